Background: an optimization exercise with open tools, aiming at small area. Do not read the settings as production practice. RTL that was checked went through simulation tests only; none was proved equivalent to the original. The runs stand in the order in which they began. Some may have run side by side, so a run need not build on the results above it, and the first need not be the original design. The series may have gaps, and a smaller design here may also do less where the tests do not look. Function not checked in run 3: the RTL went through the layout flow alone. The flow treats the clock pin as an ideal source, which a real chip does not have. Power figures rest on the tool's default switching activity, not on a simulated workload.

==> design.v <==
module kt8_core (
    input  wire        clk,
    input  wire        rst,           
    input  wire        start,         
    input  wire [15:0] start_addr,    
    input  wire        suspend,       
    output reg         mem_req,
    output reg         mem_we,
    output reg  [15:0] mem_addr,
    output reg  [7:0]  mem_wdata,
    input  wire [7:0]  mem_rdata,
    input  wire        mem_ready,
    output wire        busy,
    output wire        halted,
    output wire        faulted,
    output wire [2:0]  fault_code,
    output wire        retire,
    output wire [15:0] pc,
    output wire [7:0]  a,
    output wire [7:0]  w,
    output wire [7:0]  x,
    output wire [7:0]  y,
    output wire [7:0]  z,
    output wire [7:0]  sp,
    output wire [7:0]  flags
);
    localparam [15:0] PROG_LO    = 16'h4000;
    localparam [7:0]  HDR_MARK   = 8'h7F;
    localparam [7:0]  STACK_PAGE = 8'h01;     
    localparam [7:0]  SP_TOP     = 8'hFF;
    localparam [7:0]  SP_MIN     = 8'h00;     
    localparam [2:0] F_SEGMENT = 3'd1;
    localparam [2:0] F_HEADER  = 3'd2;
    localparam [2:0] F_ILLEGAL = 3'd3;
    localparam [2:0] F_STACK   = 3'd4;
    localparam [2:0] F_ADDRESS = 3'd5;
    localparam [4:0] S_IDLE  = 5'd0,
                     S_HDR0  = 5'd1,
                     S_HDR1  = 5'd2,
                     S_HDR2  = 5'd3,
                     S_CHECK = 5'd4,
                     S_F0    = 5'd5,
                     S_F1    = 5'd6,
                     S_F2    = 5'd7,
                     S_EXEC  = 5'd8,
                     S_MRD   = 5'd9,
                     S_OPER  = 5'd10,
                     S_MWR   = 5'd11,
                     S_PUSHH = 5'd12,
                     S_PUSHL = 5'd13,
                     S_POPR  = 5'd14,
                     S_POPW  = 5'd15,
                     S_IND0  = 5'd16,
                     S_IND1  = 5'd17;
    localparam [4:0] K_NOP = 5'd0,  K_MOV = 5'd1,  K_LD  = 5'd2,  K_ST  = 5'd3,
                     K_JMP = 5'd4,  K_JMPI= 5'd5,  K_JFN = 5'd6,  K_RET = 5'd7,
                     K_BR  = 5'd8,  K_CLC = 5'd9,  K_SEC = 5'd10, K_CLO = 5'd11,
                     K_PHS = 5'd12, K_POS = 5'd13, K_PHA = 5'd14, K_POA = 5'd15,
                     K_CMP = 5'd16, K_AND = 5'd17, K_ORA = 5'd18, K_XOR = 5'd19,
                     K_ROL = 5'd20, K_ROR = 5'd21, K_BSR = 5'd22, K_BSL = 5'd23,
                     K_ADD = 5'd24, K_SUB = 5'd25, K_INC = 5'd26, K_DEC = 5'd27,
                     K_INR = 5'd28, K_DER = 5'd29;
    localparam [1:0] M_IMP = 2'd0, M_IMM = 2'd1, M_ABS = 2'd2, M_IDX = 2'd3;
    localparam [2:0] R_A = 3'd1, R_W = 3'd2, R_X = 3'd3, R_Y = 3'd4, R_Z = 3'd5;
    reg [4:0]  state;
    reg        st_busy, st_halted, st_faulted;
    reg [2:0]  st_fault;
    reg        retire_r;
    reg [15:0] start_r;
    reg [16:0] end_r;
    reg [15:0] pc_r;
    reg [7:0]  ra, rw, rx, ry, rz, rsp, rfl;
    reg [7:0]  op, a1, a2;
    reg [7:0]  tmp;           
    reg [7:0]  tmp2;          
    reg [7:0]  wbuf;          
    reg        second;        
    assign busy       = st_busy;
    assign halted     = st_halted;
    assign faulted    = st_faulted;
    assign fault_code = st_fault;
    assign retire     = retire_r;
    assign pc         = pc_r;
    assign a          = ra;
    assign w          = rw;
    assign x          = rx;
    assign y          = ry;
    assign z          = rz;
    assign sp         = rsp;
    assign flags      = rfl;
    wire fl_n = rfl[7];
    wire fl_z = rfl[1];
    wire fl_c = rfl[0];
    reg [4:0] kind;
    reg [1:0] mode;
    reg [2:0] rsel;      
    reg       bad_op;
    always @(*) begin
        kind   = K_NOP;
        mode   = M_IMP;
        rsel   = R_A;
        bad_op = 1'b0;
        case (op)
            8'd0:  kind = K_NOP;
            8'd1:  kind = K_MOV;
            8'd2:  begin kind = K_LD;  mode = M_ABS; rsel = R_A; end
            8'd3:  begin kind = K_LD;  mode = M_IDX; rsel = R_A; end
            8'd4:  begin kind = K_LD;  mode = M_IMM; rsel = R_A; end
            8'd5:  begin kind = K_LD;  mode = M_ABS; rsel = R_W; end
            8'd6:  begin kind = K_LD;  mode = M_IDX; rsel = R_W; end
            8'd7:  begin kind = K_LD;  mode = M_IMM; rsel = R_W; end
            8'd8:  begin kind = K_LD;  mode = M_ABS; rsel = R_X; end
            8'd9:  begin kind = K_LD;  mode = M_IDX; rsel = R_X; end
            8'd10: begin kind = K_LD;  mode = M_IMM; rsel = R_X; end
            8'd11: begin kind = K_LD;  mode = M_ABS; rsel = R_Y; end
            8'd12: begin kind = K_LD;  mode = M_IDX; rsel = R_Y; end
            8'd13: begin kind = K_LD;  mode = M_IMM; rsel = R_Y; end
            8'd14: begin kind = K_LD;  mode = M_ABS; rsel = R_Z; end
            8'd15: begin kind = K_LD;  mode = M_IDX; rsel = R_Z; end
            8'd16: begin kind = K_LD;  mode = M_IMM; rsel = R_Z; end
            8'd17: begin kind = K_ST;  mode = M_ABS; rsel = R_A; end
            8'd18: begin kind = K_ST;  mode = M_IDX; rsel = R_A; end
            8'd19: begin kind = K_ST;  mode = M_ABS; rsel = R_W; end
            8'd20: begin kind = K_ST;  mode = M_IDX; rsel = R_W; end
            8'd21: begin kind = K_ST;  mode = M_ABS; rsel = R_X; end
            8'd22: begin kind = K_ST;  mode = M_IDX; rsel = R_X; end
            8'd23: begin kind = K_ST;  mode = M_ABS; rsel = R_Y; end
            8'd24: begin kind = K_ST;  mode = M_IDX; rsel = R_Y; end
            8'd25: begin kind = K_ST;  mode = M_ABS; rsel = R_Z; end
            8'd26: begin kind = K_ST;  mode = M_IDX; rsel = R_Z; end
            8'd27: kind = K_JMP;
            8'd28: kind = K_JMPI;
            8'd29: kind = K_JFN;
            8'd30: kind = K_RET;
            8'd31, 8'd32, 8'd33, 8'd34, 8'd35, 8'd36: kind = K_BR;
            8'd37: kind = K_CLC;
            8'd38: kind = K_SEC;
            8'd39: kind = K_CLO;
            8'd40: kind = K_PHS;
            8'd41: kind = K_POS;
            8'd42: kind = K_PHA;
            8'd43: kind = K_POA;
            8'd44: begin kind = K_CMP; mode = M_ABS; rsel = R_A; end
            8'd45: begin kind = K_CMP; mode = M_IDX; rsel = R_A; end
            8'd46: begin kind = K_CMP; mode = M_IMM; rsel = R_A; end
            8'd47: begin kind = K_CMP; mode = M_ABS; rsel = R_W; end
            8'd48: begin kind = K_CMP; mode = M_IDX; rsel = R_W; end
            8'd49: begin kind = K_CMP; mode = M_IMM; rsel = R_W; end
            8'd50: begin kind = K_CMP; mode = M_ABS; rsel = R_X; end
            8'd51: begin kind = K_CMP; mode = M_IDX; rsel = R_X; end
            8'd52: begin kind = K_CMP; mode = M_IMM; rsel = R_X; end
            8'd53: begin kind = K_AND; mode = M_ABS; end
            8'd54: begin kind = K_AND; mode = M_IDX; end
            8'd55: begin kind = K_AND; mode = M_IMM; end
            8'd56: begin kind = K_ORA; mode = M_ABS; end
            8'd57: begin kind = K_ORA; mode = M_IDX; end
            8'd58: begin kind = K_ORA; mode = M_IMM; end
            8'd59: begin kind = K_XOR; mode = M_ABS; end
            8'd60: begin kind = K_XOR; mode = M_IDX; end
            8'd61: begin kind = K_XOR; mode = M_IMM; end
            8'd62: begin kind = K_ROL; mode = M_ABS; end
            8'd63: begin kind = K_ROL; mode = M_IMP; end
            8'd64: begin kind = K_ROR; mode = M_ABS; end
            8'd65: begin kind = K_ROR; mode = M_IMP; end
            8'd66: kind = K_BSR;
            8'd67: kind = K_BSL;
            8'd69: begin kind = K_ADD; mode = M_ABS; end
            8'd70: begin kind = K_ADD; mode = M_IDX; end
            8'd71: begin kind = K_ADD; mode = M_IMM; end
            8'd72: begin kind = K_SUB; mode = M_ABS; end
            8'd73: begin kind = K_SUB; mode = M_IDX; end
            8'd74: begin kind = K_SUB; mode = M_IMM; end
            8'd75: begin kind = K_INC; mode = M_ABS; end
            8'd76: begin kind = K_INC; mode = M_IDX; end
            8'd77: begin kind = K_DEC; mode = M_ABS; end
            8'd78: begin kind = K_DEC; mode = M_IDX; end
            8'd79: begin kind = K_INR; rsel = R_W; end
            8'd80: begin kind = K_DER; rsel = R_W; end
            8'd81: begin kind = K_INR; rsel = R_X; end
            8'd82: begin kind = K_DER; rsel = R_X; end
            default: bad_op = 1'b1;
        endcase
    end
    wire mov_ok = (a1 >= 8'd1) && (a1 <= 8'd5) && (a2 >= 8'd1) && (a2 <= 8'd5);
    wire illegal = bad_op || (kind == K_MOV && !mov_ok);
    wire [7:0]  idx_lo = a2 + rw;
    wire [15:0] ea     = (mode == M_IDX) ? {8'h00, idx_lo} : {a1, a2};
    function [7:0] reg_rd;
        input [2:0] sel;
        begin
            case (sel)
                R_A:     reg_rd = ra;
                R_W:     reg_rd = rw;
                R_X:     reg_rd = rx;
                R_Y:     reg_rd = ry;
                default: reg_rd = rz;
            endcase
        end
    endfunction
    reg br_taken;
    always @(*) begin
        case (op)
            8'd31:   br_taken = !fl_c;   
            8'd32:   br_taken =  fl_c;   
            8'd33:   br_taken = !fl_z;   
            8'd34:   br_taken =  fl_z;   
            8'd35:   br_taken = !fl_n;   
            default: br_taken =  fl_n;   
        endcase
    end
    wire [15:0] pc_plus3 = pc_r + 16'd3;
    wire [15:0] br_next  = pc_r + {{8{a1[7]}}, a1};
    wire [7:0] opnd = (state == S_OPER) ? tmp : a1;
    wire [7:0] rot_in = (state == S_OPER) ? tmp : ra;    
    wire [8:0] add_sum = {1'b0, ra} + {1'b0, opnd} + {8'd0, fl_c};
    wire       add_v   = (ra[7] == opnd[7]) && (add_sum[7] != ra[7]);
    wire [7:0] nopnd   = ~opnd;
    wire [8:0] sub_sum = {1'b0, ra} + {1'b0, nopnd} + {8'd0, fl_c};
    wire       sub_v   = (ra[7] == nopnd[7]) && (sub_sum[7] != ra[7]);
    wire [7:0] cmp_reg = reg_rd(rsel);
    wire       cmp_lt  = cmp_reg < opnd;
    wire       cmp_eq  = cmp_reg == opnd;
    wire [7:0] rol_r   = {rot_in[6:0], fl_c};
    wire [7:0] ror_r   = {fl_c, rot_in[7:1]};
    wire [7:0] inc_r   = opnd + 8'd1;
    wire [7:0] dec_r   = opnd - 8'd1;
    always @(*) begin
        mem_req   = 1'b0;
        mem_we    = 1'b0;
        mem_addr  = 16'h0000;
        mem_wdata = 8'h00;
        case (state)
            S_HDR0: begin mem_req = 1'b1; mem_addr = start_r; end
            S_HDR1: begin mem_req = (start_r != 16'hFFFF); mem_addr = start_r + 16'd1; end
            S_HDR2: begin mem_req = (start_r < 16'hFFFE);  mem_addr = start_r + 16'd2; end
            S_F0:   begin mem_req = 1'b1; mem_addr = pc_r; end
            S_F1:   begin mem_req = (pc_r != 16'hFFFF); mem_addr = pc_r + 16'd1; end
            S_F2:   begin mem_req = (pc_r < 16'hFFFE);  mem_addr = pc_r + 16'd2; end
            S_MRD:  begin mem_req = 1'b1; mem_addr = ea; end
            S_MWR:  begin mem_req = 1'b1; mem_we = 1'b1; mem_addr = ea; mem_wdata = wbuf; end
            S_PUSHH: begin
                mem_req = (rsp != SP_MIN); mem_we = 1'b1;
                mem_addr = {STACK_PAGE, rsp}; mem_wdata = pc_r[15:8];
            end
            S_PUSHL: begin
                mem_req = (rsp != SP_MIN); mem_we = 1'b1;
                mem_addr = {STACK_PAGE, rsp}; mem_wdata = wbuf;
            end
            S_POPR: begin mem_req = (rsp != SP_TOP); mem_addr = {STACK_PAGE, rsp + 8'd1}; end
            S_POPW: begin mem_req = 1'b1; mem_we = 1'b1; mem_addr = {STACK_PAGE, rsp}; end
            S_IND0: begin mem_req = 1'b1; mem_addr = {a1, a2}; end
            S_IND1: begin mem_req = ({a1, a2} != 16'hFFFF); mem_addr = {a1, a2} + 16'd1; end
            default: ;
        endcase
    end
    wire xfer = mem_req && mem_ready;
    task write_reg;
        input [2:0] sel;
        input [7:0] v;
        begin
            case (sel)
                R_A:     ra <= v;
                R_W:     rw <= v;
                R_X:     rx <= v;
                R_Y:     ry <= v;
                default: rz <= v;
            endcase
        end
    endtask
    task set_nz;
        input [7:0] v;
        begin
            rfl[7] <= v[7];
            rfl[1] <= (v == 8'h00);
        end
    endtask
    task finish;
        input [15:0] next_pc;
        begin
            pc_r     <= next_pc;
            retire_r <= 1'b1;
            state    <= S_CHECK;
        end
    endtask
    task fault;
        input [2:0] code;
        begin
            st_busy    <= 1'b0;
            st_faulted <= 1'b1;
            st_fault   <= code;
            state      <= S_IDLE;
        end
    endtask
    always @(posedge clk) begin
        if (rst) begin
            state      <= S_IDLE;
            st_busy    <= 1'b0;
            st_halted  <= 1'b0;
            st_faulted <= 1'b0;
            st_fault   <= 3'd0;
            retire_r   <= 1'b0;
            start_r    <= 16'h0000;
            end_r      <= 17'd0;
            pc_r       <= 16'h0000;
            ra <= 8'h00; rw <= 8'h00; rx <= 8'h00; ry <= 8'h00; rz <= 8'h00;
            rsp        <= SP_TOP;
            rfl        <= 8'h24;
            op <= 8'h00; a1 <= 8'h00; a2 <= 8'h00;
            tmp <= 8'h00; tmp2 <= 8'h00; wbuf <= 8'h00;
            second     <= 1'b0;
        end else begin
            retire_r <= 1'b0;
            case (state)
                S_IDLE: begin
                    if (start) begin
                        st_busy    <= 1'b1;
                        st_halted  <= 1'b0;
                        st_faulted <= 1'b0;
                        st_fault   <= 3'd0;
                        start_r    <= start_addr;
                        end_r      <= 17'd0;
                        pc_r       <= 16'h0000;
                        ra <= 8'h00; rw <= 8'h00; rx <= 8'h00; ry <= 8'h00; rz <= 8'h00;
                        rsp        <= SP_TOP;
                        rfl        <= 8'h24;
                        if (start_addr < PROG_LO) begin
                            st_busy    <= 1'b0;
                            st_faulted <= 1'b1;
                            st_fault   <= F_SEGMENT;
                        end else begin
                            state <= S_HDR0;
                        end
                    end
                end
                S_HDR0: if (xfer) begin tmp <= mem_rdata; state <= S_HDR1; end
                S_HDR1: begin
                    if (start_r == 16'hFFFF) fault(F_ADDRESS);
                    else if (xfer) begin tmp2 <= mem_rdata; state <= S_HDR2; end
                end
                S_HDR2: begin
                    if (start_r >= 16'hFFFE) fault(F_ADDRESS);
                    else if (xfer) begin
                        if (tmp != HDR_MARK) fault(F_HEADER);
                        else begin
                            end_r <= {1'b0, start_r} + 17'd3 + {1'b0, tmp2, mem_rdata};
                            pc_r  <= start_r + 16'd3;
                            state <= S_CHECK;
                        end
                    end
                end
                S_CHECK: begin
                    if ({1'b0, pc_r} >= end_r) begin
                        st_busy   <= 1'b0;
                        st_halted <= 1'b1;
                        state     <= S_IDLE;
                    end else if (!suspend) begin
                        state <= S_F0;
                    end
                end
                S_F0: if (xfer) begin op <= mem_rdata; state <= S_F1; end
                S_F1: begin
                    if (pc_r == 16'hFFFF) fault(F_ADDRESS);
                    else if (xfer) begin a1 <= mem_rdata; state <= S_F2; end
                end
                S_F2: begin
                    if (pc_r >= 16'hFFFE) fault(F_ADDRESS);
                    else if (xfer) begin a2 <= mem_rdata; state <= S_EXEC; end
                end
                S_EXEC: begin
                    second <= 1'b0;
                    if (illegal) begin
                        fault(F_ILLEGAL);
                    end else if (mode == M_ABS || mode == M_IDX) begin
                        if (kind == K_ST) begin
                            wbuf  <= reg_rd(rsel);
                            state <= S_MWR;
                        end else begin
                            state <= S_MRD;
                        end
                    end else begin
                        case (kind)
                            K_NOP: finish(pc_plus3);
                            K_MOV: begin
                                write_reg(a2[2:0], reg_rd(a1[2:0]));
                                set_nz(reg_rd(a1[2:0]));
                                finish(pc_plus3);
                            end
                            K_LD: begin
                                write_reg(rsel, a1);
                                set_nz(a1);
                                finish(pc_plus3);
                            end
                            K_JMP:  finish({a1, a2} + 16'd3);
                            K_JMPI: state <= S_IND0;
                            K_JFN:  state <= S_PUSHH;
                            K_RET:  state <= S_POPR;
                            K_BR:   finish(br_taken ? br_next : pc_plus3);
                            K_CLC:  begin rfl[0] <= 1'b0; finish(pc_plus3); end
                            K_SEC:  begin rfl[0] <= 1'b1; finish(pc_plus3); end
                            K_CLO:  begin rfl[6] <= 1'b0; finish(pc_plus3); end
                            K_PHS:  begin wbuf <= rfl; state <= S_PUSHL; end
                            K_PHA:  begin wbuf <= ra;  state <= S_PUSHL; end
                            K_POS, K_POA: state <= S_POPR;
                            K_CMP: begin
                                rfl[0] <= !cmp_lt;
                                rfl[1] <= cmp_eq;
                                rfl[7] <= cmp_lt;
                                finish(pc_plus3);
                            end
                            K_AND: begin ra <= ra & opnd; set_nz(ra & opnd); finish(pc_plus3); end
                            K_ORA: begin ra <= ra | opnd; set_nz(ra | opnd); finish(pc_plus3); end
                            K_XOR: begin ra <= ra ^ opnd; set_nz(ra ^ opnd); finish(pc_plus3); end
                            K_ROL: begin
                                ra <= rol_r; rfl[0] <= ra[7]; set_nz(rol_r);
                                finish(pc_plus3);
                            end
                            K_ROR: begin
                                ra <= ror_r; rfl[0] <= ra[0]; set_nz(ror_r);
                                finish(pc_plus3);
                            end
                            K_BSR: begin
                                ra <= {1'b0, ra[7:1]}; rfl[0] <= ra[0]; rfl[7] <= 1'b0;
                                finish(pc_plus3);
                            end
                            K_BSL: begin
                                ra <= {ra[6:0], 1'b0}; rfl[0] <= ra[7]; rfl[7] <= ra[6];
                                finish(pc_plus3);
                            end
                            K_ADD: begin
                                ra <= add_sum[7:0]; rfl[0] <= add_sum[8]; rfl[6] <= add_v;
                                set_nz(add_sum[7:0]);
                                finish(pc_plus3);
                            end
                            K_SUB: begin
                                ra <= sub_sum[7:0]; rfl[0] <= sub_sum[8]; rfl[6] <= sub_v;
                                set_nz(sub_sum[7:0]);
                                finish(pc_plus3);
                            end
                            K_INR: begin
                                write_reg(rsel, reg_rd(rsel) + 8'd1);
                                set_nz(reg_rd(rsel) + 8'd1);
                                finish(pc_plus3);
                            end
                            K_DER: begin
                                write_reg(rsel, reg_rd(rsel) - 8'd1);
                                set_nz(reg_rd(rsel) - 8'd1);
                                finish(pc_plus3);
                            end
                            default: finish(pc_plus3);
                        endcase
                    end
                end
                S_MRD: if (xfer) begin tmp <= mem_rdata; state <= S_OPER; end
                S_OPER: begin
                    case (kind)
                        K_LD: begin
                            write_reg(rsel, tmp); set_nz(tmp); finish(pc_plus3);
                        end
                        K_CMP: begin
                            rfl[0] <= !cmp_lt;
                            rfl[1] <= cmp_eq;
                            rfl[7] <= cmp_lt;
                            finish(pc_plus3);
                        end
                        K_AND: begin ra <= ra & opnd; set_nz(ra & opnd); finish(pc_plus3); end
                        K_ORA: begin ra <= ra | opnd; set_nz(ra | opnd); finish(pc_plus3); end
                        K_XOR: begin ra <= ra ^ opnd; set_nz(ra ^ opnd); finish(pc_plus3); end
                        K_ADD: begin
                            ra <= add_sum[7:0]; rfl[0] <= add_sum[8]; rfl[6] <= add_v;
                            set_nz(add_sum[7:0]);
                            finish(pc_plus3);
                        end
                        K_SUB: begin
                            ra <= sub_sum[7:0]; rfl[0] <= sub_sum[8]; rfl[6] <= sub_v;
                            set_nz(sub_sum[7:0]);
                            finish(pc_plus3);
                        end
                        K_ROL: begin
                            wbuf <= rol_r; rfl[0] <= tmp[7]; rfl[7] <= rol_r[7];
                            state <= S_MWR;
                        end
                        K_ROR: begin
                            wbuf <= ror_r; rfl[0] <= tmp[0]; rfl[7] <= ror_r[7];
                            state <= S_MWR;
                        end
                        K_INC: begin wbuf <= inc_r; set_nz(inc_r); state <= S_MWR; end
                        default: begin wbuf <= dec_r; set_nz(dec_r); state <= S_MWR; end   
                    endcase
                end
                S_MWR: if (xfer) finish(pc_plus3);
                S_PUSHH: begin
                    if (rsp == SP_MIN) fault(F_STACK);
                    else if (xfer) begin
                        rsp   <= rsp - 8'd1;
                        wbuf  <= pc_r[7:0];
                        state <= S_PUSHL;
                    end
                end
                S_PUSHL: begin
                    if (rsp == SP_MIN) fault(F_STACK);
                    else if (xfer) begin
                        rsp <= rsp - 8'd1;
                        if (kind == K_JFN) finish({a1, a2} + 16'd3);
                        else               finish(pc_plus3);
                    end
                end
                S_POPR: begin
                    if (rsp == SP_TOP) fault(F_STACK);
                    else if (xfer) begin
                        rsp   <= rsp + 8'd1;
                        tmp   <= mem_rdata;
                        state <= S_POPW;
                    end
                end
                S_POPW: begin
                    if (xfer) begin
                        case (kind)
                            K_POA: begin ra <= tmp; set_nz(tmp); finish(pc_plus3); end
                            K_POS: begin rfl <= tmp | 8'h20; finish(pc_plus3); end
                            default: begin   
                                if (!second) begin
                                    tmp2   <= tmp;
                                    second <= 1'b1;
                                    state  <= S_POPR;
                                end else begin
                                    finish({tmp, tmp2} + 16'd3);
                                end
                            end
                        endcase
                    end
                end
                S_IND0: if (xfer) begin tmp <= mem_rdata; state <= S_IND1; end
                S_IND1: begin
                    if ({a1, a2} == 16'hFFFF) fault(F_ADDRESS);
                    else if (xfer) finish({tmp, mem_rdata} + 16'd3);
                end
                default: state <= S_IDLE;
            endcase
        end
    end
endmodule
==> run.sh <==
#!/bin/bash
# synth_recipe.tcl (not shown) runs the flow's synth.tcl, then flattens the netlist and writes it again
# the make line also repeats each setting of config.mk as NAME=value (left out here)
make -C /OpenROAD-flow-scripts/flow DESIGN_CONFIG=/design/flow/config.mk WORK_HOME=/design/flow/orfs CLKGATE_MAP_FILE= SYNTH_SCRIPT=/design/flow/synth_recipe.tcl finish
==> config.mk <==
export PLATFORM = sky130hd
export DESIGN_NAME = kt8_core
export DESIGN_NICKNAME = kt8_core
export VERILOG_FILES = /design/flow/design.v
export SDC_FILE = /design/flow/constraint.sdc
export NUM_CORES = 4
export LEC_CHECK = 0
export CAP_MARGIN = 20
export CORE_MARGIN = 2
export CORE_UTILIZATION = 40
export SLEW_MARGIN = 20
==> constraint.sdc <==
create_clock -name core_clock -period 10.0 [get_ports {clk}]
set_input_delay 2.0000 -clock core_clock [delete_from_list [all_inputs] [get_ports {clk}]]
set_output_delay 2.0000 -clock core_clock [all_outputs]
set_load 0.01 [all_outputs]
==> results.yml, run 1 <==
synthesis:
  synthArstFlopShare: 0
  synthesis.nets: 3026
  netlist_area_mm2: 0.0202
  synth.avg_cell_area_um2: 7.03
  synth_simple_gate_area_frac: 0.256
  syn_inst: 2870
  synthMuxAreaShare: 0.0326
  synth_comb_area_leader: "compound AO/OA/AOI/OAI gates"
  synth_adder_area_share: 0.0807
  synth-main-ff-cell: "dfxtp_1"
  yosys_warnings: 1
  synth_cell_types: 106
  synth_xor_area_frac: 0.0725
  synth_compound_area_frac: 0.315
  seq_area_frac_synth: 0.175
  synth_edf_count: 0
  ys_ff_latch: 176
placement:
  io_buffer_count: 132
  detailed_place.area_mm2: 0.0220
  place_congestion: 1.00
  dp_hpwl_um: 75100
timing:
  period_needed_ns: 6.90
  maxSlewViolCount: 0
  skew_ns: 0.0273
  grt_setup_unrepaired: "no"
  worstMarginPinSlew_ns: 1.13
  max_freq_ghz: 0.145
  max-slew-margin-rel: 0.243
  setup_violations: 0
  fin_setup_tns_ns: 0
  finalHoldViolations: 0
  fin_crit_sh: 0.690
finish:
  drive_gt1_frac: 0.0647
  fillers: 5245
  fin_nets: 3034
  multi_input_area_mm2: 0.0153
  finish.instance_area_mm2: 0.0226
  top_regs: "end_r: 17 flops, pc_r: 16 flops, start_r: 16 flops"
  diodes: 0
  regMostFlops: "end_r"
  regArea_mm2: 0.00352
  syn_to_final_growth_pct: 11.8
  largest_reg_flops: 17
clock_network:
  htree_levels: 4
  cts_resized: 0
  clk_pin_slew_worst_paths_ns: 0.08
  cts_sinks: 176
  post_cts_buffers: 0
  cts_buffers: 17
  cts_root_buf: "clkbuf_16"
  clock_latency_ns: 0.53
  hold_buffers: 0
  cts_tree: "built"
  clock_path_buffers: 2
power:
  p_per_area_mw_per_mm2: 173
  total_leakage_power_nw: 8.32
  pwr-share-clk: 0.180
  pwr-share-seq: 0.264
  p_sw_frac: 0.500
  peakVddDrop_mv: 0.142
  p_int_mw: 1.95
  combPwrFrac: 0.555
  p_sw_mw: 1.96
setup_path:
  reg2reg_depth: 18
  cp-end-kind: "primary output"
  rr_endpoint: "ra[4]"
  slowest_delay_ns: 0.86
  crit_start: "state[3]"
  cp-start-kind: "flop"
  required_ns: 8.00
  cp_data_arrival_time_ns: 4.90
  cp.depth: 14
  rr_startpoint: "state[3]"
  cpMaxStageDelayCell: "nor3b_4"
  cp_common_cell: "a21oi_1"
  critical_path_class: "flop to primary output"
  cp_cell_sequence: "nor3b_4 -> nand3_1 -> nor2_1 -> a21oi_1 -> inv_1 -> ha_1 -> nor2b_1 -> nand4_1 -> xnor2_1 -> nor2_1 -> a21oi_1 -> a21oi_1 -> o221ai_1 -> clkdlybuf4s50_1"
  cp_max_fo: 21
  critical-path-top-delay-family: "simple AND/OR/NAND/NOR gates"
  endpoint: "mem_addr[7]"
  r2r_slack_ns: 4.36
  path_buf_inv: 2
grt:
  track_usage: 0.374
  grt_pass1_vias: 22043
  grt_max_degree: 74
  antenna_found_initial: 4
  globalRoute.totalOverflow: 0
  grt_pass1_wl_um: 149000
die:
  start_util: 0.404
  core_mm2: 0.0500
  fp.dieArea_mm2: 0.0522
  die_h_um: 229
  ios: 134
  die_w_um: 229
  fp-row-count: 82
route:
  avgViaCountPerCell: 6.81
  drtIter0Drc: 3339
  drc: 0
  vias: 24253
  wirelength_um: 101000
  dr.pass1.iters: 8
  drtAntennaViolNets: 0
  wire_per_inst_um: 28.4
worst_hold_path:
  hold_class: "flop to flop"
flow_run:
  drv_cap: 0
outcome:
  status: "complete, no violations"
## power by group through the flow
stage	clock, mW	combinational, mW	sequential (mW)
after CTS	0.716	2.10	1.02
after global routing	0.737	2.32	1.04
final	0.706	2.17	1.03
after detailed placement	0	2.08	1.04
after global placement	0	2.07	1.04
after floorplan	0	1.36	0.946
## metrics by stage
stage	utilization	hold slack (ns)	std cells	power (mW)	worst slack [ns]
after floorplan	-	0.432	2870	2.31	5.16
after global placement	0.439	0.440	3528	3.11	3.46
after detailed placement	0.439	0.448	3528	3.12	3.77
after CTS	0.451	0.460	3559	3.83	3.19
after global routing	0.451	0.484	3562	4.10	2.87
final	0.451	0.460	3562	3.91	3.10
## cells in the mapped netlist (11+ instances only)
cell type	number	share of area
a211o_1	11	0.0048
a211oi_1	25	0.0093
a21o_1	29	0.011
a21oi_1	256	0.064
a221o_1	11	0.0055
a221oi_1	19	0.0083
a222oi_1	14	0.0069
a22o_1	32	0.014
a22oi_1	38	0.014
a311oi_1	20	0.0087
a31oi_1	38	0.012
and2_1	11	0.0034
and3_1	38	0.012
buf_1	14	0.0026
buf_2	29	0.0072
buf_4	15	0.0056
clkbuf_1	160	0.030
dfxtp_1	176	0.17
ha_1	122	0.076
inv_1	97	0.018
mux2i_1	60	0.030
nand2_1	287	0.053
nand2b_1	35	0.011
nand3_1	117	0.029
nand4_1	43	0.013
nor2_1	310	0.058
nor2b_1	31	0.0096
nor3_1	71	0.018
nor3b_1	13	0.0048
nor4_1	14	0.0043
o2111ai_1	12	0.0052
o211ai_1	26	0.0097
o21a_1	16	0.0060
o21ai_0	151	0.037
o21ai_1	12	0.0030
o221ai_1	34	0.015
o22a_1	14	0.0061
o22ai_1	55	0.017
o311ai_1	11	0.0048
or2_2	21	0.0065
or3_1	18	0.0056
xnor2_1	98	0.043
xor2_1	69	0.030
## layout make-up
| class | count | share of cell area |
|---|---|---|
| timing repair buffer | 214 | 0.0858 |
| multi-input combinational | 2365 | 0.678 |
| clock buffer | 17 | 0.0189 |
| sequential | 176 | 0.156 |
| inverter | 104 | 0.0173 |
| tap | 672 | 0.0373 |
| clock inverter | 14 | 0.00644 |
## worst min-delay path: stages, from the launching register on
cell     delay, ns
dfxtp_1       0.32
nand2_1       0.05
a21oi_1       0.05
## per-layer routing
layer | share of wire | global-route usage | up-vias
met4 | 0.044 | 0.158 | 0
li1 | - | - | 10648
met2 | 0.41 | 0.542 | 1677
met3 | 0.12 | 0.0881 | 284
met1 | 0.42 | 0.527 | 11644
met5 | 0 | 0 | -
## cell usage in the layout, fill, tap and decap left out, types with 60 or more instances in the layout
| master | n |
|---|---|
| nor2_1 | 307 |
| nand2_1 | 287 |
| a21oi_1 | 255 |
| dfxtp_1 | 176 |
| o21ai_0 | 151 |
| clkdlybuf4s50_1 | 131 |
| ha_1 | 122 |
| nand3_1 | 117 |
| xnor2_1 | 98 |
| inv_1 | 97 |
| buf_4 | 83 |
| nor3_1 | 70 |
| xor2_1 | 69 |
| mux2i_1 | 60 |
## worst min path at each step
stage / startpoint / end / depth (start not counted)
floorplan: end_r[1] / end_r[1] / 2
global placement: end_r[2] / end_r[2] / 2
detailed placement: end_r[1] / end_r[1] / 2
CTS: end_r[1] / end_r[1] / 2
global route: wbuf[0] / wbuf[0] / 2
finish: end_r[1] / end_r[1] / 2
## cell families after synthesis
| group | after synthesis |
|---|---|
| multiplexers | 64 |
| other | 1 |
| flip-flops | 176 |
| buffers and inverters | 329 |
| adder cells (fa/ha/maj) | 127 |
| AO/OA/AOI/OAI | 936 |
| AND/OR/NAND/NOR | 1070 |
| XOR/XNOR | 167 |
==> inputs of run 2 (changes only) <==
==> design.v (replaced) <==
module kt8_core (
    input  wire        clk,
    input  wire        rst,           
    input  wire        start,         
    input  wire [15:0] start_addr,    
    input  wire        suspend,       
    output reg         mem_req,
    output reg         mem_we,
    output reg  [15:0] mem_addr,
    output reg  [7:0]  mem_wdata,
    input  wire [7:0]  mem_rdata,
    input  wire        mem_ready,
    output wire        busy,
    output wire        halted,
    output wire        faulted,
    output wire [2:0]  fault_code,
    output wire        retire,
    output wire [15:0] pc,
    output wire [7:0]  a,
    output wire [7:0]  w,
    output wire [7:0]  x,
    output wire [7:0]  y,
    output wire [7:0]  z,
    output wire [7:0]  sp,
    output wire [7:0]  flags
);
    localparam [4:0] S_BND  = 5'd0,    
                     S_WAIT = 5'd1,    
                     S_OPF  = 5'd2,    
                     S_INC  = 5'd3,    
                     S_RD1  = 5'd4,    
                     S_RD2  = 5'd5,    
                     S_SHH  = 5'd6,    
                     S_IDX  = 5'd7,    
                     S_DSP  = 5'd8,    
                     S_RDM  = 5'd9,    
                     S_EX   = 5'd10,   
                     S_WR   = 5'd11,   
                     S_PCX  = 5'd12,   
                     S_ENDP = 5'd13,   
                     S_RET  = 5'd14,   
                     S_PSHT = 5'd15,   
                     S_SPX  = 5'd16,   
                     S_PMOV = 5'd17,   
                     S_INCJ = 5'd18,   
                     S_IDLE = 5'd24,
                     S_HALT = 5'd30;
    localparam [2:0] F_SEGMENT = 3'd1, F_HEADER = 3'd2, F_ILLEGAL = 3'd3,
                     F_STACK   = 3'd4, F_ADDRESS = 3'd5;
    reg [4:0]  state;
    reg [3:0]  cnt;
    reg        cy;         
    reg        ph;         
    reg        boot;       
    reg [15:0] rpc, ar;
    reg [15:0] endr;
    reg        e16;
    reg [7:0]  ra, rw, rx, ry, rz, rsp, t;
    reg [6:0]  op;
    reg        fn, fv, f4, f3, f2, fz, fc;
    wire ended = state[4] & state[3];
    assign busy       = ~ended;
    assign halted     = (state == S_HALT);
    assign faulted    = ended & (state[2:0] != 3'd0) & (state[2:0] != 3'd6) & (state[2:0] != 3'd7);
    assign fault_code = faulted ? state[2:0] : 3'd0;
    assign retire     = (state == S_RET);
    assign pc    = rpc;
    assign a     = ra;
    assign w     = rw;
    assign x     = rx;
    assign y     = ry;
    assign z     = rz;
    assign sp    = rsp;
    assign flags = {fn, fv, 1'b1, f4, f3, f2, fz, fc};
    localparam [4:0] K_NOP = 5'd0,  K_MOV = 5'd1,  K_LD  = 5'd2,  K_ST  = 5'd3,
                     K_JMP = 5'd4,  K_JMPI= 5'd5,  K_JFN = 5'd6,  K_RET = 5'd7,
                     K_BR  = 5'd8,  K_CLC = 5'd9,  K_SEC = 5'd10, K_CLO = 5'd11,
                     K_PHS = 5'd12, K_POS = 5'd13, K_PHA = 5'd14, K_POA = 5'd15,
                     K_CMP = 5'd16, K_AND = 5'd17, K_ORA = 5'd18, K_XOR = 5'd19,
                     K_ROL = 5'd20, K_ROR = 5'd21, K_BSR = 5'd22, K_BSL = 5'd23,
                     K_ADD = 5'd24, K_SUB = 5'd25, K_INC = 5'd26, K_DEC = 5'd27,
                     K_INR = 5'd28, K_DER = 5'd29, K_ILL = 5'd31;
    localparam [1:0] M_IMP = 2'd0, M_IMM = 2'd1, M_ABS = 2'd2, M_IDX = 2'd3;
    reg [4:0] kind;
    reg [1:0] mode;
    reg [2:0] rix;
    always @(*) begin
        kind = K_ILL;
        mode = M_IMP;
        rix  = 3'd1;
        case (op)
            7'd0:  kind = K_NOP;
            7'd1:  kind = K_MOV;
            7'd2:  begin kind = K_LD;  mode = M_ABS; rix = 3'd1; end
            7'd3:  begin kind = K_LD;  mode = M_IDX; rix = 3'd1; end
            7'd4:  begin kind = K_LD;  mode = M_IMM; rix = 3'd1; end
            7'd5:  begin kind = K_LD;  mode = M_ABS; rix = 3'd2; end
            7'd6:  begin kind = K_LD;  mode = M_IDX; rix = 3'd2; end
            7'd7:  begin kind = K_LD;  mode = M_IMM; rix = 3'd2; end
            7'd8:  begin kind = K_LD;  mode = M_ABS; rix = 3'd3; end
            7'd9:  begin kind = K_LD;  mode = M_IDX; rix = 3'd3; end
            7'd10: begin kind = K_LD;  mode = M_IMM; rix = 3'd3; end
            7'd11: begin kind = K_LD;  mode = M_ABS; rix = 3'd4; end
            7'd12: begin kind = K_LD;  mode = M_IDX; rix = 3'd4; end
            7'd13: begin kind = K_LD;  mode = M_IMM; rix = 3'd4; end
            7'd14: begin kind = K_LD;  mode = M_ABS; rix = 3'd5; end
            7'd15: begin kind = K_LD;  mode = M_IDX; rix = 3'd5; end
            7'd16: begin kind = K_LD;  mode = M_IMM; rix = 3'd5; end
            7'd17: begin kind = K_ST;  mode = M_ABS; rix = 3'd1; end
            7'd18: begin kind = K_ST;  mode = M_IDX; rix = 3'd1; end
            7'd19: begin kind = K_ST;  mode = M_ABS; rix = 3'd2; end
            7'd20: begin kind = K_ST;  mode = M_IDX; rix = 3'd2; end
            7'd21: begin kind = K_ST;  mode = M_ABS; rix = 3'd3; end
            7'd22: begin kind = K_ST;  mode = M_IDX; rix = 3'd3; end
            7'd23: begin kind = K_ST;  mode = M_ABS; rix = 3'd4; end
            7'd24: begin kind = K_ST;  mode = M_IDX; rix = 3'd4; end
            7'd25: begin kind = K_ST;  mode = M_ABS; rix = 3'd5; end
            7'd26: begin kind = K_ST;  mode = M_IDX; rix = 3'd5; end
            7'd27: kind = K_JMP;
            7'd28: kind = K_JMPI;
            7'd29: kind = K_JFN;
            7'd30: kind = K_RET;
            7'd31, 7'd32, 7'd33, 7'd34, 7'd35, 7'd36: kind = K_BR;
            7'd37: kind = K_CLC;
            7'd38: kind = K_SEC;
            7'd39: kind = K_CLO;
            7'd40: kind = K_PHS;
            7'd41: kind = K_POS;
            7'd42: kind = K_PHA;
            7'd43: kind = K_POA;
            7'd44: begin kind = K_CMP; mode = M_ABS; rix = 3'd1; end
            7'd45: begin kind = K_CMP; mode = M_IDX; rix = 3'd1; end
            7'd46: begin kind = K_CMP; mode = M_IMM; rix = 3'd1; end
            7'd47: begin kind = K_CMP; mode = M_ABS; rix = 3'd2; end
            7'd48: begin kind = K_CMP; mode = M_IDX; rix = 3'd2; end
            7'd49: begin kind = K_CMP; mode = M_IMM; rix = 3'd2; end
            7'd50: begin kind = K_CMP; mode = M_ABS; rix = 3'd3; end
            7'd51: begin kind = K_CMP; mode = M_IDX; rix = 3'd3; end
            7'd52: begin kind = K_CMP; mode = M_IMM; rix = 3'd3; end
            7'd53: begin kind = K_AND; mode = M_ABS; end
            7'd54: begin kind = K_AND; mode = M_IDX; end
            7'd55: begin kind = K_AND; mode = M_IMM; end
            7'd56: begin kind = K_ORA; mode = M_ABS; end
            7'd57: begin kind = K_ORA; mode = M_IDX; end
            7'd58: begin kind = K_ORA; mode = M_IMM; end
            7'd59: begin kind = K_XOR; mode = M_ABS; end
            7'd60: begin kind = K_XOR; mode = M_IDX; end
            7'd61: begin kind = K_XOR; mode = M_IMM; end
            7'd62: begin kind = K_ROL; mode = M_ABS; end
            7'd63: begin kind = K_ROL; mode = M_IMP; end
            7'd64: begin kind = K_ROR; mode = M_ABS; end
            7'd65: begin kind = K_ROR; mode = M_IMP; end
            7'd66: kind = K_BSR;
            7'd67: kind = K_BSL;
            7'd69: begin kind = K_ADD; mode = M_ABS; end
            7'd70: begin kind = K_ADD; mode = M_IDX; end
            7'd71: begin kind = K_ADD; mode = M_IMM; end
            7'd72: begin kind = K_SUB; mode = M_ABS; end
            7'd73: begin kind = K_SUB; mode = M_IDX; end
            7'd74: begin kind = K_SUB; mode = M_IMM; end
            7'd75: begin kind = K_INC; mode = M_ABS; end
            7'd76: begin kind = K_INC; mode = M_IDX; end
            7'd77: begin kind = K_DEC; mode = M_ABS; end
            7'd78: begin kind = K_DEC; mode = M_IDX; end
            7'd79: begin kind = K_INR; rix = 3'd2; end
            7'd80: begin kind = K_DER; rix = 3'd2; end
            7'd81: begin kind = K_INR; rix = 3'd3; end
            7'd82: begin kind = K_DER; rix = 3'd3; end
            default: kind = K_ILL;
        endcase
    end
    wire is_push = (kind == K_PHS) || (kind == K_PHA) || (kind == K_JFN);
    wire is_pop  = (kind == K_POS) || (kind == K_POA) || (kind == K_RET);
    wire is_stk  = is_push || is_pop;
    wire memop   = (mode == M_ABS) || (mode == M_IDX);
    wire rmw     = memop && ((kind == K_ROL) || (kind == K_ROR) ||
                             (kind == K_INC) || (kind == K_DEC));
    wire sp_zero = (rsp == 8'h00);
    wire sp_full = (rsp == 8'hFF);
    wire ar_hi1  = &ar[15:1];                  
    wire mov_ok  = (ar[15:11] == 5'd0) && (ar[10:8] != 3'd0) && (ar[10:9] != 2'b11) &&
                   (ar[7:3] == 5'd0)   && (ar[2:0] != 3'd0)  && (ar[2:1] != 2'b11);
    reg br_taken;
    always @(*) begin
        case (op[2:0])
            3'd7:    br_taken = !fc;    
            3'd0:    br_taken =  fc;    
            3'd1:    br_taken = !fz;    
            3'd2:    br_taken =  fz;    
            3'd3:    br_taken = !fn;    
            default: br_taken =  fn;    
        endcase
    end
    wire first = (cnt == 4'd0);
    reg  len16;
    always @(*) begin
        case (state)
            S_EX, S_SPX: len16 = 1'b0;
            S_PSHT:      len16 = (kind == K_JFN);
            S_PMOV:      len16 = (kind == K_RET) || (kind == K_JMPI);
            default:     len16 = 1'b1;
        endcase
    end
    wire last = len16 ? (cnt == 4'd15) : (cnt[2:0] == 3'd7);
    wire half_hi = (kind == K_RET) ? ph : ~ph;
    wire hsel    = (cnt[3] == half_hi);
    function [7:0] rf;
        input [2:0] i;
        begin
            case (i)
                3'd1:    rf = ra;
                3'd2:    rf = rw;
                3'd3:    rf = rx;
                3'd4:    rf = ry;
                default: rf = rz;
            endcase
        end
    endfunction
    wire [2:0] src_i = (kind == K_MOV) ? ar[10:8] : rix;
    wire [2:0] dst_i = (kind == K_MOV) ? ar[2:0]  : rix;
    wire [7:0] src_v = rf(src_i);
    wire [7:0] fl_v  = {fn, fv, 1'b1, f4, f3, f2, fz, fc};
    reg  u, bb, cinit;
    reg  res;
    reg  cy_n;
    wire cin  = first ? cinit : cy;
    wire sum  = u ^ bb ^ cin;
    wire cout = (u & bb) | (cin & (u ^ bb));
    reg pc_sh, ar_sh, end_sh, t_sh, sp_sh;
    reg pc_in, ar_in, end_in, t_in, sp_in;
    reg rf_sh_src, rf_sh_dst;    
    reg setnz, zacc;             
    reg last_c, last_v, last_ncmp;
    always @(*) begin
        u = 1'b0; bb = 1'b0; cinit = 1'b0; res = sum; cy_n = cout;
        pc_sh = 1'b0; ar_sh = 1'b0; end_sh = 1'b0; t_sh = 1'b0; sp_sh = 1'b0;
        pc_in = rpc[0]; ar_in = ar[0]; end_in = endr[0]; t_in = t[0]; sp_in = rsp[0];
        rf_sh_src = 1'b0; rf_sh_dst = 1'b0;
        setnz = 1'b0; zacc = 1'b0;
        last_c = 1'b0; last_v = 1'b0; last_ncmp = 1'b0;
        case (state)
            S_BND: begin
                u = rpc[0]; bb = ~endr[0]; cinit = 1'b1;
                pc_sh = 1'b1; end_sh = 1'b1;
                ar_sh = 1'b1; ar_in = rpc[0];
            end
            S_INC, S_INCJ: begin
                u = ar[0]; cinit = 1'b1;
                ar_sh = 1'b1; ar_in = sum;
                pc_sh = boot & ph; pc_in = sum;
            end
            S_SHH: begin
                ar_sh = 1'b1; ar_in = cnt[3] ? t[0] : ar[0];
                t_sh = cnt[3];
            end
            S_IDX: begin
                u = ar[0]; bb = rw[0];
                ar_sh = 1'b1; ar_in = cnt[3] ? 1'b0 : sum;
            end
            S_PCX: begin
                if (kind == K_JMP || kind == K_JFN) begin
                    u = ar[0]; ar_sh = 1'b1;
                end else
                    u = rpc[0];
                if (kind == K_BR && br_taken && !boot) begin
                    bb = cnt[3] ? t[7] : t[0];
                    t_sh = ~cnt[3];
                end else
                    bb = (cnt == 4'd0) | ((cnt == 4'd1) & ~boot);
                pc_sh = 1'b1; pc_in = sum;
            end
            S_ENDP: begin
                u = rpc[0]; bb = ar[0];
                pc_sh = 1'b1; ar_sh = 1'b1;
                end_sh = 1'b1; end_in = sum;
            end
            S_SPX: begin
                u = rsp[0]; bb = ~is_pop; cinit = is_pop;
                sp_sh = ~(is_pop & first & sp_full); sp_in = sum;
            end
            S_PSHT: begin
                if (kind == K_JFN) begin
                    pc_sh = 1'b1;
                    t_sh = 1'b1; t_in = hsel ? rpc[0] : t[0];
                end else begin
                    t_sh = 1'b1;
                    t_in = (kind == K_PHS) ? fl_v[cnt[2:0]] : ra[0];
                    rf_sh_src = (kind == K_PHA);    
                end
                if (first & sp_zero) begin t_sh = 1'b0; pc_sh = 1'b0; rf_sh_src = 1'b0; end
            end
            S_PMOV: begin
                if (kind == K_RET || kind == K_JMPI) begin
                    pc_sh = 1'b1;
                    pc_in = (hsel && !(kind == K_RET && !ph && sp_full)) ? t[0] : rpc[0];
                    t_sh = hsel; t_in = 1'b0;
                end else begin
                    t_sh = 1'b1; t_in = 1'b0;
                    res = t[0];
                    if (kind == K_POA) begin rf_sh_dst = 1'b1; setnz = 1'b1; zacc = 1'b1; end
                end
            end
            S_EX: begin
                case (kind)
                    K_LD: begin
                        res = t[0]; t_sh = 1'b1;
                        rf_sh_dst = 1'b1; setnz = 1'b1; zacc = 1'b1;
                    end
                    K_ST: begin
                        u = src_v[0]; res = u;
                        rf_sh_src = 1'b1; t_sh = 1'b1; t_in = res;
                    end
                    K_MOV: begin
                        u = src_v[0]; res = u;
                        rf_sh_src = 1'b1; rf_sh_dst = 1'b1; setnz = 1'b1; zacc = 1'b1;
                    end
                    K_CMP: begin
                        u = src_v[0]; bb = ~t[0]; cinit = 1'b1;
                        rf_sh_src = 1'b1; t_sh = 1'b1; zacc = 1'b1;
                        last_c = 1'b1; last_ncmp = 1'b1;
                    end
                    K_AND, K_ORA, K_XOR: begin
                        u = ra[0]; bb = t[0];
                        res = (kind == K_AND) ? (u & bb) : (kind == K_ORA) ? (u | bb) : (u ^ bb);
                        rf_sh_dst = 1'b1; t_sh = 1'b1; setnz = 1'b1; zacc = 1'b1;
                    end
                    K_ADD, K_SUB: begin
                        u = ra[0]; bb = t[0] ^ (kind == K_SUB); cinit = fc;
                        rf_sh_dst = 1'b1; t_sh = 1'b1; setnz = 1'b1; zacc = 1'b1;
                        last_c = 1'b1; last_v = 1'b1;
                    end
                    K_ROL, K_BSL: begin
                        u = memop ? t[0] : ra[0];
                        cinit = (kind == K_ROL) & fc;
                        res = cin; cy_n = u;
                        if (memop) begin t_sh = 1'b1; t_in = res; end
                        else rf_sh_dst = 1'b1;
                        setnz = 1'b1; zacc = (kind == K_ROL) & ~memop;
                        last_c = 1'b1;
                    end
                    K_ROR, K_BSR: begin
                        u = memop ? t[0] : ra[0];
                        res = last ? ((kind == K_ROR) & fc) : (memop ? t[1] : ra[1]);
                        cy_n = first ? u : cy;
                        if (memop) begin t_sh = 1'b1; t_in = res; end
                        else rf_sh_dst = 1'b1;
                        setnz = 1'b1; zacc = (kind == K_ROR) & ~memop;
                        last_c = 1'b1;
                    end
                    K_INC, K_DEC: begin
                        u = t[0]; bb = (kind == K_DEC); cinit = (kind == K_INC);
                        t_sh = 1'b1; t_in = res; setnz = 1'b1; zacc = 1'b1;
                    end
                    K_INR, K_DER: begin
                        u = src_v[0]; bb = (kind == K_DER); cinit = (kind == K_INR);
                        rf_sh_dst = 1'b1; setnz = 1'b1; zacc = 1'b1;
                    end
                    default: ;
                endcase
            end
            default: ;
        endcase
    end
    always @(*) begin
        mem_req   = (state == S_OPF) || (state == S_RD1) || (state == S_RD2) ||
                    (state == S_RDM) || (state == S_WR);
        mem_we    = (state == S_WR);
        mem_addr  = (is_stk && (state == S_RDM || state == S_WR)) ? {8'h01, rsp} : ar;
        mem_wdata = t;
    end
    wire xfer = mem_req && mem_ready;
    wire pass = (state == S_BND) || (state == S_INC) || (state == S_SHH) || (state == S_IDX) ||
                (state == S_EX)  || (state == S_PCX) || (state == S_ENDP) || (state == S_PSHT) ||
                (state == S_SPX) || (state == S_PMOV) || (state == S_INCJ);
    wire start_take = start && ended;
    wire clr = rst || start_take;
    wire [5:1] rf_en, rf_dst;
    genvar gi;
    generate for (gi = 1; gi <= 5; gi = gi + 1) begin : g_rf
        assign rf_dst[gi] = rf_sh_dst && (dst_i == gi);
        assign rf_en[gi]  = rf_dst[gi] || (rf_sh_src && (src_i == gi)) ||
                            (gi == 2 && state == S_IDX && !cnt[3]);
    end endgenerate
    always @(posedge clk) begin
        if (pc_sh)  rpc  <= {pc_in, rpc[15:1]};
        if (ar_sh)  ar   <= {ar_in, ar[15:1]};
        if (end_sh) endr <= {end_in, endr[15:1]};
        if (t_sh)   t    <= {t_in, t[7:1]};
        if (sp_sh)  rsp  <= {sp_in, rsp[7:1]};
        if (rf_en[1]) ra <= {rf_dst[1] ? res : ra[0], ra[7:1]};
        if (rf_en[2]) rw <= {rf_dst[2] ? res : rw[0], rw[7:1]};
        if (rf_en[3]) rx <= {rf_dst[3] ? res : rx[0], rx[7:1]};
        if (rf_en[4]) ry <= {rf_dst[4] ? res : ry[0], ry[7:1]};
        if (rf_en[5]) rz <= {rf_dst[5] ? res : rz[0], rz[7:1]};
        if (pass) cy <= cy_n;
        cnt <= (pass && !last) ? cnt + 4'd1 : 4'd0;
        if (setnz) fn <= res;
        if (zacc)  fz <= (first ? 1'b1 : fz) & ~res;
        if (last && last_c)    fc <= cy_n;
        if (last && last_v)    fv <= cin ^ cout;
        if (last && last_ncmp) fn <= ~cout;
        case (state)
            S_WAIT: begin
                if (boot || !suspend) begin
                    if (boot && ar[15:14] == 2'b00) state <= 5'b11000 | F_SEGMENT;
                    else if (ar_hi1)                state <= 5'b11000 | F_ADDRESS;
                    else                            state <= S_OPF;
                end
            end
            S_BND: if (last) state <= (cout && !e16) ? S_HALT : S_WAIT;
            S_OPF: if (xfer) begin
                op <= mem_rdata[6:0];
                ph <= 1'b0;
                if (boot ? (mem_rdata != 8'h7F) : mem_rdata[7])
                    state <= 5'b11000 | (boot ? F_HEADER : F_ILLEGAL);
                else
                    state <= S_INC;
            end
            S_INC: if (last) state <= ph ? S_RD2 : S_RD1;
            S_RD1: if (xfer) begin t <= mem_rdata; ph <= 1'b1; state <= S_INC; end
            S_RD2: if (xfer) begin ar[7:0] <= mem_rdata; state <= S_SHH; end
            S_SHH: if (last) state <= (mode == M_IDX && !boot) ? S_IDX : S_DSP;
            S_IDX: if (last) state <= S_DSP;
            S_DSP: begin
                ph <= 1'b0;
                if (boot) state <= S_PCX;
                else if (kind == K_ILL || (kind == K_MOV && !mov_ok))
                    state <= 5'b11000 | F_ILLEGAL;
                else case (kind)
                    K_JMPI: state <= (ar_hi1 && ar[0]) ? (5'b11000 | F_ADDRESS) : S_RDM;
                    K_NOP, K_JMP, K_BR: state <= S_PCX;
                    K_CLC: begin fc <= 1'b0; state <= S_PCX; end
                    K_SEC: begin fc <= 1'b1; state <= S_PCX; end
                    K_CLO: begin fv <= 1'b0; state <= S_PCX; end
                    K_JFN, K_PHS, K_PHA: state <= S_PSHT;
                    K_POS, K_POA, K_RET: state <= S_SPX;
                    default: state <= memop && (kind != K_ST) ? S_RDM : S_EX;
                endcase
            end
            S_RDM: if (xfer) begin
                t <= mem_rdata;
                state <= (is_pop || kind == K_JMPI) ? S_PMOV : S_EX;
            end
            S_EX: if (last) state <= (kind == K_ST || rmw) ? S_WR : S_PCX;
            S_WR: if (xfer) begin
                if (is_push) state <= S_SPX;
                else if (kind == K_RET && !ph) begin ph <= 1'b1; state <= S_SPX; end
                else state <= S_PCX;
            end
            S_SPX: begin
                if (first && is_pop && sp_full) state <= 5'b11000 | F_STACK;
                else if (last) begin
                    if (is_pop) state <= S_RDM;
                    else if (kind == K_JFN && !ph) begin ph <= 1'b1; state <= S_PSHT; end
                    else state <= S_PCX;
                end
            end
            S_PSHT: begin
                if (first && sp_zero) state <= 5'b11000 | F_STACK;
                else if (last) state <= S_WR;
            end
            S_PMOV: if (last) begin
                if (kind == K_JMPI) begin
                    if (!ph) begin ph <= 1'b1; state <= S_INCJ; end
                    else state <= S_PCX;
                end else
                    state <= S_WR;
            end
            S_INCJ: if (last) state <= S_RDM;
            S_PCX: if (last) begin
                if (boot) begin e16 <= cout; state <= S_ENDP; end
                else state <= S_RET;
            end
            S_ENDP: if (last) begin e16 <= e16 | cout; boot <= 1'b0; state <= S_BND; end
            S_RET: state <= S_BND;
            default: begin    
                if (start) begin
                    ar   <= start_addr;
                    boot <= 1'b1;
                    state <= S_WAIT;
                end
            end
        endcase
        if (state == S_PMOV && kind == K_POS && first) begin
            {fn, fv, f4, f3, f2, fz, fc} <= {t[7:6], t[4:0]};
        end
        if (clr) begin
            rpc <= 16'h0000;
            ra <= 8'h00; rw <= 8'h00; rx <= 8'h00; ry <= 8'h00; rz <= 8'h00;
            rsp <= 8'hFF;
            {fn, fv, f4, f3, f2, fz, fc} <= 7'b0000100;
        end
        if (rst) state <= S_IDLE;
    end
endmodule
==> results.yml, run 2 <==
clock_network:
  cts_buffers: 17
  clock_latency_ns: 0.44
  htree_levels: 4
  cts_tree: "built"
  clk_pin_slew_worst_paths_ns: 0.07
  cts_resized: 0
  hold_buffers: 0
  cts_sinks: 141
  cts_root_buf: "clkbuf_16"
  clock_path_buffers: 2
  post_cts_buffers: 0
grt:
  grt_max_degree: 61
  antenna_found_initial: 0
  grt_pass1_wl_um: 50900
  grt_pass1_vias: 8692
  globalRoute.totalOverflow: 0
  track_usage: 0.264
route:
  wirelength_um: 33100
  routed-wl-met2_um: 15100
  wl_met3_um: 2290
  drtAntennaViolNets: 0
  dr.pass1.iters: 5
  drc: 0
  wire_per_inst_um: 20.4
  avgViaCountPerCell: 5.97
  drtIter0Drc: 887
  routed.top_layer: "met4"
  vias: 9657
  met1_length_um: 14600
synthesis:
  synth_most_common_cell: "nor2_1"
  yosys.area.top_type_share: 0.240
  seq_area_frac_synth: 0.325
  synth.top_cells.by_count: "nor2_1 (169), nand2_1 (120), dfxtp_1 (114), mux2i_1 (90)"
  yosys-top-cells-area: "dfxtp_1 (24%), mux2i_1 (9.5%), edfxtp_1 (8.5%), nor2_1 (6.7%), nand2_1 (4.7%)"
  netlist_area_mm2: 0.00953
  synthArstFlopShare: 0
  synthesis.nets: 1249
  ys_ff_latch: 141
  synth_edf_count: 27
  synth-main-ff-cell: "dfxtp_1"
  syn_inst: 1208
  synth_cell_types: 92
  yosys.area.top_type: "dfxtp_1"
  yosys_warnings: 1
  synth.avg_cell_area_um2: 7.89
power:
  p_per_area_mw_per_mm2: 215
  total_leakage_power_nw: 4.09
  peakVddDrop_mv: 0.111
finish:
  top_regs: "ar: 16 flops, endr: 16 flops, rpc: 16 flops"
  drive_gt1_frac: 0.0885
  fillers: 2369
  final_cell_mix: "nor2_1 (169), clkdlybuf4s50_1 (132), nand2_1 (120)"
  diodes: 0
  final_common_cell: "nor2_1"
  syn_to_final_growth_pct: 21.6
  fin_nets: 1327
  finish.instance_area_mm2: 0.0116
placement:
  place_congestion: 0.956
  dp_hpwl_um: 23600
  detailed_place.area_mm2: 0.0110
  io_buffer_count: 132
  place_ws_ns: 4.21
setup_path:
  slowest_delay_ns: 0.91
  required_ns: 10.38
  critical_path_class: "primary input to flop"
  cp-end-kind: "flop"
  cp_common_cell: "a21oi_1"
  cp_data_arrival_time_ns: 5.84
  cp_max_fo: 19
  cpMaxStageDelayCell: "and3_1"
  cp-start-kind: "primary input"
  cp_cell_sequence: "clkdlybuf4s50_1 -> and3_1 -> mux2i_2 -> inv_1 -> ha_1 -> nand2b_1 -> nand3_1 -> a21oi_1 -> a211oi_1 -> a311oi_1 -> a21oi_1"
timing:
  period_needed_ns: 5.47
  hold_ws_ns: 0.418
  max-slew-margin-rel: 0.205
  skew_ns: 0.0132
  setup_slack_ns: 4.53
  setup_violations: 0
  fin_setup_tns_ns: 0
  finalHoldViolations: 0
  max_freq_ghz: 0.183
  fin_crit_sh: 0.547
  grt_setup_unrepaired: "no"
  maxSlewViolCount: 0
  worstMarginPinSlew_ns: 1.18
die:
  fp.dieArea_mm2: 0.0251
  ios: 134
  start_util: 0.407
  fp-row-count: 56
  die_w_um: 158
  die_h_um: 158
  core_mm2: 0.0234
outcome:
  status: "complete, no violations"
worst_hold_path:
  hold_class: "flop to flop"
flow_run:
  drv_cap: 0
-- run 2: changes by cell type after synthesis, sizes merged, moves of 75 or more --
| cell | change |
|---|---|
| nor2 | -141 |
| a21oi | -170 |
| xnor2 | -93 |
| nand2 | -165 |
| o21ai | -75 |
| ha | -111 |
| clkbuf | -118 |
-- run 2: layout make-up --
| cell class | count | area (µm²) | share of cell area |
|---|---|---|---|
| clock inverters | 13 | 140 | 0.0121 |
| well taps | 319 | 399 | 0.0345 |
| multi-input cells | 946 | 5910 | 0.511 |
| repair buffers | 153 | 1480 | 0.128 |
| flip-flops and latches | 141 | 3090 | 0.267 |
| inverters | 27 | 101 | 0.00875 |
| clock buffers | 19 | 454 | 0.0392 |
-- run 2: cell families after synthesis --
group	synth area share
compound gates	0.233
mux	0.120
buf+inv	0.0575
simple gates	0.236
xor+xnor	0.0110
fa+ha+maj	0.0176
other cells	0.000394
flops	0.325
-- run 2: critical path, delay by kind of cell --
kind | cells | cell delay (ns)
buffers and inverters | 2 | 0.84
and+or+nand+nor | 3 | 1.28
muxes | 1 | 0.74
AOI/OAI and AO/OA | 4 | 0.55
adders and majority gates | 1 | 0.41
-- run 2: report_power, final --
| part | internal (mW) | switching, mW | total [mW] |
|---|---|---|---|
| sequential | 0.662 | 0.116 | 0.779 |
| clock | 0.368 | 0.283 | 0.651 |
| combinational | 0.424 | 0.639 | 1.06 |
| total | 1.45 | 1.04 | 2.49 |
-- run 2: worst paths after layout --
check / startpoint / to / slack, ns / cells after the start
max: mem_ready / rix[0] / 4.53 / 11
min: endr[9] / endr[8] / 0.42 / 0
max reg2reg: kind[0] / fn / 5.46 / 13
min reg2reg: endr[9] / endr[8] / 0.42 / 0
-- run 2: stage by stage --
| step | power (mW) | cells | util |
|---|---|---|---|
| 2_1_floorplan | 1.45 | 1208 | - |
| 3_3_place_gp | 1.83 | 1585 | 0.469 |
| 3_5_place_dp | 1.83 | 1585 | 0.469 |
| 4_1_cts | 2.49 | 1617 | 0.494 |
| 5_1_grt | 2.63 | 1618 | 0.495 |
| 6_report | 2.49 | 1618 | 0.495 |
-- run 2: per-layer routing --
layer	track usage	vias to the layer above
li1	-	4555
met1	0.374	4622
met2	0.403	421
met3	0.0403	59
met4	0.106	0
met5	0	-
==> inputs of run 3 (changes only) <==
--- a/design.v
+++ b/design.v
@@ -25,25 +25,23 @@
     output wire [7:0]  flags
 );
-    localparam [4:0] S_BND  = 5'd0,    
-                     S_WAIT = 5'd1,    
-                     S_OPF  = 5'd2,    
-                     S_INC  = 5'd3,    
-                     S_RD1  = 5'd4,    
-                     S_RD2  = 5'd5,    
-                     S_SHH  = 5'd6,    
-                     S_IDX  = 5'd7,    
-                     S_DSP  = 5'd8,    
-                     S_RDM  = 5'd9,    
-                     S_EX   = 5'd10,   
-                     S_WR   = 5'd11,   
-                     S_PCX  = 5'd12,   
-                     S_ENDP = 5'd13,   
-                     S_RET  = 5'd14,   
-                     S_PSHT = 5'd15,   
-                     S_SPX  = 5'd16,   
-                     S_PMOV = 5'd17,   
-                     S_INCJ = 5'd18,   
-                     S_IDLE = 5'd24,
-                     S_HALT = 5'd30;
+    localparam [4:0] S_BND  = 5'b00000,   
+                     S_INC  = 5'b00001,   
+                     S_SHH  = 5'b00010,   
+                     S_IDX  = 5'b00011,   
+                     S_PCX  = 5'b00100,   
+                     S_ENDP = 5'b00101,   
+                     S_PSHT = 5'b00110,   
+                     S_EX   = 5'b01000,   
+                     S_SPX  = 5'b01001,   
+                     S_OPF  = 5'b10000,   
+                     S_RD1  = 5'b10001,   
+                     S_RD2  = 5'b10010,   
+                     S_RDM  = 5'b10011,   
+                     S_WR   = 5'b10100,   
+                     S_WAIT = 5'b10101,   
+                     S_DSP  = 5'b10110,   
+                     S_RET  = 5'b10111,   
+                     S_IDLE = 5'b11000,
+                     S_HALT = 5'b11110;
     localparam [2:0] F_SEGMENT = 3'd1, F_HEADER = 3'd2, F_ILLEGAL = 3'd3,
                      F_STACK   = 3'd4, F_ADDRESS = 3'd5;
@@ -52,4 +50,5 @@
     reg        cy;         
     reg        ph;         
+    reg        ex;         
     reg        boot;       
     reg [15:0] rpc, ar;
@@ -62,5 +61,5 @@
     assign busy       = ~ended;
     assign halted     = (state == S_HALT);
-    assign faulted    = ended & (state[2:0] != 3'd0) & (state[2:0] != 3'd6) & (state[2:0] != 3'd7);
+    assign faulted    = ended & (state[2:0] != 3'd0) & (state[2:1] != 2'b11);
     assign fault_code = faulted ? state[2:0] : 3'd0;
     assign retire     = (state == S_RET);
@@ -76,5 +75,5 @@
                      K_JMP = 5'd4,  K_JMPI= 5'd5,  K_JFN = 5'd6,  K_RET = 5'd7,
                      K_BR  = 5'd8,  K_CLC = 5'd9,  K_SEC = 5'd10, K_CLO = 5'd11,
-                     K_PHS = 5'd12, K_POS = 5'd13, K_PHA = 5'd14, K_POA = 5'd15,
+                     K_PHS = 5'd12, K_POS = 5'd13,
                      K_CMP = 5'd16, K_AND = 5'd17, K_ORA = 5'd18, K_XOR = 5'd19,
                      K_ROL = 5'd20, K_ROR = 5'd21, K_BSR = 5'd22, K_BSL = 5'd23,
@@ -127,6 +126,6 @@
             7'd40: kind = K_PHS;
             7'd41: kind = K_POS;
-            7'd42: kind = K_PHA;
-            7'd43: kind = K_POA;
+            7'd42: kind = K_ST;    
+            7'd43: kind = K_LD;    
             7'd44: begin kind = K_CMP; mode = M_ABS; rix = 3'd1; end
             7'd45: begin kind = K_CMP; mode = M_IDX; rix = 3'd1; end
@@ -170,8 +169,8 @@
         endcase
     end
-    wire is_push = (kind == K_PHS) || (kind == K_PHA) || (kind == K_JFN);
-    wire is_pop  = (kind == K_POS) || (kind == K_POA) || (kind == K_RET);
+    wire is_push = (op == 7'd29) || (op == 7'd40) || (op == 7'd42);    
+    wire is_pop  = (op == 7'd30) || (op == 7'd41) || (op == 7'd43);    
     wire is_stk  = is_push || is_pop;
-    wire memop   = (mode == M_ABS) || (mode == M_IDX);
+    wire memop   = mode[1];
     wire rmw     = memop && ((kind == K_ROL) || (kind == K_ROR) ||
                              (kind == K_INC) || (kind == K_DEC));
@@ -192,17 +191,9 @@
         endcase
     end
+    wire pass  = ~state[4];
     wire first = (cnt == 4'd0);
-    reg  len16;
-    always @(*) begin
-        case (state)
-            S_EX, S_SPX: len16 = 1'b0;
-            S_PSHT:      len16 = (kind == K_JFN);
-            S_PMOV:      len16 = (kind == K_RET) || (kind == K_JMPI);
-            default:     len16 = 1'b1;
-        endcase
-    end
-    wire last = len16 ? (cnt == 4'd15) : (cnt[2:0] == 3'd7);
-    wire half_hi = (kind == K_RET) ? ph : ~ph;
-    wire hsel    = (cnt[3] == half_hi);
+    wire last  = (cnt[2:0] == 3'd7) && (cnt[3] || state[3]);
+    wire hsel_ar = (cnt[3] == ph);       
+    wire hsel_pc = (cnt[3] == ~ph);      
     function [7:0] rf;
         input [2:0] i;
@@ -245,12 +236,12 @@
                 ar_sh = 1'b1; ar_in = rpc[0];
             end
-            S_INC, S_INCJ: begin
+            S_INC: begin
                 u = ar[0]; cinit = 1'b1;
                 ar_sh = 1'b1; ar_in = sum;
-                pc_sh = boot & ph; pc_in = sum;
+                pc_sh = boot & ~ph; pc_in = ar[0];
             end
             S_SHH: begin
-                ar_sh = 1'b1; ar_in = cnt[3] ? t[0] : ar[0];
-                t_sh = cnt[3];
+                ar_sh = 1'b1; ar_in = hsel_ar ? t[0] : ar[0];
+                t_sh = 1'b1; t_in = (hsel_ar && is_pop) ? 1'b0 : t[0];
             end
             S_IDX: begin
@@ -259,13 +250,13 @@
             end
             S_PCX: begin
-                if (kind == K_JMP || kind == K_JFN) begin
+                if (kind == K_JMP || kind == K_JFN || kind == K_JMPI || kind == K_RET) begin
                     u = ar[0]; ar_sh = 1'b1;
                 end else
                     u = rpc[0];
-                if (kind == K_BR && br_taken && !boot) begin
+                if (kind == K_BR && br_taken) begin
                     bb = cnt[3] ? t[7] : t[0];
                     t_sh = ~cnt[3];
                 end else
-                    bb = (cnt == 4'd0) | ((cnt == 4'd1) & ~boot);
+                    bb = (cnt[3:1] == 3'd0);
                 pc_sh = 1'b1; pc_in = sum;
             end
@@ -277,38 +268,26 @@
             S_SPX: begin
                 u = rsp[0]; bb = ~is_pop; cinit = is_pop;
-                sp_sh = ~(is_pop & first & sp_full); sp_in = sum;
+                sp_sh = 1'b1; sp_in = sum;
             end
             S_PSHT: begin
-                if (kind == K_JFN) begin
-                    pc_sh = 1'b1;
-                    t_sh = 1'b1; t_in = hsel ? rpc[0] : t[0];
-                end else begin
-                    t_sh = 1'b1;
-                    t_in = (kind == K_PHS) ? fl_v[cnt[2:0]] : ra[0];
-                    rf_sh_src = (kind == K_PHA);    
-                end
-                if (first & sp_zero) begin t_sh = 1'b0; pc_sh = 1'b0; rf_sh_src = 1'b0; end
-            end
-            S_PMOV: begin
-                if (kind == K_RET || kind == K_JMPI) begin
-                    pc_sh = 1'b1;
-                    pc_in = (hsel && !(kind == K_RET && !ph && sp_full)) ? t[0] : rpc[0];
-                    t_sh = hsel; t_in = 1'b0;
-                end else begin
-                    t_sh = 1'b1; t_in = 1'b0;
-                    res = t[0];
-                    if (kind == K_POA) begin rf_sh_dst = 1'b1; setnz = 1'b1; zacc = 1'b1; end
-                end
+                pc_sh = 1'b1;
+                t_sh = 1'b1; t_in = hsel_pc ? rpc[0] : t[0];
             end
             S_EX: begin
                 case (kind)
-                    K_LD: begin
-                        res = t[0]; t_sh = 1'b1;
+                    K_LD: begin    
+                        res = t[0]; t_sh = 1'b1; t_in = is_pop ? 1'b0 : t[0];
                         rf_sh_dst = 1'b1; setnz = 1'b1; zacc = 1'b1;
                     end
-                    K_ST: begin
+                    K_ST: begin    
                         u = src_v[0]; res = u;
                         rf_sh_src = 1'b1; t_sh = 1'b1; t_in = res;
                     end
+                    K_PHS: begin
+                        t_sh = 1'b1; t_in = fl_v[cnt[2:0]];
+                    end
+                    K_POS: begin
+                        t_sh = 1'b1; t_in = 1'b0;
+                    end
                     K_MOV: begin
                         u = src_v[0]; res = u;
@@ -362,7 +341,8 @@
         endcase
     end
+    wire push_flt = is_push && sp_zero;
     always @(*) begin
         mem_req   = (state == S_OPF) || (state == S_RD1) || (state == S_RD2) ||
-                    (state == S_RDM) || (state == S_WR);
+                    (state == S_RDM) || (state == S_WR && !push_flt);
         mem_we    = (state == S_WR);
         mem_addr  = (is_stk && (state == S_RDM || state == S_WR)) ? {8'h01, rsp} : ar;
@@ -370,7 +350,4 @@
     end
     wire xfer = mem_req && mem_ready;
-    wire pass = (state == S_BND) || (state == S_INC) || (state == S_SHH) || (state == S_IDX) ||
-                (state == S_EX)  || (state == S_PCX) || (state == S_ENDP) || (state == S_PSHT) ||
-                (state == S_SPX) || (state == S_PMOV) || (state == S_INCJ);
     wire start_take = start && ended;
     wire clr = rst || start_take;
@@ -400,4 +377,6 @@
         if (last && last_v)    fv <= cin ^ cout;
         if (last && last_ncmp) fn <= ~cout;
+        if (state == S_EX && kind == K_POS && first)
+            {fn, fv, f4, f3, f2, fz, fc} <= {t[7:6], t[4:0]};
         case (state)
             S_WAIT: begin
@@ -412,4 +391,5 @@
                 op <= mem_rdata[6:0];
                 ph <= 1'b0;
+                ex <= 1'b0;
                 if (boot ? (mem_rdata != 8'h7F) : mem_rdata[7])
                     state <= 5'b11000 | (boot ? F_HEADER : F_ILLEGAL);
@@ -420,52 +400,50 @@
             S_RD1: if (xfer) begin t <= mem_rdata; ph <= 1'b1; state <= S_INC; end
             S_RD2: if (xfer) begin ar[7:0] <= mem_rdata; state <= S_SHH; end
-            S_SHH: if (last) state <= (mode == M_IDX && !boot) ? S_IDX : S_DSP;
+            S_SHH: if (last) state <= (ex && is_pop) ? S_WR :
+                                      (mode == M_IDX && !boot) ? S_IDX : S_DSP;
             S_IDX: if (last) state <= S_DSP;
             S_DSP: begin
                 ph <= 1'b0;
+                ex <= 1'b1;
                 if (boot) state <= S_PCX;
                 else if (kind == K_ILL || (kind == K_MOV && !mov_ok))
                     state <= 5'b11000 | F_ILLEGAL;
+                else if (is_pop)
+                    state <= sp_full ? (5'b11000 | F_STACK) : S_SPX;
                 else case (kind)
-                    K_JMPI: state <= (ar_hi1 && ar[0]) ? (5'b11000 | F_ADDRESS) : S_RDM;
+                    K_JMPI: begin
+                        if (ex) state <= S_PCX;
+                        else if (ar_hi1 && ar[0]) state <= 5'b11000 | F_ADDRESS;
+                        else state <= S_RD1;
+                    end
                     K_NOP, K_JMP, K_BR: state <= S_PCX;
                     K_CLC: begin fc <= 1'b0; state <= S_PCX; end
                     K_SEC: begin fc <= 1'b1; state <= S_PCX; end
                     K_CLO: begin fv <= 1'b0; state <= S_PCX; end
-                    K_JFN, K_PHS, K_PHA: state <= S_PSHT;
-                    K_POS, K_POA, K_RET: state <= S_SPX;
-                    default: state <= memop && (kind != K_ST) ? S_RDM : S_EX;
+                    K_JFN: state <= S_PSHT;
+                    default: state <= (memop && kind != K_ST) ? S_RDM : S_EX;
                 endcase
             end
             S_RDM: if (xfer) begin
                 t <= mem_rdata;
-                state <= (is_pop || kind == K_JMPI) ? S_PMOV : S_EX;
-            end
-            S_EX: if (last) state <= (kind == K_ST || rmw) ? S_WR : S_PCX;
-            S_WR: if (xfer) begin
-                if (is_push) state <= S_SPX;
-                else if (kind == K_RET && !ph) begin ph <= 1'b1; state <= S_SPX; end
-                else state <= S_PCX;
+                state <= (kind == K_RET) ? S_SHH : S_EX;
             end
-            S_SPX: begin
-                if (first && is_pop && sp_full) state <= 5'b11000 | F_STACK;
-                else if (last) begin
-                    if (is_pop) state <= S_RDM;
-                    else if (kind == K_JFN && !ph) begin ph <= 1'b1; state <= S_PSHT; end
-                    else state <= S_PCX;
+            S_EX: if (last) state <= (kind == K_ST || rmw || is_stk) ? S_WR : S_PCX;
+            S_WR: begin
+                if (push_flt) state <= 5'b11000 | F_STACK;
+                else if (xfer) begin
+                    if (is_push) state <= S_SPX;
+                    else if (kind == K_RET && !ph) begin
+                        ph <= 1'b1;
+                        state <= sp_full ? (5'b11000 | F_STACK) : S_SPX;
+                    end else state <= S_PCX;
                 end
             end
-            S_PSHT: begin
-                if (first && sp_zero) state <= 5'b11000 | F_STACK;
-                else if (last) state <= S_WR;
-            end
-            S_PMOV: if (last) begin
-                if (kind == K_JMPI) begin
-                    if (!ph) begin ph <= 1'b1; state <= S_INCJ; end
-                    else state <= S_PCX;
-                end else
-                    state <= S_WR;
+            S_SPX: if (last) begin
+                if (is_pop) state <= S_RDM;
+                else if (kind == K_JFN && !ph) begin ph <= 1'b1; state <= S_PSHT; end
+                else state <= S_PCX;
             end
-            S_INCJ: if (last) state <= S_RDM;
+            S_PSHT: if (last) state <= S_WR;
             S_PCX: if (last) begin
                 if (boot) begin e16 <= cout; state <= S_ENDP; end
@@ -482,7 +460,4 @@
             end
         endcase
-        if (state == S_PMOV && kind == K_POS && first) begin
-            {fn, fv, f4, f3, f2, fz, fc} <= {t[7:6], t[4:0]};
-        end
         if (clr) begin
             rpc <= 16'h0000;
==> flow/run.sh (new file) <==
#!/bin/bash
# probe: run the standard flow unchanged
bash standard.sh > standard.log 2>&1
==> standard.sh (new file) <==
#!/bin/bash
# synth_recipe.tcl (not shown) runs the flow's synth.tcl, then flattens the netlist and writes it again
# the make line also repeats each setting of config.mk as NAME=value (left out here)
make -C /OpenROAD-flow-scripts/flow DESIGN_CONFIG=/design/flow/config.mk WORK_HOME=/design/flow/orfs CLKGATE_MAP_FILE= SYNTH_SCRIPT=/design/flow/synth_recipe.tcl "${@:-finish}"
removed: run.sh
==> results.yml, run 3 <==
outcome:
  status: "complete, no violations"
synthesis:
  seq_area_frac_synth: 0.335
  yosys.area.top_type: "dfxtp_1"
  synth-main-ff-cell: "dfxtp_1"
  synth.avg_cell_area_um2: 8.12
  yosys.area.top_type_share: 0.245
  netlist_area_mm2: 0.00932
  synth_most_common_cell: "dfxtp_1"
  syn_inst: 1147
  synthesis.nets: 1186
  yosys_warnings: 1
  synth_cell_types: 96
  synth_edf_count: 28
  yosys-top-cells-area: "dfxtp_1 (24%), edfxtp_1 (9.0%), mux2i_1 (8.4%), o21ai_0 (4.6%), nor2_1 (4.4%)"
  ys_ff_latch: 142
  synth.top_cells.by_count: "dfxtp_1 (114), nor2_1 (109), nand2_1 (105), o21ai_0 (85), mux2i_1 (78)"
  synthArstFlopShare: 0
setup_path:
  required_ns: 10.35
  cp_data_arrival_time_ns: 5.92
  cp-start-kind: "primary input"
  cp_max_fo: 12
  critical_path_class: "primary input to flop"
  cp-end-kind: "flop"
timing:
  finalHoldViolations: 0
  hold_ws_ns: 0.421
  fin_setup_tns_ns: 0
  grt_setup_unrepaired: "no"
  max_freq_ghz: 0.179
  fin_crit_sh: 0.558
  maxSlewViolCount: 0
  max-slew-margin-rel: 0.274
  worstMarginPinSlew_ns: 1.09
  skew_ns: 0.0142
  setup_violations: 0
  period_needed_ns: 5.58
route:
  wire_per_inst_um: 20.3
  dr.pass1.iters: 6
  drc: 0
  drtAntennaViolNets: 0
  wirelength_um: 31500
  vias: 9242
  drtIter0Drc: 1155
  avgViaCountPerCell: 5.95
grt:
  grt_pass1_vias: 8258
  antenna_found_initial: 0
  globalRoute.totalOverflow: 0
  grt_max_degree: 58
  grt_pass1_wl_um: 48500
  track_usage: 0.255
power:
  peakVddDrop_mv: 0.105
  total_leakage_power_nw: 4.13
  finalPower_mw: 2.79
  p_per_area_mw_per_mm2: 245
clock_network:
  clk_pin_slew_worst_paths_ns: 0.06
  post_cts_buffers: 0
  htree_levels: 4
  cts_root_buf: "clkbuf_16"
  cts_buffers: 17
  hold_buffers: 0
  clock_path_buffers: 2
  cts_sinks: 142
  cts_resized: 0
  clock_latency_ns: 0.43
  cts_tree: "built"
die:
  fp.dieArea_mm2: 0.0245
  ios: 134
  fp-row-count: 55
  core_mm2: 0.0228
  die_w_um: 157
  start_util: 0.409
  die_h_um: 157
finish:
  drive_gt1_frac: 0.0815
  syn_to_final_growth_pct: 22.2
  top_regs: "ar: 16 flops, endr: 16 flops, rpc: 16 flops"
  fin_cells: 1552
  fin_nets: 1265
  final_common_cell: "clkdlybuf4s50_1"
  diodes: 0
  final_cell_mix: "clkdlybuf4s50_1 (132), dfxtp_1 (114), nor2_1 (109)"
flow_run:
  drv_cap: 0
placement:
  dp.cells: 1520
  place_congestion: 0.954
  io_buffer_count: 132
  dp_hpwl_um: 22800
worst_hold_path:
  hold_class: "flop to flop"
==> run 3: cell count changes in the layout (fill, tap and decap cells not counted), sizes merged, moves of 6 or more <==
| cell | delta |
|---|---|
| o211ai | -8 |
| and2 | +7 |
| mux2i | -9 |
| nor2 | -58 |
| a21oi | -20 |
| nand2 | -17 |
| a22oi | +8 |
| o21ai | +6 |
| or3 | +6 |
==> run 3: where the power goes <==
| group | switching (mW) | internal [mW] |
|---|---|---|
| sequential | 0.167 | 0.681 |
| clock | 0.264 | 0.387 |
| combinational | 0.796 | 0.496 |
==> run 3: metrics by stage <==
step | cell area (µm²) | util | worst slack, ns
after floorplan | 9320 | - | 5.81
after global placement | 10800 | 0.473 | 4.20
after detailed placement | 10800 | 0.473 | 4.10
after CTS | 11400 | 0.500 | 4.54
after global routing | 11400 | 0.500 | 4.26
final | 11400 | 0.500 | 4.42
==> run 3: layout make-up <==
class                           instances  area, µm²
Multi-Input combinational cell        883       5680
Timing Repair Buffer                  151       1460
Inverter                               31        116
Fill cell                            2237      11400
Sequential cell                       142       3120
Tap cell                              313        392
Clock buffer                           19        454
Clock inverter                         13        151
==> run 3: cell families (layout without fill, tap and decap cells) <==
kind of cell | count (synthesis) | count (layout) | synth area share
AOI/OAI and AO/OA | 343 | 343 | 0.244
adders and majority gates | 10 | 10 | 0.0142
DFF | 142 | 142 | 0.335
muxes | 103 | 103 | 0.118
buffers and inverters | 122 | 214 | 0.0572
xor gates and xnor gates | 10 | 10 | 0.00940
and+or+nand+nor | 416 | 416 | 0.222
other | 1 | 1 | 0.000402
==> run 3: layer usage <==
layer	part of all wire	up-vias	routed length, µm	GRT usage
met1	0.45	4376	14100	0.359
met4	0.023	0	709	0.0830
li1	-	4408	-	-
met5	0	-	0	0
met2	0.45	414	14300	0.395
met3	0.076	44	2390	0.0468
==> run 3: path summary, 6_finish.rpt <==
| kind | startpoint | endpoint | slack (ns) | cells past startpoint |
|---|---|---|---|---|
| worst min register to register | endr[12] | endr[11] | 0.42 | 0 |
| worst max-delay path | mem_ready | memop | 4.42 | 10 |
| worst max register to register | kind[0] | t[7] | 5.38 | 15 |
| worst min-delay path | endr[12] | endr[11] | 0.42 | 0 |
==> run 3: critical path, stage by stage <==
cell             delay, ns
clkdlybuf4s50_1       0.74
nor3b_2               0.42
nand2_2               0.31
mux2i_2               0.52
inv_2                 0.20
ha_1                  0.41
nor3_1                0.62
o2bb2ai_1             0.17
a211o_1               0.32
a32oi_1               0.18
==> inputs of run 4 (changes only) <==
--- a/design.v
+++ b/design.v
@@ -120,5 +120,5 @@
             7'd29: kind = K_JFN;
             7'd30: kind = K_RET;
-            7'd31, 7'd32, 7'd33, 7'd34, 7'd35, 7'd36: kind = K_BR;
+            7'd31, 7'd32, 7'd33, 7'd34, 7'd35, 7'd36: begin kind = K_BR; rix = op[2:0]; end
             7'd37: kind = K_CLC;
             7'd38: kind = K_SEC;
@@ -182,5 +182,5 @@
     reg br_taken;
     always @(*) begin
-        case (op[2:0])
+        case (rix)
             3'd7:    br_taken = !fc;    
             3'd0:    br_taken =  fc;    
==> flow/run.sh (replaced) <==
#!/bin/bash
# Standard layout, with the smallest buffer on the ports and a small clock tree.
set -euo pipefail
export BUFFER_PORTS_ARGS="-buffer_cell sky130_fd_sc_hd__buf_1"
export CTS_ARGS="-sink_clustering_enable -repair_clock_nets -dont_use_dummy_load -buf_list sky130_fd_sc_hd__clkbuf_8 -sink_clustering_size 20"
bash standard.sh > standard.log 2>&1
--- a/config.mk
+++ b/config.mk
@@ -6,4 +6,5 @@
 export NUM_CORES = 4
 export LEC_CHECK = 0
+export ABC_AREA = 1
 export CAP_MARGIN = 20
 export CORE_MARGIN = 2
==> results.yml, run 4 <==
outcome:
  status: "complete, no violations"
clock_network:
  clk_pin_slew_worst_paths_ns: 0.09
  cts_buffers: 17
  cts_resized: 0
  clock_path_buffers: 2
  hold_buffers: 0
  post_cts_buffers: 0
  cts_root_buf: "clkbuf_8"
  cts_tree: "built"
  cts_sinks: 132
  clock_latency_ns: 0.45
  htree_levels: 4
timing:
  finalHoldViolations: 0
  max-slew-margin-rel: 0.372
  worstMarginPinSlew_ns: 0.939
  setup_slack_ns: 4.56
  grt_setup_unrepaired: "no"
  period_needed_ns: 5.44
  maxSlewViolCount: 0
  fin_crit_sh: 0.544
  fin_setup_tns_ns: 0
  skew_ns: 0.0319
  setup_violations: 0
  max_freq_ghz: 0.184
  hold_ws_ns: 0.413
synthesis:
  yosys.area.top_type_share: 0.245
  seq_area_frac_synth: 0.344
  yosys-top-cells-area: "dfxtp_1 (25%), nand2_1 (12%), nor2_1 (10%), edfxtp_1 (9.9%), inv_1 (7.2%)"
  synth_edf_count: 28
  synth-main-ff-cell: "dfxtp_1"
  yosys_warnings: 1
  synth_most_common_cell: "nand2_1"
  synth.avg_cell_area_um2: 6.35
  syn_inst: 1339
  synthesis.nets: 1374
  synth_cell_types: 49
  yosys.area.top_type: "dfxtp_1"
  ys_ff_latch: 132
  netlist_area_mm2: 0.00850
  synthArstFlopShare: 0
  synth.top_cells.by_count: "nand2_1 (276), nor2_1 (231), inv_1 (162), o21ai_0 (121), dfxtp_1 (104)"
worst_hold_path:
  hold_depth: 0
  hold_class: "flop to flop"
grt:
  antenna_found_initial: 0
  grt_pass1_wl_um: 49400
  globalRoute.totalOverflow: 0
  grt_max_degree: 60
  grt_pass1_vias: 8888
  track_usage: 0.284
finish:
  final_cell_mix: "nand2_1 (276), nor2_1 (231), inv_1 (161)"
  fin_nets: 1496
  diodes: 0
  drive_gt1_frac: 0.0583
  top_regs: "ar: 16 flops, endr: 16 flops, rpc: 16 flops"
  final_common_cell: "nand2_1"
  syn_to_final_growth_pct: 11.1
setup_path:
  critical-path-top-delay-family: "simple AND/OR/NAND/NOR gates"
  cp-end-kind: "primary output"
  cp_data_arrival_time_ns: 3.44
  slowest_delay_ns: 0.56
  cp-start-kind: "flop"
  cpMaxStageDelayCell: "edfxtp_1"
  required_ns: 8.00
  cp_common_cell: "nor2_1"
  cp_max_fo: 22
  path_buf_inv: 4
  cp_cell_sequence: "inv_2 -> nor2_2 -> nand2_1 -> nor2_1 -> nor2_1 -> nand2_1 -> nor2_1 -> a21oi_1 -> buf_4 -> inv_1 -> o21ai_0 -> buf_1"
  reg2reg_depth: 24
  critical_path_class: "flop to primary output"
  cp.depth: 12
placement:
  place_ws_ns: 5.17
  place_congestion: 1.00
  dp_hpwl_um: 24700
  io_buffer_count: 132
route:
  wirelength_um: 31900
  wire_per_inst_um: 18.4
  avgViaCountPerCell: 5.58
  dr.pass1.iters: 6
  drtAntennaViolNets: 0
  drc: 0
  vias: 9680
  drtIter0Drc: 810
die:
  start_util: 0.405
  fp-row-count: 53
  die_h_um: 150
  die_w_um: 150
  fp.dieArea_mm2: 0.0224
  ios: 134
  core_mm2: 0.0210
flow_run:
  drv_cap: 0
power:
  p_per_area_mw_per_mm2: 209
  total_leakage_power_nw: 4.37
  peakVddDrop_mv: 0.109
## run 4: cell types whose count changed in the layout (fill, tap and decap cells not counted), moves of 18 or more
cell             change
a31oi_1             -24
inv_1              +131
clkbuf_16           -18
nor2_1             +122
clkdlybuf4s50_1    -132
buf_1              +132
nand3_1             +60
mux2i_1             -77
nand2_1            +171
o21ai_0             +38
## run 4: worst paths after layout
kind	to	slack [ns]	start
max	mem_addr[6]	4.56	op[1]
max reg2reg	t[7]	5.43	op[3]
min	endr[3]	0.41	endr[4]
min reg2reg	endr[3]	0.41	endr[4]
## run 4: metal layers
layer / up-vias / part of all wire / track usage
li1: 4663 / - / -
met4: 0 / 0.044 / 0.124
met5: - / 0 / 0
met1: 4488 / 0.44 / 0.388
met2: 436 / 0.45 / 0.444
met3: 93 / 0.068 / 0.0470
## run 4: final cells by class
cell class / instances / area [µm²]
Multi-Input combinational cell: 991 / 4720
Inverter: 180 / 676
Tap cell: 275 / 344
Clock buffer: 17 / 234
Fill cell: 2334 / 11500
Timing Repair Buffer: 139 / 548
Sequential cell: 132 / 2920
## run 4: cell families (layout without fill, tap and decap cells)
family / count (synthesis) / count (layout) / synth area share
fa+ha+maj: 6 / 6 / 0.00972
buf+inv: 216 / 336 / 0.101
xor+xnor: 2 / 2 / 0.00206
mux: 1 / 1 / 0.00118
compound gates: 261 / 261 / 0.175
simple gates: 720 / 720 / 0.367
other cells: 1 / 1 / 0.000441
flops: 132 / 132 / 0.344
## run 4: report_power, final
group | switching (mW) | internal (mW) | leakage [nW]
combinational | 0.619 | 0.257 | 3.15
sequential | 0.113 | 0.642 | 1.10
clock | 0.194 | 0.150 | 0.122
total | 0.925 | 1.05 | 4.37
## run 4: per-stage QoR
stage | std cells | power [mW] | instance area, µm² | utilization
floorplan | 1339 | 1.32 | 8500 | -
global placement | 1717 | 1.62 | 9210 | 0.439
detailed placement | 1717 | 1.62 | 9210 | 0.439
CTS | 1734 | 1.97 | 9440 | 0.451
global route | 1734 | 2.11 | 9440 | 0.451
finish | 1734 | 1.97 | 9440 | 0.451
==> inputs of run 5 (changes only) <==
==> flow/run.sh (replaced) <==
#!/bin/bash
# The standard layout (standard.sh), changed in three ways:
#  - synthesis maps the logic with a deeper area-oriented ABC script
#    (flow/abc_deep.script); everything else in synth_recipe.tcl is unchanged,
#    so the registers are the standard synthesis's;
#  - ports are buffered with the smallest buffer (buf_1);
#  - the clock tree uses clkbuf_16 buffers and no dummy loads.
# Each tool's output is in orfs/logs; make's output is in standard.log.
set -euo pipefail
HERE=$PWD
{
  echo "proc abc {args} {"
  echo "  set i [lsearch \$args -script]"
  echo "  set args [lreplace \$args [expr {\$i+1}] [expr {\$i+1}] $HERE/flow/abc_deep.script]"
  echo "  yosys abc {*}\$args"
  echo "}"
  cat synth_recipe.tcl
} > my_synth.tcl
sed "s#SYNTH_SCRIPT=[^ ]*#SYNTH_SCRIPT=$HERE/my_synth.tcl#" standard.sh > my_standard.sh
export BUFFER_PORTS_ARGS="-buffer_cell sky130_fd_sc_hd__buf_1"
export CTS_ARGS="-sink_clustering_enable -repair_clock_nets -dont_use_dummy_load -buf_list sky130_fd_sc_hd__clkbuf_16 -sink_clustering_size 50"
bash my_standard.sh > standard.log 2>&1
==> flow/abc_deep.script (new file) <==
strash
&get -n
&deepsyn -T 60
&put
dch -f
amap
topo
dnsize
==> results.yml, run 5 <==
timing:
  finalHoldViolations: 0
  grt_setup_unrepaired: "no"
  period_needed_ns: 7.32
  maxSlewViolCount: 0
  fin_crit_sh: 0.732
  fin_setup_tns_ns: 0
  max_freq_ghz: 0.137
  setup_violations: 0
  skew_ns: 0.0217
  max-slew-margin-rel: 0.396
  worstMarginPinSlew_ns: 0.903
  hold_ws_ns: 0.411
grt:
  track_usage: 0.289
  grt_max_degree: 28
  globalRoute.totalOverflow: 0
  busiest_layer: "met2"
  grtUsageMet3: 0.0717
  use_met2: 0.415
  grt_pass1_wl_um: 39900
  grt_util_met1: 0.400
  antenna_found_initial: 0
  grt_pass1_vias: 6982
clock_network:
  post_cts_buffers: 0
  clock_latency_ns: 0.42
  clock_path_buffers: 2
  cts_resized: 0
  cts_root_buf: "clkbuf_16"
  hold_buffers: 0
  cts_buffers: 17
  clk_pin_slew_worst_paths_ns: 0.05
  cts_tree: "built"
  cts_sinks: 132
  htree_levels: 4
die:
  ios: 134
  die_h_um: 135
  fp-row-count: 47
  core_mm2: 0.0166
  fp.dieArea_mm2: 0.0182
  die_w_um: 135
  start_util: 0.411
finish:
  drive_gt1_frac: 0.0246
  syn_to_final_growth_pct: 17.4
  finish.instance_area_mm2: 0.00803
  diodes: 0
  post-route-util: 0.483
  fin_nets: 1053
  top_regs: "ar: 16 flops, endr: 16 flops, rpc: 16 flops"
  fillers: 1728
  final_common_cell: "clkinv_1"
  final_cell_mix: "clkinv_1 (159), nor2_1 (139), buf_1 (132)"
setup_path:
  cp_max_fo: 5
  path_buf_inv: 6
  cp-start-kind: "flop"
  cpMaxStageDelayCell: "fa_1"
  cp_data_arrival_time_ns: 7.59
  critical_path_class: "flop to flop"
  cp_common_cell: "clkinv_1"
  r2r_slack_ns: 2.68
  cp-end-kind: "flop"
  critical-path-top-delay-family: "compound AO/OA/AOI/OAI gates"
  required_ns: 10.27
  slowest_delay_ns: 0.63
synthesis:
  syn_inst: 869
  yosys-top-cells-area: "dfxtp_1 (30%), edfxtp_1 (12%), clkinv_1 (8.7%), nor2_1 (7.6%), o22ai_1 (5.9%)"
  synth.top_cells.by_count: "clkinv_1 (159), nor2_1 (139), dfxtp_1 (104), o22ai_1 (64), nand2_1 (59)"
  synth.avg_cell_area_um2: 7.87
  yosys.area.top_type_share: 0.304
  synth_comb_area_leader: "compound AO/OA/AOI/OAI gates"
  ys_ff_latch: 132
  synth_simple_gate_area_frac: 0.195
  synth_compound_area_frac: 0.269
  synth_xor_area_frac: 0
  yosys_warnings: 1
  synthMuxAreaShare: 0
  synth_most_common_cell: "clkinv_1"
  yosys.area.top_type: "dfxtp_1"
  synthesis.nets: 904
  synth-main-ff-cell: "dfxtp_1"
  synth_edf_count: 28
  synth_adder_area_share: 0.0121
  seq_area_frac_synth: 0.427
  synthArstFlopShare: 0
  netlist_area_mm2: 0.00684
  synth_cell_types: 45
route:
  dr.pass1.iters: 5
  drtIter0Drc: 745
  vias: 7371
  wirelength_um: 26200
  wire_per_inst_um: 21.2
  avgViaCountPerCell: 5.96
  drtAntennaViolNets: 0
  drc: 0
placement:
  detailed_place.area_mm2: 0.00760
  place_congestion: 1.05
  dp_hpwl_um: 20500
  io_buffer_count: 132
worst_hold_path:
  hold_class: "flop to flop"
power:
  p_sw_frac: 0.411
  p_sw_uw: 778
  p_per_area_mw_per_mm2: 236
  pwr-share-seq: 0.378
  p_int_mw: 1.11
  pwr-share-clk: 0.265
  combPwrFrac: 0.357
  total_leakage_power_nw: 2.55
  peakVddDrop_mv: 0.145
  finalPower_mw: 1.89
outcome:
  status: "complete, no violations"
flow_run:
  drv_cap: 0
## run 5: cell type report
class,instances,area (µm²),area share
Timing Repair Buffer,138,541,0.0673
Tap cell,220,275,0.0343
Multi-Input combinational cell,570,3270,0.407
Sequential cell,132,2920,0.364
Clock buffer,17,425,0.0530
Inverter,159,597,0.0743
## run 5: power by group through the flow
stage	Clock [mW]	Sequential, mW	Combinational [mW]
2_1_floorplan	0	0.696	0.426
3_5_place_dp	0	0.720	0.658
4_1_cts	0.510	0.710	0.660
5_1_grt	0.535	0.720	0.734
3_3_place_gp	0	0.721	0.669
6_report	0.502	0.714	0.676
## run 5: cell families after synthesis
group	count (synthesis)
buffers and inverters	167
AND/OR/NAND/NOR	303
flip-flops	132
AO/OA/AOI/OAI	260
adder cells (fa/ha/maj)	6
other	1
## run 5: per-stage QoR
step           instances  worst slack, ns
6_report            1236             2.68
3_3_place_gp        1219             3.07
2_1_floorplan        869             4.59
4_1_cts             1236             3.01
3_5_place_dp        1219             3.08
5_1_grt             1236             2.09
## run 5: metal layers
metal	vias up	wire, µm
li1	3490	-
met5	-	0
met2	442	11000
met1	3356	11200
met4	0	1400
met3	83	2660
## run 5: worst paths after layout
path / start / to / cells past startpoint
worst max-delay path: op[5] / fz / 27
worst min-delay path: endr[2] / endr[1] / 0
worst max register to register: op[5] / fz / 27
worst min register to register: endr[2] / endr[1] / 0
==> inputs of run 6 (changes only) <==
--- a/flow/run.sh
+++ b/flow/run.sh
@@ -5,5 +5,5 @@
 #    so the registers are the standard synthesis's;
 #  - ports are buffered with the smallest buffer (buf_1);
-#  - the clock tree uses clkbuf_16 buffers and no dummy loads.
+#  - the clock tree uses clkbuf_8 buffers and no dummy loads.
 # Each tool's output is in orfs/logs; make's output is in standard.log.
 set -euo pipefail
@@ -19,4 +19,4 @@
 sed "s#SYNTH_SCRIPT=[^ ]*#SYNTH_SCRIPT=$HERE/my_synth.tcl#" standard.sh > my_standard.sh
 export BUFFER_PORTS_ARGS="-buffer_cell sky130_fd_sc_hd__buf_1"
-export CTS_ARGS="-sink_clustering_enable -repair_clock_nets -dont_use_dummy_load -buf_list sky130_fd_sc_hd__clkbuf_16 -sink_clustering_size 50"
+export CTS_ARGS="-sink_clustering_enable -repair_clock_nets -dont_use_dummy_load -buf_list sky130_fd_sc_hd__clkbuf_8 -sink_clustering_size 20"
 bash my_standard.sh > standard.log 2>&1
==> results.yml, run 6 <==
setup_path:
  reg2reg_depth: 27
  cp_max_fo: 5
  cp-end-kind: "flop"
  rr_endpoint: "fz"
  r2r_slack_ns: 2.80
  cp_data_arrival_time_ns: 7.49
  rr_startpoint: "op[5]"
  cp-start-kind: "flop"
  critical_path_class: "flop to flop"
  required_ns: 10.30
route:
  wirelength_um: 26300
  avgViaCountPerCell: 6.01
  drtIter0Drc: 750
  wire_per_inst_um: 21.2
  dr.pass1.iters: 5
  drtAntennaViolNets: 0
  vias: 7427
  drc: 0
die:
  start_util: 0.411
  fp-row-count: 47
  die_w_um: 135
  fp.dieArea_mm2: 0.0182
  die_h_um: 135
  ios: 134
  core_mm2: 0.0166
placement:
  place_congestion: 1.05
  dp_hpwl_um: 20500
  io_buffer_count: 132
outcome:
  status: "complete, no violations"
finish:
  final_common_cell: "clkinv_1"
  post-route-util: 0.471
  final_cell_mix: "clkinv_1 (159), nor2_1 (139), buf_1 (132)"
  fin_nets: 1053
  syn_to_final_growth_pct: 14.6
  diodes: 0
  top_regs: "ar: 16 flops, endr: 16 flops, rpc: 16 flops"
  fillers: 1746
  drive_gt1_frac: 0.0246
clock_network:
  cts_buffers: 17
  clock_path_buffers: 2
  post_cts_buffers: 0
  cts_root_buf: "clkbuf_8"
  clock_latency_ns: 0.45
  hold_buffers: 0
  cts_resized: 0
  cts_sinks: 132
  clk_pin_slew_worst_paths_ns: 0.07
  htree_levels: 4
  cts_tree: "built"
synthesis:
  synth.avg_cell_area_um2: 7.87
  netlist_area_mm2: 0.00684
  yosys-top-cells-area: "dfxtp_1 (30%), edfxtp_1 (12%), clkinv_1 (8.7%), nor2_1 (7.6%), o22ai_1 (5.9%)"
  ys_ff_latch: 132
  synth_most_common_cell: "clkinv_1"
  synth_cell_types: 45
  yosys.area.top_type: "dfxtp_1"
  syn_inst: 869
  seq_area_frac_synth: 0.427
  synth_edf_count: 28
  synth-main-ff-cell: "dfxtp_1"
  yosys_warnings: 1
  synth.top_cells.by_count: "clkinv_1 (159), nor2_1 (139), dfxtp_1 (104), o22ai_1 (64), nand2_1 (59)"
  synthesis.nets: 904
  synthArstFlopShare: 0
  yosys.area.top_type_share: 0.304
timing:
  maxSlewViolCount: 0
  fin_crit_sh: 0.720
  fin_setup_tns_ns: 0
  period_needed_ns: 7.20
  max_freq_ghz: 0.139
  skew_ns: 0.0316
  worstMarginPinSlew_ns: 0.931
  setup_violations: 0
  finalHoldViolations: 0
  max-slew-margin-rel: 0.377
  grt_setup_unrepaired: "no"
worst_hold_path:
  hold_depth: 0
  worstHoldStart: "endr[2]"
  whs_endpoint: "endr[1]"
  hold_class: "flop to flop"
grt:
  track_usage: 0.288
  grt_max_degree: 28
  globalRoute.totalOverflow: 0
  grt_pass1_vias: 6987
  grt_pass1_wl_um: 39800
  antenna_found_initial: 0
power:
  total_leakage_power_nw: 2.46
  peakVddDrop_mv: 0.120
  p_per_area_mw_per_mm2: 221
flow_run:
  drv_cap: 0
-- run 6: cell types whose count changed in the layout (fill, tap and decap cells not counted) --
cell       delta
clkbuf_16    -17
clkbuf_8     +17
-- run 6: report_power, final --
part	leakage (nW)	switching, mW	total (mW)	internal [mW]
sequential	1.10	0.0910	0.713	0.622
combinational	1.24	0.479	0.676	0.197
clock	0.122	0.190	0.340	0.150
total	2.46	0.760	1.73	0.969
-- run 6: cell families (layout without fill, tap and decap cells) --
group | after synthesis | in the layout | share of synthesized area
adder cells (fa/ha/maj) | 6 | 6 | 0.0121
AO/OA/AOI/OAI | 260 | 260 | 0.269
flip-flops | 132 | 132 | 0.427
other | 1 | 1 | 0.000548
buffers and inverters | 167 | 314 | 0.0960
AND/OR/NAND/NOR | 303 | 303 | 0.195
-- run 6: metal layers --
layer | vias up | track usage | share of wire
li1 | 3485 | - | -
met2 | 442 | 0.414 | 0.42
met4 | 0 | 0.152 | 0.049
met5 | - | 0 | 0
met3 | 80 | 0.0736 | 0.093
met1 | 3420 | 0.398 | 0.43
-- run 6: worst max path at each step --
| stage | cells after the start | end | startpoint |
|---|---|---|---|
| 5_1_grt | 27 | fz | op[5] |
| 2_1_floorplan | 27 | fz | op[5] |
| 6_report | 27 | fz | op[5] |
| 3_3_place_gp | 27 | fz | op[5] |
| 4_1_cts | 27 | fz | op[5] |
| 3_5_place_dp | 27 | fz | op[5] |
-- run 6: final cells by class --
| cell class | instances | area, µm² | share of cell area |
|---|---|---|---|
| clock buffers | 17 | 234 | 0.0298 |
| well taps | 220 | 275 | 0.0351 |
| inverters | 159 | 597 | 0.0761 |
| flip-flops and latches | 132 | 2920 | 0.373 |
| multi-input cells | 570 | 3270 | 0.417 |
| repair buffers | 138 | 541 | 0.0689 |
-- run 6: worst max-delay path, stage by stage, from the launching register on --
cell and delay, ns:
edfxtp_1 0.44, clkinv_1 0.17, nor3_1 0.37, clkinv_1 0.17, nor2_1 0.27, clkinv_1 0.15
o21ai_0 0.23, o311a_1 0.33, a31oi_1 0.10, a31oi_1 0.43, clkinv_1 0.27, o32ai_1 0.16
o21ai_0 0.23, o21ai_0 0.28, clkinv_1 0.25, a211oi_1 0.41, o311a_1 0.28, a31oi_1 0.07
nor2_1 0.13, nor2_1 0.05, a2111oi_0 0.60, fa_1 0.63, nor3_1 0.22, a222oi_1 0.09
o211ai_1 0.20, clkinv_1 0.10, o311ai_0 0.28, o21ai_0 0.13
-- run 6: metrics by stage --
| stage | instances | hold WS, ns | cell area, µm² | setup slack [ns] | total power [mW] |
|---|---|---|---|---|---|
| after floorplan | 869 | 0.400 | 6840 | 4.59 | 1.12 |
| after CTS | 1236 | 0.410 | 7840 | 3.00 | 1.72 |
| final | 1236 | 0.411 | 7840 | 2.80 | 1.73 |
| after detailed placement | 1219 | 0.405 | 7600 | 3.08 | 1.38 |
| after global routing | 1236 | 0.420 | 7840 | 2.08 | 1.82 |
| after global placement | 1219 | 0.402 | 7600 | 3.07 | 1.39 |
==> inputs of run 7 (changes only) <==
--- a/design.v
+++ b/design.v
@@ -57,5 +57,5 @@
     reg [7:0]  ra, rw, rx, ry, rz, rsp, t;
     reg [6:0]  op;
-    reg        fn, fv, f4, f3, f2, fz, fc;
+    reg  [7:0] rfl;
     wire ended = state[4] & state[3];
     assign busy       = ~ended;
@@ -71,5 +71,5 @@
     assign z     = rz;
     assign sp    = rsp;
-    assign flags = {fn, fv, 1'b1, f4, f3, f2, fz, fc};
+    assign flags = rfl;
     localparam [4:0] K_NOP = 5'd0,  K_MOV = 5'd1,  K_LD  = 5'd2,  K_ST  = 5'd3,
                      K_JMP = 5'd4,  K_JMPI= 5'd5,  K_JFN = 5'd6,  K_RET = 5'd7,
@@ -183,10 +183,10 @@
     always @(*) begin
         case (rix)
-            3'd7:    br_taken = !fc;    
-            3'd0:    br_taken =  fc;    
-            3'd1:    br_taken = !fz;    
-            3'd2:    br_taken =  fz;    
-            3'd3:    br_taken = !fn;    
-            default: br_taken =  fn;    
+            3'd7:    br_taken = !rfl[0];    
+            3'd0:    br_taken =  rfl[0];    
+            3'd1:    br_taken = !rfl[1];    
+            3'd2:    br_taken =  rfl[1];    
+            3'd3:    br_taken = !rfl[7];    
+            default: br_taken =  rfl[7];    
         endcase
     end
@@ -211,5 +211,5 @@
     wire [2:0] dst_i = (kind == K_MOV) ? ar[2:0]  : rix;
     wire [7:0] src_v = rf(src_i);
-    wire [7:0] fl_v  = {fn, fv, 1'b1, f4, f3, f2, fz, fc};
+    wire [7:0] fl_v  = rfl;
     reg  u, bb, cinit;
     reg  res;
@@ -305,5 +305,5 @@
                     end
                     K_ADD, K_SUB: begin
-                        u = ra[0]; bb = t[0] ^ (kind == K_SUB); cinit = fc;
+                        u = ra[0]; bb = t[0] ^ (kind == K_SUB); cinit = rfl[0];
                         rf_sh_dst = 1'b1; t_sh = 1'b1; setnz = 1'b1; zacc = 1'b1;
                         last_c = 1'b1; last_v = 1'b1;
@@ -311,5 +311,5 @@
                     K_ROL, K_BSL: begin
                         u = memop ? t[0] : ra[0];
-                        cinit = (kind == K_ROL) & fc;
+                        cinit = (kind == K_ROL) & rfl[0];
                         res = cin; cy_n = u;
                         if (memop) begin t_sh = 1'b1; t_in = res; end
@@ -320,5 +320,5 @@
                     K_ROR, K_BSR: begin
                         u = memop ? t[0] : ra[0];
-                        res = last ? ((kind == K_ROR) & fc) : (memop ? t[1] : ra[1]);
+                        res = last ? ((kind == K_ROR) & rfl[0]) : (memop ? t[1] : ra[1]);
                         cy_n = first ? u : cy;
                         if (memop) begin t_sh = 1'b1; t_in = res; end
@@ -372,11 +372,11 @@
         if (pass) cy <= cy_n;
         cnt <= (pass && !last) ? cnt + 4'd1 : 4'd0;
-        if (setnz) fn <= res;
-        if (zacc)  fz <= (first ? 1'b1 : fz) & ~res;
-        if (last && last_c)    fc <= cy_n;
-        if (last && last_v)    fv <= cin ^ cout;
-        if (last && last_ncmp) fn <= ~cout;
+        if (setnz) rfl[7] <= res;
+        if (zacc)  rfl[1] <= (first ? 1'b1 : rfl[1]) & ~res;
+        if (last && last_c)    rfl[0] <= cy_n;
+        if (last && last_v)    rfl[6] <= cin ^ cout;
+        if (last && last_ncmp) rfl[7] <= ~cout;
         if (state == S_EX && kind == K_POS && first)
-            {fn, fv, f4, f3, f2, fz, fc} <= {t[7:6], t[4:0]};
+            rfl <= t | 8'h20;
         case (state)
             S_WAIT: begin
@@ -418,7 +418,7 @@
                     end
                     K_NOP, K_JMP, K_BR: state <= S_PCX;
-                    K_CLC: begin fc <= 1'b0; state <= S_PCX; end
-                    K_SEC: begin fc <= 1'b1; state <= S_PCX; end
-                    K_CLO: begin fv <= 1'b0; state <= S_PCX; end
+                    K_CLC: begin rfl[0] <= 1'b0; state <= S_PCX; end
+                    K_SEC: begin rfl[0] <= 1'b1; state <= S_PCX; end
+                    K_CLO: begin rfl[6] <= 1'b0; state <= S_PCX; end
                     K_JFN: state <= S_PSHT;
                     default: state <= (memop && kind != K_ST) ? S_RDM : S_EX;
@@ -464,5 +464,5 @@
             ra <= 8'h00; rw <= 8'h00; rx <= 8'h00; ry <= 8'h00; rz <= 8'h00;
             rsp <= 8'hFF;
-            {fn, fv, f4, f3, f2, fz, fc} <= 7'b0000100;
+            rfl <= 8'h24;
         end
         if (rst) state <= S_IDLE;
==> results.yml, run 7 <==
outcome:
  status: "complete, no violations"
timing:
  worstMarginPinSlew_ns: 1.02
  skew_ns: 0.0291
  setup_violations: 0
  max-slew-margin-rel: 0.319
  finalHoldViolations: 0
  period_needed_ns: 6.99
  setup_slack_ns: 3.01
  max_freq_ghz: 0.143
  grt_setup_unrepaired: "no"
  hold_ws_ns: 0.410
  maxSlewViolCount: 0
  fin_crit_sh: 0.699
  fin_setup_tns_ns: 0
finish:
  final_common_cell: "clkinv_1"
  drive_gt1_frac: 0.0246
  fillers: 1733
  post-route-util: 0.474
  fin_nets: 1052
  syn_to_final_growth_pct: 15.7
  finish.instance_area_mm2: 0.00786
  diodes: 0
  final_cell_mix: "clkinv_1 (154), nor2_1 (143), buf_1 (132)"
  top_regs: "ar: 16 flops, endr: 16 flops, rpc: 16 flops"
setup_path:
  cp-start-kind: "flop"
  cp-end-kind: "flop"
  cp_data_arrival_time_ns: 7.30
  required_ns: 10.30
  critical_path_class: "flop to flop"
  cp_max_fo: 13
clock_network:
  hold_buffers: 0
  cts_tree: "built"
  clock_latency_ns: 0.45
  clock_path_buffers: 2
  post_cts_buffers: 0
  cts_root_buf: "clkbuf_8"
  cts_sinks: 132
  cts_buffers: 17
  cts_resized: 0
  htree_levels: 4
  clk_pin_slew_worst_paths_ns: 0.08
synthesis:
  seq_area_frac_synth: 0.430
  synth-main-ff-cell: "dfxtp_1"
  synth.top_cells.by_count: "clkinv_1 (154), nor2_1 (143), dfxtp_1 (104), nand2_1 (60), o21ai_0 (57)"
  ys_ff_latch: 132
  synth_cell_types: 46
  synth_most_common_cell: "clkinv_1"
  netlist_area_mm2: 0.00679
  synth_edf_count: 28
  yosys.area.top_type_share: 0.306
  yosys-top-cells-area: "dfxtp_1 (31%), edfxtp_1 (12%), clkinv_1 (8.5%), nor2_1 (7.9%), o22ai_1 (4.2%)"
  yosys.area.top_type: "dfxtp_1"
  syn_inst: 860
  synthesis.nets: 895
  synthArstFlopShare: 0
  synth.avg_cell_area_um2: 7.90
  yosys_warnings: 1
route:
  vias: 7435
  drtIter0Drc: 907
  drc: 0
  wirelength_um: 25800
  dr.pass1.iters: 6
  avgViaCountPerCell: 6.02
  drtAntennaViolNets: 0
  wire_per_inst_um: 20.9
die:
  fp-row-count: 47
  start_util: 0.410
  die_h_um: 134
  die_w_um: 134
  ios: 134
  fp.dieArea_mm2: 0.0180
  core_mm2: 0.0166
grt:
  antenna_found_initial: 0
  track_usage: 0.285
  grt_max_degree: 44
  grt_pass1_vias: 6950
  grt_pass1_wl_um: 39500
  globalRoute.totalOverflow: 0
flow_run:
  drv_cap: 0
placement:
  detailed_place.area_mm2: 0.00762
  io_buffer_count: 132
  dp_hpwl_um: 20100
  place_congestion: 1.03
  place_ws_ns: 3.21
power:
  p_per_area_mw_per_mm2: 230
  total_leakage_power_nw: 2.48
  peakVddDrop_mv: 0.111
worst_hold_path:
  hold_class: "flop to flop"
## run 7: logic make-up after synthesis
logic type	synth area share
AO/OA/AOI/OAI	0.284
adder cells (fa/ha/maj)	0.0122
buffers and inverters	0.0862
flip-flops	0.430
other	0.000552
AND/OR/NAND/NOR	0.187
## run 7: worst max-delay path, stage by stage, from the launching register on
cell	delay (ns)
edfxtp_1	0.60
clkinv_1	0.37
nor2_1	0.24
clkinv_1	0.10
nor2_1	0.44
clkinv_1	0.26
o221ai_1	0.37
nor3_1	0.18
o21ai_0	0.19
clkinv_1	0.18
nand3_1	0.15
o221ai_1	0.18
nand2_1	0.11
o221ai_1	0.19
o21ai_0	0.23
clkinv_1	0.23
nor2_1	0.18
o21ai_0	0.09
o22ai_1	0.32
nand2_1	0.09
o2111ai_1	0.12
a221oi_1	0.14
fa_1	0.62
clkinv_1	0.28
a32oi_1	0.28
o2111ai_1	0.19
a222oi_1	0.39
o21ai_0	0.13
## run 7: layout make-up
class / count / area [µm²] / area share
multi-input cells: 573 / 3300 / 0.420
flip-flops and latches: 132 / 2920 / 0.372
inverters: 154 / 578 / 0.0736
clock buffers: 17 / 234 / 0.0298
repair buffers: 139 / 548 / 0.0697
well taps: 220 / 275 / 0.0350
## run 7: stage by stage
stage / power, mW / instances
5_1_grt: 1.91 / 1235
3_3_place_gp: 1.48 / 1218
3_5_place_dp: 1.47 / 1218
6_report: 1.81 / 1235
4_1_cts: 1.80 / 1235
2_1_floorplan: 1.17 / 860
## run 7: path summary, 6_finish.rpt
path            start        to  slack, ns  cells past startpoint
max             op[3]      t[7]       3.01                     27
min          endr[13]  endr[12]       0.41                      0
max reg2reg     op[3]      t[7]       3.01                     27
min reg2reg  endr[13]  endr[12]       0.41                      0
## run 7: report_power, final
| part | internal (mW) | switching, mW |
|---|---|---|
| combinational | 0.218 | 0.535 |
| sequential | 0.620 | 0.104 |
| clock | 0.149 | 0.180 |
## run 7: routing by layer
layer / up-vias / share of wire / global-route usage
li1: 3491 / - / -
met1: 3533 / 0.44 / 0.386
met2: 351 / 0.46 / 0.441
met3: 60 / 0.065 / 0.0586
met4: 0 / 0.036 / 0.125
met5: - / 0 / 0
==> inputs of run 8 (changes only) <==
==> flow/run.sh (replaced) <==
#!/bin/bash
set -euo pipefail
HERE=$PWD
{
  echo "proc abc {args} {"
  echo "  set i [lsearch \$args -script]"
  echo "  set args [lreplace \$args [expr {\$i+1}] [expr {\$i+1}] $HERE/flow/abc_deep.script]"
  echo "  yosys abc {*}\$args"
  echo "}"
  cat synth_recipe.tcl
} > my_synth.tcl
sed "s#SYNTH_SCRIPT=[^ ]*#SYNTH_SCRIPT=$HERE/my_synth.tcl#" standard.sh > my_standard.sh
export BUFFER_PORTS_ARGS="-buffer_cell sky130_fd_sc_hd__buf_1"
export CTS_ARGS="-sink_clustering_enable -repair_clock_nets -dont_use_dummy_load -buf_list sky130_fd_sc_hd__clkbuf_4"
export POST_CTS_TCL="$HERE/flow/post_cts.tcl"
bash my_standard.sh > standard.log 2>&1
==> flow/post_cts.tcl (new file) <==
proc clkbuf_sink_slew {inst} {
  set net [get_nets -of_objects [get_pins [get_full_name $inst]/X]]
  set ws 0
  foreach p [get_pins -of_objects $net] {
    set s [get_property $p slew_max]
    if {$s > $ws} { set ws $s }
  }
  return $ws
}
proc clkbuf4s {} {
  set l {}
  foreach inst [get_cells *] {
    if {[get_property $inst ref_name] eq "sky130_fd_sc_hd__clkbuf_4"} { lappend l $inst }
  }
  return $l
}
estimate_parasitics -placement
set up 0
foreach inst [clkbuf4s] {
  set drives_buf 0
  set net [get_nets -of_objects [get_pins [get_full_name $inst]/X]]
  foreach p [get_pins -of_objects $net] {
    if {[string match *clkbuf* [get_property [get_cells -of_objects $p] ref_name]] && [get_property $p direction] eq "input"} { set drives_buf 1 }
  }
  if {$drives_buf} { replace_cell $inst sky130_fd_sc_hd__clkbuf_8; incr up }
}
estimate_parasitics -placement
foreach inst [clkbuf4s] {
  if {[clkbuf_sink_slew $inst] > 0.110} { replace_cell $inst sky130_fd_sc_hd__clkbuf_8; incr up }
}
puts "post_cts: upsized $up clock buffers"
detailed_placement
check_placement
estimate_parasitics -placement
set ws 0
foreach p [get_pins -hierarchical */CLK] { set s [get_property $p slew_max]; if {$s > $ws} {set ws $s} }
puts "post_cts: worst flip-flop clock slew $ws"
==> results.yml, run 8 <==
synthesis:
  synth.avg_cell_area_um2: 7.87
  synth_edf_count: 28
  synthesis.nets: 897
  seq_area_frac_synth: 0.431
  yosys_warnings: 1
  synth-main-ff-cell: "dfxtp_1"
  yosys-top-cells-area: "dfxtp_1 (31%), edfxtp_1 (12%), clkinv_1 (8.8%), nor2_1 (7.4%), o22ai_1 (5.1%)"
  syn_inst: 862
  yosys.area.top_type_share: 0.307
  yosys.area.top_type: "dfxtp_1"
  synth_cell_types: 45
  netlist_area_mm2: 0.00678
  synthArstFlopShare: 0
  synth.top_cells.by_count: "clkinv_1 (159), nor2_1 (133), dfxtp_1 (104), nand2_1 (59), o21ai_0 (56)"
  ys_ff_latch: 132
  synth_most_common_cell: "clkinv_1"
power:
  finalPower_mw: 1.64
  p_per_area_mw_per_mm2: 211
  total_leakage_power_nw: 2.43
  peakVddDrop_mv: 0.136
route:
  drc: 0
  dr.pass1.iters: 5
  drtAntennaViolNets: 0
  vias: 7247
  drtIter0Drc: 749
  wirelength_um: 24500
  wire_per_inst_um: 19.8
  avgViaCountPerCell: 5.86
setup_path:
  path_buf_inv: 6
  required_ns: 10.30
  r2r_slack_ns: 2.57
  critical_path_class: "flop to flop"
  cpMaxStageDelayCell: "fa_1"
  cp_data_arrival_time_ns: 7.73
  cp-start-kind: "flop"
  cp_max_fo: 7
  critical-path-top-delay-family: "compound AO/OA/AOI/OAI gates"
  cp_common_cell: "clkinv_1"
  cp-end-kind: "flop"
  slowest_delay_ns: 0.55
timing:
  fin_crit_sh: 0.743
  setup_slack_ns: 2.57
  maxSlewViolCount: 0
  finalHoldViolations: 0
  max_freq_ghz: 0.135
  grt_setup_unrepaired: "no"
  fin_setup_tns_ns: 0
  period_needed_ns: 7.43
  hold_ws_ns: 0.422
  worstMarginPinSlew_ns: 0.992
  setup_violations: 0
  skew_ns: 0.0292
  max-slew-margin-rel: 0.332
clock_network:
  clock_latency_ns: 0.42
  cts_tree: "built"
  clk_pin_slew_worst_paths_ns: 0.10
  cts_sinks: 132
grt:
  globalRoute.totalOverflow: 0
  grt_max_degree: 35
  track_usage: 0.273
  grt_pass1_wl_um: 37900
  grt_pass1_vias: 6715
  antenna_found_initial: 0
placement:
  io_buffer_count: 132
  dp_hpwl_um: 19300
  place_congestion: 0.985
  dp.cells: 1219
  place_ws_ns: 2.91
die:
  core_mm2: 0.0166
  die_w_um: 134
  fp.dieArea_mm2: 0.0180
  start_util: 0.409
  die_h_um: 134
  ios: 134
  fp-row-count: 47
finish:
  multi_input_area_mm2: 0.00328
  drive_gt1_frac: 0.0246
  final_cell_mix: "clkinv_1 (159), nor2_1 (133), buf_1 (132)"
  fin_nets: 1053
  final_common_cell: "clkinv_1"
  syn_to_final_growth_pct: 14.5
  fin_cells: 1236
  diodes: 0
  top_regs: "ar: 16 flops, endr: 16 flops, rpc: 16 flops"
  regArea_mm2: 0.00292
  fillers: 1764
flow_run:
  drv_cap: 0
worst_hold_path:
  hold_class: "flop to flop"
outcome:
  status: "complete, no violations"
==> run 8: changes by cell type after synthesis, sizes merged, moves of 5 or more <==
| cell | previous run | this run |
|---|---|---|
| a22oi | 3 | 16 |
| clkinv | 154 | 159 |
| a31oi | 11 | 16 |
| o221ai | 10 | 19 |
| nor2 | 143 | 133 |
| a222oi | 17 | 5 |
| a32o | 27 | 18 |
| o22ai | 46 | 55 |
==> run 8: logic make-up (layout without fill, tap and decap cells) <==
family | after synthesis | after routing | synth area share
AOI/OAI and AO/OA | 280 | 280 | 0.286
adders and majority gates | 6 | 6 | 0.0122
buffers and inverters | 160 | 314 | 0.0891
DFF | 132 | 132 | 0.431
other | 1 | 1 | 0.000553
and+or+nand+nor | 283 | 283 | 0.181
==> run 8: path summary, 6_finish.rpt <==
check / to / startpoint / depth (start not counted)
hold / removal: endr[11] / endr[12] / 0
setup reg to reg: rfl[1] / op[6] / 26
setup / recovery: rfl[1] / op[6] / 26
hold reg to reg: endr[11] / endr[12] / 0
==> run 8: layer usage <==
layer  vias up  share of wire  wire, µm  global-route usage
li1       3486              -         -                   -
met1      3354           0.44     10800               0.368
met2       346           0.44     10700               0.418
met3        61          0.080      1960              0.0582
met4         0          0.042      1020               0.126
met5         -              0         0                   0
==> run 8: power by group <==
group	internal [mW]	total, mW	switching [mW]	leakage (nW)
clock network	0.0961	0.266	0.170	0.0886
logic	0.196	0.667	0.471	1.24
registers	0.618	0.706	0.0885	1.10
total	0.910	1.64	0.730	2.43
==> run 8: layout make-up <==
| class | instances | share of cell area |
|---|---|---|
| multi-input cells | 570 | 0.422 |
| flip-flops and latches | 132 | 0.376 |
| inverters | 159 | 0.0769 |
| repair buffers | 138 | 0.0696 |
| well taps | 220 | 0.0355 |
| clock buffers | 17 | 0.0197 |
==> run 8: through the flow <==
step | util | instance area (µm²)
global placement | 0.459 | 7610
global route | 0.468 | 7760
detailed placement | 0.459 | 7610
floorplan | - | 6780
finish | 0.468 | 7760
==> inputs of run 9 (changes only) <==
--- a/config.mk
+++ b/config.mk
@@ -7,6 +7,7 @@
 export LEC_CHECK = 0
 export ABC_AREA = 1
-export CAP_MARGIN = 20
+export CAP_MARGIN = 0
 export CORE_MARGIN = 2
 export CORE_UTILIZATION = 40
-export SLEW_MARGIN = 20
+export GPL_TIMING_DRIVEN = 0
+export SLEW_MARGIN = 0
==> results.yml, run 9 <==
grt:
  grt_max_degree: 37
  grt_pass1_wl_um: 38700
  track_usage: 0.276
  grtUsageMet3: 0.0514
  use_met2: 0.433
  grt_util_met1: 0.381
  globalRoute.totalOverflow: 0
  antenna_found_initial: 0
  grt_pass1_vias: 6954
  busiest_layer: "met2"
synthesis:
  ys_ff_latch: 132
  synth_most_common_cell: "clkinv_1"
  yosys_warnings: 1
  synth.top_cells.by_count: "clkinv_1 (154), nor2_1 (143), dfxtp_1 (104), nand2_1 (60), o21ai_0 (57)"
  synth_simple_gate_area_frac: 0.187
  syn_inst: 860
  synth.avg_cell_area_um2: 7.90
  netlist_area_mm2: 0.00679
  synth_cell_types: 46
  synth_adder_area_share: 0.0122
  synth_edf_count: 28
  synthMuxAreaShare: 0
  yosys.area.top_type: "dfxtp_1"
  synthesis.nets: 895
  synth-main-ff-cell: "dfxtp_1"
  synthArstFlopShare: 0
  seq_area_frac_synth: 0.430
  synth_comb_area_leader: "compound AO/OA/AOI/OAI gates"
  synth_compound_area_frac: 0.284
  yosys.area.top_type_share: 0.306
  yosys-top-cells-area: "dfxtp_1 (31%), edfxtp_1 (12%), clkinv_1 (8.5%), nor2_1 (7.9%), o22ai_1 (4.2%)"
  synth_xor_area_frac: 0
worst_hold_path:
  hold_class: "flop to flop"
finish:
  regArea_mm2: 0.00292
  diodes: 0
  multi_input_area_mm2: 0.00331
  drive_gt1_frac: 0.0227
  fillers: 1749
  final_common_cell: "clkinv_1"
  final_cell_mix: "clkinv_1 (154), nor2_1 (143), buf_1 (132)"
  syn_to_final_growth_pct: 14.5
  fin_cells: 1232
  top_regs: "ar: 16 flops, endr: 16 flops, rpc: 16 flops"
  fin_nets: 1049
placement:
  dp.cells: 1215
  dp_hpwl_um: 19100
  place_congestion: 1.02
  io_buffer_count: 132
route:
  drtAntennaViolNets: 0
  drc: 0
  dr.pass1.iters: 6
  wirelength_um: 24400
  vias: 7280
  wire_per_inst_um: 19.8
  avgViaCountPerCell: 5.91
  drtIter0Drc: 899
outcome:
  status: "complete, no violations"
timing:
  fin_crit_sh: 0.790
  hold_ws_ns: 0.425
  period_needed_ns: 7.90
  max_freq_ghz: 0.127
  finalHoldViolations: 0
  maxSlewViolCount: 0
  setup_violations: 0
  fin_setup_tns_ns: 0
  max-slew-margin-rel: 0.339
  grt_setup_unrepaired: "no"
  worstMarginPinSlew_ns: 0.981
  skew_ns: 0.0256
die:
  start_util: 0.410
  ios: 134
  core_mm2: 0.0166
  die_w_um: 134
  die_h_um: 134
  fp-row-count: 47
  fp.dieArea_mm2: 0.0180
setup_path:
  cp-end-kind: "flop"
  required_ns: 10.26
  critical_path_class: "flop to flop"
  cp_max_fo: 13
  cp-start-kind: "flop"
  cp_data_arrival_time_ns: 8.16
power:
  peakVddDrop_mv: 0.115
  total_leakage_power_nw: 2.44
  finalPower_mw: 1.74
  p_per_area_mw_per_mm2: 223
clock_network:
  clk_pin_slew_worst_paths_ns: 0.08
  cts_sinks: 132
  cts_tree: "built"
  clock_latency_ns: 0.43
flow_run:
  drv_cap: 0
## run 9: cell count changes in the layout (fill, tap and decap cells not counted), sizes merged, moves of 3 or more
cell	before	now
o311ai	1	4
o41ai	4	1
clkinv	159	154
o32ai	4	7
nor2	133	143
a222oi	5	17
a31oi	16	11
a22oi	16	3
o2111ai	5	2
o221ai	19	10
o22ai	55	46
a221oi	7	4
a32o	18	27
nand3	18	21
## run 9: final timing paths
check             slack [ns]    start       to  cells after the start
setup / recovery        2.10    op[3]     t[7]                     27
hold / removal          0.42  endr[1]  endr[0]                      0
setup reg to reg        2.10    op[3]     t[7]                     27
hold reg to reg         0.42  endr[1]  endr[0]                      0
## run 9: through the flow
| step | utilization | cell area (µm²) | worst slack [ns] |
|---|---|---|---|
| 6_report | 0.469 | 7780 | 2.10 |
| 3_5_place_dp | 0.460 | 7620 | 2.32 |
| 5_1_grt | 0.469 | 7780 | 1.42 |
| 3_3_place_gp | 0.456 | 7560 | 2.23 |
| 2_1_floorplan | - | 6790 | 4.71 |
## run 9: report_power, final
part           switching [mW]  leakage (nW)  internal (mW)
clock                   0.169        0.0912          0.100
sequential              0.101          1.10          0.619
combinational           0.528          1.25          0.219
## run 9: per-layer routing
layer | wire length (µm) | up-vias
li1 | - | 3487
met4 | 629 | 0
met1 | 11000 | 3436
met2 | 11200 | 304
met5 | 0 | -
met3 | 1570 | 53
## run 9: final cells by class
| type | count | area share |
|---|---|---|
| inverters | 154 | 0.0743 |
| repair buffers | 135 | 0.0683 |
| clock buffers | 17 | 0.0204 |
| plain buffers | 1 | 0.000965 |
| multi-input cells | 573 | 0.425 |
| flip-flops and latches | 132 | 0.376 |
| well taps | 220 | 0.0354 |
## run 9: cells by family (layout without fill, tap and decap cells)
logic type | count (synthesis) | after routing
AO/OA/AOI/OAI | 271 | 271
adder cells (fa/ha/maj) | 6 | 6
buffers and inverters | 155 | 307
flip-flops | 132 | 132
other | 1 | 1
AND/OR/NAND/NOR | 295 | 295
## run 9: worst max-delay path, cell delays in order, from the launching register on
cell and delay, ns:
edfxtp_1 0.67, clkinv_1 0.46, nor2_1 0.25, clkinv_1 0.11
nor2_1 0.55, clkinv_1 0.32, o221ai_1 0.41, nor3_1 0.19
o21ai_0 0.25, clkinv_1 0.21, nand3_1 0.18, o221ai_1 0.17
nand2_1 0.11, o221ai_1 0.24, o21ai_0 0.31, clkinv_1 0.25
nor2_1 0.19, o21ai_0 0.10, o22ai_1 0.29, nand2_1 0.10
o2111ai_1 0.10, a221oi_1 0.13, fa_1 0.63, clkinv_1 0.31
a32oi_1 0.28, o2111ai_1 0.16, a222oi_1 0.62, o21ai_0 0.16
==> inputs of run 10 (changes only) <==
==> flow/abc_deep.script (replaced) <==
strash
&get -n
&deepsyn -T 120
&put
dch -f
amap -F 10 -A 30
topo
dnsize
--- a/config.mk
+++ b/config.mk
@@ -7,7 +7,6 @@
 export LEC_CHECK = 0
 export ABC_AREA = 1
-export CAP_MARGIN = 0
+export CAP_MARGIN = 20
 export CORE_MARGIN = 2
 export CORE_UTILIZATION = 40
-export GPL_TIMING_DRIVEN = 0
-export SLEW_MARGIN = 0
+export SLEW_MARGIN = 20
==> results.yml, run 10 <==
outcome:
  status: "complete, no violations"
power:
  p_sw_frac: 0.464
  combPwrFrac: 0.421
  p_per_area_mw_per_mm2: 228
  peakVddDrop_mv: 0.120
  p_int_uw: 945
  p_sw_uw: 818
  pwr-share-clk: 0.164
  pwr-share-seq: 0.415
  total_leakage_power_nw: 2.41
clock_network:
  cts_sinks: 132
  cts_tree: "built"
  clock_latency_ns: 0.43
  clk_pin_slew_worst_paths_ns: 0.10
synthesis:
  syn_inst: 826
  ys_ff_latch: 132
  synth-main-ff-cell: "dfxtp_1"
  synthArstFlopShare: 0
  netlist_area_mm2: 0.00671
  synth_edf_count: 28
  synth_compound_area_frac: 0.301
  synth_cell_types: 49
  yosys.area.top_type_share: 0.310
  synth_comb_area_leader: "compound AO/OA/AOI/OAI gates"
  synth.avg_cell_area_um2: 8.13
  synth_simple_gate_area_frac: 0.164
  seq_area_frac_synth: 0.435
  synth_xor_area_frac: 0
  synth.top_cells.by_count: "clkinv_1 (153), dfxtp_1 (104), nor2_1 (104), o22ai_1 (65), o21ai_0 (59)"
  synth_most_common_cell: "clkinv_1"
  synthesis.nets: 861
  yosys-top-cells-area: "dfxtp_1 (31%), edfxtp_1 (13%), clkinv_1 (8.6%), o22ai_1 (6.1%), nor2_1 (5.8%)"
  yosys.area.top_type: "dfxtp_1"
  yosys_warnings: 1
  synthMuxAreaShare: 0
  synth_adder_area_share: 0.0123
setup_path:
  critical_path_class: "flop to flop"
  r2r_slack_ns: 2.87
  cp-start-kind: "flop"
  cpMaxStageDelayCell: "edfxtp_1"
  cp_data_arrival_time_ns: 7.44
  reg2reg_depth: 27
  critical-path-top-delay-family: "compound AO/OA/AOI/OAI gates"
  cp_max_fo: 14
  rr_startpoint: "op[2]"
  required_ns: 10.31
  cp-end-kind: "flop"
  path_buf_inv: 4
  rr_endpoint: "t[7]"
  slowest_delay_ns: 0.64
die:
  die_w_um: 134
  core_mm2: 0.0165
  ios: 134
  start_util: 0.408
  fp-row-count: 47
  fp.dieArea_mm2: 0.0178
  die_h_um: 134
worst_hold_path:
  hold_class: "flop to flop"
  worstHoldStart: "endr[8]"
  hold_depth: 0
  whs_endpoint: "endr[7]"
route:
  drtAntennaViolNets: 0
  drtIter0Drc: 946
  avgViaCountPerCell: 6.20
  wire_per_inst_um: 21.8
  wirelength_um: 26200
  vias: 7453
  drc: 0
  dr.pass1.iters: 6
timing:
  grt_setup_unrepaired: "no"
  setup_violations: 0
  skew_ns: 0.0247
  max_freq_ghz: 0.140
  fin_crit_sh: 0.713
  worstMarginPinSlew_ns: 0.991
  hold_ws_ns: 0.427
  maxSlewViolCount: 0
  period_needed_ns: 7.13
  max-slew-margin-rel: 0.334
  fin_setup_tns_ns: 0
  finalHoldViolations: 0
finish:
  fillers: 1734
  final_common_cell: "clkinv_1"
  drive_gt1_frac: 0.0305
  fin_nets: 1020
  multi_input_area_mm2: 0.00325
  regArea_mm2: 0.00292
  diodes: 0
  fin_cells: 1203
  final_cell_mix: "clkinv_1 (153), buf_1 (132), nor2_1 (104), dfxtp_1 (104), o22ai_1 (65)"
  top_regs: "ar: 16 flops, endr: 16 flops, rpc: 16 flops"
  syn_to_final_growth_pct: 15.4
  finish.instance_area_mm2: 0.00775
grt:
  grt_pass1_vias: 6993
  track_usage: 0.291
  grt_max_degree: 37
  antenna_found_initial: 0
  grt_pass1_wl_um: 39800
  globalRoute.totalOverflow: 0
placement:
  detailed_place.area_mm2: 0.00758
  dp.cells: 1186
  io_buffer_count: 132
  dp_hpwl_um: 20000
  place_congestion: 1.00
flow_run:
  drv_cap: 0
## run 10: changes by cell type after synthesis, moves of 7 or more
cell | before | now
a211oi_1 | 14 | 2
nor4_1 | 6 | 15
nor2_1 | 143 | 104
o22ai_1 | 46 | 65
nand3_1 | 21 | 14
nor3_1 | 35 | 25
## run 10: area by class of cell
cell class                      count  share of cell area
Tap cell                          220              0.0355
Timing Repair Buffer              141              0.0727
Sequential cell                   132               0.377
Clock buffer                       17              0.0213
Multi-Input combinational cell    540               0.419
Inverter                          153              0.0741
## run 10: through the flow
stage                     setup slack, ns  total power, mW   util
after floorplan                      4.68             1.17      -
after global placement               3.34             1.47  0.460
after detailed placement             3.20             1.46  0.460
after global routing                 2.37             1.86  0.470
final                                2.87             1.76  0.470
## run 10: worst register-to-register path: stages (launching register included)
cell and delay, ns:
edfxtp_1 0.64, clkinv_1 0.34, a31oi_1 0.57, clkinv_1 0.28
or3_1 0.41, nor2_1 0.26, clkinv_1 0.14, nor2_1 0.27
nand3_1 0.17, o22ai_1 0.17, a31oi_1 0.11, o221ai_1 0.39
o21ai_0 0.26, or2_0 0.32, nor2_1 0.11, a21oi_1 0.05
a31oi_1 0.26, o21ai_0 0.17, a31oi_1 0.29, a311oi_1 0.10
fa_1 0.60, clkinv_1 0.20, a21oi_1 0.18, o221ai_1 0.12
o21ai_0 0.26, o311ai_0 0.18, nand2_1 0.10, nand2_1 0.07
## run 10: worst max-delay path by stage
stage | startpoint | endpoint | slack [ns] | depth (start not counted)
floorplan | op[2] | state[3] | 4.68 | 25
global placement | op[0] | t[7] | 3.34 | 28
detailed placement | op[2] | t[7] | 3.20 | 27
global route | op[2] | t[7] | 2.37 | 27
finish | op[2] | t[7] | 2.87 | 27
## run 10: routing by layer
layer  track usage  up-vias  part of all wire
li1              -     3433                 -
met1         0.366     3489              0.41
met2         0.454      432              0.44
met3        0.0795       99             0.092
met4         0.160        0             0.053
met5             0        -                 0
## run 10: cells by family (layout without fill, tap and decap cells)
| group | count (synthesis) | after routing |
|---|---|---|
| AND/OR/NAND/NOR | 245 | 245 |
| AO/OA/AOI/OAI | 288 | 288 |
| buffers and inverters | 154 | 311 |
| flip-flops | 132 | 132 |
| adder cells (fa/ha/maj) | 6 | 6 |
| other | 1 | 1 |
## run 10: power by group through the flow
stage / Sequential [mW] / Clock (mW) / Combinational, mW
after floorplan: 0.704 / 0 / 0.463
after global placement: 0.740 / 0 / 0.733
after detailed placement: 0.736 / 0 / 0.719
after global routing: 0.738 / 0.310 / 0.808
final: 0.731 / 0.289 / 0.743
==> inputs of run 11 (changes only) <==
--- a/config.mk
+++ b/config.mk
@@ -10,3 +10,4 @@
 export CORE_MARGIN = 2
 export CORE_UTILIZATION = 40
+export GPL_TIMING_DRIVEN = 0
 export SLEW_MARGIN = 20
==> results.yml, run 11 <==
outcome:
  status: "complete, no violations"
flow_run:
  drv_cap: 0
grt:
  globalRoute.totalOverflow: 0
  antenna_found_initial: 0
  track_usage: 0.270
  grt_pass1_vias: 6813
  grt_max_degree: 29
  grt_pass1_wl_um: 37400
clock_network:
  clock_latency_ns: 0.44
  clk_pin_slew_worst_paths_ns: 0.10
  cts_sinks: 132
  cts_tree: "built"
setup_path:
  slowest_delay_ns: 0.61
  cp-start-kind: "flop"
  cp_max_fo: 11
  cp.depth: 28
  r2r_slack_ns: 1.79
  reg2reg_depth: 28
  cp_common_cell: "nor2_1"
  required_ns: 10.33
  cp-end-kind: "flop"
  critical_path_class: "flop to flop"
  path_buf_inv: 3
  cpMaxStageDelayCell: "edfxtp_1"
  critical-path-top-delay-family: "compound AO/OA/AOI/OAI gates"
  cp_data_arrival_time_ns: 8.53
timing:
  max-slew-margin-rel: 0.228
  maxSlewViolCount: 0
  worstMarginPinSlew_ns: 1.14
  skew_ns: 0.0356
  fin_setup_tns_ns: 0
  finalHoldViolations: 0
  period_needed_ns: 8.21
  max_freq_ghz: 0.122
  setup_slack_ns: 1.79
  setup_violations: 0
  fin_crit_sh: 0.821
  grt_setup_unrepaired: "no"
synthesis:
  synth-main-ff-cell: "dfxtp_1"
  synthArstFlopShare: 0
  netlist_area_mm2: 0.00671
  synth_cell_types: 49
  seq_area_frac_synth: 0.435
  synth_edf_count: 28
  synth.avg_cell_area_um2: 8.13
  yosys.area.top_type: "dfxtp_1"
  yosys-top-cells-area: "dfxtp_1 (31%), edfxtp_1 (13%), clkinv_1 (8.6%), o22ai_1 (6.1%), nor2_1 (5.8%)"
  yosys.area.top_type_share: 0.310
  yosys_warnings: 1
  ys_ff_latch: 132
  synth.top_cells.by_count: "clkinv_1 (153), dfxtp_1 (104), nor2_1 (104), o22ai_1 (65), o21ai_0 (59)"
  syn_inst: 826
  synthesis.nets: 861
  synth_most_common_cell: "clkinv_1"
die:
  fp.dieArea_mm2: 0.0178
  fp-row-count: 47
  die_h_um: 134
  start_util: 0.408
  die_w_um: 134
  core_mm2: 0.0165
  ios: 134
placement:
  io_buffer_count: 132
  dp_hpwl_um: 18400
  place_ws_ns: 2.22
  place_congestion: 0.974
route:
  avgViaCountPerCell: 6.08
  routed.top_layer: "met4"
  vias: 7285
  wirelength_um: 24100
  drc: 0
  met1_length_um: 10500
  routed-wl-met2_um: 10400
  wire_per_inst_um: 20.1
  dr.pass1.iters: 6
  drtIter0Drc: 873
  wl_met3_um: 2290
  drtAntennaViolNets: 0
finish:
  final_cell_mix: "clkinv_1 (153), buf_1 (132), nor2_1 (104), dfxtp_1 (104), o22ai_1 (65)"
  diodes: 0
  final_common_cell: "clkinv_1"
  fin_nets: 1016
  syn_to_final_growth_pct: 15.3
  drive_gt1_frac: 0.0286
  multi_input_area_mm2: 0.00325
  regArea_mm2: 0.00292
  post-route-util: 0.470
  top_regs: "ar: 16 flops, endr: 16 flops, rpc: 16 flops"
  fillers: 1739
power:
  peakVddDrop_mv: 0.144
  p_per_area_mw_per_mm2: 226
  total_leakage_power_nw: 2.39
worst_hold_path:
  hold_class: "flop to flop"
  hold_depth: 0
-- run 11: through the flow --
step | power, mW | area [µm²] | hold WS, ns | std cells
floorplan | 1.17 | 6710 | 0.400 | 826
global placement | 1.46 | 7480 | 0.402 | 1178
detailed placement | 1.45 | 7580 | 0.406 | 1182
global route | 1.85 | 7740 | 0.400 | 1199
finish | 1.75 | 7740 | 0.396 | 1199
-- run 11: worst register-to-register path: cells and delay by family (launching register included) --
kind	cells	cell delay (ns)
AND/OR/NAND/NOR	10	2.43
buffers and inverters	3	0.73
adder cells (fa/ha/maj)	1	0.61
AO/OA/AOI/OAI	14	3.77
flip-flops	1	0.61
-- run 11: worst paths after layout --
check             startpoint  endpoint
setup / recovery       op[0]      t[7]
hold reg to reg      endr[3]   endr[2]
hold / removal       endr[3]   endr[2]
setup reg to reg       op[0]      t[7]
-- run 11: layer usage --
layer	track usage	up-vias
met5	0	-
met2	0.417	416
li1	-	3411
met4	0.124	0
met1	0.355	3388
met3	0.0719	70
-- run 11: logic make-up after synthesis --
family,share of synthesized area
AND/OR/NAND/NOR,0.164
AO/OA/AOI/OAI,0.301
buffers and inverters,0.0867
flip-flops,0.435
adder cells (fa/ha/maj),0.0123
other,0.000559
-- run 11: cell type report --
class                           instances  share of cell area
Buffer                                  1            0.000970
Clock buffer                           17              0.0213
Inverter                              153              0.0742
Multi-Input combinational cell        540               0.420
Sequential cell                       132               0.378
Tap cell                              220              0.0356
Timing Repair Buffer                  136              0.0705
-- run 11: power by group --
part / leakage, nW / internal [mW] / switching [mW] / total (mW)
Clock: 0.0937 / 0.104 / 0.175 / 0.280
Combinational: 1.20 / 0.220 / 0.508 / 0.728
Sequential: 1.10 / 0.620 / 0.119 / 0.738
==> inputs of run 12 (changes only) <==
--- a/design.v
+++ b/design.v
@@ -28,5 +28,4 @@
                      S_INC  = 5'b00001,   
                      S_SHH  = 5'b00010,   
-                     S_IDX  = 5'b00011,   
                      S_PCX  = 5'b00100,   
                      S_ENDP = 5'b00101,   
@@ -196,4 +195,5 @@
     wire hsel_ar = (cnt[3] == ph);       
     wire hsel_pc = (cnt[3] == ~ph);      
+    wire idxm    = (mode == M_IDX) && !ex && !boot;
     function [7:0] rf;
         input [2:0] i;
@@ -242,10 +242,8 @@
             end
             S_SHH: begin
-                ar_sh = 1'b1; ar_in = hsel_ar ? t[0] : ar[0];
-                t_sh = 1'b1; t_in = (hsel_ar && is_pop) ? 1'b0 : t[0];
-            end
-            S_IDX: begin
                 u = ar[0]; bb = rw[0];
-                ar_sh = 1'b1; ar_in = cnt[3] ? 1'b0 : sum;
+                ar_sh = 1'b1;
+                ar_in = hsel_ar ? (idxm ? 1'b0 : t[0]) : (idxm ? sum : ar[0]);
+                t_sh = 1'b1; t_in = (hsel_ar && is_pop) ? 1'b0 : t[0];
             end
             S_PCX: begin
@@ -357,5 +355,5 @@
         assign rf_dst[gi] = rf_sh_dst && (dst_i == gi);
         assign rf_en[gi]  = rf_dst[gi] || (rf_sh_src && (src_i == gi)) ||
-                            (gi == 2 && state == S_IDX && !cnt[3]);
+                            (gi == 2 && state == S_SHH && idxm && !cnt[3]);
     end endgenerate
     always @(posedge clk) begin
@@ -400,7 +398,5 @@
             S_RD1: if (xfer) begin t <= mem_rdata; ph <= 1'b1; state <= S_INC; end
             S_RD2: if (xfer) begin ar[7:0] <= mem_rdata; state <= S_SHH; end
-            S_SHH: if (last) state <= (ex && is_pop) ? S_WR :
-                                      (mode == M_IDX && !boot) ? S_IDX : S_DSP;
-            S_IDX: if (last) state <= S_DSP;
+            S_SHH: if (last) state <= (ex && is_pop) ? S_WR : S_DSP;
             S_DSP: begin
                 ph <= 1'b0;
--- a/config.mk
+++ b/config.mk
@@ -10,4 +10,3 @@
 export CORE_MARGIN = 2
 export CORE_UTILIZATION = 40
-export GPL_TIMING_DRIVEN = 0
 export SLEW_MARGIN = 20
==> results.yml, run 12 <==
finish:
  top_regs: "ar: 16 flops, endr: 16 flops, rpc: 16 flops"
  final_common_cell: "clkinv_1"
  syn_to_final_growth_pct: 14.7
  fillers: 1743
  regArea_mm2: 0.00292
  diodes: 0
  final_cell_mix: "clkinv_1 (164), buf_1 (132), nor2_1 (107)"
  multi_input_area_mm2: 0.00313
  drive_gt1_frac: 0.0254
  post-route-util: 0.465
  fin_nets: 1020
timing:
  hold_ws_ns: 0.394
  fin_setup_tns_ns: 0
  setup_violations: 0
  finalHoldViolations: 0
  maxSlewViolCount: 0
  fin_crit_sh: 0.611
  period_needed_ns: 6.11
  max-slew-margin-rel: 0.271
  max_freq_ghz: 0.164
  skew_ns: 0.0359
  worstMarginPinSlew_ns: 1.09
  grt_setup_unrepaired: "no"
synthesis:
  netlist_area_mm2: 0.00666
  yosys.area.top_type_share: 0.313
  ys_ff_latch: 132
  synth-main-ff-cell: "dfxtp_1"
  yosys_warnings: 1
  yosys-top-cells-area: "dfxtp_1 (31%), edfxtp_1 (13%), clkinv_1 (9.2%), o22ai_1 (6.2%), nor2_1 (6.0%)"
  syn_inst: 831
  synth_edf_count: 28
  seq_area_frac_synth: 0.439
  yosys.area.top_type: "dfxtp_1"
  synth.top_cells.by_count: "clkinv_1 (164), nor2_1 (107), dfxtp_1 (104), o22ai_1 (66), o21ai_0 (56)"
  synthArstFlopShare: 0
  synth.avg_cell_area_um2: 8.01
  synthesis.nets: 866
  synth_cell_types: 47
  synth_most_common_cell: "clkinv_1"
setup_path:
  cp_max_fo: 10
  cpMaxStageDelayCell: "edfxtp_1"
  r2r_slack_ns: 3.89
  rr_startpoint: "op[0]"
  cp-start-kind: "flop"
  reg2reg_depth: 29
  slowest_delay_ns: 0.58
  critical_path_class: "flop to flop"
  cp_common_cell: "clkinv_1"
  rr_endpoint: "t[7]"
  cp-end-kind: "flop"
  cp_data_arrival_time_ns: 6.43
  required_ns: 10.32
die:
  fp-row-count: 47
  die_w_um: 133
  die_h_um: 133
  core_mm2: 0.0164
  start_util: 0.406
  ios: 134
  fp.dieArea_mm2: 0.0177
worst_hold_path:
  whs_endpoint: "endr[4]"
  worstHoldStart: "endr[5]"
  hold_class: "flop to flop"
  hold_depth: 0
grt:
  grt_pass1_vias: 6652
  grt_pass1_wl_um: 37800
  busiest_layer: "met2"
  track_usage: 0.277
  grt_max_degree: 29
  antenna_found_initial: 1
  grt_util_met1: 0.370
  grtUsageMet3: 0.0563
  globalRoute.totalOverflow: 0
  use_met2: 0.429
power:
  p_per_area_mw_per_mm2: 222
  peakVddDrop_mv: 0.177
  total_leakage_power_nw: 2.41
route:
  avgViaCountPerCell: 5.97
  drtAntennaViolNets: 0
  dr.pass1.iters: 7
  drc: 0
  drtIter0Drc: 863
  vias: 7185
  wire_per_inst_um: 20.4
  wirelength_um: 24500
placement:
  place_congestion: 1.02
  dp_hpwl_um: 19300
  io_buffer_count: 132
outcome:
  status: "complete, no violations"
flow_run:
  drv_cap: 0
clock_network:
  clk_pin_slew_worst_paths_ns: 0.11
  cts_sinks: 132
  clock_latency_ns: 0.44
  cts_tree: "built"
run 12: routing by layer:
layer	vias to the layer above	routed length, µm
met5	-	11
met2	341	10900
met4	2	1080
met3	71	1790
li1	3399	-
met1	3372	10700
run 12: cell families (layout without fill, tap and decap cells):
group	Yosys count	count (layout)	share of synthesized area
DFF	132	132	0.439
and+or+nand+nor	254	254	0.170
other	1	1	0.000563
AOI/OAI and AO/OA	273	273	0.284
adders and majority gates	6	6	0.0124
buffers and inverters	165	317	0.0936
run 12: worst max path at each step:
stage,start,end
after global placement,op[1],t[7]
after detailed placement,op[3],t[7]
final,op[0],t[7]
after global routing,op[0],rfl[1]
after floorplan,op[1],t[7]
run 12: stage by stage:
stage                     setup WS (ns)  cell area [µm²]  instances  power [mW]
after floorplan                    5.22             6660        831        1.14
after global placement             4.22             7460       1186        1.41
after detailed placement           4.17             7460       1186        1.40
after global routing               3.41             7630       1203        1.79
final                              3.89             7630       1203        1.69
run 12: power by group:
part           switching, mW  leakage (nW)  internal (mW)  total [mW]
Combinational          0.508          1.22          0.202       0.710
Clock                  0.174        0.0937          0.104       0.278
Sequential            0.0864          1.10          0.618       0.704
Total                  0.768          2.41          0.924        1.69
run 12: worst max-delay path: cells and delay by family (launching register included):
kind | cells | cell delay [ns]
compound gates | 16 | 2.83
fa+ha+maj | 1 | 0.54
buf+inv | 6 | 1.11
flops | 1 | 0.58
simple gates | 6 | 0.93
run 12: final cells by class:
class	count	area share
Multi-Input combinational cell	534	0.410
Timing Repair Buffer	136	0.0688
Tap cell	220	0.0361
Clock buffer	17	0.0216
Inverter	164	0.0806
Sequential cell	132	0.383
==> inputs of run 13 (changes only) <==
--- a/config.mk
+++ b/config.mk
@@ -9,4 +9,4 @@
 export CAP_MARGIN = 20
 export CORE_MARGIN = 2
-export CORE_UTILIZATION = 40
+export CORE_UTILIZATION = 50
 export SLEW_MARGIN = 20
==> results.yml, run 13 <==
outcome:
  status: "complete, no violations"
synthesis:
  syn_inst: 831
  synth_compound_area_frac: 0.284
  netlist_area_mm2: 0.00666
  synth.top_cells.by_count: "clkinv_1 (164), nor2_1 (107), dfxtp_1 (104), o22ai_1 (66), o21ai_0 (56)"
  ys_ff_latch: 132
  synthesis.nets: 866
  synth_xor_area_frac: 0
  synth.avg_cell_area_um2: 8.01
  yosys-top-cells-area: "dfxtp_1 (31%), edfxtp_1 (13%), clkinv_1 (9.2%), o22ai_1 (6.2%), nor2_1 (6.0%)"
  synth_adder_area_share: 0.0124
  yosys.area.top_type: "dfxtp_1"
  synth_most_common_cell: "clkinv_1"
  synth_comb_area_leader: "compound AO/OA/AOI/OAI gates"
  synth-main-ff-cell: "dfxtp_1"
  seq_area_frac_synth: 0.439
  synth_edf_count: 28
  yosys.area.top_type_share: 0.313
  synthArstFlopShare: 0
  synthMuxAreaShare: 0
  synth_cell_types: 47
  synth_simple_gate_area_frac: 0.170
  yosys_warnings: 1
die:
  fp.dieArea_mm2: 0.0142
  start_util: 0.507
  ios: 134
  fp-row-count: 42
  die_h_um: 119
  die_w_um: 119
  core_mm2: 0.0131
power:
  pwr-share-clk: 0.155
  p_per_area_mw_per_mm2: 221
  finalPower_mw: 1.67
  p_int_uw: 911
  p_sw_frac: 0.455
  combPwrFrac: 0.421
  pwr-share-seq: 0.424
  p_sw_uw: 760
  peakVddDrop_mv: 0.149
  total_leakage_power_nw: 2.40
setup_path:
  rr_endpoint: "t[7]"
  rr_startpoint: "op[0]"
  reg2reg_depth: 26
  cpMaxStageDelayCell: "edfxtp_1"
  cp-start-kind: "flop"
  r2r_slack_ns: 3.57
  required_ns: 10.32
  critical_path_class: "flop to flop"
  cp_max_fo: 10
  slowest_delay_ns: 0.64
  path_buf_inv: 6
  cp-end-kind: "flop"
  cp_data_arrival_time_ns: 6.75
  critical-path-top-delay-family: "compound AO/OA/AOI/OAI gates"
route:
  drtAntennaViolNets: 0
  drc: 0
  avgViaCountPerCell: 6.54
  wire_per_inst_um: 21.6
  vias: 7580
  wirelength_um: 25100
  dr.pass1.iters: 9
  drtIter0Drc: 1027
clock_network:
  cts_sinks: 132
  cts_tree: "built"
  clk_pin_slew_worst_paths_ns: 0.11
  clock_latency_ns: 0.43
finish:
  final_common_cell: "clkinv_1"
  final_cell_mix: "clkinv_1 (164), buf_1 (132), nor2_1 (107)"
  top_regs: "ar: 16 flops, endr: 16 flops, rpc: 16 flops"
  fillers: 1239
  syn_to_final_growth_pct: 13.5
  drive_gt1_frac: 0.0244
  fin_nets: 1020
  diodes: 0
  post-route-util: 0.575
flow_run:
  drv_cap: 0
timing:
  maxSlewViolCount: 0
  max-slew-margin-rel: 0.343
  max_freq_ghz: 0.156
  finalHoldViolations: 0
  skew_ns: 0.0385
  worstMarginPinSlew_ns: 0.976
  fin_setup_tns_ns: 0
  setup_slack_ns: 3.57
  period_needed_ns: 6.43
  hold_ws_ns: 0.406
  fin_crit_sh: 0.643
  grt_setup_unrepaired: "no"
  setup_violations: 0
placement:
  dp_hpwl_um: 19400
  place_ws_ns: 4.00
  place_congestion: 1.01
  io_buffer_count: 132
grt:
  grt_pass1_wl_um: 38200
  antenna_found_initial: 0
  grt_pass1_vias: 7014
  grt_max_degree: 29
  globalRoute.totalOverflow: 0
  track_usage: 0.349
worst_hold_path:
  worstHoldStart: "endr[5]"
  whs_endpoint: "endr[4]"
  hold_depth: 0
  hold_class: "flop to flop"
==> run 13: cells by family (layout without fill, tap and decap cells) <==
group	after synthesis	in the layout
and+or+nand+nor	254	254
AOI/OAI and AO/OA	273	273
other	1	1
DFF	132	132
adders and majority gates	6	6
buffers and inverters	165	317
==> run 13: metal layers <==
layer | wire length, µm | vias to the layer above | track usage | part of all wire
met5 | 0 | - | 0 | 0
met4 | 1440 | 0 | 0.184 | 0.057
met3 | 2610 | 122 | 0.0867 | 0.10
met2 | 11500 | 558 | 0.560 | 0.46
met1 | 9540 | 3502 | 0.433 | 0.38
li1 | - | 3398 | - | -
==> run 13: area by class of cell <==
type,count,area [µm²],area share
clock buffer,17,146,0.0194
timing repair buffer,136,526,0.0696
tap,176,220,0.0291
inverter,164,616,0.0815
multi-input combinational,534,3120,0.414
sequential,132,2920,0.387
==> run 13: worst max path at each step <==
stage	from	to	slack, ns	cells past startpoint
6_report	op[0]	t[7]	3.57	26
5_1_grt	op[0]	rfl[1]	3.23	27
3_5_place_dp	op[0]	t[7]	4.00	26
3_3_place_gp	op[1]	t[7]	4.24	29
2_1_floorplan	op[1]	t[7]	5.22	26
==> run 13: stage by stage <==
step                instance area, µm²  cells
floorplan                         6660    831
global placement                  7400   1142
detailed placement                7400   1142
global route                      7550   1159
finish                            7550   1159
==> run 13: power groups by stage <==
stage	sequential [mW]	combinational [mW]	clock, mW
2_1_floorplan	0.687	0.452	0
3_3_place_gp	0.712	0.668	0
3_5_place_dp	0.714	0.674	0
5_1_grt	0.714	0.754	0.283
6_report	0.708	0.704	0.259
==> inputs of run 14 (changes only) <==
--- a/config.mk
+++ b/config.mk
@@ -9,4 +9,5 @@
 export CAP_MARGIN = 20
 export CORE_MARGIN = 2
-export CORE_UTILIZATION = 50
+export CORE_UTILIZATION = 40
+export PLACE_DENSITY = 0.8
 export SLEW_MARGIN = 20
==> results.yml, run 14 <==
setup_path:
  cpMaxStageDelayCell: "edfxtp_1"
  cp-end-kind: "flop"
  endpoint: "t[7]"
  required_ns: 10.28
  crit_start: "op[0]"
  cp_common_cell: "clkinv_1"
  reg2reg_depth: 29
  cp_max_fo: 10
  rr_endpoint: "t[7]"
  r2r_slack_ns: 3.99
  cp-start-kind: "flop"
  critical_path_class: "flop to flop"
  slowest_delay_ns: 0.60
  cp_data_arrival_time_ns: 6.29
  rr_startpoint: "op[0]"
finish:
  syn_to_final_growth_pct: 14.7
  fillers: 1674
  drive_gt1_frac: 0.0264
  final_common_cell: "clkinv_1"
  final_cell_mix: "clkinv_1 (164), buf_1 (132), nor2_1 (107)"
  fin_nets: 1022
  top_regs: "ar: 16 flops, endr: 16 flops, rpc: 16 flops"
  diodes: 0
timing:
  max-slew-margin-rel: 0.320
  grt_setup_unrepaired: "no"
  max_freq_ghz: 0.166
  worstMarginPinSlew_ns: 1.01
  setup_violations: 0
  period_needed_ns: 6.01
  skew_ns: 0.0401
  maxSlewViolCount: 0
  fin_crit_sh: 0.601
  fin_setup_tns_ns: 0
  finalHoldViolations: 0
clock_network:
  cts_sinks: 132
  cts_tree: "built"
  clk_pin_slew_worst_paths_ns: 0.08
  clock_latency_ns: 0.43
die:
  fp-row-count: 47
  core_mm2: 0.0164
  die_w_um: 133
  die_h_um: 133
  start_util: 0.406
  fp.dieArea_mm2: 0.0177
  ios: 134
route:
  drtAntennaViolNets: 0
  avgViaCountPerCell: 6.05
  wire_per_inst_um: 20.1
  vias: 7295
  wirelength_um: 24200
  dr.pass1.iters: 8
  drc: 0
  drtIter0Drc: 943
power:
  peakVddDrop_mv: 0.150
  p_per_area_mw_per_mm2: 219
  total_leakage_power_nw: 2.41
  finalPower_mw: 1.67
placement:
  io_buffer_count: 132
  dp_hpwl_um: 18900
  place_congestion: 1.03
synthesis:
  yosys-top-cells-area: "dfxtp_1 (31%), edfxtp_1 (13%), clkinv_1 (9.2%), o22ai_1 (6.2%), nor2_1 (6.0%)"
  ys_ff_latch: 132
  synth_cell_types: 47
  synthArstFlopShare: 0
  netlist_area_mm2: 0.00666
  synth-main-ff-cell: "dfxtp_1"
  synth_edf_count: 28
  synth.top_cells.by_count: "clkinv_1 (164), nor2_1 (107), dfxtp_1 (104), o22ai_1 (66), o21ai_0 (56)"
  synth_most_common_cell: "clkinv_1"
  yosys.area.top_type: "dfxtp_1"
  yosys_warnings: 1
  synthesis.nets: 866
  syn_inst: 831
  synth.avg_cell_area_um2: 8.01
  seq_area_frac_synth: 0.439
  yosys.area.top_type_share: 0.313
grt:
  grt_pass1_wl_um: 37500
  grt_pass1_vias: 6732
  globalRoute.totalOverflow: 0
  antenna_found_initial: 0
  grt_max_degree: 29
  track_usage: 0.272
flow_run:
  drv_cap: 0
worst_hold_path:
  hold_class: "flop to flop"
outcome:
  status: "complete, no violations"
-- run 14: logic make-up after synthesis --
| group | after synthesis | share of synthesized area |
|---|---|---|
| buf+inv | 165 | 0.0936 |
| compound gates | 273 | 0.284 |
| simple gates | 254 | 0.170 |
| other cells | 1 | 0.000563 |
| flops | 132 | 0.439 |
| fa+ha+maj | 6 | 0.0124 |
-- run 14: how the worst min path moves through the flow --
stage	startpoint	to	slack (ns)	cells past startpoint
5_1_grt	endr[8]	endr[7]	0.42	0
2_1_floorplan	endr[1]	endr[0]	0.40	0
6_report	endr[8]	endr[7]	0.42	0
3_5_place_dp	endr[1]	endr[0]	0.40	0
3_3_place_gp	endr[9]	endr[8]	0.40	0
-- run 14: metrics by stage --
| step | util | area (µm²) | hold WS (ns) | std cells | worst slack [ns] |
|---|---|---|---|---|---|
| 2_1_floorplan | - | 6660 | 0.400 | 831 | 5.22 |
| 3_3_place_gp | 0.455 | 7470 | 0.403 | 1188 | 4.32 |
| 3_5_place_dp | 0.455 | 7470 | 0.405 | 1188 | 4.30 |
| 5_1_grt | 0.465 | 7630 | 0.422 | 1205 | 3.34 |
| 6_report | 0.465 | 7630 | 0.415 | 1205 | 3.99 |
-- run 14: layout make-up --
class                   instances  area [µm²]  area share
clock buffers                  17         153      0.0200
inverters                     164         616      0.0807
multi-input cells             534        3120       0.409
flip-flops and latches        132        2920       0.383
well taps                     220         275      0.0361
repair buffers                138         541      0.0708
-- run 14: where the power goes --
group          total [mW]  leakage [nW]  switching, mW  internal (mW)
clock network       0.260        0.0886          0.165         0.0959
registers           0.706          1.10         0.0882          0.618
logic               0.707          1.23          0.504          0.202
-- run 14: metal layers --
metal / track usage / part of all wire
met3: 0.0567 / 0.088
met2: 0.434 / 0.45
met1: 0.352 / 0.41
met5: 0 / 0
met4: 0.130 / 0.049
-- run 14: critical path: cells and delay by family (launching register included) --
family                   cells  cell delay [ns]
AND/OR/NAND/NOR              6             0.89
flip-flops                   1             0.60
AO/OA/AOI/OAI               16             2.83
adder cells (fa/ha/maj)      1             0.55
buffers and inverters        6             1.04
==> inputs of run 15 (changes only) <==
--- a/config.mk
+++ b/config.mk
@@ -9,5 +9,4 @@
 export CAP_MARGIN = 20
 export CORE_MARGIN = 2
-export CORE_UTILIZATION = 40
-export PLACE_DENSITY = 0.8
+export CORE_UTILIZATION = 55
 export SLEW_MARGIN = 20
==> results.yml, run 15 <==
die:
  start_util: 0.559
  fp.dieArea_mm2: 0.0130
  core_mm2: 0.0119
  ios: 134
  fp-row-count: 40
  die_w_um: 114
  die_h_um: 114
route:
  drc: 0
  vias: 7668
  dr.pass1.iters: 9
  drtIter0Drc: 1027
  drtAntennaViolNets: 0
  wirelength_um: 24700
  wire_per_inst_um: 21.8
  avgViaCountPerCell: 6.79
placement:
  place_congestion: 1.08
  detailed_place.area_mm2: 0.00737
  dp_hpwl_um: 19000
  io_buffer_count: 132
  place_ws_ns: 4.14
finish:
  diodes: 0
  final_cell_mix: "clkinv_1 (164), buf_1 (132), nor2_1 (107)"
  drive_gt1_frac: 0.0234
  syn_to_final_growth_pct: 12.9
  finish.instance_area_mm2: 0.00751
  final_common_cell: "clkinv_1"
  post-route-util: 0.631
  fin_nets: 1020
  top_regs: "ar: 16 flops, endr: 16 flops, rpc: 16 flops"
timing:
  setup_violations: 0
  setup_slack_ns: 3.82
  fin_crit_sh: 0.618
  worstMarginPinSlew_ns: 0.983
  finalHoldViolations: 0
  maxSlewViolCount: 0
  max-slew-margin-rel: 0.339
  hold_ws_ns: 0.402
  max_freq_ghz: 0.162
  skew_ns: 0.0347
  fin_setup_tns_ns: 0
  period_needed_ns: 6.18
  grt_setup_unrepaired: "no"
grt:
  antenna_found_initial: 1
  track_usage: 0.380
  globalRoute.totalOverflow: 0
  grt_pass1_vias: 7067
  grt_max_degree: 29
  grt_pass1_wl_um: 37800
synthesis:
  synth.avg_cell_area_um2: 8.01
  synthesis.nets: 866
  ys_ff_latch: 132
  yosys_warnings: 1
  synth.top_cells.by_count: "clkinv_1 (164), nor2_1 (107), dfxtp_1 (104), o22ai_1 (66), o21ai_0 (56)"
  synthArstFlopShare: 0
  synth_cell_types: 47
  netlist_area_mm2: 0.00666
  seq_area_frac_synth: 0.439
  synth-main-ff-cell: "dfxtp_1"
  yosys.area.top_type_share: 0.313
  syn_inst: 831
  yosys.area.top_type: "dfxtp_1"
  yosys-top-cells-area: "dfxtp_1 (31%), edfxtp_1 (13%), clkinv_1 (9.2%), o22ai_1 (6.2%), nor2_1 (6.0%)"
  synth_edf_count: 28
  synth_most_common_cell: "clkinv_1"
power:
  p_per_area_mw_per_mm2: 223
  total_leakage_power_nw: 2.40
  peakVddDrop_mv: 0.208
flow_run:
  drv_cap: 0
setup_path:
  required_ns: 10.32
  cp-start-kind: "flop"
  r2r_slack_ns: 3.82
  cp_data_arrival_time_ns: 6.50
  cp-end-kind: "flop"
  critical_path_class: "flop to flop"
  cp_max_fo: 10
outcome:
  status: "complete, no violations"
worst_hold_path:
  hold_class: "flop to flop"
clock_network:
  cts_tree: "built"
  clock_latency_ns: 0.43
  clk_pin_slew_worst_paths_ns: 0.10
  cts_sinks: 132
-- run 15: logic make-up (layout without fill, tap and decap cells) --
logic type / count (synthesis) / after routing / synth area share
adders and majority gates: 6 / 6 / 0.0124
and+or+nand+nor: 254 / 254 / 0.170
buffers and inverters: 165 / 317 / 0.0936
other: 1 / 1 / 0.000563
AOI/OAI and AO/OA: 273 / 273 / 0.284
DFF: 132 / 132 / 0.439
-- run 15: metrics by stage --
stage	std cells	total power, mW
floorplan	831	1.14
global placement	1113	1.38
detailed placement	1113	1.38
global route	1130	1.75
finish	1130	1.67
-- run 15: cell type report --
class | instances | area (µm²)
fill | 1062 | 4400
multi-input combinational | 534 | 3120
sequential | 132 | 2920
inverter | 164 | 616
timing repair buffer | 136 | 526
tap | 147 | 184
clock buffer | 17 | 146
-- run 15: final timing paths --
kind	start	end	cells after the start
worst max-delay path	op[0]	rfl[1]	24
worst min-delay path	endr[4]	endr[3]	0
worst max register to register	op[0]	rfl[1]	24
worst min register to register	endr[4]	endr[3]	0
-- run 15: worst max-delay path: stages (launching register included) --
cell	delay [ns]
edfxtp_1	0.60
clkinv_1	0.28
nor2_1	0.25
nor2_1	0.13
nor2_1	0.20
clkinv_1	0.13
o32a_1	0.31
nor2_1	0.26
o311ai_0	0.32
o21ai_0	0.26
clkinv_1	0.23
nor2_1	0.20
clkinv_1	0.11
o21ai_0	0.19
o22ai_1	0.14
a31oi_1	0.20
nor2_1	0.07
o21ai_0	0.17
a21oi_1	0.08
fa_1	0.55
clkinv_1	0.17
o32ai_1	0.40
clkinv_1	0.34
and3_1	0.27
o32ai_1	0.20
-- run 15: metal layers --
| layer | track usage | up-vias | share of wire |
|---|---|---|---|
| met1 | 0.472 | 3472 | 0.37 |
| met3 | 0.101 | 165 | 0.12 |
| met2 | 0.587 | 655 | 0.44 |
| met5 | 0 | - | 0.00045 |
| met4 | 0.241 | 2 | 0.069 |
| li1 | - | 3374 | - |
-- run 15: report_power, final --
part           leakage, nW  internal (mW)  switching, mW
Combinational         1.21          0.201          0.502
Sequential            1.10          0.618         0.0932
Clock               0.0860         0.0917          0.167

## port drivers added, routing unchanged
How much do the figures lean on ideal ports? The routed layouts below were timed once more, with nothing changed but the port constraints. Step 1, drivers: a clkbuf_16 drives clk and a buf_2 each remaining input, both assumed. Step 2, shift: input delay + t, output delay - t, t = (earliest + latest rising clock arrival at the registers) / 2. This alone moves slack from input paths to output paths. Slacks: ideal / step 1 / step 2; pairs: ideal / step 1.
run	t (ns)	setup WS [ns]	worst setup path after step 2	worst register clock-pin slew, ns	worst data-port slew with drivers (ns)
run 1	0.567	3.095 / 3.041 / 3.607	register to output	0.10 / 0.10	0.06
run 2	0.484	4.532 / 4.552 / 4.068	input to register	0.07 / 0.07	0.05
run 3	0.474	4.424 / 4.436 / 3.962	input to register	0.07 / 0.07	0.05
run 4	0.482	4.555 / 4.512 / 4.994	register to output	0.09 / 0.09	0.05
run 5	0.459	2.679 / 2.679 / 2.679	register to register	0.06 / 0.06	0.04
run 6	0.479	2.804 / 2.804 / 2.804	register to register	0.09 / 0.09	0.04
run 7	0.475	3.006 / 3.006 / 3.006	register to register	0.08 / 0.08	0.05
run 8	0.446	2.570 / 2.570 / 2.570	register to register	0.10 / 0.10	0.03
run 9	0.452	2.100 / 2.100 / 2.100	register to register	0.10 / 0.10	0.05
run 10	0.458	2.869 / 2.869 / 2.869	register to register	0.10 / 0.10	0.04
run 11	0.461	1.795 / 1.795 / 1.795	register to register	0.10 / 0.10	0.05
run 12	0.465	3.888 / 3.887 / 3.887	register to register	0.11 / 0.11	0.05
run 13	0.452	3.570 / 3.570 / 3.570	register to register	0.11 / 0.11	0.04
run 14	0.447	3.991 / 3.991 / 3.991	register to register	0.11 / 0.11	0.04
run 15	0.454	3.820 / 3.820 / 3.820	register to register	0.11 / 0.11	0.04
After both steps setup and hold are still met in every run listed. For run 2, which loses most, drivers alone change the setup slack by +0.020 ns; drivers and shift together by -0.464 ns.
